This is an optimization exercise on Yosys and OpenROAD, whose aim is small area, a short achievable clock period and few clock cycles per item, not a production implementation. Where RTL was checked, it was by simulation tests only, not by an equivalence proof against the original. The runs stand in the order in which they began. Some may have run side by side, so a run need not build on the results above it, and the first need not be the original design. Not every run is shown, and edits may drop behaviour that the tests do not exercise. The RTL of runs 4 to 9, 14, 15, 18, 21 and 22 was laid out without a check of its function. Power and IR drop assume default switching activity.

<file path="design/flow/run.sh">
#!/bin/bash
# synth_recipe.tcl (not shown) runs the flow's synth.tcl, then flattens the netlist and writes it again
# the make line also repeats each setting of config.mk as NAME=value (left out here)
make -C /OpenROAD-flow-scripts/flow DESIGN_CONFIG=/design/flow/config.mk WORK_HOME=/design/flow/orfs CLKGATE_MAP_FILE= SYNTH_SCRIPT=/design/flow/synth_recipe.tcl finish
</file>
<file path="design/flow/config.mk">
export PLATFORM = sky130hd
export DESIGN_NAME = ptc_builder
export DESIGN_NICKNAME = ptc_builder
export VERILOG_FILES = /design/flow/design.v
export SDC_FILE = /design/flow/constraint.sdc
export NUM_CORES = 4
export LEC_CHECK = 0
export CAP_MARGIN = 20
export CORE_MARGIN = 2
export CORE_UTILIZATION = 40
export PLACE_DENSITY = 0.6
export SLEW_MARGIN = 20
</file>
<file path="design/flow/constraint.sdc">
create_clock -name core_clock -period 10.0 [get_ports {clk}]
set_input_delay 2.0000 -clock core_clock [delete_from_list [all_inputs] [get_ports {clk}]]
set_output_delay 2.0000 -clock core_clock [all_outputs]
set_load 0.01 [all_outputs]
</file>
<file path="design/flow/design.v">
module ptc_builder (
    input  wire        clk,
    input  wire        rst,
    input  wire        start,
    output wire        start_ready,
    input  wire [7:0]  cfg_dtype,
    input  wire [31:0] cfg_total,
    input  wire [15:0] cfg_cyl,
    input  wire [7:0]  cfg_heads,
    input  wire [7:0]  cfg_sect,
    input  wire [7:0]  cfg_ilv,
    input  wire [31:0] cfg_nfull,
    output wire [7:0]  rsvd_addr,
    input  wire [7:0]  rsvd_data,
    output wire        out_valid,
    input  wire        out_ready,
    output wire [7:0]  out_data,
    output reg         res_valid,
    output reg         res_refused,
    output reg         res_warn
);
    localparam [1:0] S_IDLE  = 2'd0;
    localparam [1:0] S_CKS   = 2'd1;
    localparam [1:0] S_SEND  = 2'd2;
    localparam [1:0] S_DONE  = 2'd3;
    reg [1:0]  state;
    reg [7:0]  dtype;
    reg [23:0] total;
    reg [15:0] cyl;
    reg [7:0]  heads;
    reg [7:0]  sect;
    reg [7:0]  ilv;
    reg [31:0] nfull;
    reg        warn;
    reg  [8:0]  pcount;
    wire [8:0]  laddr = {pcount[1], pcount[8:2], pcount[0]};
    wire [3:0]  eidx  = laddr[7:4];           
    wire [3:0]  ebyte = laddr[3:0];           
    reg  [47:0] pool;                         
    reg  [23:0] estart;                       
    wire [15:0] esize = (pool > 48'h00FFFF) ? 16'hFFFF : pool[15:0];
    reg  [7:0]  cks_a0;
    reg  [7:0]  cks_a1;
    assign rsvd_addr = laddr[7:0];
    reg  [7:0] tbyte;
    wire [4:0] num = {1'b0, eidx} + 5'd1;     
    always @(*) begin
        tbyte = 8'h00;
        if (!laddr[8]) begin
            case (laddr[7:0])
                8'h00, 8'h01: tbyte = 8'hAE;
                8'h02:        tbyte = cks_a0;
                8'h03:        tbyte = cks_a1;
                8'h04:        tbyte = dtype;
                8'h05:        tbyte = total[7:0];
                8'h06:        tbyte = total[15:8];
                8'h07:        tbyte = total[23:16];
                8'h09:        tbyte = cyl[7:0];
                8'h0A:        tbyte = cyl[15:8];
                8'h0B:        tbyte = heads;
                8'h0C:        tbyte = sect;
                8'h0D:        tbyte = ilv;
                8'h0E:        tbyte = 8'h00;
                8'h11, 8'h12, 8'h13, 8'h14: tbyte = 8'hFF;
                default:      tbyte = rsvd_data;    
            endcase
        end else begin
            case (ebyte)
                4'd0: tbyte = estart[7:0];
                4'd1: tbyte = estart[15:8];
                4'd2: tbyte = estart[23:16];
                4'd3: tbyte = esize[7:0];
                4'd4: tbyte = esize[15:8];
                4'd5: tbyte = ((eidx == 4'd0 || esize == 16'hFFFF) && eidx < 4'd4)
                              ? 8'h40 : 8'h00;
                4'd6: tbyte = 8'hC1;                           
                4'd7: tbyte = 8'hC5;                           
                4'd8: tbyte = (num < 5'd10) ? (8'hB0 + {3'd0, num}) : 8'hB1;
                4'd9: tbyte = (num < 5'd10) ? 8'hA0 : (8'hB0 + {3'd0, num} - 8'd10);
                default: tbyte = 8'hA0;                        
            endcase
        end
    end
    wire step_cks  = (state == S_CKS);
    wire step_send = (state == S_SEND) && out_ready;
    wire step      = step_cks || step_send;
    assign start_ready = (state == S_IDLE);
    assign out_valid   = (state == S_SEND);
    assign out_data    = tbyte;
    always @(posedge clk) begin
        if (rst) begin
            state     <= S_IDLE;
            res_valid <= 1'b0;
            pcount    <= 9'd0;
        end else begin
            res_valid <= 1'b0;
            case (state)
                S_IDLE: begin
                    if (start) begin
                        dtype  <= cfg_dtype;
                        total  <= cfg_total[23:0];
                        cyl    <= cfg_cyl;
                        heads  <= cfg_heads;
                        sect   <= cfg_sect;
                        ilv    <= cfg_ilv;
                        nfull  <= cfg_nfull;
                        warn   <= ({cfg_nfull, 16'h0000} != {16'h0000, cfg_total});
                        pcount <= 9'd0;
                        cks_a0 <= 8'd0;
                        cks_a1 <= 8'd0;
                        pool   <= {cfg_nfull, 16'h0000} - 48'd1;
                        estart <= 24'd1;
                        if (cfg_nfull == 32'd0)
                            state <= S_DONE;
                        else
                            state <= S_CKS;
                    end
                end
                S_CKS: begin
                    if (laddr != 9'd2 && laddr != 9'd3) begin
                        if (laddr[0]) cks_a1 <= cks_a1 ^ tbyte;
                        else          cks_a0 <= cks_a0 ^ tbyte;
                    end
                    if (pcount == 9'd511) begin
                        state  <= S_SEND;
                        pool   <= {nfull, 16'h0000} - 48'd1;
                        estart <= 24'd1;
                    end
                end
                S_SEND: begin
                    if (out_ready && pcount == 9'd511)
                        state <= S_DONE;
                end
                S_DONE: begin
                    res_valid   <= 1'b1;
                    res_refused <= (nfull == 32'd0);
                    res_warn    <= warn;
                    state       <= S_IDLE;
                end
            endcase
            if (step) begin
                pcount <= pcount + 9'd1;
                if (laddr[8] && ebyte == 4'hF && pcount != 9'd511) begin
                    estart <= estart + {8'd0, esize};
                    pool   <= pool - {32'd0, esize};
                end
            end
        end
    end
endmodule
</file>
==> impl_results.md, run 1 <==
* Worst-margin pin slew at 1.046 ns
* Post-Syn Area at 13160 µm²
* Num rows at 66
* Num CTS Buffers at 25
* Period utilisation layout at 64.18%
* H-tree depth at 1
* Fillers at 2991
* Hold-fix buffers, CTS at 0
* Clock buffer depth at 3
* Die Y-Extent at 185.4 µm
* Placer Congestion at about 0.91
* Post-CTS Setup Inserts at 0
* Gate Count Post-Synth at 1339
* Crit Path Class: reg2out
* DRC violations left at 0
* Clock Pin Slew Worst Setup and Hold Paths at 0.06 ns
* Vias in the first global route at between 10000 and 15000
* WL final at 39.82 mm
* Proportion of layout cells with a drive suffix above 1 at under 10%
* Status: finished clean
* Crit end category: primary output
* Top area cells in the synthesized netlist: edfxtp_1 (45%), xnor2_1 (3.7%), xor2_1 (3.6%), nor2_1 (3.6%), a21oi_1 (3.0%)
* Synth area leader: edfxtp_1
* RSZ-0062 raised after global routing: false
* Slew Viols, Final at 0
* Sink Count at a little over 200
* Initial antenna violation count at 1
* # setup viols final at 0
* Final hold viol count at 0
* Initial Util at between 40% and 50%
* Core Area at 32450 µm²
* Rel. slew slack at around 30%
* First-pass GRT wire length at 61.02 mm
* Setup crit start kind: flop
* Die area at 34360 µm²
* I/O Pins at between 100 and 150
* Yosys top cell area share at 44.50%
* Netlist cell types at a little over 80
* Top cells by count, synth: edfxtp_1 (195), nor2_1 (125), nand2_1 (91), a21oi_1 (79), o21ai_0 (77)
* Prevailing post-synth register cell: edfxtp_1
* Avg Cell Area, Syn at 9.826 µm²
* WL/cell at 20.88 µm
* All-Layer GR Usage at 22.80%
* Clk Latency, worst-skew pair at 0.55 ns
* Number of max-cap violations at 0
* Leakage at 0.005217 µW
* Largest net degree at the start of global routing at 74
* DR vias at between 10000 and 15000
* Final Power at 3403 µW
* Critical Path AT at 4.42 ns
* Min cycle time layout at between 6 and 7 ns
* Sequential area share after synthesis at 46.33%
* Max VDD drop at 0.1674 mV
* Ant diodes at 0
* Initial DRC Count at 1056
* Global route overflow at 0
* EDFF count, synth at 195
* Async SR Flop Fraction at 0%
* #FFs+latches synth at 207
* Worst EP required at 8.00 ns
* ANT nets after route at 0
* Worst Clk Skew at 0.02321 ns
* Max Clk Rate at 0.1558 GHz
* Synthesis Warnings at 1
* Detailed Place HPWL at 28.82 mm
* Pwr/cell area at 214.6 nW/µm²
* CTS tree: done
* Syn Nets at 1494
* Die boundary width at 185.4 µm
* Most common cell in the synthesized netlist: edfxtp_1
* Post-DR vias/cell at 5.989
* Final TNS setup at 0 ns
* Post-CTS Resized at 0
* CP Max Fanout at 25
* Root buf cell: clkbuf_16
* Hold crit path type: reg2reg
* Area grow syn2layout at 20.52%
* PortBufs at between 100 and 150
* DR pass1 iterations at 5
* NumNets Final at about 1600
## area by class of cell
class / count / area, µm² / share of cell area, %
repair buffers: 162 / 1574 / 9.926
multi-input cells: 1018 / 6621 / 41.75
inverters: 32 / 120.1 / 0.7575
flip-flops and latches: 207 / 6097 / 38.45
well taps: 442 / 553.0 / 3.487
clock inverters: 19 / 259.0 / 1.633
clock buffers: 27 / 633.1 / 3.992
## registers in the layout, summed over array words and instances, names as in the netlist
register     flops
pool            48
nfull           32
estart          24
total           24
cyl             16
pcount           9
cks_a0           8
cks_a1           8
dtype            8
heads            8
ilv              8
sect             8
state            2
res_refused      1
res_valid        1
res_warn         1
warn             1
## final timing paths
| check | start | endpoint | slack [ns] | cells past startpoint |
|---|---|---|---|---|
| max | pcount[3]$_SDFFE_PP0P_ | out_data[1] | 3.58 | 7 |
| min | warn$_DFFE_PP_ | res_warn$_DFFE_PP_ | 0.42 | 0 |
| max reg2reg | pcount[0]$_SDFFE_PP0P_ | pool[8]$_DFFE_PN_ | 5.24 | 12 |
| min reg2reg | warn$_DFFE_PP_ | res_warn$_DFFE_PP_ | 0.42 | 0 |
## logic make-up (layout without fill, tap and decap cells)
group / count (synthesis) / after routing / synth area share [%]
buffers and inverters: 114 / 240 / 3.509
XOR/XNOR: 110 / 110 / 7.322
AND/OR/NAND/NOR: 496 / 496 / 19.12
flip-flops: 207 / 207 / 46.33
adder cells (fa/ha/maj): 31 / 31 / 3.005
multiplexers: 35 / 35 / 2.967
AO/OA/AOI/OAI: 346 / 346 / 17.74
## critical path: stages (launching register included)
cell and delay (ns):
dfxtp_1 0.83, nor2b_1 0.57, and2_0 0.77, a221oi_1 0.21, o21ai_0 0.20, a211oi_1 0.10, o32ai_1 0.55, clkdlybuf4s50_1 0.64
## layout by cell type, fill, tap and decap left out, drive strengths merged, types with 20 or more instances in the layout
master and n:
clkdlybuf4s50 144, nor4 35, or3 20, nand3 53, xor2 54, clkbuf 28, edfxtp 195, a21oi 79
mux2i 21, ha 30, o21ai 81, nand2b 29, xnor2 56, nand2 91, nor3 58, o22ai 20
nor2 125, inv 33
## per-stage QoR
step                std cells  cell area (µm²)  worst slack, ns  hold slack, ns  util (%)
floorplan                1339            13160            2.687          0.4003         -
global placement         1860            14960            4.241          0.4090     46.10
detailed placement       1860            14960            4.151          0.4214     46.10
CTS                      1906            15850            3.577          0.4249     48.85
global route             1907            15860            3.190          0.4378     48.86
finish                   1907            15860            3.582          0.4237     48.86
## metal layers
| layer | track usage (%) | wire length, µm | up-vias |
|---|---|---|---|
| li1 | - | - | 5340 |
| met1 | 32.78 | 17750 | 5544 |
| met2 | 35.12 | 17820 | 458 |
| met3 | 3.519 | 3040 | 77 |
| met4 | 7.365 | 1187 | 2 |
| met5 | 0 | 16 | - |
## power by group
| group | total, µW | switching (µW) | internal [µW] | leakage (µW) |
|---|---|---|---|---|
| sequential | 1300 | 130 | 1170 | 0.00193 |
| combinational | 1110 | 676 | 435 | 0.00285 |
| clock | 994 | 381 | 614 | 0.000433 |
Testbench counts, summed over its fixed seeds: cycles 197,000, builds 192.
==> run 2: changes to the inputs <==
==> design/flow/design.v (replaced) <==
module ptc_builder (
    input  wire        clk,
    input  wire        rst,
    input  wire        start,
    output wire        start_ready,
    input  wire [7:0]  cfg_dtype,
    input  wire [31:0] cfg_total,
    input  wire [15:0] cfg_cyl,
    input  wire [7:0]  cfg_heads,
    input  wire [7:0]  cfg_sect,
    input  wire [7:0]  cfg_ilv,
    input  wire [31:0] cfg_nfull,
    output wire [7:0]  rsvd_addr,
    input  wire [7:0]  rsvd_data,
    output wire        out_valid,
    input  wire        out_ready,
    output wire [7:0]  out_data,
    output wire        res_valid,
    output wire        res_refused,
    output wire        res_warn
);
    reg        scan;         
    reg        srdy;         
    reg        pend;         
    reg        act;          
    reg        ov;           
    reg        lastb;        
    reg        rv;           
    reg        rref;         
    reg        rwarn;        
    reg  [7:0] od;           
    reg  [8:0] p;            
    reg [15:0] romx;         
    reg  [7:0] dtype;
    reg [23:0] total;
    reg [15:0] cyl;
    reg  [7:0] heads;
    reg  [7:0] sect;
    reg  [7:0] ilv;
    reg  [3:0] n4;           
    reg        nhi;          
    reg        nmid;         
    reg        wtop;         
    assign start_ready = srdy;
    assign out_valid   = ov;
    assign out_data    = od;
    assign res_valid   = rv;
    assign res_refused = rref;
    assign res_warn    = rwarn;
    wire [8:0] laddr = {p[1], p[8:2], p[0]};
    wire [7:0] off   = laddr[7:0];
    assign rsvd_addr = off;
    wire big  = nhi | nmid;                  
    wire nz   = big | (n4 != 4'd0);          
    wire warn = wtop | nhi | (total[15:0] != 16'd0) | (total[19:16] != n4);
    wire rsvd_off = (off == 8'h08) | (off == 8'h0F) | (off == 8'h10) | (off >= 8'h15);
    reg [15:0] kx;
    always @(*) begin
        if (big) kx = 16'hB9A0;
        else case (n4)
            4'd1:  kx = 16'h0651;
            4'd2:  kx = 16'h4752;
            4'd3:  kx = 16'h0453;
            4'd4:  kx = 16'h4556;
            4'd5:  kx = 16'h4255;
            4'd6:  kx = 16'h4352;
            4'd7:  kx = 16'h4057;
            4'd8:  kx = 16'h415E;
            4'd9:  kx = 16'h4E59;
            4'd10: kx = 16'h4F52;
            4'd11: kx = 16'h4C5B;
            4'd12: kx = 16'h4D56;
            4'd13: kx = 16'h4A5D;
            4'd14: kx = 16'h4B52;
            4'd15: kx = 16'h485F;
            default: kx = 16'h0651;
        endcase
    end
    wire [7:0] cks0 = romx[7:0]  ^ kx[7:0]  ^ dtype ^ total[15:8] ^ cyl[15:8] ^ sect;
    wire [7:0] cks1 = romx[15:8] ^ kx[15:8] ^ total[7:0] ^ total[23:16] ^ cyl[7:0]
                    ^ heads ^ ilv;
    wire [3:0] ei = laddr[7:4];              
    wire [3:0] eb = laddr[3:0];              
    wire i_lt = big | (ei < n4);             
    wire i_eq = ~big & (ei == n4);           
    wire i_le = i_lt | i_eq;
    wire [3:0] eim1 = ei - 4'd1;
    wire [3:0] eip1 = ei + 4'd1;
    reg [7:0] hbyte, ebyte;
    always @(*) begin
        case (off)
            8'h00, 8'h01: hbyte = 8'hAE;
            8'h02:        hbyte = cks0;
            8'h03:        hbyte = cks1;
            8'h04:        hbyte = dtype;
            8'h05:        hbyte = total[7:0];
            8'h06:        hbyte = total[15:8];
            8'h07:        hbyte = total[23:16];
            8'h09:        hbyte = cyl[7:0];
            8'h0A:        hbyte = cyl[15:8];
            8'h0B:        hbyte = heads;
            8'h0C:        hbyte = sect;
            8'h0D:        hbyte = ilv;
            8'h11, 8'h12, 8'h13, 8'h14: hbyte = 8'hFF;
            default:      hbyte = 8'h00;
        endcase
        case (eb)
            4'd0: ebyte = !i_le ? 8'h00 : (ei == 4'd0) ? 8'h01 : (ei == 4'd1) ? 8'h00
                        : {4'hF, 4'd1 - ei};                
            4'd1: ebyte = (i_le && ei >= 4'd2) ? 8'hFF : 8'h00;
            4'd2: ebyte = !i_le ? {4'd0, n4} : (ei == 4'd0) ? 8'h00 : (ei == 4'd1) ? 8'h01
                        : {4'd0, eim1};
            4'd3: ebyte = i_lt ? 8'hFF : i_eq ? {4'd0, n4 - 4'd1} : 8'h00;
            4'd4: ebyte = i_lt ? 8'hFF : 8'h00;
            4'd5: ebyte = (ei < 4'd4 && (ei == 4'd0 || i_lt)) ? 8'h40 : 8'h00;
            4'd6: ebyte = 8'hC1;
            4'd7: ebyte = 8'hC5;
            4'd8: ebyte = (ei < 4'd9) ? {4'hB, eip1} : 8'hB1;
            4'd9: ebyte = (ei < 4'd9) ? 8'hA0 : {4'hB, ei - 4'd9};
            default: ebyte = 8'hA0;
        endcase
    end
    wire       use_rom = ~laddr[8] & rsvd_off;
    wire [7:0] lbyte   = laddr[8] ? ebyte : hbyte;
    wire [7:0] nbyte   = use_rom ? rsvd_data : lbyte;
    wire idle_out = ~act & ~ov;
    wire begin_b  = pend & nz & idle_out;    
    wire refuse   = pend & ~nz & idle_out;   
    wire load     = (act & (~ov | out_ready)) | begin_b;
    wire plast    = (p == 9'd511);
    wire take     = start & srdy;
    wire pend_n = take | (pend & ~begin_b & ~refuse);
    wire act_n  = load ? ~plast : act;
    always @(posedge clk) begin
        if (rst) begin
            scan  <= 1'b1;
            srdy  <= 1'b0;
            pend  <= 1'b0;
            act   <= 1'b0;
            ov    <= 1'b0;
            rv    <= 1'b0;
            p     <= 9'd0;
            romx  <= 16'd0;
        end else begin
            rv   <= (ov & out_ready & lastb) | refuse;
            pend <= pend_n;
            act  <= act_n;
            srdy <= ~scan & ~pend_n & ~act_n;
            if (scan) begin
                if (rsvd_off) begin
                    if (p[0]) romx[15:8] <= romx[15:8] ^ rsvd_data;
                    else      romx[7:0]  <= romx[7:0]  ^ rsvd_data;
                end
                p <= p + {7'd0, p[0], 1'b1};
                if (off == 8'hFF) scan <= 1'b0;
            end else if (load) begin
                p <= p + 9'd1;
            end
            if (load)
                ov <= 1'b1;
            else if (out_ready)
                ov <= 1'b0;
        end
    end
    always @(posedge clk) begin
        if (load) begin
            od    <= nbyte;
            lastb <= plast;
        end
        if (srdy) begin
            dtype <= cfg_dtype;
            total <= cfg_total[23:0];
            cyl   <= cfg_cyl;
            heads <= cfg_heads;
            sect  <= cfg_sect;
            ilv   <= cfg_ilv;
            n4    <= cfg_nfull[3:0];
            nhi   <= (cfg_nfull[31:16] != 16'd0);
            nmid  <= (cfg_nfull[15:4] != 12'd0);
            wtop  <= (cfg_total[31:20] != cfg_nfull[15:4]);
        end else if (!(pend && ov)) begin
            rref  <= ~nz;
            rwarn <= warn;
        end
    end
endmodule
==> impl_results.md, run 2 <==
* Status: finished clean
* Critical path's slowest cell: dfxtp_1
* Hold-fix buffers, CTS at 0
* Number of max-cap violations at 0
* Largest regs: total (24), cyl (16), romx (16)
* R2R setup slack at between 6 and 7 ns
* Prevailing post-synth register cell: edfxtp_1
* Die boundary width at 141.2 µm
* DR pass1 iterations at 5
* Post-Syn Area at 7532 µm²
* CP max stage delay at 0.78 ns
* Simple-gate share of the synthesized area at 15.08%
* CP Max Fanout at 18
* EDFF count, synth at 90
* Top area cells in the synthesized netlist: edfxtp_1 (36%), dfxtp_1 (11%), xnor2_1 (9.3%), xor2_1 (6.0%), ha_1 (3.3%)
* Detailed Place HPWL at between 15 and 20 mm
* Period utilisation layout at 38.72%
* Worst EP required at 8.00 ns
* Worst Clk Skew at 0.01802 ns
* Top reg by flops: total
* Post-CTS Resized at 0
* Post-synthesis adder-cell area fraction at 3.721%
* Max FFs per register at 24
* Syn Nets at 855
* Yosys top cell area share at 35.88%
* Die Y-Extent at 141.2 µm
* Post-DR vias/cell at 5.574
* Pwr/cell area at around 140 nW/µm²
* Max VDD drop at ~0.11 mV
* Area grow syn2layout at 28.64%
* Num CTS Buffers at 17
* Rel. slew slack at 25.65%
* #FFs+latches synth at 130
* PortBufs at 144
* Async SR Flop Fraction at 0%
* Slew Viols, Final at 0
* Crit path cell chain: clkdlybuf4s50_1
* Synth area leader: edfxtp_1
* Post-synthesis xor/xnor area fraction at 15.35%
* DRC violations left at 0
* All-Layer GR Usage at between 20% and 30%
* Global route overflow at 0
* DR vias at 6065
* NumNets Final at 986
* Commonest cells after routing, fill and taps aside: clkdlybuf4s50_1 (144), edfxtp_1 (90), xnor2_1 (80)
* Proportion of layout cells with a drive suffix above 1 at 6.557%
* Clock Pin Slew Worst Setup and Hold Paths at 0.06 ns
* CTS tree: done
* WL final at about 23 mm
* Post-CTS Setup Inserts at 0
* Num rows at 50
* Initial antenna violation count at 0
* # setup viols final at 0
* Hold Crit Start: lastb$_DFFE_PP_
* First-pass GRT wire length at 34.43 mm
* Crit end category: primary output
* Critical path's top delay family: flip-flops
* Sink Count at 130
* Core Area at 18580 µm²
* FF-to-FF End: od[4]$_DFFE_PP_
* Ant diodes at 0
* Top cells by count, synth: edfxtp_1 (90), xnor2_1 (80), nand2_1 (54), xor2_1 (52), nor2_1 (49)
* Synthesis Warnings at 1
* Worst Reg-to-Reg Cells at 8
* ANT nets after route at 0
* Initial Util at 40.54%
* Worst path bufs/invs at 1
* Compound-gate portion of the synthesized area at 12.34%
* Min cycle time layout at 3.872 ns
* H-tree depth at 4
* Sequential area share after synthesis at 46.51%
* Hold crit path type: reg2reg
* RSZ-0062 raised after global routing: false
* Clock buffer depth at 2
* Critical Path AT at 1.87 ns
* I/O Pins at 145
* Max Clk Rate at about 0.26 GHz
* Netlist cell types at 77
* WHS Path Cells at 2
* Most common cell after layout, fill and taps aside: clkdlybuf4s50_1
* Initial DRC Count at 572
* Root buf cell: clkbuf_16
* Gate Count Post-Synth at 710
* Leakage at 0.003316 µW
* Worst-margin pin slew at 1.115 ns
* Setup crit start kind: flop
* WL/cell at 20.73 µm
* Placer Congestion at 0.9025
* Hold WS at 0.5074 ns
* Avg Cell Area, Syn at 10.61 µm²
* Crit Path Class: reg2out
* Mux cell area share after synthesis at 3.189%
* Final hold viol count at 0
* Final TNS setup at 0 ns
* Vias in the first global route at between 6000 and 7000
* Most common cell in the synthesized netlist: edfxtp_1
* Clk Latency, worst-skew pair at 0.43 ns
* Largest net degree at the start of global routing at between 70 and 80
* Fillers at 1607
* Die area at 19940 µm²
* R2r startpoint: p[5]$_SDFFE_PP0P_
* Hold Path End: rv$_SDFF_PP0_
* Main combinational cell family by area after synthesis: XOR/XNOR gates
-- run 2: worst max path at each step --
| stage | slack (ns) | to | startpoint | cells after the start |
|---|---|---|---|---|
| 2_1_floorplan | 5.92 | start_ready | srdy$_SDFF_PP0_ | 0 |
| 3_3_place_gp | 5.99 | p[8]$_SDFFE_PP0P_ | out_ready | 7 |
| 3_5_place_dp | 5.93 | p[6]$_SDFFE_PP0P_ | out_ready | 7 |
| 4_1_cts | 6.10 | rsvd_addr[7] | p[8]$_SDFFE_PP0P_ | 1 |
| 5_1_grt | 6.02 | rsvd_addr[7] | p[8]$_SDFFE_PP0P_ | 1 |
| 6_report | 6.13 | rsvd_addr[7] | p[8]$_SDFFE_PP0P_ | 1 |
-- run 2: routing by layer --
metal	global-route usage (%)	vias up	wire, µm
met4	8.474	0	427
met1	30.93	2918	9791
met5	0	-	0
li1	-	2842	-
met2	36.41	279	10770
met3	4.959	26	1564
-- run 2: area by class of cell --
type	count	area [µm²]	share of cell area (%)
multi-input combinational	520	3749	38.69
inverter	21	78.83	0.8135
timing repair buffer	151	1494	15.42
clock buffer	18	439.2	4.533
sequential	130	3507	36.20
clock inverter	14	128.9	1.330
tap	234	292.8	3.022
-- run 2: stage by stage --
stage / std cells / instance area (µm²) / power (µW) / setup WS [ns] / util (%)
detailed placement: 1056 / 9115 / 755.3 / 5.928 / 49.06
global route: 1088 / 9689 / 1398 / 6.024 / 52.15
floorplan: 710 / 7532 / 673.2 / 5.922 / -
CTS: 1088 / 9683 / 1358 / 6.096 / 52.11
finish: 1088 / 9689 / 1349 / 6.128 / 52.15
global placement: 1056 / 9115 / 753.7 / 5.985 / 49.06
-- run 2: cells by family (layout without fill, tap and decap cells) --
family,count (synthesis),count (layout)
xor+xnor,132,132
flops,130,130
mux,22,22
fa+ha+maj,22,22
compound gates,127,127
simple gates,217,217
buf+inv,60,204
-- run 2: power breakdown --
group | internal [µW] | total (µW) | switching (µW) | leakage, µW
clock | 351 | 602 | 251 | 0.000265
combinational | 82.6 | 164 | 81.8 | 0.00191
sequential | 578 | 583 | 4.20 | 0.00114
total | 1010 | 1350 | 337 | 0.00332
Testbench counts for the RTL of run 2, summed over its fixed seeds: cycles 100,560, builds 192.
==> run 3: changes to the inputs <==
==> design/flow/flow/run.sh (new file) <==
#!/bin/bash
# The standard layout (standard.sh, unchanged synthesis and steps),
# with one change: the port buffers that global placement inserts on every
# input and output are sky130_fd_sc_hd__buf_1 cells instead of the cell
# buffer_ports picks by itself (clkdlybuf4s50_1, a slow delay buffer).
set -euo pipefail
bash standard.sh "BUFFER_PORTS_ARGS=-buffer_cell sky130_fd_sc_hd__buf_1" finish > make_finish.log 2>&1
==> design/flow/standard.sh (new file) <==
#!/bin/bash
# synth_recipe.tcl (not shown) runs the flow's synth.tcl, then flattens the netlist and writes it again
# the make line also repeats each setting of config.mk as NAME=value (left out here)
make -C /OpenROAD-flow-scripts/flow DESIGN_CONFIG=/design/flow/config.mk WORK_HOME=/design/flow/orfs CLKGATE_MAP_FILE= SYNTH_SCRIPT=/design/flow/synth_recipe.tcl "${@:-finish}"
removed: design/flow/run.sh
==> impl_results.md, run 3 <==
* Status: finished clean
* First-pass GRT wire length at 32.40 mm
* Post-CTS Resized at 0
* Critical path startpoint: p[8]$_SDFFE_PP0P_
* Clock share of power at 46.2%
* Most common cell in the synthesized netlist: edfxtp_1
* Hold-fix buffers, CTS at 0
* Netlist cell types at 77
* Root buf cell: clkbuf_16
* Core Area at 18580 µm²
* Initial DRC Count at around 520
* Ant diodes at 0
* P_int at 992.7 µW
* DR vias at 5886
* Crit path cell chain: buf_1
* Detailed Place HPWL at 15.57 mm
* Initial antenna violation count at 0
* Period utilisation layout at 34.29%
* Clock buffer depth at 2
* Max Clk Rate at 0.2917 GHz
* Critical Path AT at 1.43 ns
* Worst Clk Skew at 0.01042 ns
* Post-DR vias/cell at between 5 and 6
* Switching power at 328.6 µW
* Max VDD drop at approximately 0.12 mV
* Die area at around 20000 µm²
* Top area cells in the synthesized netlist: edfxtp_1 (36%), dfxtp_1 (11%), xnor2_1 (9.3%), xor2_1 (6.0%), ha_1 (3.3%)
* Crit Path Class: reg2out
* Num rows at 50
* Vias in the first global route at 5707
* All-Layer GR Usage at 21.43%
* Most common cell after layout, fill and taps aside: buf_1
* CTS tree: done
* Commonest cells after routing, fill and taps aside: buf_1 (144), edfxtp_1 (90), xnor2_1 (80)
* Sequential area share after synthesis at 46.51%
* Pwr/cell area at 150.1 nW/µm²
* Proportion of layout cells with a drive suffix above 1 at 6.792%
* Cell area after layout at between 8000 and 9000 µm²
* Fillers at ~1700
* Sequential power share at 44.1%
* Top cells by count, synth: edfxtp_1 (90), xnor2_1 (80), nand2_1 (54), xor2_1 (52), nor2_1 (49)
* I/O Pins at 145
* Yosys top cell area share at 35.88%
* WL/cell at ~19 µm
* Comb pwr share at 9.8%
* NumNets Final at 986
* Synth area leader: edfxtp_1
* Prevailing post-synth register cell: edfxtp_1
* Final std cells w/o fill at roughly 1100
* Syn Nets at 855
* Placer Congestion at between 0.8 and 0.9
* Worst path bufs/invs at 1
* Die Y-Extent at 141.2 µm
* Max FFs per register at 24
* Worst-margin pin slew at between 1 and 1.5 ns
* FF-to-FF End: od[6]$_DFFE_PP_
* Area grow syn2layout at 16.84%
* Initial Util at 40.54%
* PortBufs at 144
* Critical path's slowest cell: dfxtp_1
* Switching Share at 24.87%
* R2R setup slack at 6.82 ns
* # setup viols final at 0
* Largest regs: total (24), cyl (16), romx (16)
* Area after DPL at just over 8000 µm²
* Synthesis Warnings at 1
* CP Max Fanout at 18
* Top reg by flops: total
* Setup crit start kind: flop
* Worst EP required at approximately 8 ns
* DP Worst Slack at 6.258 ns
* WL final at approximately 21 mm
* Min cycle time layout at ~3.4 ns
* Post-Syn Area at roughly 7500 µm²
* Clk Latency, worst-skew pair at 0.42 ns
* RSZ-0062 raised after global routing: false
* Clock Pin Slew Worst Setup and Hold Paths at 0.06 ns
* Avg Cell Area, Syn at approximately 11 µm²
* Slew Viols, Final at 0
* H-tree depth at 4
* Largest net degree at the start of global routing at 72
* Final hold viol count at 0
* Setup ws final at 6.571 ns
* DR pass1 iterations at 5
* DRC violations left at 0
* ANT nets after route at 0
* WHS Path Cells at 2
* Global route overflow at 0
* Number of max-cap violations at 0
* Hold WS at between 0.5 and 0.6 ns
* EDFF count, synth at 90
* R2r startpoint: p[5]$_SDFFE_PP0P_
* Hold Crit Start: lastb$_DFFE_PP_
* Leakage at 0.002955 µW
* Critical path's top delay family: flip-flops
* CP max stage delay at 0.78 ns
* Async SR Flop Fraction at 0%
* Hold crit path type: reg2reg
* Post-CTS Setup Inserts at 0
* Gate Count Post-Synth at 710
* Hold Path End: rv$_SDFF_PP0_
* Placed Cells at 1056
* Worst Reg-to-Reg Cells at 8
* #FFs+latches synth at 130
* Num CTS Buffers at 17
* Die boundary width at 141.2 µm
* Final TNS setup at 0 ns
* Sink Count at 130
* Crit end category: primary output
* Rel. slew slack at 24.37%
-- run 3: per-stage QoR --
stage	total power (µW)	util, %
final	1321	47.37
after floorplan	673.2	-
after global placement	720.1	44.21
after CTS	1332	47.37
after detailed placement	720.4	44.21
after global routing	1368	47.37
-- run 3: cell type report --
type / instances / area, µm² / area share (%)
multi-input combinational: 520 / 3742 / 42.52
inverter: 21 / 78.83 / 0.8956
timing repair buffer: 151 / 593.1 / 6.739
clock buffer: 21 / 503.0 / 5.715
tap: 234 / 292.8 / 3.327
clock inverter: 11 / 83.83 / 0.9525
sequential: 130 / 3507 / 39.85
-- run 3: kinds of logic after synthesis --
group	Yosys count	share of synthesized area, %
multiplexers	22	3.189
AO/OA/AOI/OAI	127	12.34
adder cells (fa/ha/maj)	22	3.721
XOR/XNOR	132	15.35
buffers and inverters	60	3.804
flip-flops	130	46.51
AND/OR/NAND/NOR	217	15.08
-- run 3: routing by layer --
| metal | track usage (%) | wire length (µm) |
|---|---|---|
| met5 | 0 | 0 |
| met4 | 6.737 | 434 |
| met3 | 5.265 | 1485 |
| met2 | 33.88 | 9795 |
| met1 | 29.10 | 9242 |
-- run 3: worst min-delay path, delay by kind of cell (launching register included) --
family          cells  cell delay, ns
compound gates      1            0.08
flops               1            0.32
simple gates        1            0.07
-- run 3: how the worst max path moves through the flow --
stage                              to  cells past startpoint
floorplan                 start_ready                      0
global placement    p[8]$_SDFFE_PP0P_                      7
detailed placement  p[6]$_SDFFE_PP0P_                      7
CTS                      rsvd_addr[7]                      1
global route             rsvd_addr[2]                      1
finish                   rsvd_addr[7]                      1
-- run 3: power by group through the flow --
stage               combinational [µW]  clock [µW]  sequential [µW]
global placement                   126           0              594
floorplan                         80.7           0              593
finish                             129         610              582
CTS                                127         622              582
detailed placement                 127           0              594
global route                       140         646              583
==> run 4: changes to the inputs <==
--- a/design/flow/design.v
+++ b/design/flow/design.v
@@ -21,6 +21,9 @@
 );
     reg        scan;         
     reg        srdy;         
+    reg        srdy_o;       
+    reg        ov_o;         
+    reg  [7:0] ra;           
     reg        pend;         
     reg        act;          
     reg        ov;           
@@ -41,15 +44,15 @@
     reg        nhi;          
     reg        nmid;         
     reg        wtop;         
-    assign start_ready = srdy;
-    assign out_valid   = ov;
+    assign start_ready = srdy_o;
+    assign out_valid   = ov_o;
     assign out_data    = od;
     assign res_valid   = rv;
     assign res_refused = rref;
     assign res_warn    = rwarn;
     wire [8:0] laddr = {p[1], p[8:2], p[0]};
     wire [7:0] off   = laddr[7:0];
-    assign rsvd_addr = off;
+    assign rsvd_addr = ra;
     wire big  = nhi | nmid;                  
     wire nz   = big | (n4 != 4'd0);          
     wire warn = wtop | nhi | (total[15:0] != 16'd0) | (total[19:16] != n4);
@@ -81,11 +84,18 @@
                     ^ heads ^ ilv;
     wire [3:0] ei = laddr[7:4];              
     wire [3:0] eb = laddr[3:0];              
-    wire i_lt = big | (ei < n4);             
-    wire i_eq = ~big & (ei == n4);           
-    wire i_le = i_lt | i_eq;
     wire [3:0] eim1 = ei - 4'd1;
     wire [3:0] eip1 = ei + 4'd1;
+    reg i_lt, i_eq, i_le, i_0, i_1, i_f40, i_lt9;
+    always @(posedge clk) begin
+        i_lt  <= big | (ei < n4);            
+        i_eq  <= ~big & (ei == n4);          
+        i_le  <= big | (ei <= n4);
+        i_0   <= (ei == 4'd0);
+        i_1   <= (ei == 4'd1);
+        i_f40 <= (ei < 4'd4) && (ei == 4'd0 || big || ei < n4);
+        i_lt9 <= (ei < 4'd9);
+    end
     reg [7:0] hbyte, ebyte;
     always @(*) begin
         case (off)
@@ -105,18 +115,18 @@
             default:      hbyte = 8'h00;
         endcase
         case (eb)
-            4'd0: ebyte = !i_le ? 8'h00 : (ei == 4'd0) ? 8'h01 : (ei == 4'd1) ? 8'h00
+            4'd0: ebyte = !i_le ? 8'h00 : i_0 ? 8'h01 : i_1 ? 8'h00
                         : {4'hF, 4'd1 - ei};                
-            4'd1: ebyte = (i_le && ei >= 4'd2) ? 8'hFF : 8'h00;
-            4'd2: ebyte = !i_le ? {4'd0, n4} : (ei == 4'd0) ? 8'h00 : (ei == 4'd1) ? 8'h01
+            4'd1: ebyte = (i_le && !i_0 && !i_1) ? 8'hFF : 8'h00;
+            4'd2: ebyte = !i_le ? {4'd0, n4} : i_0 ? 8'h00 : i_1 ? 8'h01
                         : {4'd0, eim1};
             4'd3: ebyte = i_lt ? 8'hFF : i_eq ? {4'd0, n4 - 4'd1} : 8'h00;
             4'd4: ebyte = i_lt ? 8'hFF : 8'h00;
-            4'd5: ebyte = (ei < 4'd4 && (ei == 4'd0 || i_lt)) ? 8'h40 : 8'h00;
+            4'd5: ebyte = i_f40 ? 8'h40 : 8'h00;
             4'd6: ebyte = 8'hC1;
             4'd7: ebyte = 8'hC5;
-            4'd8: ebyte = (ei < 4'd9) ? {4'hB, eip1} : 8'hB1;
-            4'd9: ebyte = (ei < 4'd9) ? 8'hA0 : {4'hB, ei - 4'd9};
+            4'd8: ebyte = i_lt9 ? {4'hB, eip1} : 8'hB1;
+            4'd9: ebyte = i_lt9 ? 8'hA0 : {4'hB, ei - 4'd9};
             default: ebyte = 8'hA0;
         endcase
     end
@@ -135,6 +145,9 @@
         if (rst) begin
             scan  <= 1'b1;
             srdy  <= 1'b0;
+            srdy_o <= 1'b0;
+            ov_o  <= 1'b0;
+            ra    <= 8'd0;
             pend  <= 1'b0;
             act   <= 1'b0;
             ov    <= 1'b0;
@@ -146,20 +159,21 @@
             pend <= pend_n;
             act  <= act_n;
             srdy <= ~scan & ~pend_n & ~act_n;
+            srdy_o <= ~scan & ~act_n & ~(start & srdy_o | (pend & ~begin_b & ~refuse));
             if (scan) begin
                 if (rsvd_off) begin
                     if (p[0]) romx[15:8] <= romx[15:8] ^ rsvd_data;
                     else      romx[7:0]  <= romx[7:0]  ^ rsvd_data;
                 end
                 p <= p + {7'd0, p[0], 1'b1};
+                ra <= ra + 8'd1;
                 if (off == 8'hFF) scan <= 1'b0;
             end else if (load) begin
                 p <= p + 9'd1;
+                ra <= {ra[7:1] + {6'd0, ra[0] & p[1]}, ~ra[0]};
             end
-            if (load)
-                ov <= 1'b1;
-            else if (out_ready)
-                ov <= 1'b0;
+            ov   <= load | (ov & ~out_ready);
+            ov_o <= load | (ov_o & ~out_ready);
         end
     end
     always @(posedge clk) begin
==> impl_results.md, run 4 <==
* Post-Syn Area at 7945 µm²
* RSZ-0062 raised after global routing: false
* Max VDD drop at between 0.1 and 0.15 mV
* Worst EP required at 10.29 ns
* M1 GR Usage at a little over a quarter
* Global route overflow at 0
* Pwr/cell area at 154.2 nW/µm²
* Sequential area share after synthesis at a little under 50%
* Async SR Flop Fraction at 0%
* Clk Latency, worst-skew pair at 0.43 ns
* Area grow syn2layout at 17.24%
* #FFs+latches synth at 147
* CTS tree: done
* Initial antenna violation count at 0
* Most Used Layer, Global Route: met2
* Gate Count Post-Synth at 735
* Yosys top cell area share at 34.02%
* Num CTS Buffers at 17
* Worst Clk Skew at 0.008133 ns
* Max FFs per register at 24
* Critical Path AT at 3.90 ns
* Ant diodes at 0
* Post-CTS Resized at 0
* DP Worst Slack at 5.928 ns
* Post-DR vias/cell at between 5 and 6
* Top area cells in the synthesized netlist: edfxtp_1 (34%), dfxtp_1 (14%), xnor2_1 (9.3%), xor2_1 (5.8%), ha_1 (3.5%)
* Rel. slew slack at 25.27%
* Most common cell after layout, fill and taps aside: buf_1
* Sink Count at 147
* I/O Pins at 145
* Root buf cell: clkbuf_16
* DR vias at between 6000 and 7000
* Proportion of layout cells with a drive suffix above 1 at 6.682%
* GR Util met2 at roughly a third
* Prevailing post-synth register cell: edfxtp_1
* WL final at 20.53 mm
* Leakage at 0.003168 µW
* ANT nets after route at 0
* Die Y-Extent at between 100 and 150 µm
* Vias in the first global route at just over 6000
* Fin util at 47.86%
* All-Layer GR Usage at roughly a fifth
* Hold crit path type: reg2reg
* Netlist cell types at between 70 and 80
* Crit Path Class: in2reg
* Num rows at 51
* Crit end category: flop
* Commonest cells after routing, fill and taps aside: buf_1 (143), edfxtp_1 (90), xnor2_1 (84)
* Status: finished clean
* Hold-fix buffers, CTS at 0
* Worst-margin pin slew at approximately 1.1 ns
* Clock buffer depth at 2
* Synth area leader: edfxtp_1
* Number of max-cap violations at 0
* Min cycle time layout at 3.609 ns
* Clock Pin Slew Worst Setup and Hold Paths at 0.06 ns
* Period utilisation layout at 36.09%
* DRC violations left at 0
* Slew Viols, Final at 0
* Met3 Use GR at 4.780%
* First-pass GRT wire length at ~33 mm
* Die boundary width at between 100 and 150 µm
* Detailed Place HPWL at 14.98 mm
* Post-CTS Setup Inserts at 0
* Setup ws final at 6.391 ns
* DR pass1 iterations at 6
* Setup crit start kind: input pin
* Initial Util at 40.82%
* Avg Cell Area, Syn at ~11 µm²
* H-tree depth at 4
* Placed Cells at around 1100
* # setup viols final at 0
* Top cells by count, synth: edfxtp_1 (90), xnor2_1 (84), nor2_1 (59), dfxtp_1 (57), xor2_1 (53)
* Initial DRC Count at 413
* PortBufs at 144
* Core Area at 19460 µm²
* WL/cell at 17.88 µm
* Synthesis Warnings at 1
* Top reg by flops: total
* CP Max Fanout at 14
* Final std cells w/o fill at 1148
* EDFF count, synth at 90
* Largest net degree at the start of global routing at slightly below 80
* Max Clk Rate at 0.2771 GHz
* Final TNS setup at 0 ns
* NumNets Final at slightly above 1000
* Placer Congestion at ~0.87
* Die area at 21010 µm²
* Most common cell in the synthesized netlist: edfxtp_1
* Syn Nets at 882
* Final hold viol count at 0
* Largest regs: total (24), cyl (16), romx (16)
[run 4: worst max-delay path, cell delays in order]
cell,delay [ns]
buf_1,0.09
nand2b_1,0.17
o21ai_1,0.48
inv_1,0.57
o2111ai_1,0.36
xor2_1,0.18
nor2_1,0.05
[run 4: kinds of logic after synthesis]
kind of cell               Yosys count  synth area share (%)
muxes                               24                 3.118
and+or+nand+nor                    209                 13.76
buffers and inverters               58                 3.307
DFF                                147                 48.38
xor gates and xnor gates           137                 15.10
AOI/OAI and AO/OA                  137                 12.61
adders and majority gates           23                 3.716
[run 4: per-stage QoR]
stage	power (µW)	hold WS [ns]	instance area, µm²
final	1436	0.4374	9315
after global routing	1480	0.4544	9315
after CTS	1444	0.4393	9315
after floorplan	736.7	0.4611	7945
after global placement	777.3	0.4236	8698
after detailed placement	778.2	0.4301	8698
[run 4: final timing paths]
path / from / to / slack (ns) / cells after the start
setup / recovery: out_ready / ra[5]$_SDFFE_PP0P_ / 6.39 / 7
hold reg to reg: srdy_o$_SDFF_PP0_ / srdy_o$_SDFF_PP0_ / 0.44 / 1
setup reg to reg: p[5]$_SDFFE_PP0P_ / od[2]$_DFFE_PP_ / 6.72 / 8
hold / removal: srdy_o$_SDFF_PP0_ / srdy_o$_SDFF_PP0_ / 0.44 / 1
[run 4: power breakdown]
part           switching (µW)  internal [µW]
clock network             266            405
logic                    69.2           45.5
registers                4.48            647
[run 4: final cells by class]
cell class | instances | area, µm²
flip-flops and latches | 147 | 3849
fillers | 1833 | 10150
clock buffers | 20 | 446.7
repair buffers | 150 | 586.8
inverters | 24 | 92.59
multi-input cells | 530 | 3839
clock inverters | 12 | 170.2
well taps | 265 | 331.6
[run 4: metal layers]
layer  vias up  part of all wire, %
li1       2950                    -
met1      2855                   45
met2       194                   48
met3        24                  5.3
met4         0                  1.9
met5         -                    0
==> run 5: changes to the inputs <==
==> design/flow/design.v (replaced) <==
module ptc_builder (
    input  wire        clk,
    input  wire        rst,
    input  wire        start,
    output wire        start_ready,
    input  wire [7:0]  cfg_dtype,
    input  wire [31:0] cfg_total,
    input  wire [15:0] cfg_cyl,
    input  wire [7:0]  cfg_heads,
    input  wire [7:0]  cfg_sect,
    input  wire [7:0]  cfg_ilv,
    input  wire [31:0] cfg_nfull,
    output wire [7:0]  rsvd_addr,
    input  wire [7:0]  rsvd_data,
    output wire        out_valid,
    input  wire        out_ready,
    output wire [7:0]  out_data,
    output wire        res_valid,
    output wire        res_refused,
    output wire        res_warn
);
    reg        scan;         
    reg        srdy;         
    reg        srdy_o;       
    reg        pend;         
    reg        act_a, act_b, act_c;
    reg        ov_a, ov_b, ov_c, ov_o;
    reg        lastb;        
    reg        rv;           
    reg        rref;         
    reg        rwarn;        
    reg  [7:0] od;           
    reg  [8:0] p;            
    reg  [7:0] ra;           
    reg [15:0] romx;         
    reg  [7:0] dtype;
    reg [23:0] total;
    reg [15:0] cyl;
    reg  [7:0] heads;
    reg  [7:0] sect;
    reg  [7:0] ilv;
    reg  [3:0] n4;           
    reg        nhi;          
    reg        nmid;         
    reg        wtop;         
    assign start_ready = srdy_o;
    assign out_valid   = ov_o;
    assign out_data    = od;
    assign res_valid   = rv;
    assign res_refused = rref;
    assign res_warn    = rwarn;
    assign rsvd_addr   = ra;
    wire big  = nhi | nmid;                  
    wire nz   = big | (n4 != 4'd0);          
    wire warn = wtop | nhi | (total[15:0] != 16'd0) | (total[19:16] != n4);
    reg [15:0] kx;
    always @(*) begin
        if (big) kx = 16'hB9A0;
        else case (n4)
            4'd1:  kx = 16'h0651;
            4'd2:  kx = 16'h4752;
            4'd3:  kx = 16'h0453;
            4'd4:  kx = 16'h4556;
            4'd5:  kx = 16'h4255;
            4'd6:  kx = 16'h4352;
            4'd7:  kx = 16'h4057;
            4'd8:  kx = 16'h415E;
            4'd9:  kx = 16'h4E59;
            4'd10: kx = 16'h4F52;
            4'd11: kx = 16'h4C5B;
            4'd12: kx = 16'h4D56;
            4'd13: kx = 16'h4A5D;
            4'd14: kx = 16'h4B52;
            4'd15: kx = 16'h485F;
            default: kx = 16'h0651;
        endcase
    end
    wire [7:0] cks0 = romx[7:0]  ^ kx[7:0]  ^ dtype ^ total[15:8] ^ cyl[15:8] ^ sect;
    wire [7:0] cks1 = romx[15:8] ^ kx[15:8] ^ total[7:0] ^ total[23:16] ^ cyl[7:0]
                    ^ heads ^ ilv;
    wire       hz = (p[8:6] == 3'd0);        
    wire [4:0] ho = {p[5:2], p[0]};          
    reg  [7:0] hbyte;
    reg        hrom;                         
    always @(*) begin
        hrom  = 1'b0;
        hbyte = 8'h00;
        case (ho)
            5'h00, 5'h01: hbyte = 8'hAE;
            5'h02:        hbyte = cks0;
            5'h03:        hbyte = cks1;
            5'h04:        hbyte = dtype;
            5'h05:        hbyte = total[7:0];
            5'h06:        hbyte = total[15:8];
            5'h07:        hbyte = total[23:16];
            5'h09:        hbyte = cyl[7:0];
            5'h0A:        hbyte = cyl[15:8];
            5'h0B:        hbyte = heads;
            5'h0C:        hbyte = sect;
            5'h0D:        hbyte = ilv;
            5'h0E:        hbyte = 8'h00;
            5'h11, 5'h12, 5'h13, 5'h14: hbyte = 8'hFF;
            default:      hrom  = 1'b1;      
        endcase
    end
    wire use_rom = ~hz | hrom;               
    reg [3:0] ei;
    reg i_lt, i_eq, i_le, i_01, i_0, i_f40, i_lt9;
    always @(posedge clk) begin
        ei    <= p[8:5];
        i_lt  <= big | (p[8:5] < n4);        
        i_eq  <= ~big & (p[8:5] == n4);      
        i_le  <= big | (p[8:5] <= n4);
        i_01  <= (p[8:6] == 3'd0);           
        i_0   <= (p[8:5] == 4'd0);
        i_f40 <= (p[8:5] < 4'd4) && (p[8:5] == 4'd0 || big || p[8:5] < n4);
        i_lt9 <= (p[8:5] < 4'd9);
    end
    wire [3:0] eb = {p[4:2], p[0]};
    reg  [7:0] ebyte;
    always @(*) begin
        case (eb)
            4'd0: ebyte = !i_le ? 8'h00 : i_01 ? {7'd0, i_0} : {4'hF, 4'd1 - ei};
            4'd1: ebyte = (i_le && !i_01) ? 8'hFF : 8'h00;
            4'd2: ebyte = !i_le ? {4'd0, n4} : i_01 ? {7'd0, ~i_0} : {4'd0, ei - 4'd1};
            4'd3: ebyte = i_lt ? 8'hFF : i_eq ? {4'd0, n4 - 4'd1} : 8'h00;
            4'd4: ebyte = i_lt ? 8'hFF : 8'h00;
            4'd5: ebyte = i_f40 ? 8'h40 : 8'h00;
            4'd6: ebyte = 8'hC1;                         
            4'd7: ebyte = 8'hC5;                         
            4'd8: ebyte = i_lt9 ? {4'hB, ei + 4'd1} : 8'hB1;
            4'd9: ebyte = i_lt9 ? 8'hA0 : {4'hB, ei - 4'd9};
            default: ebyte = 8'hA0;                      
        endcase
    end
    wire [7:0] nbyte = p[1] ? ebyte : (use_rom ? rsvd_data : hbyte);
    wire plast   = (p == 9'd511);
    wire idle    = ~act_b & ~ov_b;
    wire begin_b = pend & nz & ~act_b & (~ov_b | (out_ready & lastb));
    wire refuse  = pend & ~nz & idle;        
    wire load_a  = act_a & (~ov_a | out_ready);
    wire load_b  = act_b & (~ov_b | out_ready);
    wire load_c  = act_c & (~ov_c | out_ready);
    wire pend_n  = (start & srdy) | (pend & ~begin_b & ~refuse);
    always @(posedge clk) begin
        if (rst) begin
            scan   <= 1'b1;
            srdy   <= 1'b0;
            srdy_o <= 1'b0;
            pend   <= 1'b0;
            act_a  <= 1'b0;
            act_b  <= 1'b0;
            act_c  <= 1'b0;
            ov_a   <= 1'b0;
            ov_b   <= 1'b0;
            ov_c   <= 1'b0;
            ov_o   <= 1'b0;
            rv     <= 1'b0;
            p      <= 9'd0;
            ra     <= 8'd0;
            romx   <= 16'd0;
        end else begin
            rv    <= (ov_a & out_ready & lastb) | refuse;
            pend  <= pend_n;
            act_a <= begin_b | (act_a & ~(load_a & plast));
            act_b <= begin_b | (act_b & ~(load_b & plast));
            act_c <= begin_b | (act_c & ~(load_c & plast));
            ov_a  <= load_a | (ov_a & ~out_ready);
            ov_b  <= load_b | (ov_b & ~out_ready);
            ov_c  <= load_c | (ov_c & ~out_ready);
            ov_o  <= load_a | (ov_o & ~out_ready);
            srdy   <= ~scan & ~pend_n & ~begin_b
                    & (~act_b | (p[8:1] == 8'hFF) & (p[0] | load_b));
            srdy_o <= ~scan & ~(start & srdy_o | pend & ~begin_b & ~refuse) & ~begin_b
                    & (~act_c | (p[8:1] == 8'hFF) & (p[0] | load_c));
            if (scan) begin
                if (~hz | hrom) begin
                    if (p[0]) romx[15:8] <= romx[15:8] ^ rsvd_data;
                    else      romx[7:0]  <= romx[7:0]  ^ rsvd_data;
                end
                if (ra == 8'hFF) scan <= 1'b0;
            end
            if (scan | load_b)
                p <= p + {7'd0, p[0] & scan, 1'b1};
            if (scan | load_c)
                ra <= {ra[7:1] + {6'd0, ra[0] & (p[1] | scan)}, ~ra[0]};
        end
    end
    always @(posedge clk) begin
        if (load_a) begin
            od    <= nbyte;
            lastb <= plast;
        end
        if (srdy) begin
            dtype <= cfg_dtype;
            total <= cfg_total[23:0];
            cyl   <= cfg_cyl;
            heads <= cfg_heads;
            sect  <= cfg_sect;
            ilv   <= cfg_ilv;
            n4    <= cfg_nfull[3:0];
            nhi   <= (cfg_nfull[31:16] != 16'd0);
            nmid  <= (cfg_nfull[15:4] != 12'd0);
            wtop  <= (cfg_total[31:20] != cfg_nfull[15:4]);
        end else if (!(pend && ov_b)) begin
            rref  <= ~nz;
            rwarn <= warn;
        end
    end
endmodule
==> impl_results.md, run 5 <==
* Status: finished clean
* # setup viols final at 0
* Most Used Layer, Global Route: met2
* WL final at around 21 mm
* Critical path's top delay family: simple AND/OR/NAND/NOR gates
* Setup crit start kind: input pin
* First-pass GRT wire length at 33.24 mm
* Cell mode on critical path: nor2b_1
* Die boundary width at 146.8 µm
* DRC violations left at 0
* Clock Pin Slew Worst Setup and Hold Paths at ~0.070 ns
* I/O Pins at 145
* Post-CTS Setup Inserts at 0
* GR Util met2 at between 30% and 40%
* Number of max-cap violations at 0
* Syn Nets at 893
* Die Y-Extent at approximately 150 µm
* Simple-gate share of the synthesized area at roughly 15%
* Avg Cell Area, Syn at 10.89 µm²
* Async SR Flop Fraction at 0%
* Max FFs per register at 24
* Global route overflow at 0
* Fillers at 1893
* Final hold viol count at 0
* Main combinational cell family by area after synthesis: simple AND/OR/NAND/NOR gates
* Synthesis Warnings at 1
* Top cells by count, synth: edfxtp_1 (90), xnor2_1 (84), dfxtp_1 (65), nor2_1 (60), xor2_1 (53)
* Max VDD drop at about 0.10 mV
* Most common cell after layout, fill and taps aside: buf_1
* CP max stage delay at between 0.8 and 0.9 ns
* Initial DRC Count at 459
* Placer Congestion at 0.9075
* H-tree depth at 4
* Hold-fix buffers, CTS at 0
* Vias in the first global route at 5871
* Leakage at 0.003169 µW
* RSZ-0062 raised after global routing: false
* #FFs+latches synth at 155
* PortBufs at between 100 and 150
* Area grow syn2layout at 16.43%
* Cell area after layout at 9495 µm²
* Root buf cell: clkbuf_16
* Top area cells in the synthesized netlist: edfxtp_1 (33%), dfxtp_1 (16%), xnor2_1 (9.0%), xor2_1 (5.7%), ha_1 (2.9%)
* Largest net degree at the start of global routing at 64
* Post-Syn Area at 8155 µm²
* Area after DPL at 8894 µm²
* All-Layer GR Usage at 20.04%
* Crit end category: flop
* Most common cell in the synthesized netlist: edfxtp_1
* NumNets Final at just over 1000
* WL/cell at ~18 µm
* DR pass1 iterations at 7
* Initial antenna violation count at 0
* ANT nets after route at 0
* Min cycle time layout at 3.269 ns
* Crit path cell chain: buf_1 -> nor2b_1 -> nor2b_1
* EDFF count, synth at 90
* Detailed Place HPWL at 15.52 mm
* Netlist cell types at between 70 and 80
* Proportion of layout cells with a drive suffix above 1 at around 8.3%
* Ant diodes at 0
* Core Area at 20100 µm²
* Num rows at 52
* Period utilisation layout at 32.69%
* Pwr/cell area at 152.7 nW/µm²
* Post-synthesis adder-cell area fraction at 3.160%
* Num CTS Buffers at 17
* CP Max Fanout at 10
* CTS tree: done
* Post-synthesis xor/xnor area fraction at 14.71%
* DR vias at slightly above 6000
* Worst path bufs/invs at 1
* Critical path's slowest cell: nor2b_1
* Mux cell area share after synthesis at about 2%
* Clk Latency, worst-skew pair at around 0.42 ns
* Post-DR vias/cell at between 5 and 6
* Worst Clk Skew at 0.007639 ns
* Hold WS at between 0.4 and 0.5 ns
* Crit Path Class: in2reg
* Sink Count at 155
* Critical Path AT at roughly 3.3 ns
* Hold crit path type: reg2reg
* Worst EP required at 10.03 ns
* Die area at roughly 22000 µm²
* Largest regs: total (24), cyl (16), romx (16)
* Clock buffer depth at 2
* Met3 Use GR at 3.602%
* Synth area leader: edfxtp_1
* Compound-gate portion of the synthesized area at 12.37%
* Worst-margin pin slew at 1.138 ns
* M1 GR Usage at between 20 and 30%
* Prevailing post-synth register cell: edfxtp_1
* Rel. slew slack at a little under a quarter
* Final TNS setup at 0 ns
* Top reg by flops: total
* Initial Util at 40.57%
* Commonest cells after routing, fill and taps aside: buf_1 (143), edfxtp_1 (90), xnor2_1 (84)
* Gate Count Post-Synth at approximately 750
* Max Clk Rate at 0.3059 GHz
* Slew Viols, Final at 0
* Sequential area share after synthesis at 49.09%
* Yosys top cell area share at 33.14%
* Post-CTS Resized at 0
[run 5: path summary, 6_finish.rpt]
path,cells past startpoint,slack (ns),start,end
setup / recovery,3,6.73,out_ready,od[2]$_DFFE_PP_
hold / removal,2,0.48,act_a$_SDFF_PP0_,ov_a$_SDFF_PP0_
setup reg to reg,6,7.20,p[3]$_SDFFE_PP0P_,od[2]$_DFFE_PP_
hold reg to reg,2,0.48,act_a$_SDFF_PP0_,ov_a$_SDFF_PP0_
[run 5: cell type report]
| type | count | area (µm²) | share of cell area (%) |
|---|---|---|---|
| clock buffer | 22 | 506.7 | 5.337 |
| inverter | 22 | 82.58 | 0.8697 |
| sequential | 155 | 4008 | 42.21 |
| tap | 270 | 337.8 | 3.558 |
| timing repair buffer | 149 | 579.3 | 6.101 |
| clock inverter | 10 | 95.09 | 1.001 |
| multi-input combinational | 543 | 3886 | 40.93 |
[run 5: worst register-to-register path: cells and delay by family, from the launching register on]
family	cells	cell delay (ns)
AO/OA/AOI/OAI	3	0.55
buffers and inverters	1	0.22
flip-flops	1	0.89
AND/OR/NAND/NOR	2	0.93
[run 5: stage by stage]
step	power (µW)	utilization (%)	setup slack (ns)	instances
global placement	806.7	44.24	6.349	1139
CTS	1461	47.23	6.762	1171
finish	1450	47.23	6.731	1171
detailed placement	806.2	44.24	6.319	1139
global route	1501	47.23	6.645	1171
floorplan	765.0	-	6.559	749
[run 5: per-layer routing]
metal / share of wire (%) / routed length (µm) / up-vias
li1: - / - / 3013
met1: 45 / 9710 / 2940
met2: 47 / 9989 / 220
met3: 5.4 / 1155 / 34
met4: 2.6 / 555 / 0
met5: 0 / 0 / -
[run 5: kinds of logic (layout without fill, tap and decap cells)]
family | after synthesis | in the layout
adder cells (fa/ha/maj) | 20 | 20
XOR/XNOR | 137 | 137
AND/OR/NAND/NOR | 231 | 231
AO/OA/AOI/OAI | 142 | 142
flip-flops | 155 | 155
buffers and inverters | 51 | 203
multiplexers | 13 | 13
[run 5: power by group]
group	internal, µW	total (µW)	switching (µW)
Sequential	678	686	7.56
Combinational	42.3	109	66.8
Clock	389	656	267
Total	1110	1450	341
==> run 6: changes to the inputs <==
--- a/design/flow/config.mk
+++ b/design/flow/config.mk
@@ -9,4 +9,4 @@
 export CORE_MARGIN = 2
 export CORE_UTILIZATION = 40
 export PLACE_DENSITY = 0.6
-export SLEW_MARGIN = 20
+export SLEW_MARGIN = 80
==> impl_results.md, run 6 <==
* Initial Util at 40.57%
* I/O Pins at 145
* Sink Count at 155
* Ant diodes at 0
* Slew Viols, Final at 0
* Root buf cell: clkbuf_16
* Cell area after layout at 10170 µm²
* Top area cells in the synthesized netlist: edfxtp_1 (33%), dfxtp_1 (16%), xnor2_1 (9.0%), xor2_1 (5.7%), ha_1 (2.9%)
* FF-to-FF End: od[2]$_DFFE_PP_
* Sequential area share after synthesis at 49.09%
* Clock buffer depth at 2
* Crit path cell chain: buf_1
* Yosys top cell area share at 33.14%
* Placer Congestion at 0.9075
* Global route overflow at 0
* DR top layer: met4
* Setup crit start kind: flop
* Hold-fix buffers, CTS at 0
* Setup ws final at 6.978 ns
* Max VDD drop at about 0.11 mV
* Core Area at roughly 20000 µm²
* Area after DPL at 9419 µm²
* Post-CTS Setup Inserts at 0
* Max Clk Rate at between 0.3 and 0.4 GHz
* Number of max-cap violations at 0
* Most common cell in the synthesized netlist: edfxtp_1
* Met2 Wirelength at between 10 and 15 mm
* #FFs+latches synth at 155
* Synth area leader: edfxtp_1
* Critical Path AT at 1.02 ns
* Leakage at 0.003411 µW
* Num rows at 52
* DR vias at 6362
* Async SR Flop Fraction at 0%
* Post-CTS Resized at 0
* Clk Latency, worst-skew pair at 0.43 ns
* Status: finished clean
* Pwr/cell area at 140.8 nW/µm²
* Final hold viol count at 0
* DRC violations left at 0
* WP depth at 1
* ANT nets after route at 0
* WL/cell at 18.13 µm
* Largest regs: total (24), cyl (16), romx (16)
* Gate Count Post-Synth at 749
* First-pass GRT wire length at 34.04 mm
* Die Y-Extent at 146.8 µm
* Post-Syn Area at 8155 µm²
* Crit Path Class: reg2out
* Worst-margin pin slew at 0.3116 ns
* Clock Pin Slew Worst Setup and Hold Paths at 0.07 ns
* Routed length on met3 at 1.386 mm
* PortBufs at 144
* Die boundary width at 146.8 µm
* Detailed Place HPWL at 16.42 mm
* Proportion of layout cells with a drive suffix above 1 at 16.40%
* Worst Reg-to-Reg Cells at 9
* Netlist cell types at 79
* CP Max Fanout at 5
* Fin util at around half
* Final TNS setup at 0 ns
* Top cells by count, synth: edfxtp_1 (90), xnor2_1 (84), dfxtp_1 (65), nor2_1 (60), xor2_1 (53)
* Largest net degree at the start of global routing at 32
* Area grow syn2layout at 24.75%
* Max FFs per register at 24
* CP max stage delay at 0.43 ns
* Initial antenna violation count at 0
* Vias in the first global route at slightly above 6000
* DR pass1 iterations at 5
* # setup viols final at 0
* Critical path's top delay family: flip-flops
* Die area at 21550 µm²
* Routed length on met1 at 9.483 mm
* Worst Clk Skew at 0.01187 ns
* Num CTS Buffers at 17
* Critical path's slowest cell: dfxtp_1
* Rel. slew slack at 79.23%
* RSZ-0062 raised after global routing: false
* Fillers at 1845
* Avg Cell Area, Syn at between 10 and 15 µm²
* Worst EP required at about 8.0 ns
* Hold WS at 0.4338 ns
* Worst path bufs/invs at 1
* Prevailing post-synth register cell: edfxtp_1
* Top reg by flops: total
* R2R setup slack at 7.44 ns
* WL final at between 20 and 25 mm
* All-Layer GR Usage at 20.44%
* Critical path startpoint: ra[3]$_SDFFE_PP0P_
* Synthesis Warnings at 1
* R2r startpoint: p[0]$_SDFFE_PP0P_
* CTS tree: done
* H-tree depth at 4
* Min cycle time layout at 3.022 ns
* DP Worst Slack at 6.836 ns
* NumNets Final at 1064
* Crit end category: primary output
* Period utilisation layout at a little under a third
* Commonest cells after routing, fill and taps aside: buf_1 (142), edfxtp_1 (90), xnor2_1 (83)
* EDFF count, synth at 90
* Post-DR vias/cell at 5.288
* Most common cell after layout, fill and taps aside: buf_1
* Setup crit end: rsvd_addr[3]
* Initial DRC Count at between 400 and 500
* Hold crit path type: reg2reg
* Syn Nets at 893
## run 6: layout make-up
class | count | area (µm²) | area share, %
well taps | 270 | 337.8 | 3.321
clock buffers | 22 | 496.7 | 4.883
flip-flops and latches | 155 | 4026 | 39.58
clock inverters | 10 | 75.07 | 0.7379
multi-input cells | 543 | 4222 | 41.50
inverters | 22 | 83.83 | 0.8240
repair buffers | 181 | 932.1 | 9.162
## run 6: cell families (layout without fill, tap and decap cells)
| family | count (synthesis) | count (layout) | share of synthesized area (%) |
|---|---|---|---|
| AOI/OAI and AO/OA | 142 | 142 | 12.37 |
| xor gates and xnor gates | 137 | 137 | 14.71 |
| adders and majority gates | 20 | 20 | 3.161 |
| buffers and inverters | 51 | 235 | 3.252 |
| DFF | 155 | 155 | 49.09 |
| muxes | 13 | 13 | 1.964 |
| and+or+nand+nor | 231 | 231 | 15.45 |
## run 6: worst min-delay path by stage
| stage | from | end | slack (ns) | cells after the start |
|---|---|---|---|---|
| after global placement | act_a$_SDFF_PP0_ | ov_a$_SDFF_PP0_ | 0.46 | 2 |
| after global routing | p[7]$_SDFFE_PP0P_ | ei[2]$_DFF_P_ | 0.45 | 0 |
| after detailed placement | p[8]$_SDFFE_PP0P_ | ei[3]$_DFF_P_ | 0.42 | 0 |
| after floorplan | p[7]$_SDFFE_PP0P_ | ei[2]$_DFF_P_ | 0.35 | 0 |
| after CTS | p[6]$_SDFFE_PP0P_ | ei[1]$_DFF_P_ | 0.43 | 0 |
| final | p[6]$_SDFFE_PP0P_ | ei[1]$_DFF_P_ | 0.43 | 0 |
## run 6: power breakdown
| part | switching, µW | internal (µW) | leakage [µW] |
|---|---|---|---|
| combinational | 73.6 | 50.6 | 0.00177 |
| sequential | 7.73 | 678 | 0.00135 |
| clock | 266 | 357 | 0.000286 |
| total | 347 | 1090 | 0.00341 |
## run 6: metrics by stage
stage	cells	total power (µW)
floorplan	749	765.0
finish	1203	1433
detailed placement	1168	816.0
CTS	1200	1436
global placement	1139	806.7
global route	1203	1479
## run 6: per-layer routing
| layer | vias up | GRT usage (%) |
|---|---|---|
| li1 | 3082 | - |
| met1 | 2975 | 27.52 |
| met2 | 262 | 33.43 |
| met3 | 43 | 4.130 |
| met4 | 0 | 6.165 |
| met5 | - | 0 |
==> run 7: changes to the inputs <==
--- a/design/flow/config.mk
+++ b/design/flow/config.mk
@@ -5,8 +5,8 @@
 export SDC_FILE = /design/flow/constraint.sdc
 export NUM_CORES = 4
 export LEC_CHECK = 0
-export CAP_MARGIN = 20
+export CAP_MARGIN = 60
 export CORE_MARGIN = 2
 export CORE_UTILIZATION = 40
 export PLACE_DENSITY = 0.6
-export SLEW_MARGIN = 80
+export SLEW_MARGIN = 90
==> impl_results.md, run 7 <==
* WEP type: register data pin
* Hold-fix buffers, CTS at 0
* Yosys top cell area share at 33.14%
* Syn Nets at 893
* Die Y-Extent at 146.8 µm
* Synthesis Warnings at 1
* Compound-gate portion of the synthesized area at 12.37%
* Initial Util at between 40% and 50%
* Die boundary width at 146.8 µm
* Async SR Flop Fraction at 0%
* Avg Cell Area, Syn at 10.89 µm²
* Top area cells in the synthesized netlist: edfxtp_1 (33%), dfxtp_1 (16%), xnor2_1 (9.0%), xor2_1 (5.7%), ha_1 (2.9%)
* Sink Count at roughly 160
* #FFs+latches synth at 155
* Num CTS Buffers at 17
* Status: stopped before the end
* Gate Count Post-Synth at 749
* Root buf cell: clkbuf_16
* Area after DPL at 15040 µm²
* EDFF count, synth at 90
* H-tree depth at 4
* Prevailing post-synth register cell: edfxtp_1
* Largest net degree at the start of global routing at 17
* Global route overflow at roughly 840
* Mux cell area share after synthesis at under 10%
* Simple-gate share of the synthesized area at 15.45%
* Main combinational cell family by area after synthesis: simple AND/OR/NAND/NOR gates
* Top cells by count, synth: edfxtp_1 (90), xnor2_1 (84), dfxtp_1 (65), nor2_1 (60), xor2_1 (53)
* Synth area leader: edfxtp_1
* Post-Syn Area at 8155 µm²
* Post-synthesis xor/xnor area fraction at between 10 and 15%
* Netlist cell types at 79
* Num rows at 52
* Post-synthesis adder-cell area fraction at 3.160%
* Placer Congestion at 0.9075
* PortBufs at between 100 and 150
* Sequential area share after synthesis at 49.09%
* All-Layer GR Usage at 89.73%
* DP Worst Slack at -0.4942 ns
* Tool Error: [ERROR GRT-0232] Routing congestion too high. Check the congestion heatmap in the GUI.
* Detailed Place HPWL at 29.41 mm
* Fail Step: global routing (5_1_grt)
* Worst_ep grt: od[1]$_DFFE_PP_/D
* Clock buffer depth at 2
* Most common cell in the synthesized netlist: edfxtp_1
* Placed Cells at ~1600
* Post-CTS Setup Inserts at 0
* I/O Pins at 145
[run 7: cell counts after synthesis]
Identical to the previous run, type by type.
[run 7: power by group through the flow]
stage	clock network, µW	registers (µW)	logic (µW)
global placement	0	699	107
floorplan	0	695	69.8
CTS	732	680	254
detailed placement	0	694	246
[run 7: metal layers]
layer	GRT overflow	GRT usage [%]
met1	3	85.21
met2	610	111.0
met3	2	71.12
met4	228	100.0
met5	0	23.18
[run 7: kinds of logic after synthesis]
kind of cell	Yosys count
buffers and inverters	51
xor gates and xnor gates	137
muxes	13
adders and majority gates	20
and+or+nand+nor	231
DFF	155
AOI/OAI and AO/OA	142
[run 7: through the flow]
stage               utilization [%]  power, µW
CTS                           77.88       1665
detailed placement            74.81      939.9
global placement              44.24      806.7
floorplan                         -      765.0
[run 7: how the worst max path moves through the flow]
stage                      start              end  slack (ns)
4_1_cts        p[2]$_SDFFE_PP0P_  od[4]$_DFFE_PP_       -0.09
3_5_place_dp   p[0]$_SDFFE_PP0P_  od[3]$_DFFE_PP_       -0.49
3_3_place_gp           out_ready  od[1]$_DFFE_PP_        6.35
2_1_floorplan    srdy$_SDFF_PP0_             flop        6.56
[run 7: repair_timing]
item | CTS
setup endpoints to repair | 2
resized for setup | 1
cloned | 0
==> run 8: changes to the inputs <==
--- a/design/flow/config.mk
+++ b/design/flow/config.mk
@@ -5,8 +5,10 @@
 export SDC_FILE = /design/flow/constraint.sdc
 export NUM_CORES = 4
 export LEC_CHECK = 0
-export CAP_MARGIN = 60
+export CAP_MARGIN = 20
 export CORE_MARGIN = 2
 export CORE_UTILIZATION = 40
+export CTS_CLUSTER_DIAMETER = 100
+export CTS_CLUSTER_SIZE = 50
 export PLACE_DENSITY = 0.6
-export SLEW_MARGIN = 90
+export SLEW_MARGIN = 80
==> impl_results.md, run 8 <==
* Worst Reg-to-Reg Cells at 9
* Initial Util at a little over 40%
* EDFF count, synth at 90
* Post-CTS Resized at 0
* Crit Path Class: reg2out
* Switching power at ~350 µW
* FF-to-FF End: od[2]$_DFFE_PP_
* Sequential area share after synthesis at slightly below 50%
* Min cycle time layout at 3.022 ns
* Clk Latency, worst-skew pair at 0.43 ns
* PortBufs at 144
* Most common cell after layout, fill and taps aside: buf_1
* Largest regs: total (24), cyl (16), romx (16)
* Synth area leader: edfxtp_1
* Critical path's slowest cell: dfxtp_1
* Final std cells w/o fill at 1203
* Slew Viols, Final at 0
* I/O Pins at 145
* Number of max-cap violations at 0
* Storage element area at 4026 µm²
* Post-DR vias/cell at 5.288
* CP max stage delay at 0.43 ns
* CP Max Fanout at 5
* Die Y-Extent at 146.8 µm
* Worst path bufs/invs at 1
* Leakage at between 0.003 and 0.004 µW
* Ant diodes at 0
* Critical path startpoint: ra[3]$_SDFFE_PP0P_
* Rel. slew slack at between 70% and 80%
* Root buf cell: clkbuf_16
* Clock share of power at between 40% and 50%
* Setup crit end: rsvd_addr[3]
* R2R setup slack at about 7.4 ns
* DR vias at 6362
* Sequential power share at 47.9%
* Fillers at 1845
* Worst-margin pin slew at 0.3116 ns
* DR pass1 iterations at 5
* Switching Share at 24.23%
* Period utilisation layout at 30.22%
* Num rows at 52
* Async SR Flop Fraction at 0%
* Hold crit path type: reg2reg
* Clock buffer depth at 2
* Commonest cells after routing, fill and taps aside: buf_1 (142), edfxtp_1 (90), xnor2_1 (83)
* Post-CTS Setup Inserts at 0
* Synthesis Warnings at 1
* Worst EP required at 8.00 ns
* Netlist cell types at 79
* Placer Congestion at 0.9075
* R2r startpoint: p[0]$_SDFFE_PP0P_
* Setup crit start kind: flop
* Top reg by flops: total
* Final TNS setup at 0 ns
* Initial DRC Count at 485
* DRC violations left at 0
* Proportion of layout cells with a drive suffix above 1 at 16.40%
* Top cells by count, synth: edfxtp_1 (90), xnor2_1 (84), dfxtp_1 (65), nor2_1 (60), xor2_1 (53)
* Global route overflow at 0
* Max Clk Rate at around 0.33 GHz
* #FFs+latches synth at 155
* NumNets Final at 1064
* Core Area at 20100 µm²
* Post-Syn Area at 8155 µm²
* Crit end category: primary output
* Critical Path AT at 1.02 ns
* Syn Nets at 893
* CTS tree: done
* Gate Count Post-Synth at approximately 750
* Detailed Place HPWL at 16.42 mm
* # setup viols final at 0
* Clock Pin Slew Worst Setup and Hold Paths at 0.07 ns
* Critical path's top delay family: flip-flops
* WL/cell at 18.13 µm
* Area of the multi-input gates at 4222 µm²
* Initial antenna violation count at 0
* ANT nets after route at 0
* First-pass GRT wire length at between 30 and 40 mm
* Die area at 21550 µm²
* P_int at about 1100 µW
* WL final at 21.81 mm
* Num CTS Buffers at 17
* Yosys top cell area share at 33.14%
* Comb pwr share at 8.7%
* Worst Clk Skew at 0.01187 ns
* Die boundary width at 146.8 µm
* Largest net degree at the start of global routing at 32
* Vias in the first global route at 6239
* WP depth at 1
* Pwr/cell area at 140.8 nW/µm²
* Final hold viol count at 0
* All-Layer GR Usage at 20.44%
* H-tree depth at 4
* Max VDD drop at 0.1125 mV
* Max FFs per register at 24
* Status: finished clean
* Avg Cell Area, Syn at 10.89 µm²
* Hold-fix buffers, CTS at 0
* Area grow syn2layout at 24.75%
* RSZ-0062 raised after global routing: false
* Crit path cell chain: buf_1
* Placed Cells at between 1000 and 1500
* Prevailing post-synth register cell: edfxtp_1
* Top area cells in the synthesized netlist: edfxtp_1 (33%), dfxtp_1 (16%), xnor2_1 (9.0%), xor2_1 (5.7%), ha_1 (2.9%)
* Most common cell in the synthesized netlist: edfxtp_1
* Sink Count at 155
[run 8: cell counts after synthesis]
Identical to the previous run, type by type.
[run 8: cells by family after synthesis]
| kind of cell | after synthesis | share of synthesized area [%] |
|---|---|---|
| flops | 155 | 49.09 |
| buf+inv | 51 | 3.252 |
| compound gates | 142 | 12.37 |
| xor+xnor | 137 | 14.71 |
| fa+ha+maj | 20 | 3.161 |
| simple gates | 231 | 15.45 |
| mux | 13 | 1.964 |
[run 8: layout make-up]
class	count	share of cell area, %
clock buffer	22	4.883
clock inverter	10	0.7379
inverter	22	0.8240
multi-input combinational	543	41.50
sequential	155	39.58
tap	270	3.321
timing repair buffer	181	9.162
[run 8: how the worst min path moves through the flow]
| stage | from | end | slack (ns) | cells after the start |
|---|---|---|---|---|
| 5_1_grt | p[7]$_SDFFE_PP0P_ | ei[2]$_DFF_P_ | 0.45 | 0 |
| 3_3_place_gp | act_a$_SDFF_PP0_ | ov_a$_SDFF_PP0_ | 0.46 | 2 |
| 2_1_floorplan | p[7]$_SDFFE_PP0P_ | ei[2]$_DFF_P_ | 0.35 | 0 |
| 3_5_place_dp | p[8]$_SDFFE_PP0P_ | ei[3]$_DFF_P_ | 0.42 | 0 |
| 4_1_cts | p[6]$_SDFFE_PP0P_ | ei[1]$_DFF_P_ | 0.43 | 0 |
| 6_report | p[6]$_SDFFE_PP0P_ | ei[1]$_DFF_P_ | 0.43 | 0 |
[run 8: through the flow]
stage	setup WS [ns]	hold slack [ns]	instance area (µm²)	total power (µW)	utilization (%)
finish	6.978	0.4338	10170	1433	50.60
global route	6.904	0.4498	10170	1479	50.60
CTS	6.960	0.4340	9991	1436	49.70
detailed placement	6.836	0.4233	9419	816.0	46.85
global placement	6.349	0.4632	8894	806.7	44.24
floorplan	6.559	0.3519	8155	765.0	-
[run 8: per-layer routing]
| layer | wire length [µm] | share of wire, % | global-route usage, % | vias to the layer above |
|---|---|---|---|---|
| li1 | - | - | - | 3082 |
| met1 | 9483 | 43 | 27.52 | 2975 |
| met2 | 10470 | 48 | 33.43 | 262 |
| met3 | 1386 | 6.4 | 4.130 | 43 |
| met4 | 465 | 2.1 | 6.165 | 0 |
| met5 | 0 | 0 | 0 | - |
[run 8: power by group through the flow]
stage / clock (µW) / sequential (µW) / combinational (µW)
2_1_floorplan: 0 / 695 / 69.8
3_3_place_gp: 0 / 699 / 107
3_5_place_dp: 0 / 699 / 117
4_1_cts: 633 / 686 / 117
5_1_grt: 659 / 686 / 134
6_report: 623 / 686 / 124
==> run 9: changes to the inputs <==
--- a/design/flow/config.mk
+++ b/design/flow/config.mk
@@ -8,7 +8,7 @@
 export CAP_MARGIN = 20
 export CORE_MARGIN = 2
 export CORE_UTILIZATION = 40
-export CTS_CLUSTER_DIAMETER = 100
-export CTS_CLUSTER_SIZE = 50
+export CTS_BUF_LIST = sky130_fd_sc_hd__clkbuf_8
+export CTS_CLUSTER_SIZE = 30
 export PLACE_DENSITY = 0.6
 export SLEW_MARGIN = 80
==> impl_results.md, run 9 <==
* Status: finished clean
* Top cells by count, synth: edfxtp_1 (90), xnor2_1 (84), dfxtp_1 (65), nor2_1 (60), xor2_1 (53)
* Crit end category: primary output
* Max VDD drop at approximately 0.073 mV
* Vias in the first global route at 6222
* Clk Latency, worst-skew pair at roughly 0.46 ns
* Setup ws final at slightly below 7 ns
* Comb pwr share at 9.7%
* Storage element area at roughly 4000 µm²
* Core Area at 20100 µm²
* Clock Pin Slew Worst Setup and Hold Paths at 0.09 ns
* Post-Syn Area at 8155 µm²
* DRC violations left at 0
* Slew Viols, Final at 0
* Num CTS Buffers at 17
* Avg Cell Area, Syn at roughly 11 µm²
* Worst path bufs/invs at 1
* Yosys top cell area share at 33.14%
* Crit path cell chain: buf_1
* Critical Path AT at 1.06 ns
* Die boundary width at roughly 150 µm
* DR vias at 6322
* Clock buffer depth at 2
* Syn Nets at 893
* Min cycle time layout at 3.064 ns
* Global route overflow at 0
* Most common cell in the synthesized netlist: edfxtp_1
* H-tree depth at 4
* Num rows at 52
* Sequential power share at 53.5%
* M1 GR Usage at 27.64%
* Critical path startpoint: ra[3]$_SDFFE_PP0P_
* Fin util at 49.67%
* CP max stage delay at 0.43 ns
* Period utilisation layout at 30.64%
* WL/cell at between 15 and 20 µm
* Crit Path Class: reg2out
* Pwr/cell area at 128.1 nW/µm²
* Final TNS setup at 0 ns
* Top area cells in the synthesized netlist: edfxtp_1 (33%), dfxtp_1 (16%), xnor2_1 (9.0%), xor2_1 (5.7%), ha_1 (2.9%)
* Number of max-cap violations at 0
* GR Util met2 at roughly a third
* Hold crit path type: reg2reg
* Proportion of layout cells with a drive suffix above 1 at 16.29%
* Worst Clk Skew at 0.01398 ns
* Rel. slew slack at around 80%
* Prevailing post-synth register cell: edfxtp_1
* Gate Count Post-Synth at between 700 and 800
* Most common cell after layout, fill and taps aside: buf_1
* Critical path's slowest cell: dfxtp_1
* Async SR Flop Fraction at 0%
* DP Worst Slack at 6.836 ns
* NumNets Final at ~1100
* Sink Count at roughly 160
* CP Max Fanout at 5
* I/O Pins at 145
* Post-CTS Setup Inserts at 0
* Placer Congestion at 0.9075
* Final hold viol count at 0
* Setup crit start kind: flop
* Top reg by flops: total
* EDFF count, synth at 90
* P_int at 956.9 µW
* Hold WS at 0.4368 ns
* Max FFs per register at 24
* Max Clk Rate at 0.3263 GHz
* Area of the multi-input gates at 4215 µm²
* Met3 Use GR at 3.944%
* All-Layer GR Usage at 20.28%
* Commonest cells after routing, fill and taps aside: buf_1 (142), edfxtp_1 (90), xnor2_1 (83)
* Initial DRC Count at 496
* Root buf cell: clkbuf_8
* First-pass GRT wire length at 33.69 mm
* DR pass1 iterations at 5
* Post-DR vias/cell at 5.255
* ANT nets after route at 0
* Leakage at 0.003336 µW
* Largest regs: total (24), cyl (16), romx (16)
* Netlist cell types at 79
* Switching power at 322.4 µW
* Sequential area share after synthesis at 49.09%
* Hold-fix buffers, CTS at 0
* Post-CTS Resized at 0
* Synth area leader: edfxtp_1
* Critical path's top delay family: flip-flops
* Initial Util at roughly 40%
* R2r startpoint: p[0]$_SDFFE_PP0P_
* Largest net degree at the start of global routing at 32
* Ant diodes at 0
* Area grow syn2layout at 22.45%
* Die Y-Extent at 146.8 µm
* Fillers at 1858
* CTS tree: done
* WL final at 21.71 mm
* Die area at roughly 22000 µm²
* #FFs+latches synth at 155
* Synthesis Warnings at 1
* RSZ-0062 raised after global routing: false
* Hold Crit Start: p[6]$_SDFFE_PP0P_
* Most Used Layer, Global Route: met2
* Clock share of power at 36.8%
* Initial antenna violation count at 0
* Worst EP required at 8.00 ns
* Switching Share at 25.20%
* Worst-margin pin slew at about 0.31 ns
* Detailed Place HPWL at around 16 mm
* PortBufs at 144
* # setup viols final at 0
## run 9: cell counts after synthesis
Identical to the previous run, type by type.
## run 9: worst register-to-register path, stage by stage (launching register included)
cell	delay, ns
dfxtp_1	0.40
buf_8	0.19
buf_16	0.20
or2_4	0.23
nor4_4	0.06
a22oi_1	0.15
o21ai_0	0.13
a2111oi_2	0.34
clkdlybuf4s50_1	0.55
o32ai_1	0.08
## run 9: power groups by stage
stage               clock network [µW]  registers (µW)  logic (µW)
floorplan                            0             695        69.8
global placement                     0             699         107
detailed placement                   0             699         117
CTS                                485             685         117
global route                       507             686         134
finish                             470             685         124
## run 9: final timing paths
path                     end  slack (ns)  cells past startpoint
min reg2reg    ei[1]$_DFF_P_        0.44                      0
min            ei[1]$_DFF_P_        0.44                      0
max             rsvd_addr[3]        6.94                      1
max reg2reg  od[2]$_DFFE_PP_        7.42                      9
## run 9: logic make-up after synthesis
logic type	Yosys count	synth area share (%)
xor+xnor	137	14.71
flops	155	49.09
fa+ha+maj	20	3.161
compound gates	142	12.37
simple gates	231	15.45
buf+inv	51	3.252
mux	13	1.964
## run 9: layout make-up
| cell class | instances | share of cell area (%) |
|---|---|---|
| Clock buffer | 18 | 2.481 |
| Clock inverter | 14 | 1.428 |
| Inverter | 22 | 0.8395 |
| Multi-Input combinational cell | 543 | 42.21 |
| Sequential cell | 155 | 40.32 |
| Tap cell | 270 | 3.383 |
| Timing Repair Buffer | 181 | 9.335 |
## run 9: metal layers
layer | up-vias | wire length, µm | part of all wire, %
li1 | 3073 | - | -
met1 | 2954 | 9572 | 44
met2 | 264 | 10390 | 48
met3 | 31 | 1340 | 6.2
met4 | 0 | 402 | 1.9
met5 | - | 0 | 0
## run 9: stage by stage
step / total power, µW / cells / cell area [µm²]
after floorplan: 765.0 / 749 / 8155
after global placement: 806.7 / 1139 / 8894
after detailed placement: 816.0 / 1168 / 9419
after CTS: 1287 / 1200 / 9809
after global routing: 1326 / 1203 / 9986
final: 1279 / 1203 / 9986
==> run 10: changes to the inputs <==
==> design/flow/design.v: back to that of run 2 <==
--- a/design/flow/config.mk
+++ b/design/flow/config.mk
@@ -8,7 +8,5 @@
 export CAP_MARGIN = 20
 export CORE_MARGIN = 2
 export CORE_UTILIZATION = 40
-export CTS_BUF_LIST = sky130_fd_sc_hd__clkbuf_8
-export CTS_CLUSTER_SIZE = 30
 export PLACE_DENSITY = 0.6
-export SLEW_MARGIN = 80
+export SLEW_MARGIN = 60
==> impl_results.md, run 10 <==
* Hold Crit Start: lastb$_DFFE_PP_
* Max FFs per register at 24
* Final TNS setup at 0 ns
* Num rows at 50
* CTS tree: done
* Worst Reg-to-Reg Cells at 8
* Worst-margin pin slew at 0.6037 ns
* EDFF count, synth at 90
* Die area at approximately 20000 µm²
* CP Max Fanout at 11
* First-pass GRT wire length at 32.72 mm
* Sink Count at 130
* I/O Pins at 145
* Fillers at 1727
* Final Power at between 1000 and 1500 µW
* Die Y-Extent at 141.2 µm
* Avg Cell Area, Syn at between 10 and 15 µm²
* Commonest cells after routing, fill and taps aside: buf_1 (144), edfxtp_1 (90), xnor2_1 (80)
* R2r startpoint: p[5]$_SDFFE_PP0P_
* ANT nets after route at 0
* Root buf cell: clkbuf_16
* FF-to-FF End: od[3]$_DFFE_PP_
* Top cells by count, synth: edfxtp_1 (90), xnor2_1 (80), nand2_1 (54), xor2_1 (52), nor2_1 (49)
* All-Layer GR Usage at 21.59%
* Post-CTS Resized at 0
* Max VDD drop at around 0.13 mV
* DR vias at 5896
* Setup ws final at 6.777 ns
* CP max stage delay at roughly 0.60 ns
* Crit Path Class: reg2out
* Worst Clk Skew at 0.009254 ns
* Top reg by flops: total
* WHS Path Cells at 2
* Area grow syn2layout at 18.24%
* Clock buffer depth at 2
* Placer Congestion at about 0.9
* Slew Viols, Final at 0
* Initial Util at 40.54%
* R2R setup slack at roughly 7 ns
* Prevailing post-synth register cell: edfxtp_1
* Clk Latency, worst-skew pair at 0.43 ns
* Max Clk Rate at 0.3102 GHz
* Initial antenna violation count at 0
* Post-DR vias/cell at 5.394
* Min cycle time layout at 3.223 ns
* Most common cell in the synthesized netlist: edfxtp_1
* Crit path cell chain: buf_1
* Critical path's slowest cell: dfxtp_1
* Hold-fix buffers, CTS at 0
* Syn Nets at between 800 and 900
* PortBufs at 144
* Placed Cells at around 1100
* Worst EP required at around 8 ns
* Gate Count Post-Synth at 710
* Hold Path End: rv$_SDFF_PP0_
* Ant diodes at 0
* RSZ-0062 raised after global routing: false
* Final hold viol count at 0
* Largest regs: total (24), cyl (16), romx (16)
* Worst path bufs/invs at 1
* Proportion of layout cells with a drive suffix above 1 at under 10%
* Setup crit start kind: flop
* Yosys top cell area share at 35.88%
* Die boundary width at 141.2 µm
* Most common cell after layout, fill and taps aside: buf_1
* Critical Path AT at 1.22 ns
* Initial DRC Count at between 500 and 600
* Synthesis Warnings at 1
* Pwr/cell area at 147.7 nW/µm²
* DR pass1 iterations at 5
* Hold crit path type: reg2reg
* WL/cell at between 15 and 20 µm
* H-tree depth at 4
* Clock Pin Slew Worst Setup and Hold Paths at 0.06 ns
* NumNets Final at 991
* Sequential area share after synthesis at between 40% and 50%
* Global route overflow at 0
* DP Worst Slack at 6.533 ns
* Post-CTS Setup Inserts at 0
* Vias in the first global route at 5749
* Top area cells in the synthesized netlist: edfxtp_1 (36%), dfxtp_1 (11%), xnor2_1 (9.3%), xor2_1 (6.0%), ha_1 (3.3%)
* Netlist cell types at 77
* Async SR Flop Fraction at 0%
* # setup viols final at 0
* Critical path's top delay family: flip-flops
* Num CTS Buffers at 17
* Detailed Place HPWL at 15.70 mm
* Status: finished clean
* Area after DPL at 8307 µm²
* WL final at 21.31 mm
* Synth area leader: edfxtp_1
* DRC violations left at 0
* Cell area after layout at roughly 8900 µm²
* Period utilisation layout at 32.23%
* #FFs+latches synth at 130
* Number of max-cap violations at 0
* Leakage at between 0.002 and 0.003 µW
* Core Area at 18580 µm²
* Final std cells w/o fill at 1093
* Rel. slew slack at 59.38%
* Post-Syn Area at 7532 µm²
* Largest net degree at the start of global routing at 72
* Crit end category: primary output
-- run 10: kinds of logic after synthesis --
family          share of synthesized area, %
xor+xnor                               15.35
fa+ha+maj                              3.721
mux                                    3.189
compound gates                         12.34
flops                                  46.51
simple gates                           15.08
buf+inv                                3.804
-- run 10: layout make-up --
| cell class | count | area, µm² | area share, % |
|---|---|---|---|
| multi-input combinational | 520 | 3817 | 42.86 |
| sequential | 130 | 3511 | 39.42 |
| timing repair buffer | 156 | 635.6 | 7.137 |
| clock buffer | 24 | 504.2 | 5.662 |
| tap | 234 | 292.8 | 3.287 |
| inverter | 21 | 78.83 | 0.8851 |
| clock inverter | 8 | 66.31 | 0.7446 |
-- run 10: power by group --
part	switching (µW)	internal, µW	total (µW)
registers	4.38	579	583
logic	81.5	51.2	133
clock network	243	357	600
-- run 10: per-stage QoR --
step / util, % / hold slack [ns]
floorplan: - / 0.4751
global placement: 44.21 / 0.4991
detailed placement: 44.71 / 0.4936
CTS: 47.78 / 0.5056
global route: 47.93 / 0.5526
finish: 47.93 / 0.5084
-- run 10: worst max-delay path by stage --
stage	slack [ns]	cells after the start	to	startpoint
after floorplan	5.92	0	start_ready	srdy$_SDFF_PP0_
after global placement	6.34	7	p[8]$_SDFFE_PP0P_	out_ready
after detailed placement	6.53	7	p[6]$_SDFFE_PP0P_	out_ready
after CTS	6.68	1	rsvd_addr[6]	p[7]$_SDFFE_PP0P_
after global routing	6.72	8	od[3]$_DFFE_PP_	p[5]$_SDFFE_PP0P_
final	6.78	1	rsvd_addr[5]	p[6]$_SDFFE_PP0P_
-- run 10: routing by layer --
metal | up-vias | track usage [%] | share of wire (%)
met2 | 244 | 34.64 | 47
li1 | 2852 | - | -
met5 | - | 0 | 0
met4 | 0 | 7.316 | 2.2
met1 | 2774 | 29.33 | 44
met3 | 26 | 4.212 | 6.1
Testbench counts for the RTL of run 10, summed over its fixed seeds: cycles 100,560, builds 192.
==> run 11: changes to the inputs <==
--- a/design/flow/config.mk
+++ b/design/flow/config.mk
@@ -9,4 +9,4 @@
 export CORE_MARGIN = 2
 export CORE_UTILIZATION = 40
 export PLACE_DENSITY = 0.6
-export SLEW_MARGIN = 60
+export SLEW_MARGIN = 80
==> impl_results.md, run 11 <==
* Crit end category: flop
* DR vias at just over 6000
* Pwr/cell area at about 140 nW/µm²
* Crit Path Class: reg2reg
* Num rows at 50
* Hold Path End: rv$_SDFF_PP0_
* Max Clk Rate at 0.3084 GHz
* R2R setup slack at between 6 and 7 ns
* Leakage at about 0.0032 µW
* Yosys top cell area share at 35.88%
* Placer Congestion at 0.8760
* All-Layer GR Usage at 22.12%
* NumNets Final at a little over 1000
* Clk Latency, worst-skew pair at approximately 0.42 ns
* Post-CTS Resized at 0
* #FFs+latches synth at between 100 and 150
* FF-to-FF End: od[2]$_DFFE_PP_
* Avg Cell Area, Syn at 10.61 µm²
* Setup crit start kind: flop
* Period utilisation layout at around a third
* I/O Pins at 145
* Detailed Place HPWL at 16.42 mm
* DR top layer: met4
* Hold Crit Start: lastb$_DFFE_PP_
* Rel. slew slack at about four fifths
* WHS Path Cells at 2
* Gate Count Post-Synth at 710
* Routed length on met1 at 9.697 mm
* Async SR Flop Fraction at 0%
* Max FFs per register at 24
* Worst Clk Skew at between 0.008 and 0.009 ns
* Global route overflow at 0
* Final TNS setup at 0 ns
* Largest net degree at the start of global routing at 35
* PortBufs at about 140
* Post-DR vias/cell at 5.440
* # setup viols final at 0
* Num CTS Buffers at 17
* ANT nets after route at 0
* Commonest cells after routing, fill and taps aside: buf_1 (163), edfxtp_1 (90), xnor2_1 (80)
* Top area cells in the synthesized netlist: edfxtp_1 (36%), dfxtp_1 (11%), xnor2_1 (9.3%), xor2_1 (6.0%), ha_1 (3.3%)
* Max VDD drop at about 0.11 mV
* Ant diodes at 0
* Initial Util at approximately two fifths
* Core Area at 18580 µm²
* Proportion of layout cells with a drive suffix above 1 at between 10% and 20%
* Syn Nets at 855
* Post-Syn Area at 7532 µm²
* EDFF count, synth at 90
* DRC violations left at 0
* Synthesis Warnings at 1
* CTS tree: done
* First-pass GRT wire length at 33.62 mm
* Vias in the first global route at 5989
* Met2 Wirelength at 10.30 mm
* Initial DRC Count at 502
* Worst-margin pin slew at 0.2761 ns
* DR pass1 iterations at 6
* Routed length on met3 at ~1.3 mm
* Die boundary width at 141.2 µm
* Clock Pin Slew Worst Setup and Hold Paths at 0.06 ns
* Top cells by count, synth: edfxtp_1 (90), xnor2_1 (80), nand2_1 (54), xor2_1 (52), nor2_1 (49)
* Most common cell in the synthesized netlist: edfxtp_1
* Hold crit path type: reg2reg
* WL final at around 22 mm
* Die area at ~20000 µm²
* WL/cell at around 19 µm
* Slew Viols, Final at 0
* Prevailing post-synth register cell: edfxtp_1
* Sink Count at 130
* DP Worst Slack at 6.674 ns
* Final std cells w/o fill at 1134
* Worst EP required at 10.17 ns
* Post-CTS Setup Inserts at 0
* Netlist cell types at 77
* Min cycle time layout at roughly 3.2 ns
* Die Y-Extent at 141.2 µm
* Placed Cells at 1095
* CP Max Fanout at 10
* H-tree depth at 4
* Largest regs: total (24), cyl (16), romx (16)
* Initial antenna violation count at 0
* RSZ-0062 raised after global routing: false
* Number of max-cap violations at 0
* Status: finished clean
* Root buf cell: clkbuf_16
* Area grow syn2layout at 27.19%
* Hold-fix buffers, CTS at 0
* R2r startpoint: p[5]$_SDFFE_PP0P_
* Synth area leader: edfxtp_1
* Top reg by flops: total
* Most common cell after layout, fill and taps aside: buf_1
* Clock buffer depth at 2
* Final hold viol count at 0
* Setup ws final at 6.757 ns
* Worst Reg-to-Reg Cells at 10
* Critical Path AT at approximately 3.4 ns
* Sequential area share after synthesis at 46.51%
-- run 11: cell counts after synthesis --
Identical to the previous run, type by type.
-- run 11: worst max-delay path: stages, from the launching register on --
cell and delay [ns]:
dfxtp_2 0.44, inv_1 0.18, ha_1 0.28, nand2b_1 0.16, a211oi_2 0.11, a32oi_1 0.20, clkdlybuf4s50_1 0.55, o311ai_4 0.12
o41ai_2 0.29, clkdlybuf4s50_1 0.56, nand3_1 0.08
-- run 11: logic make-up after synthesis --
family | count (synthesis) | share of synthesized area [%]
buf+inv | 60 | 3.804
simple gates | 217 | 15.08
mux | 22 | 3.189
xor+xnor | 132 | 15.35
flops | 130 | 46.51
fa+ha+maj | 22 | 3.721
compound gates | 127 | 12.34
-- run 11: worst max-delay path by stage --
stage,cells after the start,to,startpoint,slack (ns)
after global placement,7,p[8]$_SDFFE_PP0P_,out_ready,6.34
after detailed placement,7,p[6]$_SDFFE_PP0P_,out_ready,6.67
after floorplan,0,start_ready,srdy$_SDFF_PP0_,5.92
after global routing,10,od[2]$_DFFE_PP_,p[5]$_SDFFE_PP0P_,6.58
final,10,od[2]$_DFFE_PP_,p[5]$_SDFFE_PP0P_,6.76
after CTS,10,od[2]$_DFFE_PP_,nhi$_DFFE_PP_,6.81
-- run 11: layout make-up --
class	instances	area, µm²
fill	1677	9000
multi-input combinational	520	4144
sequential	130	3526
timing repair buffer	197	958.4
clock buffer	23	511.7
tap	234	292.8
inverter	21	81.33
clock inverter	9	66.31
-- run 11: power by group --
part           switching, µW  total [µW]  internal, µW
clock network            239         602           363
logic                   92.3         157          64.3
registers               5.32         583           578
-- run 11: routing by layer --
| layer | vias to the layer above | track usage, % |
|---|---|---|
| met5 | - | 0 |
| met4 | 0 | 8.053 |
| met3 | 34 | 4.755 |
| met2 | 238 | 34.85 |
| met1 | 2959 | 30.11 |
| li1 | 2938 | - |
-- run 11: metrics by stage --
step / cell area (µm²) / util [%] / hold slack (ns) / total power [µW]
2_1_floorplan: 7532 / - / 0.4751 / 673.2
3_3_place_gp: 8214 / 44.21 / 0.4991 / 720.1
3_5_place_dp: 8816 / 47.45 / 0.4953 / 741.7
4_1_cts: 9394 / 50.56 / 0.5107 / 1343
5_1_grt: 9580 / 51.56 / 0.5516 / 1386
6_report: 9580 / 51.56 / 0.5064 / 1342
==> run 12: changes to the inputs <==
--- a/design/flow/design.v
+++ b/design/flow/design.v
@@ -54,28 +54,12 @@
     wire nz   = big | (n4 != 4'd0);          
     wire warn = wtop | nhi | (total[15:0] != 16'd0) | (total[19:16] != n4);
     wire rsvd_off = (off == 8'h08) | (off == 8'h0F) | (off == 8'h10) | (off >= 8'h15);
-    reg [15:0] kx;
-    always @(*) begin
-        if (big) kx = 16'hB9A0;
-        else case (n4)
-            4'd1:  kx = 16'h0651;
-            4'd2:  kx = 16'h4752;
-            4'd3:  kx = 16'h0453;
-            4'd4:  kx = 16'h4556;
-            4'd5:  kx = 16'h4255;
-            4'd6:  kx = 16'h4352;
-            4'd7:  kx = 16'h4057;
-            4'd8:  kx = 16'h415E;
-            4'd9:  kx = 16'h4E59;
-            4'd10: kx = 16'h4F52;
-            4'd11: kx = 16'h4C5B;
-            4'd12: kx = 16'h4D56;
-            4'd13: kx = 16'h4A5D;
-            4'd14: kx = 16'h4B52;
-            4'd15: kx = 16'h485F;
-            default: kx = 16'h0651;
-        endcase
-    end
+    wire [3:0] nm1 = n4 - 4'd1;
+    wire [7:0] kx0 = big ? 8'hA0
+                   : {4'h5, n4[0] ? n4 : {~n4[2] & ~n4[1], ~n4[1], 2'b10}};
+    wire [7:0] kx1 = big ? 8'hB9
+                   : {1'b0, ~(n4 == 4'd1 || n4 == 4'd3), 2'b00, nm1 ^ 4'h6};
+    wire [15:0] kx = {kx1, kx0};
     wire [7:0] cks0 = romx[7:0]  ^ kx[7:0]  ^ dtype ^ total[15:8] ^ cyl[15:8] ^ sect;
     wire [7:0] cks1 = romx[15:8] ^ kx[15:8] ^ total[7:0] ^ total[23:16] ^ cyl[7:0]
                     ^ heads ^ ilv;
@@ -110,7 +94,7 @@
             4'd1: ebyte = (i_le && ei >= 4'd2) ? 8'hFF : 8'h00;
             4'd2: ebyte = !i_le ? {4'd0, n4} : (ei == 4'd0) ? 8'h00 : (ei == 4'd1) ? 8'h01
                         : {4'd0, eim1};
-            4'd3: ebyte = i_lt ? 8'hFF : i_eq ? {4'd0, n4 - 4'd1} : 8'h00;
+            4'd3: ebyte = i_lt ? 8'hFF : i_eq ? {4'd0, nm1} : 8'h00;
             4'd4: ebyte = i_lt ? 8'hFF : 8'h00;
             4'd5: ebyte = (ei < 4'd4 && (ei == 4'd0 || i_lt)) ? 8'h40 : 8'h00;
             4'd6: ebyte = 8'hC1;
--- a/design/flow/config.mk
+++ b/design/flow/config.mk
@@ -9,4 +9,4 @@
 export CORE_MARGIN = 2
 export CORE_UTILIZATION = 40
 export PLACE_DENSITY = 0.6
-export SLEW_MARGIN = 80
+export SLEW_MARGIN = 50
==> impl_results.md, run 12 <==
* Num CTS Buffers at 17
* NumNets Final at 937
* Final hold viol count at 0
* Initial DRC Count at approximately 420
* Netlist cell types at 59
* Placer Congestion at ~0.96
* Mux cell area share after synthesis at ~3.5%
* EDFF count, synth at 90
* Ant diodes at 0
* Top area cells in the synthesized netlist: edfxtp_1 (39%), xnor2_1 (12%), dfxtp_1 (9.0%), xor2_1 (5.0%), nor2_1 (3.6%)
* Avg Cell Area, Syn at 10.42 µm²
* Final TNS setup at 0 ns
* Clock Pin Slew Worst Setup and Hold Paths at 0.05 ns
* Critical path's top delay family: flip-flops
* Die area at 18310 µm²
* Clock buffer depth at 2
* Worst Reg-to-Reg Cells at 8
* Setup crit start kind: flop
* Top cells by count, synth: xnor2_1 (95), edfxtp_1 (90), nor2_1 (67), nand2_1 (56), xor2_1 (39)
* Crit path cell chain: buf_1
* Critical Path AT at 1.32 ns
* Setup crit end: rsvd_addr[0]
* Simple-gate share of the synthesized area at 14.22%
* Top reg by flops: total
* Clk Latency, worst-skew pair at 0.43 ns
* Worst path bufs/invs at 1
* Crit end category: primary output
* Root buf cell: clkbuf_16
* Slew Viols, Final at 0
* Sequential area share after synthesis at 48.19%
* Post-CTS Resized at 0
* DR vias at 5492
* R2r startpoint: p[5]$_SDFFE_PP0P_
* Pwr/cell area at 155.4 nW/µm²
* FF-to-FF End: od[3]$_DFFE_PP_
* Async SR Flop Fraction at 0%
* H-tree depth at 4
* Leakage at 0.002716 µW
* Status: finished clean
* WL final at 19.26 mm
* CP max stage delay at roughly 0.7 ns
* Post-Syn Area at just under 7000 µm²
* Critical path's slowest cell: dfxtp_4
* Global route overflow at 0
* Syn Nets at around 800
* WL/cell at 18.65 µm
* DRC violations left at 0
* Final Power at 1273 µW
* Core Area at 17060 µm²
* Num rows at 48
* Synthesis Warnings at 1
* Worst-margin pin slew at 0.6973 ns
* WP depth at 1
* Gate Count Post-Synth at 662
* Rel. slew slack at 53.34%
* Vias in the first global route at 5445
* Post-synthesis xor/xnor area fraction at 17.02%
* Largest regs: total (24), cyl (16), romx (16)
* Compound-gate portion of the synthesized area at 10.25%
* Post-DR vias/cell at 5.317
* Prevailing post-synth register cell: edfxtp_1
* Most common cell in the synthesized netlist: xnor2_1
* First-pass GRT wire length at 30.26 mm
* Period utilisation layout at around 33%
* CP Max Fanout at 35
* RSZ-0062 raised after global routing: false
* Post-CTS Setup Inserts at 0
* Min cycle time layout at approximately 3.3 ns
* Die Y-Extent at 135.3 µm
* Area grow syn2layout at 18.76%
* Post-synthesis adder-cell area fraction at between 3 and 4%
* Max Clk Rate at 0.3011 GHz
* Sink Count at 121
* DR pass1 iterations at 5
* Initial antenna violation count at 0
* PortBufs at 144
* Initial Util at 40.43%
* # setup viols final at 0
* Most common cell after layout, fill and taps aside: buf_1
* #FFs+latches synth at 121
* Critical path startpoint: p[0]$_SDFFE_PP0P_
* Hold crit path type: reg2reg
* CTS tree: done
* R2R setup slack at 6.86 ns
* Hold-fix buffers, CTS at 0
* Worst EP required at 8.00 ns
* Synth area leader: edfxtp_1
* Max FFs per register at 24
* Crit Path Class: reg2out
* Number of max-cap violations at 0
* Worst Clk Skew at 0.009663 ns
* Die boundary width at 135.3 µm
* Detailed Place HPWL at ~14 mm
* Proportion of layout cells with a drive suffix above 1 at 6.188%
* Max VDD drop at 0.1133 mV
* Main combinational cell family by area after synthesis: XOR/XNOR gates
* ANT nets after route at 0
* Commonest cells after routing, fill and taps aside: buf_1 (144), xnor2_1 (95), edfxtp_1 (90)
* Yosys top cell area share at 39.19%
* All-Layer GR Usage at between 20% and 30%
* Largest net degree at the start of global routing at 55
* I/O Pins at ~150
## run 12: cell types whose count changed after synthesis, sizes merged, moves of 7 or more
cell / change
dfxtp: -9
nor3: +8
xnor2: +15
nor2: +17
a21oi: +12
inv: -7
nand3: -12
xor2: -13
nor3b: -8
mux2i: +9
## run 12: how the worst min path moves through the flow
stage                                  to            start  slack, ns  cells after the start
after global routing        rv$_SDFF_PP0_  lastb$_DFFE_PP_       0.55                      2
final                       rv$_SDFF_PP0_  lastb$_DFFE_PP_       0.51                      2
after detailed placement    rv$_SDFF_PP0_  lastb$_DFFE_PP_       0.51                      2
after global placement      rv$_SDFF_PP0_  lastb$_DFFE_PP_       0.50                      2
after floorplan           srdy$_SDFF_PP0_  scan$_SDFF_PP1_       0.47                      1
after CTS                   rv$_SDFF_PP0_  lastb$_DFFE_PP_       0.51                      2
## run 12: power breakdown
group / leakage, µW / internal (µW) / switching, µW / total [µW]
Sequential: 0.00107 / 542 / 7.02 / 549
Combinational: 0.00136 / 45.0 / 65.0 / 110
Clock: 0.000278 / 389 / 225 / 613
## run 12: cell families after synthesis
family | Yosys count
multiplexers | 24
AND/OR/NAND/NOR | 207
AO/OA/AOI/OAI | 108
flip-flops | 121
XOR/XNOR | 134
adder cells (fa/ha/maj) | 18
buffers and inverters | 50
## run 12: final cells by class
type | count | area, µm²
fill | 1623 | 8866
multi-input combinational | 491 | 3352
sequential | 121 | 3333
timing repair buffer | 150 | 585.6
clock buffer | 19 | 432.9
tap | 225 | 281.5
clock inverter | 13 | 152.6
inverter | 14 | 52.55
## run 12: metrics by stage
stage	cells	utilization (%)	hold slack, ns	cell area [µm²]	worst slack, ns
finish	1033	48.02	0.5088	8190	6.679
global placement	1001	44.45	0.4998	7582	6.432
CTS	1033	47.97	0.5143	8182	6.536
global route	1033	48.02	0.5517	8190	6.583
detailed placement	1001	44.53	0.5075	7596	6.352
floorplan	662	-	0.4724	6897	5.905
## run 12: per-layer routing
metal	share of wire, %	global-route usage, %	up-vias	wire length (µm)
li1	-	-	2635	-
met1	43	28.69	2576	8334
met2	47	35.93	248	9142
met3	6.7	5.088	33	1281
met4	2.6	8.623	0	503
met5	0	0	-	0
Testbench counts for the RTL of run 12, summed over its fixed seeds: cycles 100,560, builds 192.
==> run 13: changes to the inputs <==
--- a/design/flow/config.mk
+++ b/design/flow/config.mk
@@ -9,4 +9,4 @@
 export CORE_MARGIN = 2
 export CORE_UTILIZATION = 40
 export PLACE_DENSITY = 0.6
-export SLEW_MARGIN = 50
+export SLEW_MARGIN = 65
==> impl_results.md, run 13 <==
* Max Clk Rate at 0.3059 GHz
* Gate Count Post-Synth at 662
* Post-DR vias/cell at 5.345
* Critical Path AT at 1.27 ns
* WL/cell at 18.66 µm
* Pwr/cell area at 147.3 nW/µm²
* Hold crit path type: reg2reg
* GR Util met2 at 35.79%
* WP depth at 1
* Crit end category: primary output
* Critical path startpoint: srdy$_SDFF_PP0_
* Worst Reg-to-Reg Cells at 9
* WL final at 19.33 mm
* Top reg by flops: total
* Sequential area share after synthesis at just under 50%
* #FFs+latches synth at 121
* NumNets Final at 941
* Num CTS Buffers at 17
* DR pass1 iterations at 5
* Avg Cell Area, Syn at 10.42 µm²
* Met3 Use GR at 4.676%
* Clock buffer depth at 2
* Sequential power share at 45.2%
* Synth area leader: edfxtp_1
* Number of max-cap violations at 0
* Most Used Layer, Global Route: met2
* Clock share of power at between 40% and 50%
* Global route overflow at 0
* Final hold viol count at 0
* Initial Util at 40.43%
* Most common cell after layout, fill and taps aside: buf_1
* # setup viols final at 0
* Prevailing post-synth register cell: edfxtp_1
* Initial antenna violation count at 0
* ANT nets after route at 0
* DR vias at 5537
* Crit Path Class: reg2out
* CP Max Fanout at 29
* Largest net degree at the start of global routing at 55
* Hold-fix buffers, CTS at 0
* Detailed Place HPWL at about 14 mm
* Switching Share at 23.72%
* Period utilisation layout at between 30 and 40%
* Min cycle time layout at 3.269 ns
* PortBufs at 144
* Critical path's slowest cell: dfxtp_4
* Clk Latency, worst-skew pair at 0.42 ns
* Vias in the first global route at 5532
* Top area cells in the synthesized netlist: edfxtp_1 (39%), xnor2_1 (12%), dfxtp_1 (9.0%), xor2_1 (5.0%), nor2_1 (3.6%)
* Switching power at 287.0 µW
* Area grow syn2layout at 19.12%
* EDFF count, synth at 90
* Placer Congestion at 0.9573
* Setup ws final at 6.731 ns
* Rel. slew slack at between 60% and 70%
* Largest regs: total (24), cyl (16), romx (16)
* Die Y-Extent at 135.3 µm
* All-Layer GR Usage at 22.06%
* Netlist cell types at 59
* Worst path bufs/invs at 1
* Commonest cells after routing, fill and taps aside: buf_1 (144), xnor2_1 (95), edfxtp_1 (90)
* Slew Viols, Final at 0
* H-tree depth at 4
* Core Area at around 17000 µm²
* Area of the multi-input gates at 3402 µm²
* M1 GR Usage at 28.58%
* Status: finished clean
* CTS tree: done
* DRC violations left at 0
* FF-to-FF End: od[6]$_DFFE_PP_
* CP max stage delay at 0.62 ns
* Worst Clk Skew at 0.008463 ns
* Yosys top cell area share at approximately two fifths
* Ant diodes at 0
* Top cells by count, synth: xnor2_1 (95), edfxtp_1 (90), nor2_1 (67), nand2_1 (56), xor2_1 (39)
* DP Worst Slack at 6.575 ns
* Worst EP required at 8.00 ns
* Post-Syn Area at 6897 µm²
* Critical path's top delay family: flip-flops
* Leakage at about 0.0027 µW
* Setup crit end: start_ready
* RSZ-0062 raised after global routing: false
* First-pass GRT wire length at 30.15 mm
* Syn Nets at 804
* Async SR Flop Fraction at 0%
* Max VDD drop at 0.1179 mV
* Worst-margin pin slew at about 0.51 ns
* Root buf cell: clkbuf_16
* R2r startpoint: p[5]$_SDFFE_PP0P_
* Final TNS setup at 0 ns
* Synthesis Warnings at 1
* Setup crit start kind: flop
* Crit path cell chain: buf_1
* Max FFs per register at 24
* Post-CTS Setup Inserts at 0
* Num rows at 48
* Most common cell in the synthesized netlist: xnor2_1
* Post-CTS Resized at 0
* Storage element area at 3337 µm²
* Die area at approximately 18000 µm²
* Die boundary width at 135.3 µm
* Clock Pin Slew Worst Setup and Hold Paths at 0.05 ns
* P_int at between 900 and 1000 µW
* Fillers at 1624
* Initial DRC Count at 468
* R2R setup slack at 6.93 ns
* Fin util at 48.17%
* Proportion of layout cells with a drive suffix above 1 at 6.782%
* Comb pwr share at 9.5%
* I/O Pins at 145
* Sink Count at between 100 and 150
-- run 13: cell counts after synthesis --
No cell type changed its count.
-- run 13: power by group through the flow --
stage / registers [µW] / logic, µW / clock network [µW]
6_report: 547 / 115 / 548
5_1_grt: 547 / 124 / 582
4_1_cts: 547 / 112 / 559
3_3_place_gp: 560 / 107 / 0
2_1_floorplan: 555 / 68.6 / 0
3_5_place_dp: 557 / 111 / 0
-- run 13: through the flow --
stage / hold slack [ns] / area, µm² / power [µW] / instances
after floorplan: 0.4724 / 6897 / 623.4 / 662
after global placement: 0.4998 / 7582 / 666.5 / 1001
after detailed placement: 0.4972 / 7646 / 668.4 / 1003
after CTS: 0.5091 / 8165 / 1218 / 1034
after global routing: 0.5605 / 8215 / 1253 / 1036
final: 0.5035 / 8215 / 1210 / 1036
-- run 13: cell families (layout without fill, tap and decap cells) --
kind of cell | count (synthesis) | after routing | synth area share (%)
buffers and inverters | 50 | 199 | 3.465
adder cells (fa/ha/maj) | 18 | 18 | 3.374
XOR/XNOR | 134 | 134 | 17.02
multiplexers | 24 | 24 | 3.483
AND/OR/NAND/NOR | 207 | 207 | 14.22
flip-flops | 121 | 121 | 48.19
AO/OA/AOI/OAI | 108 | 108 | 10.25
-- run 13: worst min path at each step --
stage          depth (start not counted)                    to                 start
3_5_place_dp                           2         rv$_SDFF_PP0_       lastb$_DFFE_PP_
5_1_grt                                2  romx[0]$_SDFFE_PP0P_  romx[0]$_SDFFE_PP0P_
2_1_floorplan                          1       srdy$_SDFF_PP0_       scan$_SDFF_PP1_
6_report                               2         rv$_SDFF_PP0_       lastb$_DFFE_PP_
4_1_cts                                2         rv$_SDFF_PP0_       lastb$_DFFE_PP_
3_3_place_gp                           2         rv$_SDFF_PP0_       lastb$_DFFE_PP_
-- run 13: area by class of cell --
class	count	share of cell area [%]
Inverter	14	0.6397
Clock buffer	20	5.315
Multi-Input combinational cell	491	41.41
Sequential cell	121	40.62
Tap cell	225	3.427
Clock inverter	11	1.005
Timing Repair Buffer	154	7.585
-- run 13: routing by layer --
layer / up-vias / routed length [µm]
met2: 242 / 9090
li1: 2644 / -
met5: - / 0
met4: 0 / 613
met3: 37 / 1319
met1: 2614 / 8304
==> run 14: changes to the inputs <==
==> design/flow/design.v (replaced) <==
module ptc_builder (
    input  wire        clk,
    input  wire        rst,
    input  wire        start,
    output wire        start_ready,
    input  wire [7:0]  cfg_dtype,
    input  wire [31:0] cfg_total,
    input  wire [15:0] cfg_cyl,
    input  wire [7:0]  cfg_heads,
    input  wire [7:0]  cfg_sect,
    input  wire [7:0]  cfg_ilv,
    input  wire [31:0] cfg_nfull,
    output wire [7:0]  rsvd_addr,
    input  wire [7:0]  rsvd_data,
    output wire        out_valid,
    input  wire        out_ready,
    output wire [7:0]  out_data,
    output wire        res_valid,
    output wire        res_refused,
    output wire        res_warn
);
    reg        scan;         
    reg        srdy;         
    reg        srdy_o;       
    reg        pend;         
    reg        act_a, act_b, act_c;
    reg        ov_a, ov_b, ov_c, ov_o;
    reg        lastb;        
    reg        rv;           
    reg        rref;         
    reg        rwarn;        
    reg  [7:0] od;           
    reg  [8:0] p;            
    reg  [7:0] ra;           
    reg [15:0] romx;         
    reg  [7:0] dtype;
    reg [23:0] total;
    reg [15:0] cyl;
    reg  [7:0] heads;
    reg  [7:0] sect;
    reg  [7:0] ilv;
    reg  [3:0] n4;           
    reg        nhi;          
    reg        nmid;         
    reg        wtop;         
    assign start_ready = srdy_o;
    assign out_valid   = ov_o;
    assign out_data    = od;
    assign res_valid   = rv;
    assign res_refused = rref;
    assign res_warn    = rwarn;
    assign rsvd_addr   = ra;
    wire big  = nhi | nmid;                  
    wire nz   = big | (n4 != 4'd0);          
    wire warn = wtop | nhi | (total[15:0] != 16'd0) | (total[19:16] != n4);
    wire [3:0] nm1 = n4 - 4'd1;
    wire [7:0] kx0 = big ? 8'hA0
                   : {4'h5, n4[0] ? n4 : {~n4[2] & ~n4[1], ~n4[1], 2'b10}};
    wire [7:0] kx1 = big ? 8'hB9
                   : {1'b0, ~(n4 == 4'd1 || n4 == 4'd3), 2'b00, nm1 ^ 4'h6};
    wire [15:0] kx = {kx1, kx0};
    wire [7:0] cks0 = romx[7:0]  ^ kx[7:0]  ^ dtype ^ total[15:8] ^ cyl[15:8] ^ sect;
    wire [7:0] cks1 = romx[15:8] ^ kx[15:8] ^ total[7:0] ^ total[23:16] ^ cyl[7:0]
                    ^ heads ^ ilv;
    wire       hz = (p[8:6] == 3'd0);        
    wire [4:0] ho = {p[5:2], p[0]};          
    reg  [7:0] hbyte;
    reg        hrom;                         
    always @(*) begin
        hrom  = 1'b0;
        hbyte = 8'h00;
        case (ho)
            5'h00, 5'h01: hbyte = 8'hAE;
            5'h02:        hbyte = cks0;
            5'h03:        hbyte = cks1;
            5'h04:        hbyte = dtype;
            5'h05:        hbyte = total[7:0];
            5'h06:        hbyte = total[15:8];
            5'h07:        hbyte = total[23:16];
            5'h09:        hbyte = cyl[7:0];
            5'h0A:        hbyte = cyl[15:8];
            5'h0B:        hbyte = heads;
            5'h0C:        hbyte = sect;
            5'h0D:        hbyte = ilv;
            5'h0E:        hbyte = 8'h00;
            5'h11, 5'h12, 5'h13, 5'h14: hbyte = 8'hFF;
            default:      hrom  = 1'b1;      
        endcase
    end
    wire use_rom = ~hz | hrom;               
    reg [3:0] ei;
    reg i_lt, i_eq, i_le, i_01, i_0, i_f40, i_lt9;
    always @(posedge clk) begin
        ei    <= p[8:5];
        i_lt  <= big | (p[8:5] < n4);        
        i_eq  <= ~big & (p[8:5] == n4);      
        i_le  <= big | (p[8:5] <= n4);
        i_01  <= (p[8:6] == 3'd0);           
        i_0   <= (p[8:5] == 4'd0);
        i_f40 <= (p[8:5] < 4'd4) && (p[8:5] == 4'd0 || big || p[8:5] < n4);
        i_lt9 <= (p[8:5] < 4'd9);
    end
    wire [3:0] eb = {p[4:2], p[0]};
    reg  [7:0] ebyte;
    always @(*) begin
        case (eb)
            4'd0: ebyte = !i_le ? 8'h00 : i_01 ? {7'd0, i_0} : {4'hF, 4'd1 - ei};
            4'd1: ebyte = (i_le && !i_01) ? 8'hFF : 8'h00;
            4'd2: ebyte = !i_le ? {4'd0, n4} : i_01 ? {7'd0, ~i_0} : {4'd0, ei - 4'd1};
            4'd3: ebyte = i_lt ? 8'hFF : i_eq ? {4'd0, nm1} : 8'h00;
            4'd4: ebyte = i_lt ? 8'hFF : 8'h00;
            4'd5: ebyte = i_f40 ? 8'h40 : 8'h00;
            4'd6: ebyte = 8'hC1;                         
            4'd7: ebyte = 8'hC5;                         
            4'd8: ebyte = i_lt9 ? {4'hB, ei + 4'd1} : 8'hB1;
            4'd9: ebyte = i_lt9 ? 8'hA0 : {4'hB, ei - 4'd9};
            default: ebyte = 8'hA0;                      
        endcase
    end
    wire [7:0] nbyte = p[1] ? ebyte : (use_rom ? rsvd_data : hbyte);
    wire plast   = (p == 9'd511);
    wire idle    = ~act_b & ~ov_b;
    wire begin_b = pend & nz & ~act_b & (~ov_b | (out_ready & lastb));
    wire refuse  = pend & ~nz & idle;        
    wire load_a  = act_a & (~ov_a | out_ready);
    wire load_b  = act_b & (~ov_b | out_ready);
    wire load_c  = act_c & (~ov_c | out_ready);
    wire pend_n  = (start & srdy) | (pend & ~begin_b & ~refuse);
    always @(posedge clk) begin
        if (rst) begin
            scan   <= 1'b1;
            srdy   <= 1'b0;
            srdy_o <= 1'b0;
            pend   <= 1'b0;
            act_a  <= 1'b0;
            act_b  <= 1'b0;
            act_c  <= 1'b0;
            ov_a   <= 1'b0;
            ov_b   <= 1'b0;
            ov_c   <= 1'b0;
            ov_o   <= 1'b0;
            rv     <= 1'b0;
            p      <= 9'd0;
            ra     <= 8'd0;
            romx   <= 16'd0;
        end else begin
            rv    <= (ov_a & out_ready & lastb) | refuse;
            pend  <= pend_n;
            act_a <= begin_b | (act_a & ~(load_a & plast));
            act_b <= begin_b | (act_b & ~(load_b & plast));
            act_c <= begin_b | (act_c & ~(load_c & plast));
            ov_a  <= load_a | (ov_a & ~out_ready);
            ov_b  <= load_b | (ov_b & ~out_ready);
            ov_c  <= load_c | (ov_c & ~out_ready);
            ov_o  <= load_a | (ov_o & ~out_ready);
            srdy   <= ~scan & ~pend_n & ~begin_b
                    & (~act_b | (p[8:1] == 8'hFF) & (p[0] | load_b));
            srdy_o <= ~scan & ~(start & srdy_o | pend & ~begin_b & ~refuse) & ~begin_b
                    & (~act_c | (p[8:1] == 8'hFF) & (p[0] | load_c));
            if (scan) begin
                if (~hz | hrom) begin
                    if (p[0]) romx[15:8] <= romx[15:8] ^ rsvd_data;
                    else      romx[7:0]  <= romx[7:0]  ^ rsvd_data;
                end
                if (ra == 8'hFF) scan <= 1'b0;
            end
            if (scan | load_b)
                p <= p + {7'd0, p[0] & scan, 1'b1};
            if (scan | load_c)
                ra <= {ra[7:1] + {6'd0, ra[0] & (p[1] | scan)}, ~ra[0]};
        end
    end
    always @(posedge clk) begin
        if (load_a) begin
            od    <= nbyte;
            lastb <= plast;
        end
        if (srdy) begin
            dtype <= cfg_dtype;
            total <= cfg_total[23:0];
            cyl   <= cfg_cyl;
            heads <= cfg_heads;
            sect  <= cfg_sect;
            ilv   <= cfg_ilv;
            n4    <= cfg_nfull[3:0];
            nhi   <= (cfg_nfull[31:16] != 16'd0);
            nmid  <= (cfg_nfull[15:4] != 12'd0);
            wtop  <= (cfg_total[31:20] != cfg_nfull[15:4]);
        end else if (!(pend && ov_b)) begin
            rref  <= ~nz;
            rwarn <= warn;
        end
    end
endmodule
==> impl_results.md, run 14 <==
* Status: finished clean
* Critical Path AT at 1.02 ns
* WL final at 20.98 mm
* DR vias at 6210
* Worst-margin pin slew at 0.5050 ns
* Die area at between 20000 and 25000 µm²
* Most common cell in the synthesized netlist: edfxtp_1
* Clk Latency, worst-skew pair at 0.42 ns
* Slew Viols, Final at 0
* Routed length on met1 at 9.207 mm
* Die Y-Extent at between 100 and 150 µm
* H-tree depth at 4
* Min cycle time layout at about 3.0 ns
* Yosys top cell area share at 34.44%
* Prevailing post-synth register cell: edfxtp_1
* Crit path cell chain: buf_1
* Initial Util at between 40% and 50%
* Compound-gate portion of the synthesized area at 11.40%
* Crit end category: primary output
* Setup crit start kind: flop
* Netlist cell types at 72
* Avg Cell Area, Syn at 10.55 µm²
* Most common cell after layout, fill and taps aside: buf_1
* Placer Congestion at 0.9333
* Hold-fix buffers, CTS at 0
* Post-synthesis xor/xnor area fraction at 15.83%
* Simple-gate share of the synthesized area at ~16%
* #FFs+latches synth at 146
* Largest net degree at the start of global routing at 58
* Core Area at around 19000 µm²
* Top reg by flops: total
* DRC violations left at 0
* Met2 Wirelength at 9.674 mm
* Sink Count at about 150
* Ant diodes at 0
* Proportion of layout cells with a drive suffix above 1 at 8.036%
* Die boundary width at around 140 µm
* Post-synthesis adder-cell area fraction at 2.647%
* Synth area leader: edfxtp_1
* Area grow syn2layout at 18.35%
* First-pass GRT wire length at 32.44 mm
* CP max stage delay at 0.42 ns
* Post-CTS Setup Inserts at 0
* Critical path's top delay family: flip-flops
* DR top layer: met4
* All-Layer GR Usage at 20.84%
* # setup viols final at 0
* Worst path bufs/invs at 1
* Vias in the first global route at 6011
* Clock Pin Slew Worst Setup and Hold Paths at 0.06 ns
* DR pass1 iterations at 5
* Root buf cell: clkbuf_16
* ANT nets after route at 0
* I/O Pins at 145
* Fin util at 48.03%
* Mux cell area share after synthesis at 2.217%
* Clock buffer depth at 2
* Post-DR vias/cell at around 5.3
* Initial DRC Count at 524
* Crit Path Class: reg2out
* Post-CTS Resized at 0
* Syn Nets at around 880
* PortBufs at roughly 140
* Top cells by count, synth: edfxtp_1 (90), xnor2_1 (86), nor2_1 (64), nand2_1 (58), dfxtp_1 (56)
* R2R setup slack at 7.37 ns
* RSZ-0062 raised after global routing: false
* Worst EP required at 8.00 ns
* Critical path's slowest cell: dfxtp_1
* Period utilisation layout at 30.20%
* Num rows at approximately 50
* Synthesis Warnings at 1
* WL/cell at ~18 µm
* CTS tree: done
* Max FFs per register at 24
* Pwr/cell area at 146.5 nW/µm²
* Hold crit path type: reg2reg
* Final TNS setup at 0 ns
* Num CTS Buffers at 17
* Initial antenna violation count at 0
* Global route overflow at 0
* Final hold viol count at 0
* Main combinational cell family by area after synthesis: simple AND/OR/NAND/NOR gates
* NumNets Final at 1023
* Commonest cells after routing, fill and taps aside: buf_1 (143), edfxtp_1 (90), xnor2_1 (86)
* Worst Clk Skew at between 0.01 and 0.015 ns
* Gate Count Post-Synth at 744
* Post-Syn Area at 7846 µm²
* CP Max Fanout at 5
* EDFF count, synth at 90
* Async SR Flop Fraction at 0%
* Top area cells in the synthesized netlist: edfxtp_1 (34%), dfxtp_1 (14%), xnor2_1 (9.6%), xor2_1 (4.8%), nor2_1 (3.1%)
* Leakage at just over 0.003 µW
* Rel. slew slack at 66.11%
* Max VDD drop at 0.1211 mV
* Max Clk Rate at 0.3311 GHz
* Largest regs: total (24), cyl (16), romx (16)
* Sequential area share after synthesis at 48.73%
* Number of max-cap violations at 0
* Routed length on met3 at 1.399 mm
* Detailed Place HPWL at 15.27 mm
run 14: cell count changes after synthesis, sizes merged, moves of 5 or more:
cell,change
o2bb2ai,+7
nor2b,+7
nand3,+9
a22oi,+6
o21ai,+12
dfxtp,+25
xnor2,-9
a31oi,-11
nand4,+8
mux2i,-10
a211o,-5
and3,+12
xnor3,+5
run 14: through the flow:
step                      setup WS [ns]  std cells  power [µW]  hold WS, ns  cell area (µm²)
final                             6.980       1161        1361       0.4314             9286
after global placement            6.476       1126       773.4       0.4187             8603
after detailed placement          6.562       1129       777.9       0.4241             8732
after floorplan                   6.919        744       728.7       0.3543             7846
after global routing              6.847       1161        1403       0.4827             9286
after CTS                         6.969       1161        1370       0.4325             9280
run 14: layout make-up:
class                   count  area (µm²)
clock buffers              21       473.0
clock inverters            11       75.07
fillers                  1822       10050
inverters                  18       67.56
multi-input cells         547        3882
flip-flops and latches    146        3829
well taps                 265       331.6
repair buffers            153       628.1
run 14: where the power goes:
group	internal (µW)	switching (µW)	leakage, µW
clock	341	252	0.000281
combinational	45.8	74.1	0.00158
sequential	642	5.36	0.00126
run 14: path summary, 6_finish.rpt:
check | start | endpoint | cells past startpoint
max | ra[3]$_SDFFE_PP0P_ | rsvd_addr[3] | 1
min | srdy_o$_SDFF_PP0_ | srdy_o$_SDFF_PP0_ | 1
max reg2reg | p[0]$_SDFFE_PP0P_ | od[2]$_DFFE_PP_ | 7
min reg2reg | srdy_o$_SDFF_PP0_ | srdy_o$_SDFF_PP0_ | 1
run 14: metal layers:
| metal | up-vias | track usage (%) |
|---|---|---|
| met5 | - | 0 |
| met4 | 0 | 8.359 |
| met3 | 44 | 4.106 |
| met2 | 267 | 33.51 |
| met1 | 2915 | 27.74 |
| li1 | 2984 | - |
run 14: cell families after synthesis:
| kind of cell | count (synthesis) |
|---|---|
| flip-flops | 146 |
| XOR/XNOR | 134 |
| adder cells (fa/ha/maj) | 16 |
| AO/OA/AOI/OAI | 131 |
| AND/OR/NAND/NOR | 250 |
| multiplexers | 16 |
| buffers and inverters | 51 |
==> run 15: changes to the inputs <==
==> design/flow/design.v (replaced) <==
module ptc_builder (
    input  wire        clk,
    input  wire        rst,
    input  wire        start,
    output wire        start_ready,
    input  wire [7:0]  cfg_dtype,
    input  wire [31:0] cfg_total,
    input  wire [15:0] cfg_cyl,
    input  wire [7:0]  cfg_heads,
    input  wire [7:0]  cfg_sect,
    input  wire [7:0]  cfg_ilv,
    input  wire [31:0] cfg_nfull,
    output wire [7:0]  rsvd_addr,
    input  wire [7:0]  rsvd_data,
    output wire        out_valid,
    input  wire        out_ready,
    output wire [7:0]  out_data,
    output wire        res_valid,
    output wire        res_refused,
    output wire        res_warn
);
    reg        scan;         
    reg        srdy;         
    reg        pend;         
    reg        cka;          
    reg        wa;           
    reg        dry;          
    reg        act;          
    reg        ov;           
    reg        lastb;        
    reg        rv;           
    reg        rref;         
    reg        rwarn;        
    reg  [7:0] od;           
    reg  [8:0] p;            
    reg [15:0] ck;           
    reg  [3:0] cn4;          
    reg        cbig;         
    reg  [7:0] dtype;
    reg [23:0] total;
    reg [15:0] cyl;
    reg  [7:0] heads;
    reg  [7:0] sect;
    reg  [7:0] ilv;
    reg  [3:0] n4;           
    reg        nhi;          
    reg        nmid;         
    reg        wtop;         
    assign start_ready = srdy;
    assign out_valid   = ov;
    assign out_data    = od;
    assign res_valid   = rv;
    assign res_refused = rref;
    assign res_warn    = rwarn;
    wire [8:0] laddr = {p[1], p[8:2], p[0]};
    wire [7:0] off   = laddr[7:0];
    assign rsvd_addr = off;
    wire big  = nhi | nmid;                  
    wire nz   = big | (n4 != 4'd0);          
    wire warn = wtop | nhi | (total[15:0] != 16'd0) | (total[19:16] != n4);
    wire [3:0] nm1 = cn4 - 4'd1;
    wire [7:0] kx0 = cbig ? 8'hA0
                   : {4'h5, cn4[0] ? cn4 : {~cn4[2] & ~cn4[1], ~cn4[1], 2'b10}};
    wire [7:0] kx1 = cbig ? 8'hB9
                   : {1'b0, ~(cn4 == 4'd1 || cn4 == 4'd3), 2'b00, nm1 ^ 4'h6};
    wire       hz  = (p[8:6] == 3'd0) | (wa & p[1]);
    wire [4:0] ho  = {p[5:2], p[0]};
    wire       cfgpos = (ho >= 5'h04) & (ho <= 5'h0D) & (ho != 5'h08);
    reg  [7:0] hbyte;
    always @(*) begin
        hbyte = rsvd_data;                   
        if (hz) case (ho)
            5'h00, 5'h01: hbyte = 8'hAE;
            5'h02:        hbyte = ck[7:0]  ^ kx0;
            5'h03:        hbyte = ck[15:8] ^ kx1;
            5'h04:        hbyte = dtype;
            5'h05:        hbyte = total[7:0];
            5'h06:        hbyte = total[15:8];
            5'h07:        hbyte = total[23:16];
            5'h09:        hbyte = cyl[7:0];
            5'h0A:        hbyte = cyl[15:8];
            5'h0B:        hbyte = heads;
            5'h0C:        hbyte = sect;
            5'h0D:        hbyte = ilv;
            5'h0E:        hbyte = 8'h00;
            5'h11, 5'h12, 5'h13, 5'h14: hbyte = 8'hFF;
            default:      hbyte = rsvd_data;
        endcase
    end
    wire rsvd_off = (p[8:6] != 3'd0) | (ho == 5'h08) | (ho == 5'h0F) | (ho == 5'h10)
                  | (ho >= 5'h15);
    wire [3:0] ei = laddr[7:4];              
    wire [3:0] eb = laddr[3:0];              
    wire i_lt = cbig | (ei < cn4);           
    wire i_eq = ~cbig & (ei == cn4);         
    wire i_le = i_lt | i_eq;
    wire [3:0] eim1 = ei - 4'd1;
    wire [3:0] eip1 = ei + 4'd1;
    reg [7:0] ebyte;
    always @(*) begin
        case (eb)
            4'd0: ebyte = !i_le ? 8'h00 : (ei == 4'd0) ? 8'h01 : (ei == 4'd1) ? 8'h00
                        : {4'hF, 4'd1 - ei};                
            4'd1: ebyte = (i_le && ei >= 4'd2) ? 8'hFF : 8'h00;
            4'd2: ebyte = !i_le ? {4'd0, cn4} : (ei == 4'd0) ? 8'h00 : (ei == 4'd1) ? 8'h01
                        : {4'd0, eim1};
            4'd3: ebyte = i_lt ? 8'hFF : i_eq ? {4'd0, nm1} : 8'h00;
            4'd4: ebyte = i_lt ? 8'hFF : 8'h00;
            4'd5: ebyte = (ei < 4'd4 && (ei == 4'd0 || i_lt)) ? 8'h40 : 8'h00;
            4'd6: ebyte = 8'hC1;
            4'd7: ebyte = 8'hC5;
            4'd8: ebyte = (ei < 4'd9) ? {4'hB, eip1} : 8'hB1;
            4'd9: ebyte = (ei < 4'd9) ? 8'hA0 : {4'hB, ei - 4'd9};
            default: ebyte = 8'hA0;
        endcase
    end
    wire [7:0] nbyte = p[1] ? ebyte : hbyte;
    wire load    = act & (~ov | out_ready);
    wire step    = load | dry;               
    wire plast   = (p == 9'd511);
    wire take    = start & srdy;
    wire idle    = ~act & ~ov;
    wire begin_b = pend & nz & cka & ~act & (~ov | (out_ready & lastb));
    wire refuse  = pend & ~nz & idle;        
    wire pend_n  = take | (pend & ~begin_b & ~refuse);
    wire want    = pend & nz & ~cka;         
    wire cfgacc  = step & cfgpos & (p[1] ? wa : (p[8:6] == 3'd0) & (act | dry));
    wire acc     = (scan & rsvd_off) | cfgacc;
    wire wend    = wa & step & (p[5:0] == 6'd27);
    wire dend    = dry & (p[4:0] == 5'd25);
    always @(posedge clk) begin
        if (rst) begin
            scan <= 1'b1;
            srdy <= 1'b0;
            pend <= 1'b0;
            cka  <= 1'b0;
            wa   <= 1'b0;
            dry  <= 1'b0;
            act  <= 1'b0;
            ov   <= 1'b0;
            rv   <= 1'b0;
            p    <= 9'd0;
            ck   <= 16'd0;
        end else begin
            rv   <= (ov & out_ready & lastb) | refuse;
            pend <= pend_n;
            act  <= begin_b | (act & ~(load & plast));
            ov   <= load | (ov & ~out_ready);
            srdy <= ~scan & ~pend_n & ~begin_b & (~act | (p[8:5] != 4'd0));
            if (take | begin_b)
                cka <= 1'b0;
            else if (wend | dend)
                cka <= 1'b1;
            if (wend)
                wa <= 1'b0;
            else if (want & ~wa & ~dry & act & (p[8:6] != 3'd0) & (p[5:3] == 3'd0))
                wa <= 1'b1;
            if (dend)
                dry <= 1'b0;
            else if (want & ~wa & ~act)
                dry <= 1'b1;
            if (acc) begin
                if (p[0]) ck[15:8] <= ck[15:8] ^ hbyte;
                else      ck[7:0]  <= ck[7:0]  ^ hbyte;
            end
            if (scan & (off == 8'hFF))
                scan <= 1'b0;
            if (dend)
                p <= 9'd0;
            else if (scan | step)
                p <= p + {7'd0, p[0] & scan, 1'b1};
        end
    end
    always @(posedge clk) begin
        if (load) begin
            od    <= nbyte;
            lastb <= plast;
        end
        if (begin_b) begin
            cn4  <= n4;
            cbig <= big;
        end
        if (srdy) begin
            dtype <= cfg_dtype;
            total <= cfg_total[23:0];
            cyl   <= cfg_cyl;
            heads <= cfg_heads;
            sect  <= cfg_sect;
            ilv   <= cfg_ilv;
            n4    <= cfg_nfull[3:0];
            nhi   <= (cfg_nfull[31:16] != 16'd0);
            nmid  <= (cfg_nfull[15:4] != 12'd0);
            wtop  <= (cfg_total[31:20] != cfg_nfull[15:4]);
        end
        if (refuse)
            rref <= 1'b1;
        else if (load & (p == 9'd0)) begin
            rref  <= 1'b0;
            rwarn <= warn;
        end
    end
endmodule
==> impl_results.md, run 15 <==
* Sink Count at 129
* Synth area leader: edfxtp_1
* Initial Util at between 40 and 50%
* Final std cells w/o fill at 1042
* Post-CTS Resized at 0
* Worst-margin pin slew at 0.5175 ns
* Post-CTS Setup Inserts at 0
* Syn Nets at slightly above 800
* CTS tree: done
* I/O Pins at around 150
* Placer Congestion at 0.9338
* DRC violations left at 0
* Gate Count Post-Synth at 670
* Die boundary width at 138.1 µm
* Initial antenna violation count at 0
* Largest regs: total (24), ck (16), cyl (16)
* Crit end category: flop
* Ant diodes at 0
* Hold WS at 0.4531 ns
* DR vias at 6101
* H-tree depth at 4
* Largest net degree at the start of global routing at 45
* Pwr/cell area at 159.5 nW/µm²
* Root buf cell: clkbuf_16
* Setup crit end: ck[12]$_SDFFE_PP0P_
* RSZ-0062 raised after global routing: false
* Worst Reg-to-Reg Cells at 9
* Hold-fix buffers, CTS at 0
* Clk Latency, worst-skew pair at roughly 0.43 ns
* Post-DR vias/cell at just under 6
* WL final at 22.40 mm
* Max Clk Rate at between 0.2 and 0.3 GHz
* Min cycle time layout at around 3.6 ns
* Final hold viol count at 0
* Number of max-cap violations at 0
* Vias in the first global route at 6176
* Critical path startpoint: out_ready
* Placed Cells at 1010
* Status: finished clean
* Clock Pin Slew Worst Setup and Hold Paths at ~0.060 ns
* Period utilisation layout at a little over a third
* #FFs+latches synth at approximately 130
* R2r startpoint: p[5]$_SDFFE_PP0P_
* Slew Viols, Final at 0
* CP Max Fanout at 10
* Max FFs per register at 24
* Leakage at about 0.0029 µW
* Async SR Flop Fraction at 0%
* Num rows at 49
* Crit Path Class: in2reg
* Detailed Place HPWL at roughly 16 mm
* Critical Path AT at 3.89 ns
* EDFF count, synth at 94
* Most common cell in the synthesized netlist: edfxtp_1
* First-pass GRT wire length at ~34 mm
* Top reg by flops: total
* Worst EP required at 10.31 ns
* WL/cell at 21.50 µm
* Top cells by count, synth: edfxtp_1 (94), nor2_1 (50), dfxtp_1 (35), nand2_1 (32), a21oi_1 (29)
* ANT nets after route at 0
* NumNets Final at ~940
* Final TNS setup at 0 ns
* Worst Clk Skew at 0.01100 ns
* Netlist cell types at between 80 and 90
* Num CTS Buffers at 17
* Prevailing post-synth register cell: edfxtp_1
* # setup viols final at 0
* Die Y-Extent at 138.1 µm
* R2R setup slack at ~6.6 ns
* Core Area at 17780 µm²
* Clock buffer depth at 2
* Die area at 19070 µm²
* Initial DRC Count at 477
* Sequential area share after synthesis at approximately 50%
* Avg Cell Area, Syn at 10.74 µm²
* Proportion of layout cells with a drive suffix above 1 at 9.963%
* Global route overflow at 0
* PortBufs at 144
* Top area cells in the synthesized netlist: edfxtp_1 (39%), dfxtp_1 (9.7%), ha_1 (3.0%), nor2_1 (2.6%), xor2_1 (2.4%)
* FF-to-FF End: od[2]$_DFFE_PP_
* Yosys top cell area share at 39.24%
* Synthesis Warnings at 1
* Hold crit path type: reg2reg
* All-Layer GR Usage at 23.21%
* Max VDD drop at 0.1233 mV
* DR pass1 iterations at 7
* Post-Syn Area at between 7000 and 8000 µm²
* Commonest cells after routing, fill and taps aside: buf_1 (144), edfxtp_1 (94), nor2_1 (48)
* Setup crit start kind: input pin
* Fillers at 1680
* Most common cell after layout, fill and taps aside: buf_1
* Area grow syn2layout at 19.97%
* Rel. slew slack at 65.46%
==> run 15: cell count changes after synthesis, moves of 7 or more <==
cell / previous run / this run
a211oi_1: 4 / 17
nand4_1: 16 / 7
xor2_1: 43 / 20
nor2_1: 64 / 50
nor2b_1: 12 / 23
mux2_1: 0 / 10
dfxtp_1: 56 / 35
or3_1: 2 / 10
buf_4: 5 / 12
xnor2_1: 86 / 16
nand2_1: 58 / 32
a211o_1: 0 / 8
==> run 15: per-layer routing <==
layer	track usage (%)	up-vias	part of all wire (%)
met5	0	-	0
met3	5.057	62	7.3
li1	-	2814	-
met1	29.89	2932	42
met2	36.79	293	47
met4	12.30	0	4.2
==> run 15: kinds of logic after synthesis <==
| logic type | Yosys count | share of synthesized area, % |
|---|---|---|
| buf+inv | 62 | 4.836 |
| simple gates | 238 | 18.23 |
| compound gates | 163 | 16.75 |
| xor+xnor | 36 | 4.383 |
| mux | 24 | 3.583 |
| flops | 129 | 48.98 |
| fa+ha+maj | 18 | 3.235 |
==> run 15: worst max-delay path: stages <==
cell and delay, ns:
buf_1 0.10, nand2b_1 0.27, a21oi_1 0.17, nor4_2 0.49, o21ai_2 0.25, a211oi_1 0.26
mux2_1 0.35
==> run 15: per-stage QoR <==
| step | power [µW] | util (%) | area, µm² | setup slack (ns) |
|---|---|---|---|---|
| 3_3_place_gp | 719.2 | 43.89 | 7804 | 6.094 |
| 6_report | 1376 | 48.54 | 8630 | 6.415 |
| 3_5_place_dp | 725.4 | 44.76 | 7958 | 6.052 |
| 2_1_floorplan | 669.6 | - | 7193 | 5.905 |
| 5_1_grt | 1412 | 48.54 | 8630 | 6.276 |
| 4_1_cts | 1377 | 48.22 | 8573 | 6.465 |
==> run 15: where the power goes <==
group          leakage (µW)  total, µW  internal [µW]  switching [µW]
logic               0.00146        139           51.8            86.7
registers           0.00113        582            577            5.29
clock network      0.000293        656            414             241
total               0.00288       1380           1040             333
==> run 15: area by class of cell <==
| cell class | instances | area [µm²] | area share [%] |
|---|---|---|---|
| clock buffer | 17 | 425.4 | 4.930 |
| multi-input combinational | 479 | 3481 | 40.34 |
| sequential | 129 | 3528 | 40.89 |
| timing repair buffer | 155 | 650.6 | 7.540 |
| clock inverter | 15 | 190.2 | 2.204 |
| tap | 229 | 286.5 | 3.320 |
| inverter | 18 | 67.56 | 0.7829 |
==> run 15: how the worst min path moves through the flow <==
stage / start / end / cells after the start
finish: rref$_SDFFE_PP1P_ / rref$_SDFFE_PP1P_ / 2
CTS: rref$_SDFFE_PP1P_ / rref$_SDFFE_PP1P_ / 2
floorplan: ck[0]$_SDFFE_PP0P_ / ck[0]$_SDFFE_PP0P_ / 2
global placement: rref$_SDFFE_PP1P_ / rref$_SDFFE_PP1P_ / 2
detailed placement: rref$_SDFFE_PP1P_ / rref$_SDFFE_PP1P_ / 2
global route: rref$_SDFFE_PP1P_ / rref$_SDFFE_PP1P_ / 2
==> run 16: changes to the inputs <==
==> design/flow/design.v: back to that of run 12 <==
--- a/design/flow/config.mk
+++ b/design/flow/config.mk
@@ -7,6 +7,6 @@
 export LEC_CHECK = 0
 export CAP_MARGIN = 20
 export CORE_MARGIN = 2
-export CORE_UTILIZATION = 40
-export PLACE_DENSITY = 0.6
+export CORE_UTILIZATION = 65
+export PLACE_DENSITY = 0.8
 export SLEW_MARGIN = 65
==> impl_results.md, run 16 <==
* Status: finished clean
* H-tree depth at 4
* Detailed Place HPWL at 13.41 mm
* Sink Count at about 120
* Gate Count Post-Synth at between 600 and 700
* Number of max-cap violations at 0
* GR Util met2 at between 50% and 60%
* First-pass GRT wire length at 29.57 mm
* NumNets Final at 939
* Setup crit start kind: flop
* Sequential area share after synthesis at 48.19%
* Crit Path Class: reg2out
* I/O Pins at around 150
* Post-CTS Setup Inserts at 0
* Critical path's top delay family: flip-flops
* M1 GR Usage at 43.70%
* Post-Syn Area at around 6900 µm²
* Prevailing post-synth register cell: edfxtp_1
* Max FFs per register at 24
* Hold WS at ~0.54 ns
* Commonest cells after routing, fill and taps aside: buf_1 (144), xnor2_1 (95), edfxtp_1 (90)
* Root buf cell: clkbuf_8
* Most common cell after layout, fill and taps aside: buf_1
* Crit path cell chain: buf_16 -> buf_1
* Proportion of layout cells with a drive suffix above 1 at about 7.7%
* ANT nets after route at 0
* Syn Nets at 804
* Slew Viols, Final at 0
* Num rows at 37
* Num CTS Buffers at 17
* Synthesis Warnings at 1
* Clock Pin Slew Worst Setup and Hold Paths at 0.06 ns
* RSZ-0062 raised after global routing: false
* CP max stage delay at about 0.52 ns
* Hold-fix buffers, CTS at 0
* Largest net degree at the start of global routing at 36
* Crit end category: primary output
* #FFs+latches synth at between 100 and 150
* Min cycle time layout at 3.489 ns
* Max VDD drop at 0.1497 mV
* Critical path's slowest cell: dfxtp_4
* DRC violations left at 0
* Clk Latency, worst-skew pair at ~0.55 ns
* Netlist cell types at 59
* Worst-margin pin slew at around 0.53 ns
* DR vias at 5817
* Top reg by flops: total
* CP Max Fanout at 30
* Initial Util at 66.80%
* Clock buffer depth at 2
* Yosys top cell area share at 39.19%
* Max Clk Rate at 0.2866 GHz
* Die boundary width at 107.0 µm
* DR pass1 iterations at 5
* PortBufs at 144
* Worst Clk Skew at 0.01002 ns
* Post-CTS Resized at 0
* EDFF count, synth at 90
* WL/cell at 20.49 µm
* Worst EP required at 8.00 ns
* Ant diodes at 0
* Fillers at 662
* All-Layer GR Usage at 34.99%
* Die area at 11450 µm²
* Global route overflow at 0
* Largest regs: total (24), cyl (16), romx (16)
* Top area cells in the synthesized netlist: edfxtp_1 (39%), xnor2_1 (12%), dfxtp_1 (9.0%), xor2_1 (5.0%), nor2_1 (3.6%)
* Final TNS setup at 0 ns
* Pwr/cell area at between 150 and 200 nW/µm²
* Rel. slew slack at between 60% and 70%
* Synth area leader: edfxtp_1
* Final hold viol count at 0
* Area grow syn2layout at 17.67%
* Die Y-Extent at between 100 and 150 µm
* Avg Cell Area, Syn at approximately 10 µm²
* Placer Congestion at 1.018
* Fin util at 78.61%
* Period utilisation layout at 34.89%
* Post-DR vias/cell at 6.149
* Core Area at 10320 µm²
* Vias in the first global route at 5679
* Async SR Flop Fraction at 0%
* Worst path bufs/invs at 2
* Leakage at around 0.0027 µW
* Met3 Use GR at 7.477%
* # setup viols final at 0
* Most common cell in the synthesized netlist: xnor2_1
* Top cells by count, synth: xnor2_1 (95), edfxtp_1 (90), nor2_1 (67), nand2_1 (56), xor2_1 (39)
* Most Used Layer, Global Route: met2
* Initial antenna violation count at 0
* WL final at around 19 mm
* CTS tree: done
* Critical Path AT at 1.49 ns
* Initial DRC Count at 564
* Hold crit path type: reg2reg
-- run 16: where the power goes --
group          switching (µW)  internal, µW  total, µW
clock                     234           329        563
sequential               4.07           542        546
combinational            67.3          45.9        113
-- run 16: per-layer routing --
layer,vias up,routed length (µm)
met5,-,0
met4,0,834
met3,66,1745
met2,381,9300
met1,2727,7507
li1,2643,-
-- run 16: area by class of cell --
class,count,area (µm²),area share (%)
inverters,14,52.55,0.6475
well taps,136,170.2,2.097
flip-flops and latches,121,3332,41.06
multi-input cells,491,3395,41.83
repair buffers,152,625.6,7.709
clock inverters,14,122.6,1.511
clock buffers,18,417.9,5.150
-- run 16: worst reg2reg max path, delay by kind of cell (launching register included) --
family | cells | cell delay [ns]
buf+inv | 1 | 0.23
flops | 1 | 0.54
fa+ha+maj | 1 | 0.28
compound gates | 4 | 0.99
simple gates | 3 | 0.75
-- run 16: cell families after synthesis --
family / synth area share (%)
fa+ha+maj: 3.374
mux: 3.483
xor+xnor: 17.02
buf+inv: 3.465
flops: 48.19
compound gates: 10.25
simple gates: 14.22
-- run 16: path summary, 6_finish.rpt --
| kind | startpoint | to | slack, ns | depth (start not counted) |
|---|---|---|---|---|
| max reg2reg | p[5]$_SDFFE_PP0P_ | od[6]$_DFFE_PP_ | 6.98 | 9 |
| min | romx[1]$_SDFFE_PP0P_ | romx[1]$_SDFFE_PP0P_ | 0.54 | 2 |
| min reg2reg | romx[1]$_SDFFE_PP0P_ | romx[1]$_SDFFE_PP0P_ | 0.54 | 2 |
| max | srdy$_SDFF_PP0_ | start_ready | 6.51 | 2 |
-- run 16: through the flow --
step           worst slack [ns]  total power [µW]  instances  area [µm²]
3_5_place_dp              6.544             662.5        913        7522
3_3_place_gp              6.411             660.4        911        7462
4_1_cts                   6.500              1220        945        8063
5_1_grt                   6.458              1256        946        8115
2_1_floorplan             5.905             623.4        662        6897
6_report                  6.511              1223        946        8115
Testbench counts for the RTL of run 16, summed over its fixed seeds: cycles 100,560, builds 192.
==> run 17: changes to the inputs <==
--- a/design/flow/config.mk
+++ b/design/flow/config.mk
@@ -7,6 +7,7 @@
 export LEC_CHECK = 0
 export CAP_MARGIN = 20
 export CORE_MARGIN = 2
-export CORE_UTILIZATION = 65
-export PLACE_DENSITY = 0.8
+export CORE_UTILIZATION = 40
+export CTS_BUF_LIST = sky130_fd_sc_hd__clkbuf_4
+export PLACE_DENSITY = 0.6
 export SLEW_MARGIN = 65
==> impl_results.md, run 17 <==
* Status: finished clean
* I/O Pins at 145
* Post-CTS Resized at 0
* Compound-gate portion of the synthesized area at 10.25%
* Top reg by flops: total
* Worst EP required at approximately 8.0 ns
* Critical path's top delay family: flip-flops
* DR pass1 iterations at 7
* Mux cell area share after synthesis at 3.483%
* Sink Count at 121
* Gate Count Post-Synth at 662
* All-Layer GR Usage at 21.75%
* Min cycle time layout at 3.403 ns
* Period utilisation layout at 34.03%
* Fillers at 1671
* Global route overflow at 0
* Async SR Flop Fraction at 0%
* Simple-gate share of the synthesized area at roughly 14%
* CP max stage delay at 0.64 ns
* Most common cell in the synthesized netlist: xnor2_1
* Sequential area share after synthesis at roughly half
* Avg Cell Area, Syn at 10.42 µm²
* Die boundary width at 135.3 µm
* Final hold viol count at 0
* Initial antenna violation count at 1
* Clock buffer depth at 2
* WL/cell at 18.49 µm
* GR Util met2 at 35.19%
* ANT nets after route at 0
* Worst-margin pin slew at 0.4796 ns
* Crit path cell chain: buf_1
* Crit end category: primary output
* Post-DR vias/cell at around 5.3
* EDFF count, synth at 90
* DRC violations left at 0
* NumNets Final at about 940
* Met3 Use GR at 5.238%
* FF-to-FF End: od[6]$_DFFE_PP_
* Netlist cell types at between 50 and 60
* Clock Pin Slew Worst Setup and Hold Paths at 0.10 ns
* R2R setup slack at 6.88 ns
* Crit Path Class: reg2out
* Post-Syn Area at ~7000 µm²
* Main combinational cell family by area after synthesis: XOR/XNOR gates
* Clk Latency, worst-skew pair at about 0.55 ns
* Setup crit start kind: flop
* Synthesis Warnings at 1
* Setup crit end: start_ready
* WL final at 19.18 mm
* Proportion of layout cells with a drive suffix above 1 at 7.152%
* Pwr/cell area at 122.3 nW/µm²
* Top cells by count, synth: xnor2_1 (95), edfxtp_1 (90), nor2_1 (67), nand2_1 (56), xor2_1 (39)
* Largest regs: total (24), cyl (16), romx (16)
* Rel. slew slack at 67.20%
* Syn Nets at about 800
* Initial DRC Count at 468
* Num rows at 48
* Num CTS Buffers at 17
* #FFs+latches synth at 121
* Commonest cells after routing, fill and taps aside: buf_1 (144), xnor2_1 (95), edfxtp_1 (90)
* Core Area at about 17000 µm²
* CTS tree: done
* Detailed Place HPWL at 14.16 mm
* Critical path's slowest cell: dfxtp_4
* Number of max-cap violations at 0
* Most Used Layer, Global Route: met2
* Max VDD drop at 0.05818 mV
* Post-synthesis xor/xnor area fraction at 17.02%
* Yosys top cell area share at 39.19%
* Final Power at about 970 µW
* Placed Cells at 1003
* Critical Path AT at about 1.4 ns
* Die area at around 18000 µm²
* Worst path bufs/invs at 1
* Area grow syn2layout at 15.00%
* Worst Clk Skew at approximately 0.021 ns
* Final TNS setup at 0 ns
* Root buf cell: clkbuf_4
* DR vias at 5535
* First-pass GRT wire length at 29.71 mm
* Initial Util at 40.43%
* H-tree depth at 4
* Max Clk Rate at 0.2939 GHz
* R2r startpoint: p[5]$_SDFFE_PP0P_
* Leakage at around 0.0026 µW
* Most common cell after layout, fill and taps aside: buf_1
* Prevailing post-synth register cell: edfxtp_1
* # setup viols final at 0
* Worst Reg-to-Reg Cells at 9
* Hold-fix buffers, CTS at 0
* Critical path startpoint: srdy$_SDFF_PP0_
* M1 GR Usage at 28.26%
* WP depth at 1
* Post-CTS Setup Inserts at 0
* Largest net degree at the start of global routing at 55
* PortBufs at 144
* CP Max Fanout at 29
* Slew Viols, Final at 0
* Die Y-Extent at roughly 140 µm
* RSZ-0062 raised after global routing: false
* Vias in the first global route at 5452
* Synth area leader: edfxtp_1
* Post-synthesis adder-cell area fraction at under 10%
* Top area cells in the synthesized netlist: edfxtp_1 (39%), xnor2_1 (12%), dfxtp_1 (9.0%), xor2_1 (5.0%), nor2_1 (3.6%)
* Hold crit path type: reg2reg
* Max FFs per register at 24
* Placer Congestion at between 0.9 and 1
* Final std cells w/o fill at 1037
[run 17: cell counts after synthesis]
No cell type changed its count.
[run 17: power by group]
group	switching [µW]	internal (µW)	leakage [µW]
sequential	4.82	541	0.00107
combinational	67.5	46.7	0.00139
clock	185	125	0.000126
total	258	713	0.00259
[run 17: kinds of logic after synthesis]
logic type / after synthesis
AOI/OAI and AO/OA: 108
xor gates and xnor gates: 134
adders and majority gates: 18
buffers and inverters: 50
DFF: 121
muxes: 24
and+or+nand+nor: 207
[run 17: per-layer routing]
metal	vias up	part of all wire, %
met3	28	7.3
met2	261	47
met5	-	0
li1	2636	-
met4	0	2.3
met1	2610	43
[run 17: cell type report]
| class | count | area (µm²) | share of cell area, % |
|---|---|---|---|
| Antenna cell | 1 | 2.502 | 0.03155 |
| Clock buffer | 20 | 150.1 | 1.893 |
| Clock inverter | 11 | 82.58 | 1.041 |
| Inverter | 14 | 52.55 | 0.6626 |
| Multi-Input combinational cell | 491 | 3402 | 42.89 |
| Sequential cell | 121 | 3337 | 42.07 |
| Tap cell | 225 | 281.5 | 3.549 |
| Timing Repair Buffer | 154 | 623.1 | 7.856 |
[run 17: how the worst min path moves through the flow]
stage                           end                 start  depth (start not counted)  slack [ns]
3_3_place_gp          rv$_SDFF_PP0_       lastb$_DFFE_PP_                          2        0.50
6_report              rv$_SDFF_PP0_       lastb$_DFFE_PP_                          2        0.52
4_1_cts               rv$_SDFF_PP0_       lastb$_DFFE_PP_                          2        0.52
2_1_floorplan       srdy$_SDFF_PP0_       scan$_SDFF_PP1_                          1        0.47
3_5_place_dp          rv$_SDFF_PP0_       lastb$_DFFE_PP_                          2        0.50
5_1_grt        romx[0]$_SDFFE_PP0P_  romx[0]$_SDFFE_PP0P_                          2        0.57
[run 17: stage by stage]
stage                     hold WS [ns]  instance area (µm²)  util (%)  setup slack [ns]
final                           0.5172                 7931     46.50             6.597
after global placement          0.4998                 7582     44.45             6.432
after global routing            0.5736                 7931     46.50             6.496
after floorplan                 0.4724                 6897         -             5.905
after detailed placement        0.4972                 7646     44.83             6.575
after CTS                       0.5218                 7879     46.19             6.535
==> run 18: changes to the inputs <==
--- a/design/flow/design.v
+++ b/design/flow/design.v
@@ -21,6 +21,9 @@
 );
     reg        scan;         
     reg        srdy;         
+    reg        srdy_o;       
+    reg        ov_o;         
+    reg  [7:0] ra;           
     reg        pend;         
     reg        act;          
     reg        ov;           
@@ -41,15 +44,15 @@
     reg        nhi;          
     reg        nmid;         
     reg        wtop;         
-    assign start_ready = srdy;
-    assign out_valid   = ov;
+    assign start_ready = srdy_o;
+    assign out_valid   = ov_o;
     assign out_data    = od;
     assign res_valid   = rv;
     assign res_refused = rref;
     assign res_warn    = rwarn;
     wire [8:0] laddr = {p[1], p[8:2], p[0]};
     wire [7:0] off   = laddr[7:0];
-    assign rsvd_addr = off;
+    assign rsvd_addr = ra;
     wire big  = nhi | nmid;                  
     wire nz   = big | (n4 != 4'd0);          
     wire warn = wtop | nhi | (total[15:0] != 16'd0) | (total[19:16] != n4);
@@ -63,11 +66,19 @@
     wire [7:0] cks0 = romx[7:0]  ^ kx[7:0]  ^ dtype ^ total[15:8] ^ cyl[15:8] ^ sect;
     wire [7:0] cks1 = romx[15:8] ^ kx[15:8] ^ total[7:0] ^ total[23:16] ^ cyl[7:0]
                     ^ heads ^ ilv;
-    wire [3:0] ei = laddr[7:4];              
+    reg [3:0] ei;
+    reg i_lt, i_eq, i_le, i_0, i_1, i_f40, i_lt9;
+    always @(posedge clk) begin
+        ei    <= p[8:5];
+        i_lt  <= big | (p[8:5] < n4);        
+        i_eq  <= ~big & (p[8:5] == n4);      
+        i_le  <= big | (p[8:5] <= n4);
+        i_0   <= (p[8:5] == 4'd0);
+        i_1   <= (p[8:5] == 4'd1);
+        i_f40 <= (p[8:5] < 4'd4) && (p[8:5] == 4'd0 || big || p[8:5] < n4);
+        i_lt9 <= (p[8:5] < 4'd9);
+    end
     wire [3:0] eb = laddr[3:0];              
-    wire i_lt = big | (ei < n4);             
-    wire i_eq = ~big & (ei == n4);           
-    wire i_le = i_lt | i_eq;
     wire [3:0] eim1 = ei - 4'd1;
     wire [3:0] eip1 = ei + 4'd1;
     reg [7:0] hbyte, ebyte;
@@ -89,18 +100,18 @@
             default:      hbyte = 8'h00;
         endcase
         case (eb)
-            4'd0: ebyte = !i_le ? 8'h00 : (ei == 4'd0) ? 8'h01 : (ei == 4'd1) ? 8'h00
+            4'd0: ebyte = !i_le ? 8'h00 : i_0 ? 8'h01 : i_1 ? 8'h00
                         : {4'hF, 4'd1 - ei};                
-            4'd1: ebyte = (i_le && ei >= 4'd2) ? 8'hFF : 8'h00;
-            4'd2: ebyte = !i_le ? {4'd0, n4} : (ei == 4'd0) ? 8'h00 : (ei == 4'd1) ? 8'h01
+            4'd1: ebyte = (i_le && !i_0 && !i_1) ? 8'hFF : 8'h00;
+            4'd2: ebyte = !i_le ? {4'd0, n4} : i_0 ? 8'h00 : i_1 ? 8'h01
                         : {4'd0, eim1};
             4'd3: ebyte = i_lt ? 8'hFF : i_eq ? {4'd0, nm1} : 8'h00;
             4'd4: ebyte = i_lt ? 8'hFF : 8'h00;
-            4'd5: ebyte = (ei < 4'd4 && (ei == 4'd0 || i_lt)) ? 8'h40 : 8'h00;
+            4'd5: ebyte = i_f40 ? 8'h40 : 8'h00;
             4'd6: ebyte = 8'hC1;
             4'd7: ebyte = 8'hC5;
-            4'd8: ebyte = (ei < 4'd9) ? {4'hB, eip1} : 8'hB1;
-            4'd9: ebyte = (ei < 4'd9) ? 8'hA0 : {4'hB, ei - 4'd9};
+            4'd8: ebyte = i_lt9 ? {4'hB, eip1} : 8'hB1;
+            4'd9: ebyte = i_lt9 ? 8'hA0 : {4'hB, ei - 4'd9};
             default: ebyte = 8'hA0;
         endcase
     end
@@ -119,6 +130,9 @@
         if (rst) begin
             scan  <= 1'b1;
             srdy  <= 1'b0;
+            srdy_o <= 1'b0;
+            ov_o  <= 1'b0;
+            ra    <= 8'd0;
             pend  <= 1'b0;
             act   <= 1'b0;
             ov    <= 1'b0;
@@ -130,20 +144,21 @@
             pend <= pend_n;
             act  <= act_n;
             srdy <= ~scan & ~pend_n & ~act_n;
+            srdy_o <= ~scan & ~act_n & ~(start & srdy_o | (pend & ~begin_b & ~refuse));
             if (scan) begin
                 if (rsvd_off) begin
                     if (p[0]) romx[15:8] <= romx[15:8] ^ rsvd_data;
                     else      romx[7:0]  <= romx[7:0]  ^ rsvd_data;
                 end
                 p <= p + {7'd0, p[0], 1'b1};
+                ra <= ra + 8'd1;
                 if (off == 8'hFF) scan <= 1'b0;
             end else if (load) begin
                 p <= p + 9'd1;
+                ra <= {ra[7:1] + {6'd0, ra[0] & p[1]}, ~ra[0]};
             end
-            if (load)
-                ov <= 1'b1;
-            else if (out_ready)
-                ov <= 1'b0;
+            ov   <= load | (ov & ~out_ready);
+            ov_o <= load | (ov_o & ~out_ready);
         end
     end
     always @(posedge clk) begin
--- a/design/flow/config.mk
+++ b/design/flow/config.mk
@@ -8,6 +8,5 @@
 export CAP_MARGIN = 20
 export CORE_MARGIN = 2
 export CORE_UTILIZATION = 40
-export CTS_BUF_LIST = sky130_fd_sc_hd__clkbuf_4
 export PLACE_DENSITY = 0.6
 export SLEW_MARGIN = 65
==> impl_results.md, run 18 <==
* Post-Syn Area at ~8000 µm²
* Worst EP required at between 10 and 15 ns
* Prevailing post-synth register cell: edfxtp_1
* # setup viols final at 0
* Min cycle time layout at 3.078 ns
* CP max stage delay at 0.52 ns
* Status: finished clean
* Crit end category: flop
* Synthesis Warnings at 1
* Post-CTS Setup Inserts at 0
* Area of the multi-input gates at 4043 µm²
* Final hold viol count at 0
* Slew Viols, Final at 0
* Die boundary width at 145.2 µm
* Global route overflow at 0
* Hold Path End: srdy_o$_SDFF_PP0_
* Max Clk Rate at 0.3249 GHz
* Initial Util at between 40% and 50%
* Async SR Flop Fraction at 0%
* Largest regs: total (24), cyl (16), romx (16)
* CTS tree: done
* EDFF count, synth at 90
* Period utilisation layout at 30.78%
* Clk Latency, worst-skew pair at 0.44 ns
* CP Max Fanout at 13
* Initial antenna violation count at 0
* Netlist cell types at 91
* Fillers at 1857
* Worst Reg-to-Reg Cells at 6
* Final std cells w/o fill at about 1200
* WL/cell at 19.32 µm
* Core Area at 19530 µm²
* Avg Cell Area, Syn at 10.82 µm²
* #FFs+latches synth at roughly 140
* Storage element area at 3752 µm²
* FF-to-FF End: od[2]$_DFFE_PP_
* Commonest cells after routing, fill and taps aside: buf_1 (143), edfxtp_1 (90), xnor2_1 (79)
* Gate Count Post-Synth at 737
* Placer Congestion at between 0.9 and 1
* Most common cell in the synthesized netlist: edfxtp_1
* WHS Path Cells at 1
* Vias in the first global route at 6172
* Leakage at 0.003138 µW
* Setup crit start kind: input pin
* RSZ-0062 raised after global routing: false
* Critical path's slowest cell: or4_1
* DR pass1 iterations at 5
* Top area cells in the synthesized netlist: edfxtp_1 (34%), dfxtp_1 (13%), xnor2_1 (8.7%), xor2_1 (5.1%), nor2_1 (2.9%)
* H-tree depth at 4
* WL final at 22.28 mm
* Die area at 21090 µm²
* Critical path startpoint: out_ready
* Max VDD drop at 0.1114 mV
* ANT nets after route at 0
* Cell mode on critical path: nand2_1
* Final TNS setup at 0 ns
* DR vias at 6306
* Pwr/cell area at 151.1 nW/µm²
* Most common cell after layout, fill and taps aside: buf_1
* Initial DRC Count at 520
* Ant diodes at 0
* R2R setup slack at around 7 ns
* Num CTS Buffers at 17
* Placed Cells at between 1000 and 1500
* First-pass GRT wire length at around 35 mm
* Proportion of layout cells with a drive suffix above 1 at 10.92%
* Critical Path AT at 3.45 ns
* Clock buffer depth at 2
* Num rows at 51
* Rel. slew slack at 60.21%
* Top cells by count, synth: edfxtp_1 (90), xnor2_1 (79), nor2_1 (61), dfxtp_1 (52), xor2_1 (46)
* Number of max-cap violations at 0
* Worst Clk Skew at about 0.0084 ns
* Synth area leader: edfxtp_1
* Syn Nets at 879
* Area grow syn2layout at 18.31%
* PortBufs at 144
* Hold-fix buffers, CTS at 0
* Worst-margin pin slew at 0.5914 ns
* All-Layer GR Usage at 21.13%
* Root buf cell: clkbuf_16
* Crit Path Class: in2reg
* Post-CTS Resized at 0
* NumNets Final at 1017
* Die Y-Extent at 145.2 µm
* I/O Pins at 145
* DRC violations left at 0
* Hold Crit Start: srdy_o$_SDFF_PP0_
* Yosys top cell area share at 33.88%
* Max FFs per register at 24
* Top reg by flops: total
* Hold crit path type: reg2reg
* Sequential area share after synthesis at 46.93%
* Sink Count at 142
* R2r startpoint: nhi$_DFFE_PP_
* Clock Pin Slew Worst Setup and Hold Paths at 0.06 ns
* Post-DR vias/cell at between 5 and 6
* Largest net degree at the start of global routing at 54
* Detailed Place HPWL at 16.23 mm
* Crit path cell chain: buf_1 -> nand2_1 -> nand2_1 -> o21ai_4 -> inv_4 -> nor2_2 -> or4_1 -> a21oi_1
run 18: worst max-delay path: cells and delay by family:
| kind | cells | cell delay [ns] |
|---|---|---|
| simple gates | 4 | 0.84 |
| buf+inv | 2 | 0.32 |
| compound gates | 2 | 0.29 |
run 18: cells by family (layout without fill, tap and decap cells):
logic type / count (synthesis) / after routing / share of synthesized area, %
compound gates: 137 / 137 / 12.35
xor+xnor: 131 / 131 / 15.42
fa+ha+maj: 19 / 19 / 3.043
buf+inv: 55 / 206 / 3.388
flops: 142 / 142 / 46.93
mux: 20 / 20 / 2.996
simple gates: 233 / 233 / 15.87
run 18: routing by layer:
| layer | up-vias | part of all wire, % | global-route usage (%) |
|---|---|---|---|
| met3 | 37 | 6.8 | 4.277 |
| met2 | 280 | 48 | 34.93 |
| li1 | 3002 | - | - |
| met4 | 0 | 2.4 | 7.745 |
| met5 | - | 0 | 0 |
| met1 | 2987 | 43 | 27.45 |
run 18: through the flow:
stage	util [%]	hold WS [ns]	power (µW)	instance area, µm²	setup WS (ns)
2_1_floorplan	-	0.3550	729.7	7976	6.817
3_3_place_gp	44.57	0.4509	780.6	8702	6.501
3_5_place_dp	45.05	0.4478	783.8	8797	6.506
4_1_cts	48.10	0.4585	1435	9392	6.908
5_1_grt	48.33	0.4686	1473	9437	6.833
6_report	48.33	0.4474	1426	9437	6.922
run 18: how the worst max path moves through the flow:
stage                        endpoint  slack [ns]  depth (start not counted)
floorplan           p[5]$_SDFFE_PP0P_        6.82                          7
global placement    p[5]$_SDFFE_PP0P_        6.50                          8
detailed placement  p[5]$_SDFFE_PP0P_        6.51                          8
CTS                      rsvd_addr[3]        6.91                          1
global route        p[5]$_SDFFE_PP0P_        6.83                          8
finish              p[5]$_SDFFE_PP0P_        6.92                          8
run 18: layout make-up:
cell class	count	share of cell area [%]
clock buffers	18	4.548
clock inverters	14	1.750
inverters	19	0.7823
multi-input cells	540	42.84
flip-flops and latches	142	39.76
well taps	265	3.514
repair buffers	155	6.802
run 18: report_power, final:
| group | leakage [µW] | switching, µW | internal [µW] |
|---|---|---|---|
| sequential | 0.00124 | 3.94 | 627 |
| clock | 0.000288 | 258 | 392 |
| combinational | 0.00161 | 89.2 | 56.0 |
| total | 0.00314 | 351 | 1070 |
==> run 19: changes to the inputs <==
==> design/flow/design.v: back to that of run 12 <==
--- a/design/flow/config.mk
+++ b/design/flow/config.mk
@@ -9,4 +9,4 @@
 export CORE_MARGIN = 2
 export CORE_UTILIZATION = 40
 export PLACE_DENSITY = 0.6
-export SLEW_MARGIN = 65
+export SLEW_MARGIN = 75
==> impl_results.md, run 19 <==
* Critical Path AT at 1.31 ns
* Pwr/cell area at roughly 150 nW/µm²
* Max VDD drop at between 0.1 and 0.15 mV
* Setup crit start kind: flop
* Placed Cells at 1014
* Post-Syn Area at 6897 µm²
* Initial antenna violation count at 0
* Final std cells w/o fill at 1049
* Worst-margin pin slew at 0.3613 ns
* Placer Congestion at 0.9573
* Synthesis Warnings at 1
* Final Power at 1291 µW
* Syn Nets at 804
* I/O Pins at approximately 150
* WL final at 19.32 mm
* First-pass GRT wire length at 29.99 mm
* All-Layer GR Usage at 21.84%
* EDFF count, synth at 90
* Num rows at 48
* Rel. slew slack at 75.66%
* Prevailing post-synth register cell: edfxtp_1
* Number of max-cap violations at 0
* Clock buffer depth at 2
* CTS tree: done
* Max Clk Rate at 0.3018 GHz
* Gate Count Post-Synth at 662
* Hold-fix buffers, CTS at 0
* Initial DRC Count at around 490
* Met2 Wirelength at 9.281 mm
* Leakage at 0.002847 µW
* WL/cell at about 18 µm
* PortBufs at 144
* Netlist cell types at 59
* Vias in the first global route at around 5400
* Worst EP required at around 8 ns
* Post-DR vias/cell at approximately 5.4
* Fillers at 1585
* Hold crit path type: reg2reg
* Async SR Flop Fraction at 0%
* ANT nets after route at 0
* Final hold viol count at 0
* Ant diodes at 0
* RSZ-0062 raised after global routing: false
* Avg Cell Area, Syn at 10.42 µm²
* Synth area leader: edfxtp_1
* Clock Pin Slew Worst Setup and Hold Paths at 0.06 ns
* Clk Latency, worst-skew pair at 0.43 ns
* Slew Viols, Final at 0
* Yosys top cell area share at 39.19%
* Die Y-Extent at about 140 µm
* H-tree depth at 4
* Hold WS at 0.5017 ns
* Global route overflow at 0
* Routed length on met3 at 1.453 mm
* Commonest cells after routing, fill and taps aside: buf_1 (146), xnor2_1 (95), edfxtp_1 (90)
* Largest regs: total (24), cyl (16), romx (16)
* Root buf cell: clkbuf_16
* DRC violations left at 0
* Sink Count at ~120
* # setup viols final at 0
* NumNets Final at 953
* Proportion of layout cells with a drive suffix above 1 at 11.53%
* #FFs+latches synth at 121
* Area grow syn2layout at 23.64%
* Post-CTS Setup Inserts at 0
* Status: finished clean
* Period utilisation layout at about a third
* Die boundary width at 135.3 µm
* Top reg by flops: total
* Top area cells in the synthesized netlist: edfxtp_1 (39%), xnor2_1 (12%), dfxtp_1 (9.0%), xor2_1 (5.0%), nor2_1 (3.6%)
* DR pass1 iterations at 5
* Largest net degree at the start of global routing at 35
* Most common cell after layout, fill and taps aside: buf_1
* Min cycle time layout at 3.313 ns
* CP Max Fanout at 15
* Routed length on met1 at 8.296 mm
* Post-CTS Resized at 0
* Crit Path Class: reg2out
* Initial Util at approximately two fifths
* Max FFs per register at 24
* Top cells by count, synth: xnor2_1 (95), edfxtp_1 (90), nor2_1 (67), nand2_1 (56), xor2_1 (39)
* Most common cell in the synthesized netlist: xnor2_1
* Num CTS Buffers at 17
* Worst Clk Skew at 0.01513 ns
* Die area at 18310 µm²
* Final TNS setup at 0 ns
* DR top layer: met4
* Crit end category: primary output
* Sequential area share after synthesis at 48.19%
* Detailed Place HPWL at 14.45 mm
* DR vias at ~5600
* Core Area at 17060 µm²
[run 19: metal layers]
layer / vias to the layer above / track usage [%]
li1: 2665 / -
met1: 2657 / 28.84
met2: 274 / 35.53
met3: 21 / 4.976
met4: 0 / 7.465
met5: - / 0
[run 19: critical path: stages (launching register included)]
cell and delay [ns]:
dfxtp_4 0.48, buf_8 0.22, buf_1 0.17
[run 19: area by class of cell]
class                   count  area, µm²  area share, %
repair buffers            166      742.0          8.701
clock inverters            15      175.2          2.054
well taps                 225      281.5          3.302
clock buffers              17      425.4          4.989
multi-input cells         491       3508          41.14
inverters                  14      52.55         0.6163
flip-flops and latches    121       3342          39.19
[run 19: final timing paths]
path | startpoint | endpoint | slack, ns | cells after the start
max | srdy$_SDFF_PP0_ | start_ready | 6.69 | 2
min | lastb$_DFFE_PP_ | rv$_SDFF_PP0_ | 0.50 | 2
max reg2reg | p[5]$_SDFFE_PP0P_ | od[1]$_DFFE_PP_ | 7.00 | 12
min reg2reg | lastb$_DFFE_PP_ | rv$_SDFF_PP0_ | 0.50 | 2
[run 19: per-stage QoR]
stage                     setup WS, ns  instance area (µm²)  util [%]
final                            6.687                 8527     49.99
after global routing             6.644                 8527     49.99
after CTS                        6.662                 8436     49.46
after detailed placement         6.635                 7835     45.94
after global placement           6.432                 7582     44.45
after floorplan                  5.905                 6897         -
[run 19: kinds of logic (layout without fill, tap and decap cells)]
logic type                 Yosys count  count (layout)  share of synthesized area (%)
AOI/OAI and AO/OA                  108             108                          10.25
xor gates and xnor gates           134             134                          17.02
adders and majority gates           18              18                          3.374
buffers and inverters               50             212                          3.465
DFF                                121             121                          48.19
muxes                               24              24                          3.483
and+or+nand+nor                    207             207                          14.22
[run 19: power breakdown]
part / total (µW) / switching [µW] / internal, µW / leakage, µW
registers: 546 / 4.67 / 542 / 0.00108
logic: 120 / 69.8 / 50.4 / 0.00149
clock network: 624 / 233 / 391 / 0.000285
Testbench counts for the RTL of run 19, summed over its fixed seeds: cycles 100,560, builds 192.
==> run 20: changes to the inputs <==
--- a/design/flow/config.mk
+++ b/design/flow/config.mk
@@ -5,8 +5,8 @@
 export SDC_FILE = /design/flow/constraint.sdc
 export NUM_CORES = 4
 export LEC_CHECK = 0
-export CAP_MARGIN = 20
+export CAP_MARGIN = 50
 export CORE_MARGIN = 2
 export CORE_UTILIZATION = 40
 export PLACE_DENSITY = 0.6
-export SLEW_MARGIN = 75
+export SLEW_MARGIN = 65
==> impl_results.md, run 20 <==
* Min cycle time layout at 3.269 ns
* Slew Viols, Final at 0
* All-Layer GR Usage at 22.06%
* WL/cell at 18.66 µm
* Root buf cell: clkbuf_16
* WP depth at 1
* ANT nets after route at 0
* Yosys top cell area share at 39.19%
* Hold Crit Start: lastb$_DFFE_PP_
* PortBufs at 144
* Max Clk Rate at 0.3059 GHz
* Initial DRC Count at 468
* Ant diodes at 0
* Die Y-Extent at 135.3 µm
* R2r startpoint: p[5]$_SDFFE_PP0P_
* Area grow syn2layout at 19.12%
* FF-to-FF End: od[6]$_DFFE_PP_
* Placer Congestion at roughly 0.96
* GR Util met2 at 35.79%
* Top reg by flops: total
* Async SR Flop Fraction at 0%
* Prevailing post-synth register cell: edfxtp_1
* Met3 Use GR at approximately 4.7%
* Period utilisation layout at 32.69%
* Vias in the first global route at roughly 5500
* Die area at 18310 µm²
* CP Max Fanout at 29
* Max VDD drop at 0.1179 mV
* Hold-fix buffers, CTS at 0
* Die boundary width at ~140 µm
* Gate Count Post-Synth at roughly 660
* Worst EP required at 8.00 ns
* Core Area at 17060 µm²
* Proportion of layout cells with a drive suffix above 1 at 6.782%
* Synthesis Warnings at 1
* Num rows at 48
* Most common cell after layout, fill and taps aside: buf_1
* Crit path cell chain: buf_1
* First-pass GRT wire length at slightly above 30 mm
* EDFF count, synth at 90
* Sequential area share after synthesis at between 40% and 50%
* DRC violations left at 0
* Worst-margin pin slew at 0.5054 ns
* Number of max-cap violations at 0
* Sink Count at about 120
* Worst Clk Skew at approximately 0.0085 ns
* #FFs+latches synth at 121
* Commonest cells after routing, fill and taps aside: buf_1 (144), xnor2_1 (95), edfxtp_1 (90)
* Synth area leader: edfxtp_1
* Netlist cell types at slightly below 60
* DR vias at approximately 5500
* Pwr/cell area at 147.3 nW/µm²
* Worst path bufs/invs at 1
* NumNets Final at 941
* Hold crit path type: reg2reg
* R2R setup slack at between 6 and 7 ns
* Clk Latency, worst-skew pair at 0.42 ns
* Clock buffer depth at 2
* Most Used Layer, Global Route: met2
* Clock Pin Slew Worst Setup and Hold Paths at 0.05 ns
* Avg Cell Area, Syn at 10.42 µm²
* Post-CTS Resized at 0
* Initial Util at 40.43%
* Crit end category: primary output
* Leakage at 0.002714 µW
* CTS tree: done
* Critical path's top delay family: flip-flops
* Setup crit start kind: flop
* Final TNS setup at 0 ns
* Num CTS Buffers at 17
* # setup viols final at 0
* Crit Path Class: reg2out
* Setup crit end: start_ready
* Status: finished clean
* M1 GR Usage at 28.58%
* Critical Path AT at around 1.3 ns
* WL final at 19.33 mm
* H-tree depth at 4
* Global route overflow at 0
* Fin util at 48.17%
* I/O Pins at around 150
* Post-Syn Area at 6897 µm²
* Initial antenna violation count at 0
* Critical path startpoint: srdy$_SDFF_PP0_
* RSZ-0062 raised after global routing: false
* Top cells by count, synth: xnor2_1 (95), edfxtp_1 (90), nor2_1 (67), nand2_1 (56), xor2_1 (39)
* Final Power at 1210 µW
* Critical path's slowest cell: dfxtp_4
* Post-CTS Setup Inserts at 0
* Syn Nets at 804
* Most common cell in the synthesized netlist: xnor2_1
* Rel. slew slack at 66.30%
* Largest regs: total (24), cyl (16), romx (16)
* DR pass1 iterations at 5
* Detailed Place HPWL at 14.16 mm
* Top area cells in the synthesized netlist: edfxtp_1 (39%), xnor2_1 (12%), dfxtp_1 (9.0%), xor2_1 (5.0%), nor2_1 (3.6%)
* Worst Reg-to-Reg Cells at 9
* Max FFs per register at 24
* Post-DR vias/cell at 5.345
* CP max stage delay at between 0.6 and 0.7 ns
* Final hold viol count at 0
* Largest net degree at the start of global routing at 55
## run 20: kinds of logic (layout without fill, tap and decap cells)
group	after synthesis	count (layout)	share of synthesized area [%]
AND/OR/NAND/NOR	207	207	14.22
XOR/XNOR	134	134	17.02
flip-flops	121	121	48.19
AO/OA/AOI/OAI	108	108	10.25
buffers and inverters	50	199	3.465
multiplexers	24	24	3.483
adder cells (fa/ha/maj)	18	18	3.374
## run 20: layer usage
metal  up-vias  routed length [µm]
li1       2644                   -
met3        37                1319
met4         0                 613
met2       242                9090
met1      2614                8304
met5         -                   0
## run 20: per-stage QoR
stage / cells / instance area [µm²] / hold slack, ns / worst slack, ns
2_1_floorplan: 662 / 6897 / 0.4724 / 5.905
3_3_place_gp: 1001 / 7582 / 0.4998 / 6.432
3_5_place_dp: 1003 / 7646 / 0.4972 / 6.575
4_1_cts: 1034 / 8165 / 0.5091 / 6.707
5_1_grt: 1036 / 8215 / 0.5605 / 6.669
6_report: 1036 / 8215 / 0.5035 / 6.731
## run 20: worst min path at each step
stage	end	slack, ns	cells after the start
finish	rv$_SDFF_PP0_	0.50	2
global route	romx[0]$_SDFFE_PP0P_	0.56	2
CTS	rv$_SDFF_PP0_	0.51	2
detailed placement	rv$_SDFF_PP0_	0.50	2
global placement	rv$_SDFF_PP0_	0.50	2
floorplan	srdy$_SDFF_PP0_	0.47	1
## run 20: cell type report
class                           instances  area (µm²)
Timing Repair Buffer                  154       623.1
Clock inverter                         11       82.58
Tap cell                              225       281.5
Inverter                               14       52.55
Fill cell                            1624        8841
Sequential cell                       121        3337
Multi-Input combinational cell        491        3402
Clock buffer                           20       436.7
## run 20: power by group
| part | switching [µW] | internal, µW | leakage [µW] |
|---|---|---|---|
| Clock | 214 | 334 | 0.000247 |
| Sequential | 4.85 | 542 | 0.00107 |
| Combinational | 67.8 | 46.8 | 0.00139 |
| Total | 287 | 923 | 0.00271 |
## run 20: worst reg2reg max path, stage by stage, from the launching register on
cell and delay, ns:
dfxtp_1 0.53, inv_1 0.24, ha_1 0.29, nor3b_4 0.19, and4_1 0.39, nand2_1 0.13, o221ai_1 0.11, a2111oi_0 0.45
a31oi_1 0.19, a211o_1 0.30
==> run 21: changes to the inputs <==
--- a/design/flow/design.v
+++ b/design/flow/design.v
@@ -24,7 +24,6 @@
     reg        pend;         
     reg        act;          
     reg        ov;           
-    reg        lastb;        
     reg        rv;           
     reg        rref;         
     reg        rwarn;        
@@ -113,6 +112,7 @@
     wire load     = (act & (~ov | out_ready)) | begin_b;
     wire plast    = (p == 9'd511);
     wire take     = start & srdy;
+    wire cfg_en   = ~scan & ~pend & ~act;
     wire pend_n = take | (pend & ~begin_b & ~refuse);
     wire act_n  = load ? ~plast : act;
     always @(posedge clk) begin
@@ -126,7 +126,7 @@
             p     <= 9'd0;
             romx  <= 16'd0;
         end else begin
-            rv   <= (ov & out_ready & lastb) | refuse;
+            rv   <= (ov & ~act & out_ready) | refuse;    
             pend <= pend_n;
             act  <= act_n;
             srdy <= ~scan & ~pend_n & ~act_n;
@@ -147,11 +147,9 @@
         end
     end
     always @(posedge clk) begin
-        if (load) begin
-            od    <= nbyte;
-            lastb <= plast;
-        end
-        if (srdy) begin
+        if (load)
+            od <= nbyte;
+        if (cfg_en) begin
             dtype <= cfg_dtype;
             total <= cfg_total[23:0];
             cyl   <= cfg_cyl;
--- a/design/flow/config.mk
+++ b/design/flow/config.mk
@@ -5,7 +5,7 @@
 export SDC_FILE = /design/flow/constraint.sdc
 export NUM_CORES = 4
 export LEC_CHECK = 0
-export CAP_MARGIN = 50
+export CAP_MARGIN = 20
 export CORE_MARGIN = 2
 export CORE_UTILIZATION = 40
 export PLACE_DENSITY = 0.6
==> impl_results.md, run 21 <==
* Status: finished clean
* Num rows at 48
* WL final at 21.74 mm
* Met2 Wirelength at approximately 11 mm
* Synth area leader: edfxtp_1
* Syn Nets at 794
* Post-Syn Area at approximately 7000 µm²
* Die boundary width at between 100 and 150 µm
* Routed length on met1 at 8.967 mm
* Crit Path Class: reg2out
* EDFF count, synth at 89
* # setup viols final at 0
* Critical Path AT at 1.25 ns
* Setup crit start kind: flop
* Vias in the first global route at 5916
* Clk Latency, worst-skew pair at 0.43 ns
* Top area cells in the synthesized netlist: edfxtp_1 (38%), xnor2_1 (11%), dfxtp_1 (8.7%), xor2_1 (4.5%), ha_1 (3.0%)
* All-Layer GR Usage at 23.88%
* PortBufs at between 100 and 150
* ANT nets after route at 0
* Clock buffer depth at 2
* #FFs+latches synth at between 100 and 150
* Prevailing post-synth register cell: edfxtp_1
* Number of max-cap violations at 0
* DRC violations left at 0
* Ant diodes at 0
* Worst-margin pin slew at 0.5076 ns
* Final Power at 1284 µW
* Crit end category: primary output
* Final hold viol count at 0
* WL/cell at 21.04 µm
* H-tree depth at 4
* Sequential area share after synthesis at about 46%
* Gate Count Post-Synth at 652
* Detailed Place HPWL at 16.23 mm
* First-pass GRT wire length at 33.50 mm
* RSZ-0062 raised after global routing: false
* Period utilisation layout at approximately 33%
* R2R setup slack at between 6 and 7 ns
* Sink Count at 120
* Hold-fix buffers, CTS at 0
* Commonest cells after routing, fill and taps aside: buf_1 (144), edfxtp_1 (89), xnor2_1 (86)
* Final TNS setup at 0 ns
* Pwr/cell area at 150.1 nW/µm²
* Max FFs per register at 24
* Min cycle time layout at 3.254 ns
* Most common cell after layout, fill and taps aside: buf_1
* CTS tree: done
* Worst Clk Skew at 0.01963 ns
* Area grow syn2layout at 20.02%
* DR top layer: met4
* Post-CTS Resized at 0
* Clock Pin Slew Worst Setup and Hold Paths at 0.05 ns
* I/O Pins at 145
* Top reg by flops: total
* Largest net degree at the start of global routing at 51
* Die Y-Extent at roughly 140 µm
* Initial DRC Count at 580
* Die area at 18900 µm²
* Initial antenna violation count at 0
* Num CTS Buffers at 17
* Proportion of layout cells with a drive suffix above 1 at between 10% and 20%
* Netlist cell types at 79
* Global route overflow at 0
* Post-CTS Setup Inserts at 0
* CP Max Fanout at 39
* Max Clk Rate at between 0.3 and 0.4 GHz
* Most common cell in the synthesized netlist: edfxtp_1
* NumNets Final at 937
* Root buf cell: clkbuf_16
* Initial Util at 41.05%
* Largest regs: total (24), cyl (16), romx (16)
* Avg Cell Area, Syn at around 11 µm²
* Hold crit path type: reg2reg
* DR pass1 iterations at 5
* Worst EP required at roughly 8 ns
* Post-DR vias/cell at roughly 5.7
* Max VDD drop at ~0.12 mV
* Leakage at approximately 0.0028 µW
* Yosys top cell area share at between 30 and 40%
* Core Area at between 15000 and 20000 µm²
* Routed length on met3 at 1.499 mm
* Slew Viols, Final at 0
* Async SR Flop Fraction at 0%
* DR vias at 5844
* Rel. slew slack at 66.16%
* Top cells by count, synth: edfxtp_1 (89), xnor2_1 (86), nand2_1 (47), nor2_1 (44), xor2_1 (37)
* Synthesis Warnings at 1
* Placer Congestion at 0.9334
run 21: changes by cell type in the layout (fill, tap and decap cells not counted), moves of 5 or more:
| cell | change |
|---|---|
| nor2_1 | -24 |
| a21oi_1 | -15 |
| mux2i_1 | -13 |
| nand2_1 | -9 |
| xnor2_1 | -9 |
| a31oi_1 | -8 |
| o211ai_1 | +6 |
| a221o_1 | +5 |
| a22oi_1 | +5 |
| clkinv_1 | -5 |
| xnor3_1 | +5 |
run 21: kinds of logic (layout without fill, tap and decap cells):
| group | after synthesis | count (layout) | share of synthesized area [%] |
|---|---|---|---|
| and+or+nand+nor | 190 | 190 | 14.06 |
| muxes | 12 | 12 | 1.703 |
| xor gates and xnor gates | 128 | 128 | 16.70 |
| AOI/OAI and AO/OA | 131 | 131 | 14.31 |
| adders and majority gates | 18 | 18 | 3.266 |
| DFF | 120 | 120 | 46.22 |
| buffers and inverters | 53 | 209 | 3.740 |
run 21: path summary, 6_finish.rpt:
| path | depth (start not counted) | to | startpoint |
|---|---|---|---|
| hold / removal | 2 | pend$_SDFF_PP0_ | srdy$_SDFF_PP0_ |
| setup reg to reg | 8 | od[7]$_DFFE_PP_ | n4[1]$_DFFE_PP_ |
| hold reg to reg | 2 | pend$_SDFF_PP0_ | srdy$_SDFF_PP0_ |
| setup / recovery | 2 | rsvd_addr[1] | p[2]$_SDFFE_PP0P_ |
run 21: metal layers:
layer,GRT usage (%),up-vias
met5,0,-
met4,8.362,0
met3,5.335,40
met2,39.66,258
met1,30.68,2841
li1,-,2705
run 21: critical path, cell delays in order (launching register included):
cell     delay, ns
dfxtp_1       0.32
buf_6         0.32
buf_1         0.19
run 21: final cells by class:
type / count / area [µm²]
Fill cell: 1641 / 8805
Multi-Input combinational cell: 479 / 3657
Sequential cell: 120 / 3297
Timing Repair Buffer: 159 / 668.1
Clock buffer: 19 / 432.9
Tap cell: 225 / 281.5
Clock inverter: 13 / 147.6
Inverter: 18 / 67.56
run 21: metrics by stage:
stage	worst slack [ns]	hold WS, ns	area [µm²]	utilization [%]	cells
floorplan	3.297	0.4671	7126	-	652
global placement	6.368	0.4798	7800	44.94	992
detailed placement	6.732	0.4906	7958	45.85	1001
CTS	6.628	0.4985	8538	49.19	1033
global route	6.668	0.5358	8552	49.27	1033
finish	6.746	0.4890	8552	49.27	1033
run 21: power breakdown:
part / total (µW) / internal (µW) / switching [µW]
registers: 543 / 538 / 4.65
clock network: 607 / 369 / 238
logic: 133 / 51.3 / 82.0
total: 1280 / 959 / 325
==> run 22: changes to the inputs <==
--- a/design/flow/design.v
+++ b/design/flow/design.v
@@ -21,6 +21,7 @@
 );
     reg        scan;         
     reg        srdy;         
+    reg  [7:0] ra;           
     reg        pend;         
     reg        act;          
     reg        ov;           
@@ -48,7 +49,7 @@
     assign res_warn    = rwarn;
     wire [8:0] laddr = {p[1], p[8:2], p[0]};
     wire [7:0] off   = laddr[7:0];
-    assign rsvd_addr = off;
+    assign rsvd_addr = ra;
     wire big  = nhi | nmid;                  
     wire nz   = big | (n4 != 4'd0);          
     wire warn = wtop | nhi | (total[15:0] != 16'd0) | (total[19:16] != n4);
@@ -119,6 +120,7 @@
         if (rst) begin
             scan  <= 1'b1;
             srdy  <= 1'b0;
+            ra    <= 8'd0;
             pend  <= 1'b0;
             act   <= 1'b0;
             ov    <= 1'b0;
@@ -136,9 +138,11 @@
                     else      romx[7:0]  <= romx[7:0]  ^ rsvd_data;
                 end
                 p <= p + {7'd0, p[0], 1'b1};
+                ra <= ra + 8'd1;
                 if (off == 8'hFF) scan <= 1'b0;
             end else if (load) begin
                 p <= p + 9'd1;
+                ra <= {ra[7:1] + {6'd0, ra[0] & p[1]}, ~ra[0]};
             end
             if (load)
                 ov <= 1'b1;
==> impl_results.md, run 22 <==
* Synth area leader: edfxtp_1
* Crit Path Class: reg2reg
* Max FFs per register at 24
* ANT nets after route at 0
* Max VDD drop at 0.1233 mV
* Die area at between 15000 and 20000 µm²
* Min cycle time layout at 3.162 ns
* Critical path's top delay family: compound AO/OA/AOI/OAI gates
* DP Worst Slack at 6.657 ns
* Final hold viol count at 0
* Clock Pin Slew Worst Setup and Hold Paths at 0.06 ns
* Worst-margin pin slew at ~0.51 ns
* Status: finished clean
* Placed Cells at 1029
* WL final at 20.34 mm
* Placer Congestion at approximately 0.95
* Cell mode on critical path: a221oi_1
* Hold crit path type: reg2reg
* Setup crit start kind: flop
* Max Clk Rate at 0.3162 GHz
* Sink Count at roughly 130
* Post-CTS Setup Inserts at 0
* Largest net degree at the start of global routing at 53
* Prevailing post-synth register cell: edfxtp_1
* Critical Path AT at 3.30 ns
* Global route overflow at 0
* Num CTS Buffers at 17
* Area after DPL at 8099 µm²
* Critical path startpoint: p[6]$_SDFFE_PP0P_
* Crit path cell chain: inv_1 -> ha_1 -> or3b_2 -> nor4_4 -> buf_2 -> buf_4 -> a221oi_1 -> nand3_1 -> a221oi_1 -> o221ai_2
* #FFs+latches synth at 128
* Initial Util at 40.44%
* Pwr/cell area at 150.1 nW/µm²
* I/O Pins at 145
* Ant diodes at 0
* Hold Crit Start: srdy$_SDFF_PP0_
* Top cells by count, synth: xnor2_1 (93), edfxtp_1 (89), nand2_1 (60), nor2_1 (54), xor2_1 (45)
* Syn Nets at 813
* Most common cell in the synthesized netlist: xnor2_1
* Storage element area at between 3000 and 4000 µm²
* Largest regs: total (24), cyl (16), romx (16)
* Post-Syn Area at 7214 µm²
* Worst Clk Skew at slightly below 0.009 ns
* WHS Path Cells at 2
* R2R setup slack at between 6 and 7 ns
* DRC violations left at 0
* Post-DR vias/cell at 5.429
* Critical path's slowest cell: dfxtp_1
* Die Y-Extent at 138.3 µm
* # setup viols final at 0
* Setup ws final at 6.838 ns
* All-Layer GR Usage at 21.40%
* Area of the multi-input gates at 3665 µm²
* Netlist cell types at 64
* Crit end category: flop
* PortBufs at 144
* CP max stage delay at 0.63 ns
* Final TNS setup at 0 ns
* Initial DRC Count at approximately 450
* FF-to-FF End: od[2]$_DFFE_PP_
* CTS tree: done
* Root buf cell: clkbuf_16
* Gate Count Post-Synth at 668
* Async SR Flop Fraction at 0%
* Hold Path End: pend$_SDFF_PP0_
* Clock buffer depth at 2
* H-tree depth at 4
* Commonest cells after routing, fill and taps aside: buf_1 (145), xnor2_1 (93), edfxtp_1 (89)
* Avg Cell Area, Syn at 10.80 µm²
* First-pass GRT wire length at 31.69 mm
* Number of max-cap violations at 0
* R2r startpoint: p[6]$_SDFFE_PP0P_
* Die boundary width at 138.3 µm
* Proportion of layout cells with a drive suffix above 1 at 9.233%
* Sequential area share after synthesis at a little under half
* EDFF count, synth at 89
* Top reg by flops: total
* Slew Viols, Final at 0
* Yosys top cell area share at 37.04%
* Period utilisation layout at 31.62%
* Initial antenna violation count at 0
* DR pass1 iterations at 6
* Top area cells in the synthesized netlist: edfxtp_1 (37%), xnor2_1 (11%), dfxtp_1 (11%), xor2_1 (5.5%), ha_1 (3.5%)
* Detailed Place HPWL at 15.28 mm
* Area grow syn2layout at 20.69%
* Fillers at between 1500 and 2000
* Clk Latency, worst-skew pair at roughly 0.43 ns
* NumNets Final at 966
* Num rows at 49
* Rel. slew slack at 65.99%
* Core Area at 17840 µm²
* Leakage at 0.002918 µW
* Worst Reg-to-Reg Cells at 10
* Cell area after layout at around 8700 µm²
* RSZ-0062 raised after global routing: false
* Most common cell after layout, fill and taps aside: buf_1
* Hold-fix buffers, CTS at 0
* Vias in the first global route at 5768
* Worst path bufs/invs at 3
* CP Max Fanout at 9
* Synthesis Warnings at 1
* Worst EP required at between 10 and 15 ns
* DR vias at just under 6000
* Post-CTS Resized at 0
* WL/cell at ~19 µm
* Final std cells w/o fill at roughly 1100
[run 22: cell count changes after synthesis, moves of 5 or more]
cell      before  now
dfxtp_1       31   39
a21oi_1       17   25
mux4_2         0    5
xnor2_1       86   93
mux2i_1       11    4
nand2_1       47   60
a221oi_1       3   13
nor2_1        44   54
xor2_1        37   45
nor2b_1       10    3
xnor3_1        5    0
buf_4         11    0
[run 22: routing by layer]
layer / GRT usage, % / part of all wire [%]
met1: 28.19 / 43
met2: 35.10 / 48
met3: 4.226 / 6.5
met4: 8.056 / 2.6
met5: 0 / 0
[run 22: power breakdown]
group          leakage, µW  internal, µW  switching, µW
Clock             0.000281           369            246
Sequential         0.00112           571           6.40
Combinational      0.00152          46.4           68.0
[run 22: area by class of cell]
type,count,share of cell area [%]
clock buffers,17,4.886
well taps,229,3.291
flip-flops and latches,128,39.69
inverters,17,0.7329
repair buffers,160,7.472
clock inverters,15,1.839
multi-input cells,497,42.09
[run 22: through the flow]
stage	hold slack (ns)	utilization [%]	power (µW)
detailed placement	0.4948	45.40	700.1
global route	0.5407	48.80	1352
CTS	0.5008	48.68	1319
global placement	0.4831	44.72	697.3
floorplan	0.4671	-	652.4
finish	0.4888	48.80	1307
[run 22: worst max-delay path by stage]
| stage | to | cells past startpoint |
|---|---|---|
| 2_1_floorplan | rref$_DFFE_PP_ | 3 |
| 3_3_place_gp | p[6]$_SDFFE_PP0P_ | 7 |
| 3_5_place_dp | p[8]$_SDFFE_PP0P_ | 7 |
| 4_1_cts | od[2]$_DFFE_PP_ | 10 |
| 5_1_grt | od[2]$_DFFE_PP_ | 10 |
| 6_report | od[2]$_DFFE_PP_ | 10 |
[run 22: cells by family (layout without fill, tap and decap cells)]
group | after synthesis | count (layout) | share of synthesized area [%]
and+or+nand+nor | 210 | 210 | 14.88
xor gates and xnor gates | 138 | 138 | 16.75
DFF | 128 | 128 | 47.87
AOI/OAI and AO/OA | 119 | 119 | 11.98
buffers and inverters | 43 | 209 | 2.653
adders and majority gates | 21 | 21 | 3.746
muxes | 9 | 9 | 2.116
[run 22: worst min-delay path, stage by stage (launching register included)]
cell and delay (ns):
dfxtp_1 0.31, nand2_1 0.08, a21oi_1 0.06

what the ideal ports hide:
How much do the figures lean on ideal ports? The routed layouts below were timed once more, with nothing changed but the port constraints.
Step 1: set_driving_cell puts a clkbuf_16 on clk and a buf_2 on each other input, an assumption about the parent block.
Step 2 moves the port delays by t, midway between the first and last clock arrival at a register: inputs arrive t later, outputs are due t later. That takes back most of the time a late clock gives input paths.
Three values: ideal, step 1, step 2; two values: the first two.
run | t, ns | slack for setup (ns) | worst setup path after step 2
run 1 | 0.593 | 3.582 / 3.530 / 4.124 | register to output
run 2 | 0.463 | 6.128 / 6.085 / 5.846 | input to register
run 3 | 0.463 | 6.571 / 6.527 / 6.226 | input to register
run 4 | 0.468 | 6.391 / 6.404 / 5.937 | input to register
run 5 | 0.462 | 6.731 / 6.744 / 6.282 | input to register
run 6 | 0.469 | 6.978 / 6.932 / 6.808 | input to register
run 8 | 0.469 | 6.978 / 6.932 / 6.808 | input to register
run 9 | 0.488 | 6.936 / 6.897 / 6.812 | input to register
run 10 | 0.462 | 6.777 / 6.735 / 6.515 | input to register
run 11 | 0.466 | 6.757 / 6.757 / 6.703 | input to register
run 12 | 0.463 | 6.679 / 6.638 / 6.331 | input to register
run 13 | 0.462 | 6.731 / 6.689 / 6.546 | input to register
run 14 | 0.462 | 6.980 / 6.938 / 6.561 | input to register
run 15 | 0.465 | 6.415 / 6.429 / 5.964 | input to register
run 16 | 0.575 | 6.511 / 6.476 / 6.483 | input to register
run 17 | 0.584 | 6.597 / 6.558 / 6.578 | input to register
run 18 | 0.477 | 6.922 / 6.884 / 6.458 | input to register
run 19 | 0.459 | 6.687 / 6.646 / 6.628 | input to register
run 20 | 0.462 | 6.731 / 6.689 / 6.546 | input to register
run 21 | 0.462 | 6.746 / 6.706 / 6.719 | input to register
run 22 | 0.459 | 6.838 / 6.838 / 6.630 | input to register
After both steps setup and hold are still met in every run listed. The setup slack of run 18, which loses most, moves by -0.038 ns with the drivers and by -0.464 ns with both steps.
